Source: an optimization exercise on an open RTL-to-GDS flow (aim: small area). Production flows keep margins and buffers that such runs may drop. RTL that was checked went through simulation tests only; none was proved equivalent to the original. Order is by start time. A run may have started before the one above it ended, and the first run may already hold edits. Not every run is shown, and edits may drop behaviour that the tests do not exercise. No functional check of the RTL was part of runs 1, 6 to 9, 13 and 21 to 23.

<file path="design/flow/run.sh">
#!/bin/bash
# synth_recipe.tcl (not shown) runs the flow's synth.tcl, then flattens the netlist and writes it again
# the make line also repeats each setting of config.mk as NAME=value (left out here)
make -C /OpenROAD-flow-scripts/flow DESIGN_CONFIG=/design/flow/config.mk WORK_HOME=/design/flow/orfs CLKGATE_MAP_FILE= SYNTH_SCRIPT=/design/flow/synth_recipe.tcl finish
</file>
<file path="design/flow/constraint.sdc">
create_clock -name core_clock -period 5.0 [get_ports {clk}]
set_input_delay 1.0000 -clock core_clock [delete_from_list [all_inputs] [get_ports {clk}]]
set_output_delay 1.0000 -clock core_clock [all_outputs]
set_load 0.01 [all_outputs]
</file>
<file path="design/flow/design.v">
module framer_rx (
    input  wire        clk,
    input  wire        rst,
    input  wire        in_valid,
    input  wire [7:0]  in_byte,
    input  wire        in_exhaust,
    output reg         ev_valid,
    output reg  [2:0]  ev,
    output reg  [2:0]  st,
    output reg         frm_byte_valid,
    output reg  [7:0]  frm_byte,
    output reg  [16:0] frm_len,
    output reg  [31:0] frm_crc_rx,
    output reg  [31:0] frm_crc_calc,
    output wire [2:0]  hdr_version,
    output wire        hdr_packet_type,
    output wire        hdr_sec_hdr_flag,
    output wire [10:0] hdr_apid,
    output wire [1:0]  hdr_seq_flags,
    output wire [13:0] hdr_seq_count,
    output wire [15:0] hdr_data_length,
    output wire [47:0] hdr_timing_info,
    output wire [7:0]  hdr_segment_number,
    output wire [7:0]  hdr_function_code,
    output wire [15:0] hdr_address_code
);
    localparam [2:0] S_IDLE = 3'd0;
    localparam [2:0] S_SYNC = 3'd1;
    localparam [2:0] S_PHDR = 3'd2;
    localparam [2:0] S_SHDR = 3'd3;
    localparam [2:0] S_DATA = 3'd4;
    localparam [2:0] EV_NONE      = 3'd0;
    localparam [2:0] EV_MISMATCH  = 3'd1;
    localparam [2:0] EV_VALID     = 3'd2;
    localparam [2:0] EV_CRC_ERROR = 3'd3;
    localparam [2:0] EV_BAD_LEN   = 3'd4;
    localparam [7:0]  SYNC0    = 8'h55;
    localparam [7:0]  SYNC1    = 8'hAA;
    localparam [15:0] MIN_DLEN = 16'd13;
    localparam [16:0] LEN_ADD  = 17'd7;    
    reg [7:0]  win;           
    reg [16:0] fcount;        
    reg [15:0] dlen;          
    reg [31:0] crc;           
    reg [31:0] last4;         
    reg [7:0]  hdr [0:15];    
    reg [31:0] crc_next;
    integer i;
    always @* begin
        crc_next = crc ^ {24'd0, in_byte};
        for (i = 0; i < 8; i = i + 1) begin
            if (crc_next[0])
                crc_next = (crc_next >> 1) ^ 32'hEDB88320;
            else
                crc_next = crc_next >> 1;
        end
    end
    wire [16:0] frame_len  = {1'b0, dlen} + LEN_ADD;
    wire [16:0] fcount_inc = fcount + 17'd1;
    wire        frame_done = (fcount_inc == frame_len);
    wire        crc_cover  = (fcount + 17'd4 < frame_len);
    wire [15:0] d_in       = {hdr[4], in_byte};
    wire [31:0] crc_rx_in  = {last4[23:0], in_byte};
    wire [31:0] crc_calc_in = ~crc;
    always @(posedge clk) begin
        if (rst) begin
            st             <= S_IDLE;
            win            <= 8'd0;
            fcount         <= 17'd0;
            dlen           <= 16'd0;
            crc            <= 32'hFFFFFFFF;
            last4          <= 32'd0;
            ev_valid       <= 1'b0;
            ev             <= EV_NONE;
            frm_byte_valid <= 1'b0;
            frm_byte       <= 8'd0;
        end else begin
            ev_valid       <= 1'b0;
            ev             <= EV_NONE;
            frm_byte_valid <= 1'b0;
            if (in_valid) begin
                ev_valid <= 1'b1;
                case (st)
                    S_IDLE: begin
                        fcount <= 17'd0;
                        dlen   <= 16'd0;
                        win    <= in_byte;
                        st     <= S_SYNC;
                    end
                    S_SYNC: begin
                        if (win == SYNC0 && in_byte == SYNC1) begin
                            fcount <= 17'd0;
                            crc    <= 32'hFFFFFFFF;
                            st     <= S_PHDR;
                        end else begin
                            win <= in_byte;
                            ev  <= EV_MISMATCH;
                        end
                    end
                    S_PHDR: begin
                        frm_byte_valid <= 1'b1;
                        frm_byte       <= in_byte;
                        hdr[fcount[3:0]] <= in_byte;
                        crc    <= crc_next;
                        last4  <= crc_rx_in;
                        fcount <= fcount_inc;
                        if (fcount == 17'd5) begin
                            if (d_in < MIN_DLEN) begin
                                fcount <= 17'd0;
                                dlen   <= 16'd0;
                                ev     <= EV_BAD_LEN;
                                st     <= S_IDLE;
                            end else begin
                                dlen <= d_in;
                                st   <= S_SHDR;
                            end
                        end
                    end
                    S_SHDR: begin
                        frm_byte_valid <= 1'b1;
                        frm_byte       <= in_byte;
                        hdr[fcount[3:0]] <= in_byte;
                        crc    <= crc_next;
                        last4  <= crc_rx_in;
                        fcount <= fcount_inc;
                        if (fcount == 17'd15)
                            st <= S_DATA;
                    end
                    S_DATA: begin
                        frm_byte_valid <= 1'b1;
                        frm_byte       <= in_byte;
                        if (crc_cover)
                            crc <= crc_next;
                        last4  <= crc_rx_in;
                        fcount <= fcount_inc;
                        if (frame_done) begin
                            frm_len      <= frame_len;
                            frm_crc_rx   <= crc_rx_in;
                            frm_crc_calc <= crc_calc_in;
                            ev     <= (crc_rx_in == crc_calc_in) ? EV_VALID : EV_CRC_ERROR;
                            fcount <= 17'd0;
                            dlen   <= 16'd0;
                            st     <= S_IDLE;
                        end
                    end
                    default: begin
                        st <= S_IDLE;
                    end
                endcase
            end else if (in_exhaust) begin
                ev_valid <= 1'b1;
                fcount   <= 17'd0;
                dlen     <= 16'd0;
                st       <= S_IDLE;
            end
        end
    end
    assign hdr_version        = hdr[0][7:5];
    assign hdr_packet_type    = hdr[0][4];
    assign hdr_sec_hdr_flag   = hdr[0][3];
    assign hdr_apid           = {hdr[0][2:0], hdr[1]};
    assign hdr_seq_flags      = hdr[2][7:6];
    assign hdr_seq_count      = {hdr[2][5:0], hdr[3]};
    assign hdr_data_length    = {hdr[4], hdr[5]};
    assign hdr_timing_info    = {hdr[6], hdr[7], hdr[8], hdr[9], hdr[10], hdr[11]};
    assign hdr_segment_number = hdr[12];
    assign hdr_function_code  = hdr[13];
    assign hdr_address_code   = {hdr[14], hdr[15]};
endmodule
</file>
<file path="design/flow/config.mk">
export PLATFORM = sky130hd
export DESIGN_NAME = framer_rx
export DESIGN_NICKNAME = framer_rx
export VERILOG_FILES = /design/flow/design.v
export SDC_FILE = /design/flow/constraint.sdc
export NUM_CORES = 4
export LEC_CHECK = 0
export CAP_MARGIN = 20
export CORE_MARGIN = 2
export CORE_UTILIZATION = 40
export SLEW_MARGIN = 20
</file>
==> qor.yml, run 1 <==
run_status:
  status: "timing/DRC/antenna clean"
floorplanning:
  chipWidth_um: 187.9
  rows: 67
  coreArea_mm2: 0.03345
  io_pins: 237
  die_area_mm2: 0.03532
  die_h_um: 187.9
  start_util_pct: 40.46
drt:
  antenna_left: 0
  num_vias: 9235
  drt_iter0_drc: 715
  drc: 0
  drt-wirelength-per-cell_um: 20.43
  first_pass_iters: 8
  vias_per_cell: 5.099
  routed_wl_mm: 36.99
synth:
  synth_area_leaders: "edfxtp_1, dfxtp_1, xnor2_1, mux2i_1, nor2_1"
  synth_top_area_share_pct: 46.38
  synth.avg_cell_area_um2: 12.22
  synth_top_area_cell: "edfxtp_1"
  synth_flop_cell: "edfxtp_1"
  syn_nets: 1146
  postSynthCellCount: 1107
  ys_types: 63
  synth.cell_area_mm2: 0.01353
  synth_edf_count: 209
  yosys_warnings: 1
  ys_seq_area_share_pct: 61.91
  synth_seq_cells: 314
  async_reset_ff_share_pct: 0
finish:
  area_growth_pct: 29.15
  final_common_cell: "clkdlybuf4s50_1"
  antenna_cells: 0
  fin_nets: 1376
  final_layout_size_suffix_gt1_share_pct: 6.897
  final_cell_mix: "clkdlybuf4s50_1, edfxtp_1, xnor2_1"
global_routing:
  grt_pass1_vias: 8816
  grt_max_degree: 80
  antenna_found_initial: 0
  grt_usage_pct: 20.65
  grt_pass1_wl_mm: 55.75
  grt.overflow.total: 0
timing:
  timing.final.hold_violations: 0
  finalSetupTns_ns: 0
  setup_viol: 0
  finalClockSkew_ns: 0.02307
  finalCritPeriodShare_pct: 83.67
  slew_headroom_pct: 31.33
  layout_min_cycle_time_ns: 4.183
  rsz0062_at_grt: "no"
  maxSlewViolCount: 0
  worst_pin_slew_ns: 1.015
  timing.fmax_mhz: 239.0
cts:
  clock-root-buffer: "clkbuf_16"
  cts_hold_buffers: 0
  clk_latency_ns: 0.52
  cts_made_buffers: 35
  cts_buffer_depth: 3
  htree_levels: 2
  cts_resized: 0
  cts.clk_slew.worst_paths_ns: 0.06
  cts_setup_buffers: 0
  cts_tree: "done"
  cts.sinks: 314
place:
  gp_congestion: 0.8849
  port_buffers: 236
  dp_hpwl_mm: 26.36
setup_path:
  cp.required_ns: 5.17
  path_max_fanout: 62
  critical_path_class: "reg -> reg"
  endpoint_kind: "flop"
  critPathLaunchType: "flop"
  arrival_ns: 4.35
job:
  maxCapViolCount: 0
hold_path:
  hold_class: "reg -> reg"
## cell type report
cell class                      instances  area, µm²
Fill cell                            2854      15970
Sequential cell                       314       8378
Multi-Input combinational cell        661       4643
Timing Repair Buffer                  260       2550
Clock buffer                           48      954.7
Tap cell                              448      560.5
Inverter                               65      244.0
Clock inverter                         15      147.6
## metrics by stage
step                      worst slack [ns]  instance area [µm²]  cells  utilization [%]  hold slack [ns]
after CTS                           0.9014                17470   1811            52.23           0.4931
final                               0.8166                17480   1811            52.25           0.4870
after global routing                0.6839                17480   1811            52.25           0.5053
after floorplan                     0.1764                13540   1107                -           0.4497
after detailed placement            0.9173                16370   1748            48.94           0.4733
after global placement              0.9060                16370   1748            48.94           0.4650
## synth_stat cells, types with 11 or more instances
| cell type | number |
|---|---|
| a21oi_1 | 44 |
| a32oi_1 | 16 |
| and3_1 | 22 |
| buf_2 | 16 |
| clkbuf_1 | 39 |
| dfxtp_1 | 105 |
| edfxtp_1 | 209 |
| ha_1 | 27 |
| inv_1 | 65 |
| mux2i_1 | 42 |
| nand2_1 | 86 |
| nand3_1 | 12 |
| nand4_1 | 18 |
| nor2_1 | 98 |
| nor3_1 | 11 |
| nor4_1 | 19 |
| o21ai_0 | 21 |
| xnor2_1 | 117 |
| xor2_1 | 25 |
## worst paths after layout
check | start | end | slack (ns) | cells past startpoint
worst max-delay path | fcount[1] | frm_len[7] | 0.82 | 9
worst min-delay path | crc[4] | frm_crc_calc[4] | 0.49 | 1
worst max register to register | fcount[1] | frm_len[7] | 0.82 | 9
worst min register to register | crc[4] | frm_crc_calc[4] | 0.49 | 1
## registers in the layout, summed over array words and instances, names as in the netlist, 7 cells and up
| register | count |
|---|---|
| fcount | 17 |
| crc | 32 |
| dlen | 16 |
| frm_crc_rx | 32 |
| frm_crc_calc | 32 |
| win | 8 |
| last4 | 17 |
| hdr | 128 |
| frm_byte | 7 |
| frm_len | 17 |
## per-layer routing
metal	track usage [%]	wire length (µm)	share of wire [%]	vias to the layer above
met3	3.968	2567	6.9	39
met4	4.482	619	1.7	0
li1	-	-	-	4382
met5	0	0	0	-
met2	32.19	16500	45	380
met1	29.94	17310	47	4434
## kinds of logic after synthesis
logic type,after synthesis,synth area share (%)
XOR/XNOR,148,10.19
AND/OR/NAND/NOR,307,11.34
buffers and inverters,132,4.087
flip-flops,314,61.91
adder cells (fa/ha/maj),27,2.496
multiplexers,42,3.106
AO/OA/AOI/OAI,137,6.870
## critical path, cell delays in order (launching register included)
cell,delay [ns]
dfxtp_1,0.52
ha_1,0.48
nand4_2,0.32
nor4_1,0.51
xnor2_1,0.20
xnor2_1,0.24
nand4_1,0.21
or4_1,0.68
nor3_4,0.28
buf_12,0.33
Power of run 1 is not shown: the default activity estimate is doubtful for this run.
==> run 2, diff against run 1 <==
==> design/flow/design.v (replaced) <==
module framer_rx (
    input  wire        clk,
    input  wire        rst,
    input  wire        in_valid,
    input  wire [7:0]  in_byte,
    input  wire        in_exhaust,
    output reg         ev_valid,
    output wire [2:0]  ev,
    output wire [2:0]  st,
    output reg         frm_byte_valid,
    output wire [7:0]  frm_byte,
    output wire [16:0] frm_len,
    output wire [31:0] frm_crc_rx,
    output wire [31:0] frm_crc_calc,
    output wire [2:0]  hdr_version,
    output wire        hdr_packet_type,
    output wire        hdr_sec_hdr_flag,
    output wire [10:0] hdr_apid,
    output wire [1:0]  hdr_seq_flags,
    output wire [13:0] hdr_seq_count,
    output wire [15:0] hdr_data_length,
    output wire [47:0] hdr_timing_info,
    output wire [7:0]  hdr_segment_number,
    output wire [7:0]  hdr_function_code,
    output wire [15:0] hdr_address_code
);
    localparam [2:0] S_IDLE  = 3'd0;
    localparam [2:0] S_SYNC  = 3'd1;
    localparam [2:0] S_PHDR  = 3'd2;
    localparam [2:0] S_SHDR  = 3'd3;
    localparam [2:0] S_DATA  = 3'd4;
    localparam [2:0] S_T1    = 3'd5;
    localparam [2:0] S_T2    = 3'd6;
    localparam [2:0] S_T3    = 3'd7;
    localparam [15:0] N_START = 16'hFFFD;
    reg  [2:0]   s;
    reg  [15:0]  n;           
    reg  [31:0]  crc;         
    reg  [15:0]  last2;       
    reg  [127:0] hdr;         
    reg          e_mis, e_done, e_bad;
    wire feed   = in_valid;
    wire [7:0] lb = last2[7:0];
    wire [31:0] crc_rx = {n, last2};
    wire [15:0] dlen = hdr[95:80];
    wire in_idle  = (s == S_IDLE);
    wire in_sync  = (s == S_SYNC);
    wire in_phdr  = (s == S_PHDR);
    wire in_shdr  = (s == S_SHDR);
    wire in_data  = (s == S_DATA);
    wire in_trail = s[2] & (s[1] | s[0]);
    wire in_hdr   = in_phdr | in_shdr;
    wire in_frame = s[2] | s[1];
    wire match     = (lb == 8'h55) && (in_byte == 8'hAA);
    wire n_is_2    = n[1] & ~n[0] & ~n[2];    
    wire n_is_12   = n[3] & n[2];             
    wire n_is_dlen = (n == dlen);
    wire short_len = ({lb, in_byte} < 16'd13);
    reg [31:0] crc_next;
    integer i;
    always @* begin
        crc_next = ~crc ^ {24'd0, in_byte};
        for (i = 0; i < 8; i = i + 1) begin
            if (crc_next[0])
                crc_next = (crc_next >> 1) ^ 32'hEDB88320;
            else
                crc_next = crc_next >> 1;
        end
        crc_next = ~crc_next;
    end
    always @(posedge clk) begin
        if (rst) begin
            s              <= S_IDLE;
            ev_valid       <= 1'b0;
            frm_byte_valid <= 1'b0;
        end else begin
            ev_valid       <= in_valid | in_exhaust;
            frm_byte_valid <= feed & in_frame;
            if (feed) begin
                case (s)
                    S_IDLE:  s <= S_SYNC;
                    S_SYNC:  if (match) s <= S_PHDR;
                    S_PHDR:  if (n_is_2) s <= short_len ? S_IDLE : S_SHDR;
                    S_SHDR:  if (n_is_12) s <= S_DATA;
                    S_DATA:  if (n_is_dlen) s <= S_T1;
                    S_T1:    s <= S_T2;
                    S_T2:    s <= S_T3;
                    default: s <= S_IDLE;
                endcase
            end else if (in_exhaust) begin
                s <= S_IDLE;
            end
        end
    end
    always @(posedge clk) begin
        e_mis  <= feed & in_sync & ~match;
        e_bad  <= feed & in_phdr & n_is_2 & short_len;
        e_done <= feed & (s == S_T3);
        if (feed)
            last2 <= {last2[7:0], in_byte};
        if (feed & in_hdr)
            hdr <= {hdr[119:0], in_byte};
        if (in_idle | in_sync)
            n <= N_START;
        else if (in_trail)
            begin if (feed) n <= {n[7:0], last2[15:8]}; end
        else if (feed)
            n <= n + 16'd1;
        if (in_idle | in_sync)
            crc <= 32'd0;
        else if (feed & (in_hdr | (in_data & ~n_is_dlen)))
            crc <= crc_next;
    end
    assign st           = {s[2], s[1] & ~s[2], s[0] & ~s[2]};
    assign ev           = {e_bad, e_done, e_mis | (e_done & (crc_rx != crc))};
    assign frm_byte     = lb;
    assign frm_crc_rx   = crc_rx;
    assign frm_crc_calc = crc;
    assign frm_len      = {1'b0, dlen} + 17'd7;
    assign hdr_version        = hdr[127:125];
    assign hdr_packet_type    = hdr[124];
    assign hdr_sec_hdr_flag   = hdr[123];
    assign hdr_apid           = hdr[122:112];
    assign hdr_seq_flags      = hdr[111:110];
    assign hdr_seq_count      = hdr[109:96];
    assign hdr_data_length    = hdr[95:80];
    assign hdr_timing_info    = hdr[79:32];
    assign hdr_segment_number = hdr[31:24];
    assign hdr_function_code  = hdr[23:16];
    assign hdr_address_code   = hdr[15:0];
endmodule
==> design/flow/flow/run.sh (new file) <==
#!/bin/bash
# The standard layout, with two changes:
#  - ports are buffered with sky130_fd_sc_hd__buf_1 instead of the larger
#    cell buffer_ports picks by default;
#  - CTS inserts no dummy loads.
export BUFFER_PORTS_ARGS="-buffer_cell sky130_fd_sc_hd__buf_1"
export CTS_ARGS="-sink_clustering_enable -repair_clock_nets -dont_use_dummy_load"
bash standard.sh > standard.log 2>&1
==> design/flow/standard.sh (new file) <==
#!/bin/bash
# synth_recipe.tcl (not shown) runs the flow's synth.tcl, then flattens the netlist and writes it again
# the make line also repeats each setting of config.mk as NAME=value (left out here)
make -C /OpenROAD-flow-scripts/flow DESIGN_CONFIG=/design/flow/config.mk WORK_HOME=/design/flow/orfs CLKGATE_MAP_FILE= SYNTH_SCRIPT=/design/flow/synth_recipe.tcl "${@:-finish}"
removed: design/flow/run.sh
==> run 2 against run 1 <==
  * Hold slack worse by 0.045 ns
  * Design area down 42%
  * Critical endpoint is now ev[0]
  * Critical path type is now reg -> out
  * Register-to-register slack better by 1.3 ns
  * Global-route usage down 1.3 points
  * Via count down 37%
  * Fmax up 29%
==> qor.yml, run 2 <==
run_status:
  status: "timing/DRC/antenna clean"
synth:
  synth_seq_cells: 200
  synth_area_leaders: "edfxtp_1, dfxtp_1, xnor2_1, xor2_1, nor2_1"
  yosys_warnings: 1
  synth.cell_area_mm2: 0.008536
  ys_seq_area_share_pct: 63.79
  synth_edf_count: 144
  async_reset_ff_share_pct: 0
  synth.avg_cell_area_um2: 13.05
  synth_top_area_share_pct: 50.66
  synth_commonest_cells: "edfxtp_1, xnor2_1, dfxtp_1"
  postSynthCellCount: 654
  syn_nets: 669
  synth_flop_cell: "edfxtp_1"
  synth_most_common_cell: "edfxtp_1"
  ys_types: 47
  synth_top_area_cell: "edfxtp_1"
setup_path:
  cp_slowest_stage_delay_ns: 0.61
  cp.required_ns: 4.00
  crit_chain: "xor2_1 -> nor4_1 -> nand4_1 -> o21ai_0 -> nand2b_1 -> buf_1"
  critPathLaunchType: "flop"
  path_max_fanout: 11
  crit_path_top_delay_cell: "dfxtp_1"
  endpoint_kind: "output pin"
  critical_path_class: "reg -> out"
  arrival_ns: 2.23
global_routing:
  grt_pass1_wl_mm: 32.38
  grt_max_degree: 67
  grt.overflow.total: 0
  grt_usage_pct: 19.36
  grt_pass1_vias: 5348
  antenna_found_initial: 0
drt:
  drc: 0
  vias_per_cell: 5.104
  drt-wirelength-per-cell_um: 19.28
  first_pass_iters: 4
  drt_iter0_drc: 423
  antenna_left: 0
  num_vias: 5864
  routed_wl_mm: 22.15
cts:
  htree_levels: 4
  cts_setup_buffers: 0
  cts_resized: 0
  cts.sinks: 200
  clock-root-buffer: "clkbuf_16"
  clk_latency_ns: 0.43
  cts.clk_slew.worst_paths_ns: 0.07
  cts_hold_buffers: 0
  cts_tree: "done"
  cts_buffer_depth: 2
  cts_made_buffers: 17
finish:
  top_regs: "hdr x128, crc x32"
  regArea_mm2: 0.005445
  area_growth_pct: 18.29
  final_core_util_pct: 48.18
  antenna_cells: 0
  multi_input_area_mm2: 0.002872
  final_cell_mix: "buf_1, edfxtp_1, xnor2_1"
  final_layout_size_suffix_gt1_share_pct: 5.492
  final_common_cell: "buf_1"
  fin_nets: 891
  largest_reg_flops: 128
  nFillCells: 2016
floorplanning:
  die_area_mm2: 0.02252
  rows: 53
  coreArea_mm2: 0.02096
  die_h_um: 150.1
  chipWidth_um: 150.1
  start_util_pct: 40.73
  io_pins: 237
timing:
  finalCritPeriodShare_pct: 64.65
  worst_pin_slew_ns: 0.9218
  rsz0062_at_grt: "no"
  timing.fmax_mhz: 309.4
  finalSetupTns_ns: 0
  slew_headroom_pct: 37.98
  maxSlewViolCount: 0
  finalClockSkew_ns: 0.02672
  setup_viol: 0
  timing.final.hold_violations: 0
  layout_min_cycle_time_ns: 3.232
place:
  port_buffers: 236
  gp_congestion: 0.8033
  dp_hpwl_mm: 15.86
hold_path:
  hold_class: "reg -> reg"
job:
  maxCapViolCount: 0
## run 2: cell types whose count changed after synthesis, sizes merged, moves of 27 or more
cell    change
nor2       -44
inv        -56
mux2i      -27
dfxtp      -49
edfxtp     -65
nand2      -48
## run 2: metrics by stage
stage	cell area (µm²)	hold WS (ns)	std cells	worst slack, ns
after CTS	10100	0.4413	1149	1.728
after global placement	9644	0.4260	1131	1.413
after floorplan	8536	0.4990	654	0.9106
final	10100	0.4417	1149	1.768
after detailed placement	9672	0.4303	1132	1.605
after global routing	10100	0.4508	1149	1.467
## run 2: layout make-up
type,instances,area share [%]
multi-input combinational,403,28.44
sequential,200,53.93
inverter,9,0.3594
timing repair buffer,245,9.653
tap,275,3.408
clock buffer,17,4.213
## run 2: layer usage
metal  global-route usage (%)  wire length, µm  vias to the layer above  part of all wire (%)
li1                         -                -                     2755                     -
met1                    27.91             9986                     2843                    45
met2                    29.66            10250                      245                    46
met3                    4.573             1610                       21                   7.3
met4                    4.575              306                        0                   1.4
met5                        0                0                        -                     0
## run 2: final timing paths
kind | startpoint | endpoint | slack [ns] | cells after the start
max reg2reg | n[0] | crc[23] | 2.16 | 7
max | n[5] | ev[0] | 1.77 | 6
min | hdr[45] | hdr[53] | 0.44 | 0
min reg2reg | hdr[45] | hdr[53] | 0.44 | 0
## run 2: critical path: cells and delay by family, from the launching register on
kind                      cells  cell delay (ns)
buffers and inverters         1             0.15
xor gates and xnor gates      1             0.13
DFF                           1             0.61
AOI/OAI and AO/OA             1             0.19
and+or+nand+nor               3             0.75
## run 2: cells by family (layout without fill, tap and decap cells)
kind of cell    after synthesis  count (layout)  synth area share (%)
buf+inv                      51             271                 2.770
fa+ha+maj                     3               3                0.4398
mux                          15              15                 1.759
flops                       200             200                 63.79
simple gates                171             171                 9.968
compound gates               80              80                 5.556
xor+xnor                    134             134                 15.71
Power of run 2 is not shown: the default activity estimate is doubtful for this run.
==> run 3, diff against run 2 <==
==> design/flow/run.sh (new file) <==
#!/bin/bash
# synth_recipe.tcl (not shown) runs the flow's synth.tcl, then flattens the netlist and writes it again
# the make line also repeats each setting of config.mk as NAME=value (left out here)
make -C /OpenROAD-flow-scripts/flow DESIGN_CONFIG=/design/flow/config.mk WORK_HOME=/design/flow/orfs CLKGATE_MAP_FILE= SYNTH_SCRIPT=/design/flow/synth_recipe.tcl finish
removed: design/flow/flow/run.sh
removed: design/flow/standard.sh
==> run 3 against run 2 <==
  * Still clean on timing, DRC and antenna
  * Critical path depth did not move
  * Register-to-register slack improved by 0.04 ns
  * Die area did not move
  * Critical endpoint unchanged
  * Setup slack got worse by 0.49 ns
  * Highest routed layer unchanged
  * Synthesized cell count did not move
  * First-iteration DRC count rose by 18%
  * Wire length rose by 5.8%
  * Fmax fell by 13%
  * Design area rose by 16%
==> qor.yml, run 3 <==
synth:
  yosys_warnings: 1
  synth_area_leaders: "edfxtp_1, dfxtp_1, xnor2_1, xor2_1, nor2_1"
  ys_types: 47
  synth_seq_cells: 200
  synth_edf_count: 144
  syn_nets: 669
  synth_most_common_cell: "edfxtp_1"
  synth_top_area_cell: "edfxtp_1"
  synth.cell_area_mm2: 0.008536
  synth.avg_cell_area_um2: 13.05
  synth_top_area_share_pct: 50.66
  synth_commonest_cells: "edfxtp_1, xnor2_1, dfxtp_1"
  async_reset_ff_share_pct: 0
  postSynthCellCount: 654
  ys_seq_area_share_pct: 63.79
  synth_flop_cell: "edfxtp_1"
setup_path:
  crit_chain: "xor2_1 -> nor4_1 -> nand4_1 -> o21ai_0 -> nand2b_1 -> clkdlybuf4s50_1"
  crit_family: "simple AND/OR/NAND/NOR gates"
  arrival_ns: 2.72
  critical_path_class: "reg -> out"
  cp_slowest_stage_delay_ns: 0.62
  path_max_fanout: 11
  endpoint_kind: "output pin"
  crit_path_top_delay_cell: "dfxtp_1"
  critPathLaunchType: "flop"
  cp.required_ns: 4.00
  path_buf_inv: 1
floorplanning:
  io_pins: 237
  rows: 53
  chipWidth_um: 150.1
  die_area_mm2: 0.02252
  die_h_um: 150.1
  coreArea_mm2: 0.02096
  start_util_pct: 40.73
place:
  gp_congestion: 0.8659
  port_buffers: 236
  dp_hpwl_mm: 17.08
  place_inst: 1132
cts:
  cts_setup_buffers: 0
  clk_latency_ns: 0.44
  cts_made_buffers: 17
  cts.sinks: 200
  cts.clk_slew.worst_paths_ns: 0.08
  htree_levels: 4
  clock-root-buffer: "clkbuf_16"
  cts_resized: 0
  cts_hold_buffers: 0
  cts_buffer_depth: 2
  cts_tree: "done"
timing:
  finalSetupTns_ns: 0
  timing.fmax_mhz: 268.8
  maxSlewViolCount: 0
  finalClockSkew_ns: 0.01590
  slew_headroom_pct: 40.63
  worst_pin_slew_ns: 0.8824
  finalCritPeriodShare_pct: 74.39
  timing.final.hold_violations: 0
  setup_viol: 0
  rsz0062_at_grt: "no"
  layout_min_cycle_time_ns: 3.720
hold_path:
  hold_class: "reg -> reg"
global_routing:
  antenna_found_initial: 0
  grt_pass1_vias: 5923
  grt_pass1_wl_mm: 35.09
  grt_max_degree: 52
  grt.overflow.total: 0
  grt_usage_pct: 20.85
run_status:
  status: "timing/DRC/antenna clean"
job:
  maxCapViolCount: 0
drt:
  routed_wl_mm: 23.43
  vias_per_cell: 5.158
  num_vias: 6004
  first_pass_iters: 5
  drt_iter0_drc: 499
  drc: 0
  drt-wirelength-per-cell_um: 20.13
  antenna_left: 0
finish:
  final_common_cell: "clkdlybuf4s50_1"
  nFillCells: 1804
  largest_reg_flops: 128
  top_regs: "hdr x128, crc x32"
  final_cells: 1164
  final_layout_size_suffix_gt1_share_pct: 6.862
  area_growth_pct: 37.58
  fin_nets: 891
  final_cell_mix: "clkdlybuf4s50_1, edfxtp_1, xnor2_1"
  antenna_cells: 0
## run 3: final timing paths
check                from       to  slack, ns  depth (start not counted)
hold / removal    hdr[41]  hdr[49]       0.45                          0
setup reg to reg     n[0]     s[0]       2.20                          6
hold reg to reg   hdr[41]  hdr[49]       0.45                          0
setup / recovery     n[5]    ev[0]       1.28                          6
## run 3: kinds of logic after synthesis
kind of cell               Yosys count  share of synthesized area (%)
AOI/OAI and AO/OA                   80                          5.556
adders and majority gates            3                         0.4398
DFF                                200                          63.79
muxes                               15                          1.759
xor gates and xnor gates           134                          15.71
and+or+nand+nor                    171                          9.968
buffers and inverters               51                          2.770
## run 3: layer usage
layer  GRT usage (%)  vias up  part of all wire [%]
met5               0        -                     0
met4           5.660        0                   1.4
met3           6.951       28                   9.3
met2           32.47      296                    47
met1           27.97     2913                    42
li1                -     2767                     -
## run 3: cell type report
type / instances / area [µm²] / area share (%)
flip-flops and latches: 200 / 5445 / 46.37
multi-input cells: 403 / 2868 / 24.42
repair buffers: 245 / 2430 / 20.69
clock buffers: 17 / 425.4 / 3.622
well taps: 275 / 344.1 / 2.930
clock inverters: 15 / 195.2 / 1.662
inverters: 9 / 36.28 / 0.3090
## run 3: stage by stage
step                area [µm²]  setup slack (ns)  hold WS (ns)  util (%)
CTS                      11740             1.322        0.4530     56.04
finish                   11740             1.280        0.4521     56.04
global route             11740             1.212        0.4649     56.04
detailed placement       11120             1.294        0.4312     53.08
global placement         11120             1.443        0.4304     53.08
floorplan                 8536            0.9106        0.4990         -
Power of run 3 is not shown: the default activity estimate is doubtful for this run.
==> run 4, diff against run 3 <==
==> design/flow/flow/run.sh (new file) <==
#!/bin/bash
# The standard layout, with two changes:
#  - ports are buffered with sky130_fd_sc_hd__buf_1 instead of the larger
#    cell buffer_ports picks by default;
#  - CTS inserts no dummy loads.
export BUFFER_PORTS_ARGS="-buffer_cell sky130_fd_sc_hd__buf_1"
export CTS_ARGS="-sink_clustering_enable -repair_clock_nets -dont_use_dummy_load -buf_list {sky130_fd_sc_hd__clkbuf_2 sky130_fd_sc_hd__clkbuf_4 sky130_fd_sc_hd__clkbuf_8}"
bash standard.sh > standard.log 2>&1
==> design/flow/standard.sh (new file) <==
#!/bin/bash
# synth_recipe.tcl (not shown) runs the flow's synth.tcl, then flattens the netlist and writes it again
# the make line also repeats each setting of config.mk as NAME=value (left out here)
make -C /OpenROAD-flow-scripts/flow DESIGN_CONFIG=/design/flow/config.mk WORK_HOME=/design/flow/orfs CLKGATE_MAP_FILE= SYNTH_SCRIPT=/design/flow/synth_recipe.tcl "${@:-finish}"
removed: design/flow/run.sh
==> run 4 against run 3 <==
  * Setup slack improved by 0.46 ns
  * Critical endpoint is now frm_len[15]
  * Global-route usage decreased by 1.5 points
  * Critical path type unchanged
  * Highest routed layer unchanged
  * Clock skew increased by 0.019 ns
  * Wire length decreased by 6.1%
  * Still clean
==> qor.yml, run 4 <==
run_status:
  status: "timing/DRC/antenna clean"
synth:
  synth_top_area_share_pct: 50.66
  async_reset_ff_share_pct: 0
  ys_seq_area_share_pct: 63.79
  synth_commonest_cells: "edfxtp_1, xnor2_1, dfxtp_1"
  ys_types: 47
  synth.avg_cell_area_um2: 13.05
  synth_most_common_cell: "edfxtp_1"
  yosys_warnings: 1
  synth_flop_cell: "edfxtp_1"
  syn_nets: 669
  postSynthCellCount: 654
  synth_top_area_cell: "edfxtp_1"
  synth_seq_cells: 200
  synth_area_leaders: "edfxtp_1, dfxtp_1, xnor2_1, xor2_1, nor2_1"
  synth.cell_area_mm2: 0.008536
  synth_edf_count: 144
finish:
  fin_nets: 891
  area_growth_pct: 16.05
  final_common_cell: "buf_1"
  antenna_cells: 0
  final_cell_mix: "buf_1, edfxtp_1, xnor2_1"
  largest_reg_flops: 128
  top_regs: "hdr x128, crc x32"
  final_layout_size_suffix_gt1_share_pct: 5.492
  multi_input_area_mm2: 0.002872
  nFillCells: 2031
  regArea_mm2: 0.005445
floorplanning:
  die_area_mm2: 0.02252
  start_util_pct: 40.73
  die_h_um: 150.1
  rows: 53
  coreArea_mm2: 0.02096
  io_pins: 237
  chipWidth_um: 150.1
setup_path:
  crit_chain: "and3_1 -> nand3_1 -> or3_1 -> nor2b_1 -> xor2_1 -> buf_1"
  startpoint: "hdr[87]"
  ff2ff_setup_slack_ns: 2.28
  critPathLaunchType: "flop"
  reg2reg_from: "n[0]"
  arrival_ns: 2.26
  path_max_fanout: 6
  critical_path_class: "reg -> out"
  reg2reg_to: "crc[23]"
  cp_slowest_stage_delay_ns: 0.56
  cp.required_ns: 4.00
  endpoint_kind: "output pin"
  crit_path_top_delay_cell: "edfxtp_1"
  r2r_cells: 7
job:
  maxCapViolCount: 0
timing:
  finalClockSkew_ns: 0.03537
  timing.fmax_mhz: 306.7
  setup_viol: 0
  finalSetupTns_ns: 0
  timing.final.hold_violations: 0
  finalCritPeriodShare_pct: 65.21
  layout_min_cycle_time_ns: 3.261
  setup_slack_ns: 1.739
  worst_pin_slew_ns: 0.8119
  rsz0062_at_grt: "no"
  maxSlewViolCount: 0
  slew_headroom_pct: 45.37
place:
  gp_congestion: 0.8033
  dp_hpwl_mm: 15.86
  port_buffers: 236
  place_ws_ns: 1.605
cts:
  cts_made_buffers: 17
  cts_hold_buffers: 0
  clock-root-buffer: "clkbuf_8"
  clk_latency_ns: 0.46
  htree_levels: 4
  cts.sinks: 200
  cts_buffer_depth: 2
  cts_resized: 0
  cts_tree: "done"
  cts.clk_slew.worst_paths_ns: 0.10
  cts_setup_buffers: 0
global_routing:
  grt_max_degree: 67
  antenna_found_initial: 0
  grt_pass1_wl_mm: 32.31
  grt.overflow.total: 0
  grt_pass1_vias: 5310
  grt_usage_pct: 19.31
drt:
  drt_iter0_drc: 477
  routed_wl_mm: 22.01
  vias_per_cell: 5.110
  num_vias: 5871
  drt-wirelength-per-cell_um: 19.16
  first_pass_iters: 7
  drc: 0
  antenna_left: 0
hold_path:
  min_to: "hdr[53]"
  hold_class: "reg -> reg"
  hp-start: "hdr[45]"
  hold_depth: 0
run 4: cell count changes in the layout (fill, tap and decap cells not counted), moves of 2 or more:
| cell | before | now |
|---|---|---|
| clkinv_8 | 4 | 0 |
| inv_12 | 3 | 0 |
| clkdlybuf4s50_1 | 236 | 0 |
| inv_6 | 2 | 0 |
| clkbuf_8 | 0 | 17 |
| inv_8 | 5 | 0 |
| clkbuf_16 | 17 | 0 |
| buf_1 | 0 | 235 |
run 4: kinds of logic after synthesis:
kind of cell / after synthesis / synth area share, %
mux: 15 / 1.759
xor+xnor: 134 / 15.71
simple gates: 171 / 9.968
buf+inv: 51 / 2.770
flops: 200 / 63.79
compound gates: 80 / 5.556
fa+ha+maj: 3 / 0.4398
run 4: per-stage QoR:
| stage | hold WS, ns | util (%) | std cells | cell area (µm²) |
|---|---|---|---|---|
| 2_1_floorplan | 0.4990 | - | 654 | 8536 |
| 3_5_place_dp | 0.4303 | 46.15 | 1132 | 9672 |
| 5_1_grt | 0.4488 | 47.27 | 1149 | 9906 |
| 4_1_cts | 0.4374 | 47.27 | 1149 | 9906 |
| 6_report | 0.4401 | 47.27 | 1149 | 9906 |
| 3_3_place_gp | 0.4260 | 46.02 | 1131 | 9644 |
run 4: final cells by class:
| type | instances | share of cell area (%) |
|---|---|---|
| sequential | 200 | 54.97 |
| inverter | 9 | 0.3663 |
| clock buffer | 17 | 2.362 |
| multi-input combinational | 403 | 28.99 |
| tap | 275 | 3.474 |
| timing repair buffer | 245 | 9.840 |
run 4: worst max path at each step:
| stage | to | slack (ns) |
|---|---|---|
| finish | frm_len[15] | 1.74 |
| global route | frm_len[14] | 1.40 |
| CTS | frm_len[14] | 1.67 |
| detailed placement | hdr[59] | 1.60 |
| global placement | crc[7] | 1.41 |
| floorplan | hdr[0] | 0.91 |
run 4: routing by layer:
| metal | track usage, % | wire, µm | part of all wire [%] | vias up |
|---|---|---|---|---|
| met5 | 0 | 0 | 0 | - |
| met2 | 29.38 | 10150 | 46 | 258 |
| met3 | 4.939 | 1786 | 8.1 | 20 |
| met1 | 27.79 | 9762 | 44 | 2837 |
| li1 | - | - | - | 2756 |
| met4 | 4.434 | 316 | 1.4 | 0 |
run 4: worst max-delay path, delay by kind of cell (launching register included):
kind / cells / cell delay (ns)
simple gates: 4 / 0.93
xor+xnor: 1 / 0.15
buf+inv: 1 / 0.16
flops: 1 / 0.56
Power of run 4 is not shown: the default activity estimate is doubtful for this run.
==> run 5, diff against run 4 <==
==> design/flow/flow/run.sh (replaced) <==
#!/bin/bash
# The standard layout, with these changes:
#  - after floorplan, combinational cells are swapped to their smallest
#    drive strength (flow/downsize.tcl); later repair upsizes where needed;
#  - ports are buffered with sky130_fd_sc_hd__buf_1 instead of the larger
#    cell buffer_ports picks by default;
#  - CTS inserts no dummy loads.
export POST_FLOORPLAN_TCL=$PWD/flow/downsize.tcl
export BUFFER_PORTS_ARGS="-buffer_cell sky130_fd_sc_hd__buf_1"
export CTS_ARGS="-sink_clustering_enable -repair_clock_nets -dont_use_dummy_load -buf_list {sky130_fd_sc_hd__clkbuf_2 sky130_fd_sc_hd__clkbuf_4 sky130_fd_sc_hd__clkbuf_8}"
bash standard.sh > standard.log 2>&1
==> design/flow/flow/downsize.tcl (new file) <==
# Run after floorplan (POST_FLOORPLAN_TCL): swap every combinational cell that
# synthesis upsized for timing back to the smallest cell of the same function
# (same name with another drive-strength suffix). Later repair steps upsize
# again where timing needs it.
set db [ord::get_db]
set lib_masters {}
foreach lib [$db getLibs] {
  foreach m [$lib getMasters] {
    dict set lib_masters [$m getName] $m
  }
}
set dont_use $::env(DONT_USE_CELLS)
set swapped 0
foreach inst [[ord::get_db_block] getInsts] {
  set m [$inst getMaster]
  set name [$m getName]
  if {[$m getType] ne "CORE"} { continue }
  if {![regexp {^(sky130_fd_sc_hd__[a-z0-9]+)_([0-9]+)$} $name -> base drive]} { continue }
  # leave sequential cells and buffers as they are
  if {[regexp {__(df|edf|sdf|sedf|dl|buf|clk|conb|tap|fill|decap)} $base]} { continue }
  set area [expr {[$m getWidth] * [$m getHeight]}]
  set best ""
  foreach d {0 1 2} {
    set cand "${base}_$d"
    if {$cand eq $name} { continue }
    if {![dict exists $lib_masters $cand]} { continue }
    if {[lsearch -exact $dont_use $cand] >= 0} { continue }
    set cm [dict get $lib_masters $cand]
    set ca [expr {[$cm getWidth] * [$cm getHeight]}]
    if {$ca < $area} { set area $ca; set best $cand }
  }
  if {$best ne ""} {
    replace_cell [$inst getName] $best
    incr swapped
  }
}
puts "downsize: swapped $swapped cells"
==> run 5 against run 4 <==
  * Flip-flop and latch count did not move
  * Global-route usage decreased by 0.39 points
  * First-iteration DRC count shrank 14%
  * Fmax is 1.2% lower
  * Area after synthesis is the same
  * Clock skew increased by 0.0051 ns
  * Setup slack worse by 0.038 ns
  * Wire length down 1.2%
  * Non-clock buffer count rose by 3
  * Hold slack worse by 0.011 ns
  * Core utilization fell by 0.68 points
==> qor.yml, run 5 <==
run_status:
  status: "timing/DRC/antenna clean"
setup_path:
  reg2reg_to: "s[0]"
  arrival_ns: 2.30
  cp.required_ns: 4.00
  endpoint_kind: "output pin"
  crit_path_end: "ev[0]"
  path_max_fanout: 6
  r2r_cells: 6
  reg2reg_from: "n[0]"
  critPathLaunchType: "flop"
  ff2ff_setup_slack_ns: 2.20
  critical_path_class: "reg -> out"
  startpoint: "last2[4]"
floorplanning:
  die_h_um: 150.1
  die_area_mm2: 0.02252
  chipWidth_um: 150.1
  coreArea_mm2: 0.02096
  rows: 53
  io_pins: 237
  start_util_pct: 40.73
finish:
  regArea_mm2: 0.005445
  final_core_util_pct: 46.59
  final_common_cell: "buf_1"
  top_regs: "hdr x128, crc x32"
  final_layout_size_suffix_gt1_share_pct: 4.447
  area_growth_pct: 14.38
  antenna_cells: 0
  nFillCells: 2024
  final_cell_mix: "buf_1, edfxtp_1, xnor2_1"
  multi_input_area_mm2: 0.002715
  largest_reg_flops: 128
  fin_nets: 894
synth:
  yosys_warnings: 1
  synth_compound_area_share_pct: 5.556
  synth_seq_cells: 200
  synth.avg_cell_area_um2: 13.05
  synth.area.mux_share_pct: 1.759
  syn_nets: 669
  synth.cell_area_mm2: 0.008536
  synth_edf_count: 144
  ys_seq_area_share_pct: 63.79
  ys_types: 47
  synth_flop_cell: "edfxtp_1"
  synth_commonest_cells: "edfxtp_1, xnor2_1, dfxtp_1"
  synth_area_leaders: "edfxtp_1, dfxtp_1, xnor2_1, xor2_1, nor2_1"
  synthAdderAreaFrac_pct: 0.4398
  synth_xor_area_share_pct: 15.71
  synth_top_area_cell: "edfxtp_1"
  synth_comb_area_leader: "XOR/XNOR gates"
  synthSimpleGateAreaFrac_pct: 9.968
  async_reset_ff_share_pct: 0
  synth_most_common_cell: "edfxtp_1"
  synth_top_area_share_pct: 50.66
  postSynthCellCount: 654
place:
  port_buffers: 236
  gp_congestion: 0.8319
  dp_hpwl_mm: 15.77
cts:
  cts.sinks: 200
  cts_tree: "done"
  cts_buffer_depth: 2
  cts.clk_slew.worst_paths_ns: 0.11
  clock-root-buffer: "clkbuf_8"
  cts_hold_buffers: 0
  cts_made_buffers: 17
  htree_levels: 4
  cts_resized: 0
  clk_latency_ns: 0.46
  cts_setup_buffers: 0
timing:
  layout_min_cycle_time_ns: 3.299
  finalClockSkew_ns: 0.04049
  finalCritPeriodShare_pct: 65.98
  worst_pin_slew_ns: 0.9657
  maxSlewViolCount: 0
  setup_viol: 0
  holdWs_ns: 0.4287
  rsz0062_at_grt: "no"
  timing.fmax_mhz: 303.1
  slew_headroom_pct: 35.03
  timing.final.hold_violations: 0
  finalSetupTns_ns: 0
drt:
  wl_met1_mm: 9.539
  first_pass_iters: 4
  dr_wl_met2_mm: 10.59
  num_vias: 5816
  routed_wl_mm: 21.76
  drt_iter0_drc: 411
  vias_per_cell: 5.049
  wl_met3_mm: 1.489
  antenna_left: 0
  routed.top_layer: "met4"
  drt-wirelength-per-cell_um: 18.88
  drc: 0
global_routing:
  grt_pass1_wl_mm: 31.83
  antenna_found_initial: 0
  grt.overflow.total: 0
  grt_max_degree: 86
  grt_pass1_vias: 5254
  grt_usage_pct: 18.92
hold_path:
  hold_class: "reg -> reg"
  hp-start: "hdr[68]"
job:
  maxCapViolCount: 0
-- run 5: critical path, cell delays in order, from the launching register on --
cell	delay (ns)
edfxtp_1	0.50
xor2_1	0.18
nor4_1	0.52
nand4_1	0.15
o21ai_0	0.23
nand2b_1	0.10
buf_1	0.15
-- run 5: per-layer routing --
metal | GRT usage [%] | vias up
li1 | - | 2745
met1 | 26.09 | 2824
met2 | 30.39 | 237
met3 | 4.390 | 10
met4 | 4.387 | 0
met5 | 0 | -
-- run 5: metrics by stage --
step	cell area [µm²]	setup slack, ns	instances
after floorplan	8536	0.9106	654
after detailed placement	9522	1.689	1135
after CTS	9756	1.693	1152
after global routing	9763	1.461	1152
final	9763	1.701	1152
after global placement	9522	1.702	1135
-- run 5: worst min path at each step --
stage	end	slack, ns	cells after the start
6_report	hdr[76]	0.43	0
3_3_place_gp	hdr[38]	0.43	0
5_1_grt	hdr[64]	0.44	0
3_5_place_dp	hdr[126]	0.43	0
4_1_cts	hdr[67]	0.43	0
2_1_floorplan	hdr[104]	0.50	0
-- run 5: layout make-up --
class	count	share of cell area, %
sequential	200	55.77
tap	275	3.524
timing repair buffer	248	10.12
multi-input combinational	403	27.81
clock buffer	17	2.397
inverter	9	0.3717
-- run 5: cells by family after synthesis --
| logic type | count (synthesis) |
|---|---|
| compound gates | 80 |
| fa+ha+maj | 3 |
| simple gates | 171 |
| buf+inv | 51 |
| xor+xnor | 134 |
| flops | 200 |
| mux | 15 |
Power of run 5 is not shown: the default activity estimate is doubtful for this run.
==> run 6, diff against run 5 <==
--- a/design/flow/design.v
+++ b/design/flow/design.v
@@ -38,7 +38,7 @@
     reg  [31:0]  crc;         
     reg  [15:0]  last2;       
     reg  [127:0] hdr;         
-    reg          e_mis, e_done, e_bad;
+    reg  [1:0]   e;           
     wire feed   = in_valid;
     wire [7:0] lb = last2[7:0];
     wire [31:0] crc_rx = {n, last2};
@@ -93,9 +93,8 @@
         end
     end
     always @(posedge clk) begin
-        e_mis  <= feed & in_sync & ~match;
-        e_bad  <= feed & in_phdr & n_is_2 & short_len;
-        e_done <= feed & (s == S_T3);
+        e[0] <= feed & ((in_sync & ~match) | (in_phdr & n_is_2 & short_len));
+        e[1] <= feed & ((s == S_T3) | (in_phdr & n_is_2 & short_len));
         if (feed)
             last2 <= {last2[7:0], in_byte};
         if (feed & in_hdr)
@@ -112,7 +111,8 @@
             crc <= crc_next;
     end
     assign st           = {s[2], s[1] & ~s[2], s[0] & ~s[2]};
-    assign ev           = {e_bad, e_done, e_mis | (e_done & (crc_rx != crc))};
+    assign ev           = {e[1] & e[0], e[1] & ~e[0],
+                           (e[0] & ~e[1]) | (e[1] & ~e[0] & (crc_rx != crc))};
     assign frm_byte     = lb;
     assign frm_crc_rx   = crc_rx;
     assign frm_crc_calc = crc;
--- a/design/flow/config.mk
+++ b/design/flow/config.mk
@@ -8,4 +8,5 @@
 export CAP_MARGIN = 20
 export CORE_MARGIN = 2
 export CORE_UTILIZATION = 40
+export GPL_TIMING_DRIVEN = 0
 export SLEW_MARGIN = 20
==> run 6 against run 5 <==
  * First-iteration DRC count fell by 0.24%
  * Largest cell class unchanged
  * Fmax down 0.19%
  * Wire length up 1.1%
  * Core utilization is 0.47 points higher
  * Clock-buffer cell count did not move
  * Non-clock buffer count is 26 higher
  * Clock skew decreased by 0.0063 ns
  * Hold slack improved by 0.0092 ns
  * Flip-flop and latch count shrank 1
  * Setup slack lost 0.0064 ns
  * Design area is 1.0% higher
==> qor.yml, run 6 <==
timing:
  setup_viol: 0
  rsz0062_at_grt: "no"
  slew_headroom_pct: 32.65
  finalSetupTns_ns: 0
  holdWs_ns: 0.4378
  maxSlewViolCount: 0
  finalClockSkew_ns: 0.03417
  worst_pin_slew_ns: 1.003
  timing.final.hold_violations: 0
  finalCritPeriodShare_pct: 66.10
  layout_min_cycle_time_ns: 3.305
  timing.fmax_mhz: 302.6
cts:
  cts_buffer_depth: 2
  cts_tree: "done"
  clk_latency_ns: 0.45
  clock-root-buffer: "clkbuf_8"
  cts_made_buffers: 17
  cts.sinks: 199
  cts_hold_buffers: 0
  cts.clk_slew.worst_paths_ns: 0.08
  cts_resized: 0
  htree_levels: 4
  cts_setup_buffers: 0
place:
  dp_hpwl_mm: 16.08
  post_dp_cell_area_mm2: 0.009627
  place_inst: 1150
  gp_congestion: 0.9185
  port_buffers: 236
setup_path:
  r2r_cells: 7
  arrival_ns: 2.31
  crit_path_top_delay_cell: "edfxtp_1"
  crit_family: "simple AND/OR/NAND/NOR gates"
  reg2reg_from: "hdr[84]"
  path_max_fanout: 6
  path_buf_inv: 2
  ff2ff_setup_slack_ns: 2.08
  reg2reg_to: "crc[11]"
  critical_path_depth: 7
  startpoint: "hdr[80]"
  cp.required_ns: 4.00
  endpoint_kind: "output pin"
  crit_path_end: "frm_len[14]"
  critical_path_class: "reg -> out"
  crit_chain: "inv_1 -> ha_1 -> nand2b_1 -> nor2b_1 -> nand4_1 -> xnor2_1 -> buf_1"
  cp_slowest_stage_delay_ns: 0.49
  critPathLaunchType: "flop"
drt:
  drt_iter0_drc: 410
  dr_wl_met2_mm: 9.820
  num_vias: 5908
  routed.top_layer: "met4"
  vias_per_cell: 5.063
  wl_met1_mm: 9.852
  first_pass_iters: 6
  wl_met3_mm: 1.952
  antenna_left: 0
  drt-wirelength-per-cell_um: 18.85
  routed_wl_mm: 22.00
  drc: 0
global_routing:
  grt.overflow.total: 0
  grt_max_degree: 50
  antenna_found_initial: 0
  grt_pass1_wl_mm: 32.26
  grt_pass1_vias: 5418
  grt_usage_pct: 19.16
finish:
  final_cells: 1167
  top_regs: "hdr x128, crc x32"
  final_layout_size_suffix_gt1_share_pct: 4.596
  fin_nets: 909
  final_cell_mix: "buf_1, edfxtp_1, xor2_1"
  antenna_cells: 0
  area_growth_pct: 15.66
  final_common_cell: "buf_1"
  largest_reg_flops: 128
  postLayoutCellArea_mm2: 0.009862
floorplanning:
  die_h_um: 150.0
  chipWidth_um: 150.0
  rows: 53
  start_util_pct: 40.69
  die_area_mm2: 0.02250
  io_pins: 237
  coreArea_mm2: 0.02096
synth:
  synth_top_area_cell: "edfxtp_1"
  synth.cell_area_mm2: 0.008527
  synth_area_leaders: "edfxtp_1, dfxtp_1, xor2_1, xnor2_1, mux2i_1"
  synth_edf_count: 144
  synth_seq_cells: 199
  syn_nets: 652
  synth.avg_cell_area_um2: 13.39
  synth_top_area_share_pct: 50.71
  synth_flop_cell: "edfxtp_1"
  postSynthCellCount: 637
  synth_most_common_cell: "edfxtp_1"
  yosys_warnings: 1
  async_reset_ff_share_pct: 0
  ys_types: 55
  synth_commonest_cells: "edfxtp_1, xor2_1, nor2_1"
  ys_seq_area_share_pct: 63.62
hold_path:
  hold_class: "reg -> reg"
job:
  maxCapViolCount: 0
run_status:
  status: "timing/DRC/antenna clean"
## run 6: cells by family after synthesis
group                      share of synthesized area [%]
AOI/OAI and AO/OA                                  4.945
xor gates and xnor gates                           15.45
adders and majority gates                         0.4403
buffers and inverters                              2.758
DFF                                                63.62
muxes                                              3.756
and+or+nand+nor                                    9.024
## run 6: worst min path at each step
stage,from,slack [ns],cells after the start,to
after CTS,hdr[68],0.44,0,hdr[76]
final,hdr[97],0.44,0,hdr[105]
after detailed placement,hdr[52],0.43,0,hdr[60]
after global placement,hdr[44],0.43,0,hdr[52]
after global routing,hdr[63],0.44,0,hdr[71]
after floorplan,hdr[96],0.50,0,hdr[104]
## run 6: cell type report
type | instances | area, µm²
buffer | 36 | 205.2
clock buffer | 17 | 234.0
fill | 1991 | 11090
inverter | 8 | 30.03
multi-input combinational | 394 | 2689
sequential | 199 | 5425
tap | 275 | 344.1
timing repair buffer | 238 | 934.6
## run 6: metal layers
metal | GRT usage (%) | up-vias
met5 | 0 | -
met4 | 5.943 | 0
met3 | 5.213 | 25
met2 | 29.00 | 292
met1 | 26.85 | 2822
li1 | - | 2769
## run 6: through the flow
stage          setup slack [ns]  utilization [%]
6_report                  1.695            47.06
5_1_grt                   1.468            47.06
4_1_cts                   1.603            47.06
3_5_place_dp              1.245            45.94
3_3_place_gp             -3.302            45.70
2_1_floorplan           0.08842                -
Power of run 6 is not shown: the default activity estimate is doubtful for this run.
==> run 7, diff against run 6 <==
--- a/design/flow/config.mk
+++ b/design/flow/config.mk
@@ -7,6 +7,5 @@
 export LEC_CHECK = 0
 export CAP_MARGIN = 20
 export CORE_MARGIN = 2
-export CORE_UTILIZATION = 40
-export GPL_TIMING_DRIVEN = 0
+export CORE_UTILIZATION = 65
 export SLEW_MARGIN = 20
==> run 7 against run 6 <==
  * Final cell count is 11% lower
  * Via count is 0.25% lower
  * Core utilization is 28 points higher
  * Flip-flop and latch count stayed put
  * Clock skew is 0.0088 ns lower
  * Wire length is 9.8% lower
  * Clock-buffer cell count stayed put
  * Fmax is 2.5% higher
  * Register-to-register slack better by 0.30 ns
  * First-iteration DRC count is 36% higher
  * Highest routed layer unchanged
==> qor.yml, run 7 <==
cts:
  clock-root-buffer: "clkbuf_8"
  cts.clk_slew.worst_paths_ns: 0.08
  cts_buffer_depth: 2
  cts_made_buffers: 17
  clk_latency_ns: 0.46
  cts_resized: 0
  cts.sinks: 199
  cts_hold_buffers: 0
  cts_setup_buffers: 0
  htree_levels: 4
  cts_tree: "done"
synth:
  synth_flop_cell: "edfxtp_1"
  ys_seq_area_share_pct: 63.62
  yosys_warnings: 1
  synth_edf_count: 144
  synth.avg_cell_area_um2: 13.39
  synth_seq_cells: 199
  synth_top_area_cell: "edfxtp_1"
  synth_area_leaders: "edfxtp_1, dfxtp_1, xor2_1, xnor2_1, mux2i_1"
  postSynthCellCount: 637
  synth.cell_area_mm2: 0.008527
  synth_most_common_cell: "edfxtp_1"
  syn_nets: 652
  async_reset_ff_share_pct: 0
  ys_types: 55
  synth_top_area_share_pct: 50.71
  synth_commonest_cells: "edfxtp_1, xor2_1, nor2_1"
drt:
  drc: 0
  wl_met1_mm: 7.921
  routed_wl_mm: 19.85
  drt-wirelength-per-cell_um: 19.22
  drt_iter0_drc: 556
  dr_wl_met2_mm: 9.984
  first_pass_iters: 7
  wl_met3_mm: 1.545
  vias_per_cell: 5.705
  num_vias: 5893
  antenna_left: 0
  routed.top_layer: "met4"
setup_path:
  arrival_ns: 2.22
  critPathLaunchType: "flop"
  crit_path_top_delay_cell: "edfxtp_1"
  path_buf_inv: 2
  critical_path_class: "reg -> out"
  crit_family: "simple AND/OR/NAND/NOR gates"
  cp.required_ns: 4.00
  crit_chain: "inv_1 -> ha_1 -> nand2b_1 -> nor2b_1 -> nand4_1 -> xnor2_1 -> buf_1"
  endpoint_kind: "output pin"
  path_max_fanout: 6
  cp_slowest_stage_delay_ns: 0.48
finish:
  postLayoutCellArea_mm2: 0.009545
  final_core_util_pct: 75.03
  antenna_cells: 0
  area_growth_pct: 11.94
  nFillCells: 919
  top_regs: "hdr x128, crc x32"
  fin_nets: 878
  final_cell_mix: "buf_1, edfxtp_1, xor2_1"
  largest_reg_flops: 128
  final_common_cell: "buf_1"
  final_layout_size_suffix_gt1_share_pct: 3.368
timing:
  layout_min_cycle_time_ns: 3.224
  finalCritPeriodShare_pct: 64.48
  maxSlewViolCount: 0
  worst_pin_slew_ns: 0.8937
  timing.fmax_mhz: 310.2
  rsz0062_at_grt: "no"
  setup_viol: 0
  finalClockSkew_ns: 0.02542
  finalSetupTns_ns: 0
  timing.final.hold_violations: 0
  slew_headroom_pct: 39.99
floorplanning:
  start_util_pct: 67.02
  chipWidth_um: 118.5
  coreArea_mm2: 0.01272
  rows: 41
  io_pins: 237
  die_h_um: 118.5
  die_area_mm2: 0.01405
global_routing:
  grt_usage_pct: 28.45
  grt_max_degree: 63
  antenna_found_initial: 0
  grt_pass1_wl_mm: 30.69
  grt.overflow.total: 0
  grt_pass1_vias: 5579
place:
  dp_hpwl_mm: 14.53
  gp_congestion: 0.8843
  post_dp_cell_area_mm2: 0.009311
  port_buffers: 236
job:
  maxCapViolCount: 0
run_status:
  status: "timing/DRC/antenna clean"
hold_path:
  hold_class: "reg -> reg"
## run 7: metrics by stage
stage / hold WS (ns) / cells / worst slack (ns)
final: 0.4418 / 1033 / 1.776
after global routing: 0.4539 / 1033 / 1.657
after CTS: 0.4485 / 1033 / 1.757
after detailed placement: 0.4318 / 1016 / 1.916
after global placement: 0.4258 / 1016 / 1.987
after floorplan: 0.4990 / 637 / 0.08842
## run 7: cells by family after synthesis
family / after synthesis / share of synthesized area (%)
AOI/OAI and AO/OA: 67 / 4.945
xor gates and xnor gates: 132 / 15.45
adders and majority gates: 3 / 0.4403
buffers and inverters: 44 / 2.758
DFF: 199 / 63.62
muxes: 32 / 3.756
and+or+nand+nor: 160 / 9.024
## run 7: final cells by class
cell class | instances | area, µm² | area share (%)
tap | 172 | 215.2 | 2.255
multi-input combinational | 394 | 2703 | 28.31
clock buffer | 17 | 234.0 | 2.451
inverter | 8 | 30.03 | 0.3146
timing repair buffer | 243 | 938.4 | 9.831
sequential | 199 | 5425 | 56.84
## run 7: metal layers
metal,vias up,GRT usage (%)
met1,2834,37.46
met5,-,0
met2,315,47.13
met3,33,6.708
li1,2711,-
met4,0,8.780
## run 7: worst paths after layout
| check | from | end | slack (ns) | depth (start not counted) |
|---|---|---|---|---|
| worst max-delay path | hdr[80] | frm_len[14] | 1.78 | 7 |
| worst min-delay path | hdr[17] | hdr[25] | 0.44 | 0 |
| worst max register to register | last2[7] | s[1] | 2.38 | 6 |
| worst min register to register | hdr[17] | hdr[25] | 0.44 | 0 |
Power of run 7 is not shown: the default activity estimate is doubtful for this run.
==> run 8, diff against run 7 <==
--- a/design/flow/design.v
+++ b/design/flow/design.v
@@ -38,7 +38,8 @@
     reg  [31:0]  crc;         
     reg  [15:0]  last2;       
     reg  [127:0] hdr;         
-    reg  [1:0]   e;           
+    reg  [2:0]   e;           
+    reg          mm;          
     wire feed   = in_valid;
     wire [7:0] lb = last2[7:0];
     wire [31:0] crc_rx = {n, last2};
@@ -56,18 +57,72 @@
     wire n_is_12   = n[3] & n[2];             
     wire n_is_dlen = (n == dlen);
     wire short_len = ({lb, in_byte} < 16'd13);
-    reg [31:0] crc_next;
-    integer i;
+    reg  [7:0] crc_byte;
     always @* begin
-        crc_next = ~crc ^ {24'd0, in_byte};
-        for (i = 0; i < 8; i = i + 1) begin
-            if (crc_next[0])
-                crc_next = (crc_next >> 1) ^ 32'hEDB88320;
-            else
-                crc_next = crc_next >> 1;
-        end
-        crc_next = ~crc_next;
+        case (s[1:0])
+            2'd0: crc_byte = crc[31:24];
+            2'd1: crc_byte = crc[23:16];
+            2'd2: crc_byte = crc[15:8];
+            default: crc_byte = crc[7:0];
+        endcase
     end
+    wire byte_ne = (in_byte != crc_byte);
+    wire [31:0] crc_next;
+    wire x0 = crc[0] ^ in_byte[0];
+    wire x1 = crc[1] ^ in_byte[1];
+    wire x2 = crc[2] ^ in_byte[2];
+    wire x3 = crc[3] ^ in_byte[3];
+    wire x4 = crc[4] ^ in_byte[4];
+    wire x5 = crc[5] ^ in_byte[5];
+    wire x6 = crc[6] ^ in_byte[6];
+    wire x7 = crc[7] ^ in_byte[7];
+    wire p0 = x0 ^ x1;
+    wire p1 = x2 ^ x5;
+    wire p2 = x3 ^ x6;
+    wire p3 = x4 ^ x7;
+    wire p4 = p0 ^ x4;
+    wire p5 = x5 ^ x6;
+    wire p6 = x1 ^ x7;
+    wire p7 = x0 ^ x4;
+    wire p8 = p1 ^ p2;
+    wire p9 = p2 ^ p3;
+    wire p10 = p3 ^ x1;
+    wire p11 = p10 ^ x3;
+    wire p12 = x2 ^ x3;
+    wire p13 = p1 ^ p3;
+    wire p14 = p0 ^ x7;
+    assign crc_next[0] = ~(crc[8] ^ x2);
+    assign crc_next[1] = crc[9] ^ x0 ^ x3;
+    assign crc_next[2] = ~(crc[10] ^ p4);
+    assign crc_next[3] = ~(crc[11] ^ p1 ^ x1);
+    assign crc_next[4] = crc[12] ^ p2 ^ x0 ^ x2;
+    assign crc_next[5] = crc[13] ^ p11;
+    assign crc_next[6] = crc[14] ^ x4 ^ x5;
+    assign crc_next[7] = ~(crc[15] ^ p5 ^ x0);
+    assign crc_next[8] = ~(crc[16] ^ p6 ^ x6);
+    assign crc_next[9] = ~(crc[17] ^ x7);
+    assign crc_next[10] = ~(crc[18] ^ x2);
+    assign crc_next[11] = ~(crc[19] ^ x3);
+    assign crc_next[12] = crc[20] ^ p7;
+    assign crc_next[13] = ~(crc[21] ^ p0 ^ x5);
+    assign crc_next[14] = ~(crc[22] ^ x1 ^ x2 ^ x6);
+    assign crc_next[15] = ~(crc[23] ^ p12 ^ x7);
+    assign crc_next[16] = crc[24] ^ p12 ^ p7;
+    assign crc_next[17] = ~(crc[25] ^ p4 ^ x3 ^ x5);
+    assign crc_next[18] = crc[26] ^ p1 ^ p4 ^ x6;
+    assign crc_next[19] = crc[27] ^ p6 ^ p8;
+    assign crc_next[20] = crc[28] ^ p9;
+    assign crc_next[21] = crc[29] ^ p13;
+    assign crc_next[22] = crc[30] ^ p8;
+    assign crc_next[23] = crc[31] ^ p9;
+    assign crc_next[24] = p13 ^ x0;
+    assign crc_next[25] = ~(p0 ^ p8);
+    assign crc_next[26] = p0 ^ p9 ^ x2;
+    assign crc_next[27] = p11 ^ x5;
+    assign crc_next[28] = ~(p5 ^ p7);
+    assign crc_next[29] = p14 ^ p5;
+    assign crc_next[30] = ~(p14 ^ x6);
+    assign crc_next[31] = ~(p6);
     always @(posedge clk) begin
         if (rst) begin
             s              <= S_IDLE;
@@ -93,8 +148,11 @@
         end
     end
     always @(posedge clk) begin
-        e[0] <= feed & ((in_sync & ~match) | (in_phdr & n_is_2 & short_len));
-        e[1] <= feed & ((s == S_T3) | (in_phdr & n_is_2 & short_len));
+        e[0] <= feed & ((in_sync & ~match) | ((s == S_T3) & (mm | byte_ne)));
+        e[1] <= feed & (s == S_T3);
+        e[2] <= feed & in_phdr & n_is_2 & short_len;
+        if (feed)
+            mm <= (mm & in_trail) | byte_ne;
         if (feed)
             last2 <= {last2[7:0], in_byte};
         if (feed & in_hdr)
@@ -111,8 +169,7 @@
             crc <= crc_next;
     end
     assign st           = {s[2], s[1] & ~s[2], s[0] & ~s[2]};
-    assign ev           = {e[1] & e[0], e[1] & ~e[0],
-                           (e[0] & ~e[1]) | (e[1] & ~e[0] & (crc_rx != crc))};
+    assign ev           = e;
     assign frm_byte     = lb;
     assign frm_crc_rx   = crc_rx;
     assign frm_crc_calc = crc;
==> design/flow/flow/run.sh (replaced) <==
#!/bin/bash
# The standard layout (standard.sh), with these changes:
#  - synthesis maps logic with an area-oriented ABC script (flow/synth.tcl);
#  - after floorplan, combinational cells are swapped to their smallest
#    drive strength (flow/downsize.tcl); later repair upsizes where needed;
#  - ports are buffered with sky130_fd_sc_hd__buf_1 instead of the larger
#    cell buffer_ports picks by default;
#  - CTS uses small clock buffers and inserts no dummy loads.
export FLOW_WORK=$PWD
export MY_ABC_SCRIPT=$PWD/flow/abc_area.script
export POST_FLOORPLAN_TCL=$PWD/flow/downsize.tcl
export BUFFER_PORTS_ARGS="-buffer_cell sky130_fd_sc_hd__buf_1"
export CTS_ARGS="-sink_clustering_enable -repair_clock_nets -dont_use_dummy_load -buf_list {sky130_fd_sc_hd__clkbuf_2 sky130_fd_sc_hd__clkbuf_4 sky130_fd_sc_hd__clkbuf_8}"
sed "s#SYNTH_SCRIPT=[^ ]*#SYNTH_SCRIPT=$PWD/flow/synth.tcl#" standard.sh > flow_standard.sh
grep -q "SYNTH_SCRIPT=$PWD/flow/synth.tcl" flow_standard.sh || { echo "could not set SYNTH_SCRIPT" >&2; exit 1; }
bash flow_standard.sh > standard.log 2>&1
==> design/flow/flow/abc_area.script (new file) <==
strash
dch -f
amap
topo
dnsize
==> design/flow/flow/synth.tcl (new file) <==
# The standard flow's synthesis script (synth_recipe.tcl), with ABC's logic mapping run
# with flow/abc_area.script (area-oriented) instead of ORFS's speed script.
# Flip-flops are mapped before ABC runs, so registers are unchanged.
proc abc {args} {
  set i [lsearch -exact $args -script]
  if {$i >= 0} {
    set args [lreplace $args $i [expr {$i + 1}] -script $::env(MY_ABC_SCRIPT)]
  }
  yosys abc {*}$args
}
source $::env(FLOW_WORK)/synth_recipe.tcl
--- a/design/flow/config.mk
+++ b/design/flow/config.mk
@@ -7,5 +7,5 @@
 export LEC_CHECK = 0
 export CAP_MARGIN = 20
 export CORE_MARGIN = 2
-export CORE_UTILIZATION = 65
+export CORE_UTILIZATION = 40
 export SLEW_MARGIN = 20
==> run 8 against run 7 <==
  * Flip-flop and latch count is 2 higher
  * Final cell count grew 19%
  * Die area is 52% higher
  * Design area is 4.0% higher
  * Critical path depth up 9
  * Non-clock buffer count up 13
  * Setup slack got worse by 1.2 ns
  * Synthesized cell count up 6.4%
  * Critical path type unchanged
==> qor.yml, run 8 <==
timing:
  timing.fmax_mhz: 224.2
  rsz0062_at_grt: "no"
  slew_headroom_pct: 35.66
  finalSetupTns_ns: 0
  setup_viol: 0
  layout_min_cycle_time_ns: 4.461
  timing.final.hold_violations: 0
  finalCritPeriodShare_pct: 89.22
  worst_pin_slew_ns: 0.9616
  maxSlewViolCount: 0
  finalClockSkew_ns: 0.04480
synth:
  ys_seq_area_share_pct: 67.72
  synth_top_area_cell: "edfxtp_1"
  synth_comb_area_leader: "compound AO/OA/AOI/OAI gates"
  synth_compound_area_share_pct: 18.94
  synth_seq_cells: 201
  synth.avg_cell_area_um2: 11.93
  synth.area.mux_share_pct: 0
  ys_types: 29
  async_reset_ff_share_pct: 0
  synth_most_common_cell: "edfxtp_1"
  synth.cell_area_mm2: 0.008085
  postSynthCellCount: 678
  yosys_warnings: 1
  synth_xor_area_share_pct: 0.2167
  synthAdderAreaFrac_pct: 0.4643
  synth_top_area_share_pct: 53.85
  synth_flop_cell: "edfxtp_1"
  syn_nets: 693
  synth_area_leaders: "edfxtp_1, dfxtp_1, clkinv_1, o22ai_1, nor2_1"
  synthSimpleGateAreaFrac_pct: 7.366
  synth_edf_count: 145
  synth_commonest_cells: "edfxtp_1, clkinv_1, nor2_1"
setup_path:
  crit_family: "simple AND/OR/NAND/NOR gates"
  endpoint_kind: "output pin"
  critical_path_class: "reg -> out"
  cp_slowest_stage_delay_ns: 0.43
  path_max_fanout: 5
  cpMostUsedCell: "clkinv_1"
  critPathLaunchType: "flop"
  path_buf_inv: 7
  crit_chain: "clkinv_1 -> ha_1 -> clkinv_1 -> o21ai_0 -> nor2_1 -> nand2_1 -> nor3_1 -> clkinv_1 -> nor3_1 -> clkinv_1 -> nor3_1 -> clkinv_1 -> nor2_1 -> clkinv_1 -> a22oi_1 -> buf_1"
  crit_path_top_delay_cell: "edfxtp_1"
  arrival_ns: 3.46
  cp.required_ns: 4.00
cts:
  cts_tree: "done"
  cts_hold_buffers: 0
  cts.clk_slew.worst_paths_ns: 0.05
  cts_made_buffers: 36
  cts_resized: 0
  cts.sinks: 201
  clock-root-buffer: "clkbuf_8"
  cts_setup_buffers: 0
  cts_buffer_depth: 3
  clk_latency_ns: 0.52
  htree_levels: 2
finish:
  largest_reg_flops: 128
  area_growth_pct: 22.83
  postLayoutCellArea_mm2: 0.009931
  final_cell_mix: "buf_1, edfxtp_1, clkinv_1"
  fin_nets: 978
  top_regs: "hdr x128, crc x32"
  final_common_cell: "buf_1"
  antenna_cells: 0
  final_layout_size_suffix_gt1_share_pct: 6.348
run_status:
  status: "timing/DRC/antenna clean"
floorplanning:
  die_h_um: 146.2
  die_area_mm2: 0.02137
  rows: 52
  start_util_pct: 40.35
  coreArea_mm2: 0.02004
  io_pins: 237
  chipWidth_um: 146.2
job:
  maxCapViolCount: 0
global_routing:
  grt_pass1_wl_mm: 35.62
  grt_max_degree: 61
  antenna_found_initial: 0
  grt.overflow.total: 0
  grt_usage_pct: 21.36
  grt_pass1_vias: 6156
drt:
  first_pass_iters: 5
  drt-wirelength-per-cell_um: 19.00
  vias_per_cell: 5.370
  num_vias: 6611
  drc: 0
  antenna_left: 0
  routed_wl_mm: 23.38
  drt_iter0_drc: 628
hold_path:
  hold_class: "reg -> reg"
place:
  post_dp_cell_area_mm2: 0.009435
  dp_hpwl_mm: 16.75
  gp_congestion: 0.8960
  port_buffers: 236
==> run 8: changes by cell type in the layout (fill, tap and decap cells not counted), sizes merged, moves of 19 or more <==
cell    previous run  this run
a21oi             20        40
xnor2             65         2
clkbuf            17        37
o21ai             22        43
mux2i             32         0
o221ai             0        19
o22ai              4        56
clkinv             0        96
xor2              67         0
==> run 8: logic make-up (layout without fill, tap and decap cells) <==
| kind of cell | Yosys count | after routing |
|---|---|---|
| AO/OA/AOI/OAI | 226 | 226 |
| XOR/XNOR | 2 | 2 |
| adder cells (fa/ha/maj) | 3 | 3 |
| buffers and inverters | 105 | 388 |
| flip-flops | 201 | 201 |
| AND/OR/NAND/NOR | 141 | 141 |
==> run 8: final timing paths <==
kind	end	cells after the start	slack [ns]	startpoint
min	hdr[53]	0	0.44	hdr[45]
max reg2reg	crc[17]	11	1.54	crc[0]
min reg2reg	hdr[53]	0	0.44	hdr[45]
max	frm_len[14]	16	0.54	hdr[80]
==> run 8: cell type report <==
cell class / count / area [µm²]
Clock buffer: 36 / 495.5
Fill cell: 1906 / 10110
Inverter: 96 / 387.9
Multi-Input combinational cell: 372 / 2197
Sequential cell: 201 / 5475
Tap cell: 270 / 337.8
Timing Repair Buffer: 256 / 1037
==> run 8: per-layer routing <==
metal / vias up / GRT usage [%] / wire length, µm
met5: - / 0 / 0
met4: 0 / 6.408 / 442
met3: 37 / 4.688 / 1921
met2: 304 / 35.33 / 11160
met1: 3092 / 28.41 / 9864
li1: 3178 / - / -
==> run 8: through the flow <==
stage	hold slack, ns	setup slack, ns	utilization [%]	std cells
2_1_floorplan	0.4988	0.004784	-	678
3_3_place_gp	0.4274	0.9386	47.08	1195
3_5_place_dp	0.4295	0.6797	47.08	1195
4_1_cts	0.4337	0.4963	49.56	1231
5_1_grt	0.4506	0.1532	49.56	1231
6_report	0.4388	0.5391	49.56	1231
Power of run 8 is not shown: the default activity estimate is doubtful for this run.
==> run 9, diff against run 8 <==
==> design/flow/flow/run.sh (replaced) <==
#!/bin/bash
# The standard layout (standard.sh), with these changes:
#  - after floorplan, combinational cells are swapped to their smallest
#    drive strength (flow/downsize.tcl); later repair upsizes where needed;
#  - ports are buffered with sky130_fd_sc_hd__buf_1 instead of the larger
#    cell buffer_ports picks by default;
#  - CTS uses small clock buffers and inserts no dummy loads;
#  - after global routing, repair_timing -recover_power downsizes cells
#    that have timing slack (RECOVER_POWER).
export RECOVER_POWER=100
export POST_FLOORPLAN_TCL=$PWD/flow/downsize.tcl
export BUFFER_PORTS_ARGS="-buffer_cell sky130_fd_sc_hd__buf_1"
export CTS_ARGS="-repair_clock_nets -dont_use_dummy_load -buf_list {sky130_fd_sc_hd__clkbuf_2 sky130_fd_sc_hd__clkbuf_4 sky130_fd_sc_hd__clkbuf_8}"
bash standard.sh > standard.log 2>&1
--- a/design/flow/config.mk
+++ b/design/flow/config.mk
@@ -7,5 +7,5 @@
 export LEC_CHECK = 0
 export CAP_MARGIN = 20
 export CORE_MARGIN = 2
-export CORE_UTILIZATION = 40
+export CORE_UTILIZATION = 65
 export SLEW_MARGIN = 20
removed: design/flow/flow/abc_area.script
removed: design/flow/flow/synth.tcl
==> run 9 against run 8 <==
  * Now fails the layout checks on capacitance limit, slew limit
  * Global-route usage is 4.8 points higher
  * Clock skew is 0.015 ns lower
  * Sequential share of layout area is 2.3 points higher
  * Register-to-register slack worse by 0.39 ns
  * Via count is 14% lower
  * Area after synthesis is 5.4% higher
  * Critical path type is now in -> reg
==> qor.yml, run 9 <==
run_status:
  status: "finished with violations"
  so_faults: "capacitance limit, slew limit"
setup_path:
  crit_chain: "clkbuf_1 -> clkbuf_1 -> nor2_1 -> a31oi_1 -> o21ai_0 -> a21oi_1 -> nand2_1 -> a32o_1"
  cp_slowest_stage_delay_ns: 1.76
  path_buf_inv: 2
  ff2ff_setup_slack_ns: 1.15
  reg2reg_from: "s[1]"
  critical_path_class: "in -> reg"
  endpoint_kind: "flop"
  path_max_fanout: 58
  critPathLaunchType: "input pin"
  cpMostUsedCell: "clkbuf_1"
  arrival_ns: 4.25
  cp.required_ns: 5.35
  reg2reg_to: "hdr[91]"
  crit_family: "buffers and inverters"
  r2r_cells: 5
  crit_path_top_delay_cell: "clkbuf_1"
floorplanning:
  rows: 41
  start_util_pct: 66.96
  die_area_mm2: 0.01404
  coreArea_mm2: 0.01272
  io_pins: 237
  die_h_um: 118.5
  chipWidth_um: 118.5
global_routing:
  antenna_found_initial: 0
  grt_pass1_vias: 5320
  grt_max_degree: 72
  met2_usage_pct: 45.41
  grt_pass1_wl_mm: 28.38
  grt_use_met3_pct: 6.274
  busiest_layer: "met2"
  met1_usage_pct: 32.67
  grt_usage_pct: 26.20
  grt.overflow.total: 0
finish:
  largest_reg_flops: 128
  final_cells: 1007
  antenna_cells: 0
  top_regs: "hdr x128, crc x32"
  nFillCells: 903
  final_layout_size_suffix_gt1_share_pct: 4.311
  postLayoutCellArea_mm2: 0.009538
  final_cell_mix: "buf_1, edfxtp_1, xnor2_1"
  final_common_cell: "buf_1"
  regArea_mm2: 0.005475
  multi_input_area_mm2: 0.002660
  fin_nets: 852
  area_growth_pct: 11.95
hold_path:
  min_to: "hdr[12]"
  hold_class: "reg -> reg"
  hold_depth: 0
  hp-start: "hdr[4]"
cts:
  clock-root-buffer: "clkbuf_8"
  cts_hold_buffers: 0
  cts.clk_slew.worst_paths_ns: 0.09
  clk_latency_ns: 0.46
  cts_setup_buffers: 0
  cts.sinks: 201
  htree_levels: 4
  cts_buffer_depth: 2
  cts_tree: "done"
  cts_made_buffers: 17
  cts_resized: 0
timing:
  setup_viol: 0
  slew_headroom_pct: -62.22
  worst_pin_slew_ns: 2.433
  finalClockSkew_ns: 0.02991
  timing.final.hold_violations: 0
  finalCritPeriodShare_pct: 77.92
  maxSlewViolCount: 131
  holdWs_ns: 0.4455
  timing.fmax_mhz: 256.7
  rsz0062_at_grt: "no"
  layout_min_cycle_time_ns: 3.896
  finalSetupTns_ns: 0
drt:
  vias_per_cell: 5.615
  drt_iter0_drc: 518
  routed_wl_mm: 18.44
  drt-wirelength-per-cell_um: 18.32
  num_vias: 5654
  antenna_left: 0
  first_pass_iters: 5
  drc: 0
synth:
  async_reset_ff_share_pct: 0
  synth_flop_cell: "edfxtp_1"
  synth_commonest_cells: "edfxtp_1, xnor2_1, dfxtp_1"
  synth_edf_count: 145
  synth.cell_area_mm2: 0.008519
  synth_seq_cells: 201
  ys_types: 56
  synth.avg_cell_area_um2: 13.90
  synth_top_area_cell: "edfxtp_1"
  synth_top_area_share_pct: 51.11
  ys_seq_area_share_pct: 64.27
  syn_nets: 628
  synth_area_leaders: "edfxtp_1, dfxtp_1, xnor2_1, mux2i_1, xor2_1"
  synth_most_common_cell: "edfxtp_1"
  yosys_warnings: 1
  postSynthCellCount: 613
place:
  port_buffers: 236
  gp_congestion: 0.8571
  place_inst: 990
  dp_hpwl_mm: 13.02
  post_dp_cell_area_mm2: 0.009324
job:
  maxCapViolCount: 2
==> run 9: cell count changes after synthesis, moves of 22 or more <==
cell,before,now
clkinv_1,96,0
xnor2_1,2,59
o22ai_1,56,4
xor2_1,0,35
mux2i_1,0,34
a21oi_1,40,10
o21ai_0,43,21
==> run 9: worst max-delay path by stage <==
| stage | from | endpoint | slack (ns) | cells past startpoint |
|---|---|---|---|---|
| 2_1_floorplan | in_valid | s[2] | 0.59 | 7 |
| 3_3_place_gp | in_byte[1] | s[1] | 1.81 | 7 |
| 3_5_place_dp | in_byte[1] | s[1] | 1.76 | 7 |
| 4_1_cts | hdr[80] | frm_len[14] | 1.58 | 8 |
| 5_1_grt | s[1] | hdr[91] | 0.77 | 5 |
| 6_report | in_valid | s[1] | 1.10 | 8 |
==> run 9: layout make-up <==
| type | count | share of cell area (%) |
|---|---|---|
| repair buffers | 241 | 9.616 |
| inverters | 9 | 0.3804 |
| clock buffers | 17 | 2.453 |
| well taps | 172 | 2.256 |
| flip-flops and latches | 201 | 57.41 |
| multi-input cells | 367 | 27.89 |
==> run 9: routing by layer <==
layer  wire, µm  vias up
li1           -     2629
met1       7388     2741
met5          0        -
met3       1291       26
met4        297        0
met2       9466      258
==> run 9: stage by stage <==
step / worst slack, ns / util, %
floorplan: 0.5942 / -
global placement: 1.814 / 73.29
detailed placement: 1.760 / 73.29
CTS: 1.579 / 75.13
global route: 0.7700 / 74.97
finish: 1.104 / 74.97
==> run 9: cell families (layout without fill, tap and decap cells) <==
group / count (synthesis) / count (layout) / synth area share (%)
buffers and inverters: 45 / 267 / 2.805
XOR/XNOR: 110 / 110 / 13.19
AND/OR/NAND/NOR: 149 / 149 / 8.327
flip-flops: 201 / 201 / 64.27
adder cells (fa/ha/maj): 3 / 3 / 0.4406
AO/OA/AOI/OAI: 63 / 63 / 4.861
multiplexers: 42 / 42 / 6.110
Power of run 9 is not shown: the default activity estimate is doubtful for this run.
==> run 10, diff against run 9 <==
--- a/design/flow/design.v
+++ b/design/flow/design.v
@@ -55,7 +55,7 @@
     wire match     = (lb == 8'h55) && (in_byte == 8'hAA);
     wire n_is_2    = n[1] & ~n[0] & ~n[2];    
     wire n_is_12   = n[3] & n[2];             
-    wire n_is_dlen = (n == dlen);
+    wire n_is_dlen = (n == 16'hFFF2);        
     wire short_len = ({lb, in_byte} < 16'd13);
     reg  [7:0] crc_byte;
     always @* begin
@@ -162,7 +162,7 @@
         else if (in_trail)
             begin if (feed) n <= {n[7:0], last2[15:8]}; end
         else if (feed)
-            n <= n + 16'd1;
+            n <= (in_shdr & n_is_12) ? ~hdr[87:72] : n + 16'd1;
         if (in_idle | in_sync)
             crc <= 32'd0;
         else if (feed & (in_hdr | (in_data & ~n_is_dlen)))
==> design/flow/flow/run.sh (replaced) <==
#!/bin/bash
# The standard layout (standard.sh), with these changes:
#  - synthesis maps logic with an area-oriented ABC script (flow/synth.tcl);
#  - after floorplan, combinational cells are swapped to their smallest
#    drive strength (flow/downsize.tcl); later repair upsizes where needed;
#  - ports are buffered with sky130_fd_sc_hd__buf_1 instead of the larger
#    cell buffer_ports picks by default;
#  - CTS uses small clock buffers and inserts no dummy loads.
export FLOW_WORK=$PWD
export MY_ABC_SCRIPT=$PWD/flow/abc_area.script
export POST_FLOORPLAN_TCL=$PWD/flow/downsize.tcl
export BUFFER_PORTS_ARGS="-buffer_cell sky130_fd_sc_hd__buf_1"
export CTS_ARGS="-repair_clock_nets -dont_use_dummy_load -buf_list {sky130_fd_sc_hd__clkbuf_2 sky130_fd_sc_hd__clkbuf_4 sky130_fd_sc_hd__clkbuf_8}"
sed "s#SYNTH_SCRIPT=[^ ]*#SYNTH_SCRIPT=$PWD/flow/synth.tcl#" standard.sh > flow_standard.sh
grep -q "SYNTH_SCRIPT=$PWD/flow/synth.tcl" flow_standard.sh || { echo "could not set SYNTH_SCRIPT" >&2; exit 1; }
bash flow_standard.sh > standard.log 2>&1
==> design/flow/flow/abc_area.script (new file) <==
strash
dch -f
amap
topo
dnsize
==> design/flow/flow/synth.tcl (new file) <==
# The standard flow's synthesis script (synth_recipe.tcl), with ABC's logic mapping run
# with flow/abc_area.script (area-oriented) instead of ORFS's speed script.
# Flip-flops are mapped before ABC runs, so registers are unchanged.
proc abc {args} {
  set i [lsearch -exact $args -script]
  if {$i >= 0} {
    set args [lreplace $args $i [expr {$i + 1}] -script $::env(MY_ABC_SCRIPT)]
  }
  yosys abc {*}$args
}
source $::env(FLOW_WORK)/synth_recipe.tcl
==> run 10 against run 9 <==
  * The run now finishes clean
  * Final cell count increased by 10%
  * Sequential share of layout area up 0.14 points
  * Wire length grew 29%
  * Highest routed layer unchanged
  * Global-route usage increased by 9.0 points
  * Critical endpoint is now frm_len[15]
  * Clock skew is 0.0096 ns lower
  * Via count increased by 26%
  * Die area decreased by 4.7%
  * Largest cell class unchanged
==> qor.yml, run 10 <==
synth:
  synth_top_area_cell: "edfxtp_1"
  ys_types: 31
  synth_most_common_cell: "edfxtp_1"
  yosys_warnings: 1
  synth_seq_cells: 201
  synth_edf_count: 145
  synth_area_leaders: "edfxtp_1, dfxtp_1, o22ai_1, clkinv_1, nor2_1"
  synth_commonest_cells: "edfxtp_1, clkinv_1, o22ai_1"
  syn_nets: 699
  synth_top_area_share_pct: 53.70
  postSynthCellCount: 684
  ys_seq_area_share_pct: 67.52
  async_reset_ff_share_pct: 0
  synth.cell_area_mm2: 0.008109
  synth.avg_cell_area_um2: 11.86
  synth_flop_cell: "edfxtp_1"
timing:
  finalClockSkew_ns: 0.02032
  rsz0062_at_grt: "no"
  timing.fmax_mhz: 242.4
  slew_headroom_pct: 29.55
  holdWs_ns: 0.4462
  layout_min_cycle_time_ns: 4.125
  maxSlewViolCount: 0
  timing.final.hold_violations: 0
  worst_pin_slew_ns: 1.057
  finalSetupTns_ns: 0
  setup_viol: 0
  finalCritPeriodShare_pct: 82.50
place:
  gp_congestion: 0.9267
  dp_hpwl_mm: 16.89
  port_buffers: 236
  place_inst: 1092
setup_path:
  arrival_ns: 3.13
  crit_chain: "clkinv_1 -> nor2_1 -> nand2_1 -> nor3_1 -> clkinv_1 -> nor3_1 -> nand3_1 -> nor2_1 -> clkinv_1 -> nor2_1 -> nor2_1 -> a21oi_1 -> buf_1"
  path_max_fanout: 5
  cp.required_ns: 4.00
  path_buf_inv: 4
  endpoint_kind: "output pin"
  cpMostUsedCell: "nor2_1"
  critPathLaunchType: "flop"
  crit_path_top_delay_cell: "edfxtp_1"
  cp_slowest_stage_delay_ns: 0.49
  critical_path_class: "reg -> out"
  crit_family: "simple AND/OR/NAND/NOR gates"
drt:
  routed_wl_mm: 23.87
  vias_per_cell: 6.394
  drt_iter0_drc: 950
  antenna_left: 0
  num_vias: 7097
  drc: 0
  drt-wirelength-per-cell_um: 21.50
  first_pass_iters: 5
cts:
  cts.sinks: 201
  cts.clk_slew.worst_paths_ns: 0.10
  cts_made_buffers: 17
  cts_hold_buffers: 0
  cts_setup_buffers: 0
  cts_buffer_depth: 2
  cts_tree: "done"
  clk_latency_ns: 0.46
  clock-root-buffer: "clkbuf_8"
  htree_levels: 4
  cts_resized: 0
floorplanning:
  die_area_mm2: 0.01339
  io_pins: 237
  rows: 40
  die_h_um: 115.7
  start_util_pct: 66.95
  chipWidth_um: 115.7
  coreArea_mm2: 0.01211
hold_path:
  hold_class: "reg -> reg"
run_status:
  status: "timing/DRC/antenna clean"
finish:
  largest_reg_flops: 128
  final_layout_size_suffix_gt1_share_pct: 3.715
  top_regs: "hdr x128, crc x32"
  final_cells: 1110
  final_core_util_pct: 78.55
  antenna_cells: 0
  final_cell_mix: "buf_1, edfxtp_1, clkinv_1"
  area_growth_pct: 17.33
  final_common_cell: "buf_1"
  fin_nets: 959
global_routing:
  antenna_found_initial: 0
  grt_usage_pct: 35.23
  grt.overflow.total: 0
  grt_pass1_wl_mm: 35.27
  grt_max_degree: 86
  grt_pass1_vias: 6624
job:
  maxCapViolCount: 0
-- run 10: per-stage QoR --
stage	cell area, µm²	worst slack [ns]
floorplan	8143	0.009353
global placement	9273	0.9598
detailed placement	9273	0.7659
CTS	9507	0.9395
global route	9514	0.7522
finish	9514	0.8748
-- run 10: final cells by class --
class / instances / area (µm²)
Inverter: 103 / 412.9
Timing Repair Buffer: 250 / 992.2
Fill cell: 809 / 2597
Clock buffer: 17 / 234.0
Sequential cell: 201 / 5475
Multi-Input combinational cell: 371 / 2190
Tap cell: 168 / 210.2
-- run 10: path summary, 6_finish.rpt --
kind,startpoint,endpoint,slack (ns),depth (start not counted)
worst max-delay path,hdr[83],frm_len[15],0.87,13
worst min-delay path,hdr[40],hdr[48],0.45,0
worst max register to register,s[1],mm,1.46,7
worst min register to register,hdr[40],hdr[48],0.45,0
-- run 10: kinds of logic after synthesis --
| family | share of synthesized area, % |
|---|---|
| buffers and inverters | 5.601 |
| AOI/OAI and AO/OA | 17.84 |
| adders and majority gates | 0.4629 |
| and+or+nand+nor | 8.471 |
| DFF | 67.52 |
| xor gates and xnor gates | 0.1080 |
-- run 10: layer usage --
metal  track usage, %  routed length (µm)  part of all wire (%)
met4            18.89                 925                   3.9
met5                0                   0                     0
met2            59.65               12000                    50
met1            42.20                8398                    35
met3            8.107                2541                    11
Power of run 10 is not shown: the default activity estimate is doubtful for this run.
==> run 11, diff against run 10 <==
==> design/flow/flow/run.sh (replaced) <==
#!/bin/bash
# The standard layout (standard.sh), with these changes:
#  - after floorplan, combinational cells are swapped to their smallest
#    drive strength (flow/downsize.tcl); later repair upsizes where needed;
#  - ports are buffered with sky130_fd_sc_hd__buf_1 instead of the larger
#    cell buffer_ports picks by default;
#  - CTS uses small clock buffers and inserts no dummy loads.
export POST_FLOORPLAN_TCL=$PWD/flow/downsize.tcl
export BUFFER_PORTS_ARGS="-buffer_cell sky130_fd_sc_hd__buf_1"
export CTS_ARGS="-repair_clock_nets -dont_use_dummy_load -buf_list {sky130_fd_sc_hd__clkbuf_2 sky130_fd_sc_hd__clkbuf_4 sky130_fd_sc_hd__clkbuf_8}"
bash standard.sh > standard.log 2>&1
removed: design/flow/flow/abc_area.script
removed: design/flow/flow/synth.tcl
==> run 11 against run 10 <==
  * Hold slack worse by 0.0064 ns
  * Core utilization fell by 3.6 points
  * Fmax up 31%
  * Clock skew is 0.020 ns higher
  * Register-to-register slack improved by 0.68 ns
  * Synthesized cell count decreased by 8.9%
  * Via count shrank 17%
  * Setup slack improved by 0.97 ns
  * Wire length down 17%
  * Critical path depth is 7 lower
  * Sequential share of layout area increased by 0.36 points
==> qor.yml, run 11 <==
timing:
  finalSetupTns_ns: 0
  layout_min_cycle_time_ns: 3.157
  holdWs_ns: 0.4397
  timing.final.hold_violations: 0
  rsz0062_at_grt: "no"
  timing.fmax_mhz: 316.7
  maxSlewViolCount: 0
  finalCritPeriodShare_pct: 63.14
  slew_headroom_pct: 27.92
  worst_pin_slew_ns: 1.081
  finalClockSkew_ns: 0.04047
  setup_viol: 0
cts:
  cts_hold_buffers: 0
  cts_buffer_depth: 2
  cts.sinks: 201
  htree_levels: 4
  clk_latency_ns: 0.46
  cts_made_buffers: 17
  cts_tree: "done"
  cts_setup_buffers: 0
  cts.clk_slew.worst_paths_ns: 0.08
  cts_resized: 0
  clock-root-buffer: "clkbuf_8"
drt:
  drt_iter0_drc: 478
  vias_per_cell: 5.789
  first_pass_iters: 4
  num_vias: 5899
  drc: 0
  antenna_left: 0
  drt-wirelength-per-cell_um: 19.33
  routed_wl_mm: 19.70
synth:
  synthSimpleGateAreaFrac_pct: 9.589
  synthAdderAreaFrac_pct: 0.4481
  synth_edf_count: 145
  synth_area_leaders: "edfxtp_1, dfxtp_1, xnor2_1, xnor2_2, xor2_1"
  postSynthCellCount: 623
  yosys_warnings: 1
  synth_commonest_cells: "edfxtp_1, xnor2_1, dfxtp_1"
  synth_top_area_cell: "edfxtp_1"
  synth_comb_area_leader: "XOR/XNOR gates"
  synth_xor_area_share_pct: 11.92
  async_reset_ff_share_pct: 0
  syn_nets: 638
  ys_types: 55
  synth_top_area_share_pct: 51.98
  synth_seq_cells: 201
  synth_compound_area_share_pct: 7.677
  synth.cell_area_mm2: 0.008377
  ys_seq_area_share_pct: 65.36
  synth_flop_cell: "edfxtp_1"
  synth_most_common_cell: "edfxtp_1"
  synth.area.mux_share_pct: 2.420
  synth.avg_cell_area_um2: 13.45
finish:
  fin_nets: 864
  largest_reg_flops: 128
  final_common_cell: "buf_1"
  final_cells: 1019
  antenna_cells: 0
  area_growth_pct: 12.88
  final_core_util_pct: 74.93
  final_cell_mix: "buf_1, edfxtp_1, xnor2_1"
  top_regs: "hdr x128, crc x32"
  final_layout_size_suffix_gt1_share_pct: 4.841
floorplanning:
  rows: 41
  die_h_um: 117.5
  io_pins: 237
  chipWidth_um: 117.5
  start_util_pct: 66.38
  coreArea_mm2: 0.01262
  die_area_mm2: 0.01381
place:
  place_inst: 1002
  dp_hpwl_mm: 14.14
  gp_congestion: 0.8972
  port_buffers: 236
setup_path:
  crit_chain: "nand3_1 -> nand2b_1 -> nor2_1 -> nand3_1 -> xnor2_1 -> buf_1"
  cp.required_ns: 4.00
  cp_slowest_stage_delay_ns: 0.57
  crit_path_top_delay_cell: "edfxtp_1"
  path_max_fanout: 7
  critical_path_class: "reg -> out"
  cpMostUsedCell: "nand3_1"
  endpoint_kind: "output pin"
  arrival_ns: 2.16
  critPathLaunchType: "flop"
global_routing:
  grt_pass1_vias: 5641
  grt_max_degree: 79
  antenna_found_initial: 0
  grt_pass1_wl_mm: 30.59
  grt.overflow.total: 0
  grt_usage_pct: 28.51
run_status:
  status: "timing/DRC/antenna clean"
hold_path:
  hold_class: "reg -> reg"
job:
  maxCapViolCount: 0
==> run 11: changes by cell type after synthesis, moves of 13 or more <==
cell / previous run / this run
clkinv_1: 103 / 0
o22ai_1: 71 / 0
xnor2_1: 1 / 61
nor2_1: 60 / 37
xor2_1: 0 / 22
o221a_1: 19 / 0
clkbuf_1: 0 / 18
a22oi_1: 17 / 0
o221ai_1: 16 / 0
a21oi_1: 40 / 25
xnor2_2: 0 / 15
nand3_1: 12 / 25
==> run 11: cell type report <==
| type | count | area (µm²) |
|---|---|---|
| sequential | 201 | 5475 |
| fill | 881 | 3164 |
| multi-input combinational | 377 | 2554 |
| timing repair buffer | 244 | 947.2 |
| clock buffer | 17 | 234.0 |
| tap | 172 | 215.2 |
| inverter | 8 | 30.03 |
==> run 11: through the flow <==
step / worst slack, ns / area (µm²)
after floorplan: 1.202 / 8378
after global placement: 1.888 / 9221
after detailed placement: 1.759 / 9221
after CTS: 1.797 / 9455
after global routing: 1.663 / 9455
final: 1.843 / 9455
==> run 11: kinds of logic (layout without fill, tap and decap cells) <==
logic type,after synthesis,count (layout)
flip-flops,201,201
AND/OR/NAND/NOR,166,166
AO/OA/AOI/OAI,99,99
XOR/XNOR,99,99
buffers and inverters,45,269
multiplexers,10,10
adder cells (fa/ha/maj),3,3
==> run 11: worst paths after layout <==
path                            cells after the start     start          end  slack [ns]
worst min-delay path                                0  hdr[103]     hdr[111]        0.44
worst min register to register                      0  hdr[103]     hdr[111]        0.44
worst max register to register                      5      s[0]         n[0]        2.14
worst max-delay path                                6   hdr[83]  frm_len[12]        1.84
==> run 11: worst max-delay path, delay by kind of cell (launching register included) <==
family	cells	cell delay, ns
AND/OR/NAND/NOR	4	0.85
flip-flops	1	0.57
buffers and inverters	1	0.16
XOR/XNOR	1	0.15
==> run 11: routing by layer <==
metal	global-route usage, %	part of all wire [%]
met1	36.40	40
met2	47.95	51
met3	6.347	7.2
met4	11.07	2.3
met5	0	0
Power of run 11 is not shown: the default activity estimate is doubtful for this run.
==> run 12, diff against run 11 <==
--- a/design/flow/config.mk
+++ b/design/flow/config.mk
@@ -7,5 +7,5 @@
 export LEC_CHECK = 0
 export CAP_MARGIN = 20
 export CORE_MARGIN = 2
-export CORE_UTILIZATION = 65
+export CORE_UTILIZATION = 80
 export SLEW_MARGIN = 20
==> run 12 against run 11 <==
  * Critical path depth fell by 1
  * Setup slack got worse by 0.16 ns
  * Clock-buffer cell count did not move
  * Still clean on timing, DRC and antenna
  * Clock skew fell by 0.015 ns
  * Fmax fell by 4.9%
  * Critical path type unchanged
  * Register-to-register slack got worse by 0.33 ns
==> qor.yml, run 12 <==
drt:
  routed_wl_mm: 22.54
  first_pass_iters: 14
  drt_iter0_drc: 749
  vias_per_cell: 6.570
  drt-wirelength-per-cell_um: 23.00
  antenna_left: 0
  num_vias: 6439
  drc: 0
finish:
  area_growth_pct: 12.20
  antenna_cells: 0
  largest_reg_flops: 128
  top_regs: "hdr x128, crc x32"
  final_cell_mix: "buf_1, edfxtp_1, xnor2_1"
  final_common_cell: "buf_1"
  fin_nets: 861
  final_layout_size_suffix_gt1_share_pct: 4.502
cts:
  clk_latency_ns: 0.46
  cts_buffer_depth: 2
  cts_setup_buffers: 0
  cts_hold_buffers: 0
  clock-root-buffer: "clkbuf_8"
  cts_tree: "done"
  cts_resized: 0
  htree_levels: 4
  cts.sinks: 201
  cts_made_buffers: 17
  cts.clk_slew.worst_paths_ns: 0.09
setup_path:
  critical_path_class: "reg -> out"
  crit_chain: "nand3_1 -> nor3_1 -> and2_1 -> xor2_1 -> buf_1"
  arrival_ns: 2.32
  path_max_fanout: 7
  critPathLaunchType: "flop"
  path_buf_inv: 1
  crit_path_top_delay_cell: "edfxtp_1"
  cp_slowest_stage_delay_ns: 0.60
  crit_family: "simple AND/OR/NAND/NOR gates"
  cp.required_ns: 4.00
  endpoint_kind: "output pin"
synth:
  synth_seq_cells: 201
  synth_most_common_cell: "edfxtp_1"
  synth_top_area_cell: "edfxtp_1"
  synth.avg_cell_area_um2: 13.45
  ys_types: 55
  synth_flop_cell: "edfxtp_1"
  synth_top_area_share_pct: 51.98
  async_reset_ff_share_pct: 0
  syn_nets: 638
  synth_edf_count: 145
  yosys_warnings: 1
  postSynthCellCount: 623
  ys_seq_area_share_pct: 65.36
  synth_commonest_cells: "edfxtp_1, xnor2_1, dfxtp_1"
  synth.cell_area_mm2: 0.008377
  synth_area_leaders: "edfxtp_1, dfxtp_1, xnor2_1, xnor2_2, xor2_1"
timing:
  setup_viol: 0
  layout_min_cycle_time_ns: 3.321
  maxSlewViolCount: 0
  finalClockSkew_ns: 0.02578
  finalCritPeriodShare_pct: 66.41
  timing.fmax_mhz: 301.1
  slew_headroom_pct: 26.95
  finalSetupTns_ns: 0
  rsz0062_at_grt: "no"
  worst_pin_slew_ns: 1.096
  timing.final.hold_violations: 0
global_routing:
  grt_pass1_wl_mm: 34.27
  grt_max_degree: 60
  antenna_found_initial: 0
  grt_pass1_vias: 6052
  grt_usage_pct: 40.76
  grt.overflow.total: 0
floorplanning:
  chipWidth_um: 106.3
  rows: 37
  die_h_um: 106.3
  coreArea_mm2: 0.01023
  start_util_pct: 81.88
  die_area_mm2: 0.01131
  io_pins: 237
run_status:
  status: "timing/DRC/antenna clean"
job:
  maxCapViolCount: 0
place:
  port_buffers: 236
  gp_congestion: 0.9017
  dp_hpwl_mm: 14.99
hold_path:
  hold_class: "reg -> reg"
## run 12: cell families (layout without fill, tap and decap cells)
kind of cell | after synthesis | after routing | synth area share, %
AO/OA/AOI/OAI | 99 | 99 | 7.678
adder cells (fa/ha/maj) | 3 | 3 | 0.4481
XOR/XNOR | 99 | 99 | 11.92
AND/OR/NAND/NOR | 166 | 166 | 9.589
buffers and inverters | 45 | 266 | 2.584
multiplexers | 10 | 10 | 2.420
flip-flops | 201 | 201 | 65.36
## run 12: final timing paths
path,startpoint,endpoint,slack [ns],cells after the start
hold / removal,hdr[52],hdr[60],0.45,0
setup reg to reg,s[1],crc[27],1.81,5
hold reg to reg,hdr[52],hdr[60],0.45,0
setup / recovery,hdr[83],frm_len[13],1.68,5
## run 12: area by class of cell
class	count	area, µm²
Timing Repair Buffer	241	924.6
Fill cell	368	832.0
Multi-Input combinational cell	377	2565
Inverter	8	30.03
Clock buffer	17	234.0
Tap cell	136	170.2
Sequential cell	201	5475
## run 12: routing by layer
layer | vias up | wire length, µm | track usage (%)
met3 | 125 | 2617 | 9.810
met2 | 594 | 11640 | 70.38
met1 | 3014 | 7163 | 48.24
met4 | 0 | 1123 | 19.45
met5 | - | 0 | 0
li1 | 2706 | - | -
## run 12: per-stage QoR
step	setup slack, ns	util, %	instances	cell area [µm²]	hold slack, ns
after detailed placement	1.526	89.47	963	9154	0.4327
after global routing	1.566	91.87	980	9399	0.4569
after floorplan	1.202	-	623	8378	0.4684
after global placement	1.709	89.47	963	9154	0.4259
final	1.679	91.87	980	9399	0.4495
after CTS	1.710	91.76	980	9388	0.4485
Power of run 12 is not shown: the default activity estimate is doubtful for this run.
==> run 13, diff against run 12 <==
--- a/design/flow/design.v
+++ b/design/flow/design.v
@@ -68,61 +68,7 @@
     end
     wire byte_ne = (in_byte != crc_byte);
     wire [31:0] crc_next;
-    wire x0 = crc[0] ^ in_byte[0];
-    wire x1 = crc[1] ^ in_byte[1];
-    wire x2 = crc[2] ^ in_byte[2];
-    wire x3 = crc[3] ^ in_byte[3];
-    wire x4 = crc[4] ^ in_byte[4];
-    wire x5 = crc[5] ^ in_byte[5];
-    wire x6 = crc[6] ^ in_byte[6];
-    wire x7 = crc[7] ^ in_byte[7];
-    wire p0 = x0 ^ x1;
-    wire p1 = x2 ^ x5;
-    wire p2 = x3 ^ x6;
-    wire p3 = x4 ^ x7;
-    wire p4 = p0 ^ x4;
-    wire p5 = x5 ^ x6;
-    wire p6 = x1 ^ x7;
-    wire p7 = x0 ^ x4;
-    wire p8 = p1 ^ p2;
-    wire p9 = p2 ^ p3;
-    wire p10 = p3 ^ x1;
-    wire p11 = p10 ^ x3;
-    wire p12 = x2 ^ x3;
-    wire p13 = p1 ^ p3;
-    wire p14 = p0 ^ x7;
-    assign crc_next[0] = ~(crc[8] ^ x2);
-    assign crc_next[1] = crc[9] ^ x0 ^ x3;
-    assign crc_next[2] = ~(crc[10] ^ p4);
-    assign crc_next[3] = ~(crc[11] ^ p1 ^ x1);
-    assign crc_next[4] = crc[12] ^ p2 ^ x0 ^ x2;
-    assign crc_next[5] = crc[13] ^ p11;
-    assign crc_next[6] = crc[14] ^ x4 ^ x5;
-    assign crc_next[7] = ~(crc[15] ^ p5 ^ x0);
-    assign crc_next[8] = ~(crc[16] ^ p6 ^ x6);
-    assign crc_next[9] = ~(crc[17] ^ x7);
-    assign crc_next[10] = ~(crc[18] ^ x2);
-    assign crc_next[11] = ~(crc[19] ^ x3);
-    assign crc_next[12] = crc[20] ^ p7;
-    assign crc_next[13] = ~(crc[21] ^ p0 ^ x5);
-    assign crc_next[14] = ~(crc[22] ^ x1 ^ x2 ^ x6);
-    assign crc_next[15] = ~(crc[23] ^ p12 ^ x7);
-    assign crc_next[16] = crc[24] ^ p12 ^ p7;
-    assign crc_next[17] = ~(crc[25] ^ p4 ^ x3 ^ x5);
-    assign crc_next[18] = crc[26] ^ p1 ^ p4 ^ x6;
-    assign crc_next[19] = crc[27] ^ p6 ^ p8;
-    assign crc_next[20] = crc[28] ^ p9;
-    assign crc_next[21] = crc[29] ^ p13;
-    assign crc_next[22] = crc[30] ^ p8;
-    assign crc_next[23] = crc[31] ^ p9;
-    assign crc_next[24] = p13 ^ x0;
-    assign crc_next[25] = ~(p0 ^ p8);
-    assign crc_next[26] = p0 ^ p9 ^ x2;
-    assign crc_next[27] = p11 ^ x5;
-    assign crc_next[28] = ~(p5 ^ p7);
-    assign crc_next[29] = p14 ^ p5;
-    assign crc_next[30] = ~(p14 ^ x6);
-    assign crc_next[31] = ~(p6);
+    framer_rx_crc8 u_crc8 (.crc(crc), .in_byte(in_byte), .crc_next(crc_next));
     always @(posedge clk) begin
         if (rst) begin
             s              <= S_IDLE;
@@ -186,3 +132,64 @@
     assign hdr_function_code  = hdr[23:16];
     assign hdr_address_code   = hdr[15:0];
 endmodule
+module framer_rx_crc8 (
+    input  wire [31:0] crc,
+    input  wire [7:0]  in_byte,
+    output wire [31:0] crc_next
+);
+    wire x0 = crc[0] ^ in_byte[0];
+    wire x1 = crc[1] ^ in_byte[1];
+    wire x2 = crc[2] ^ in_byte[2];
+    wire x3 = crc[3] ^ in_byte[3];
+    wire x4 = crc[4] ^ in_byte[4];
+    wire x5 = crc[5] ^ in_byte[5];
+    wire x6 = crc[6] ^ in_byte[6];
+    wire x7 = crc[7] ^ in_byte[7];
+    wire p0 = x0 ^ x1;
+    wire p1 = x2 ^ x5;
+    wire p2 = x3 ^ x6;
+    wire p3 = x4 ^ x7;
+    wire p4 = p0 ^ x4;
+    wire p5 = x5 ^ x6;
+    wire p6 = x1 ^ x7;
+    wire p7 = x0 ^ x4;
+    wire p8 = p1 ^ p2;
+    wire p9 = p2 ^ p3;
+    wire p10 = p3 ^ x1;
+    wire p11 = p10 ^ x3;
+    wire p12 = x2 ^ x3;
+    wire p13 = p1 ^ p3;
+    wire p14 = p0 ^ x7;
+    assign crc_next[0] = ~(crc[8] ^ x2);
+    assign crc_next[1] = crc[9] ^ x0 ^ x3;
+    assign crc_next[2] = ~(crc[10] ^ p4);
+    assign crc_next[3] = ~(crc[11] ^ p1 ^ x1);
+    assign crc_next[4] = crc[12] ^ p2 ^ x0 ^ x2;
+    assign crc_next[5] = crc[13] ^ p11;
+    assign crc_next[6] = crc[14] ^ x4 ^ x5;
+    assign crc_next[7] = ~(crc[15] ^ p5 ^ x0);
+    assign crc_next[8] = ~(crc[16] ^ p6 ^ x6);
+    assign crc_next[9] = ~(crc[17] ^ x7);
+    assign crc_next[10] = ~(crc[18] ^ x2);
+    assign crc_next[11] = ~(crc[19] ^ x3);
+    assign crc_next[12] = crc[20] ^ p7;
+    assign crc_next[13] = ~(crc[21] ^ p0 ^ x5);
+    assign crc_next[14] = ~(crc[22] ^ x1 ^ x2 ^ x6);
+    assign crc_next[15] = ~(crc[23] ^ p12 ^ x7);
+    assign crc_next[16] = crc[24] ^ p12 ^ p7;
+    assign crc_next[17] = ~(crc[25] ^ p4 ^ x3 ^ x5);
+    assign crc_next[18] = crc[26] ^ p1 ^ p4 ^ x6;
+    assign crc_next[19] = crc[27] ^ p6 ^ p8;
+    assign crc_next[20] = crc[28] ^ p9;
+    assign crc_next[21] = crc[29] ^ p13;
+    assign crc_next[22] = crc[30] ^ p8;
+    assign crc_next[23] = crc[31] ^ p9;
+    assign crc_next[24] = p13 ^ x0;
+    assign crc_next[25] = ~(p0 ^ p8);
+    assign crc_next[26] = p0 ^ p9 ^ x2;
+    assign crc_next[27] = p11 ^ x5;
+    assign crc_next[28] = ~(p5 ^ p7);
+    assign crc_next[29] = p14 ^ p5;
+    assign crc_next[30] = ~(p14 ^ x6);
+    assign crc_next[31] = ~(p6);
+endmodule
==> design/flow/flow/run.sh (replaced) <==
#!/bin/bash
# The standard layout (standard.sh), with these changes:
#  - synthesis maps the CRC XOR module with its own ABC script
#    (flow/synth.tcl, flow/abc_xor.script);
#  - after floorplan, combinational cells are swapped to their smallest
#    drive strength (flow/downsize.tcl); later repair upsizes where needed;
#  - ports are buffered with sky130_fd_sc_hd__buf_1 instead of the larger
#    cell buffer_ports picks by default;
#  - CTS uses small clock buffers and inserts no dummy loads.
export FLOW_WORK=$PWD
export XOR_ABC_SCRIPT=$PWD/flow/abc_xor.script
export POST_FLOORPLAN_TCL=$PWD/flow/downsize.tcl
export BUFFER_PORTS_ARGS="-buffer_cell sky130_fd_sc_hd__buf_1"
export CTS_ARGS="-repair_clock_nets -dont_use_dummy_load -buf_list {sky130_fd_sc_hd__clkbuf_2 sky130_fd_sc_hd__clkbuf_4 sky130_fd_sc_hd__clkbuf_8}"
sed "s#SYNTH_SCRIPT=[^ ]*#SYNTH_SCRIPT=$PWD/flow/synth.tcl#" standard.sh > flow_standard.sh
grep -q "SYNTH_SCRIPT=$PWD/flow/synth.tcl" flow_standard.sh || { echo "could not set SYNTH_SCRIPT" >&2; exit 1; }
bash flow_standard.sh > standard.log 2>&1
==> design/flow/flow/abc_xor.script (new file) <==
strash
map -a
==> design/flow/flow/synth.tcl (new file) <==
# The standard flow's synthesis script (synth_recipe.tcl), with ABC run separately on the
# two modules: the top module with the script ORFS gives, and the CRC XOR
# network (framer_rx_crc8) with flow/abc_xor.script, which maps it to plain
# 2-input XOR cells. Flip-flops are mapped before ABC runs, so registers
# are unchanged.
proc abc {args} {
  set i [lsearch -exact $args -script]
  set xargs [lreplace $args $i [expr {$i + 1}] -script $::env(XOR_ABC_SCRIPT)]
  yosys abc {*}$args framer_rx
  yosys abc {*}$xargs framer_rx_crc8
}
source $::env(FLOW_WORK)/synth_recipe.tcl
--- a/design/flow/config.mk
+++ b/design/flow/config.mk
@@ -7,5 +7,7 @@
 export LEC_CHECK = 0
 export CAP_MARGIN = 20
 export CORE_MARGIN = 2
-export CORE_UTILIZATION = 80
+export CORE_UTILIZATION = 65
 export SLEW_MARGIN = 20
+export SYNTH_HIERARCHICAL = 1
+export SYNTH_MINIMUM_KEEP_SIZE = 0
==> run 13 against run 12 <==
  * Clock-buffer cell count unchanged
  * Non-clock buffer count up 3
  * Clock skew grew 0.0089 ns
  * Area after synthesis increased by 1.2%
  * Highest routed layer unchanged
==> qor.yml, run 13 <==
setup_path:
  critical_path_class: "in -> reg"
  path_max_fanout: 6
  critPathLaunchType: "input pin"
  ff2ff_setup_slack_ns: 2.02
  cp.required_ns: 5.37
  reg2reg_from: "crc[0]"
  arrival_ns: 3.77
  r2r_cells: 8
  reg2reg_to: "crc[17]"
  endpoint_kind: "flop"
synth:
  synth_seq_cells: 201
  synth_top_area_share_pct: 51.39
  syn_nets: 680
  synth_area_leaders: "edfxtp_1, dfxtp_1, xor2_1, xnor2_1, a21oi_1"
  synth_flop_cell: "edfxtp_1"
  postSynthCellCount: 665
  synth_top_area_cell: "edfxtp_1"
  yosys_warnings: 7
  synth_commonest_cells: "edfxtp_1, dfxtp_1, xor2_1"
  ys_types: 56
  async_reset_ff_share_pct: 0
  ys_seq_area_share_pct: 64.62
  synth.cell_area_mm2: 0.008473
  synth_most_common_cell: "edfxtp_1"
  synth.avg_cell_area_um2: 12.74
  synth_edf_count: 145
floorplanning:
  coreArea_mm2: 0.01267
  start_util_pct: 66.87
  chipWidth_um: 118.2
  io_pins: 237
  rows: 41
  die_area_mm2: 0.01397
  die_h_um: 118.2
drt:
  vias_per_cell: 5.925
  num_vias: 6280
  antenna_left: 0
  drt_iter0_drc: 713
  routed_wl_mm: 20.87
  first_pass_iters: 5
  drc: 0
  drt-wirelength-per-cell_um: 19.69
cts:
  cts_resized: 0
  clk_latency_ns: 0.48
  htree_levels: 4
  cts_made_buffers: 17
  cts.sinks: 201
  cts_tree: "done"
  cts_buffer_depth: 2
  clock-root-buffer: "clkbuf_8"
  cts_hold_buffers: 0
  cts.clk_slew.worst_paths_ns: 0.08
  cts_setup_buffers: 0
place:
  dp_hpwl_mm: 14.64
  place_ws_ns: 1.126
  gp_congestion: 0.9375
  port_buffers: 236
hold_path:
  min_to: "hdr[47]"
  hp-start: "hdr[39]"
  hold_class: "reg -> reg"
  hold_depth: 0
timing:
  slew_headroom_pct: 36.55
  timing.final.hold_violations: 0
  setup_viol: 0
  setup_slack_ns: 1.607
  worst_pin_slew_ns: 0.9483
  finalClockSkew_ns: 0.03471
  finalCritPeriodShare_pct: 67.85
  layout_min_cycle_time_ns: 3.393
  finalSetupTns_ns: 0
  rsz0062_at_grt: "no"
  maxSlewViolCount: 0
  timing.fmax_mhz: 294.8
global_routing:
  grt.overflow.total: 0
  grt_pass1_wl_mm: 32.14
  antenna_found_initial: 1
  grt_usage_pct: 29.81
  grt_pass1_vias: 5869
  grt_max_degree: 99
run_status:
  status: "timing/DRC/antenna clean"
finish:
  largest_reg_flops: 128
  top_regs: "hdr x128, crc x32"
  fin_nets: 904
  final_common_cell: "buf_1"
  final_layout_size_suffix_gt1_share_pct: 4.397
  final_cell_mix: "buf_1, edfxtp_1, dfxtp_1"
  area_growth_pct: 13.35
job:
  maxCapViolCount: 0
[run 13: layout make-up]
class,count,area [µm²]
Fill cell,889,3067
Multi-Input combinational cell,408,2661
Sequential cell,201,5475
Clock buffer,17,234.0
Antenna cell,1,2.502
Timing Repair Buffer,244,947.2
Tap cell,172,215.2
Inverter,17,68.82
[run 13: how the worst max path moves through the flow]
stage | start | endpoint | slack [ns] | depth (start not counted)
global placement | in_byte[0] | crc[17] | 1.34 | 9
floorplan | in_valid | crc[22] | 1.28 | 6
CTS | in_byte[0] | crc[17] | 1.60 | 9
finish | in_byte[0] | crc[17] | 1.61 | 9
detailed placement | in_byte[0] | crc[17] | 1.13 | 9
global route | in_byte[0] | crc[17] | 1.36 | 9
[run 13: modules after synthesis, one instance, submodules excluded]
| module | copies in the design | flip-flops and latches | cells inside | area, µm² |
|---|---|---|---|---|
| framer_rx | 1 | 201 | 579 | 7806 |
| framer_rx_crc8 | 1 | 0 | 86 | 666.9 |
[run 13: worst max-delay path: stages]
cell	delay, ns
buf_1	0.28
xor2_1	0.58
xor2_1	0.63
xor2_1	0.39
xor2_1	0.23
xor2_1	0.21
xor2_1	0.15
o21ai_0	0.10
a21oi_1	0.19
[run 13: routing by layer]
layer | vias to the layer above | routed length, µm | global-route usage, %
li1 | 2841 | - | -
met2 | 381 | 10430 | 48.55
met1 | 3020 | 8021 | 39.04
met4 | 0 | 431 | 10.84
met5 | - | 0 | 0
met3 | 38 | 1995 | 7.529
[run 13: per-stage QoR]
stage | cell area (µm²) | utilization, % | std cells | hold WS [ns]
3_3_place_gp | 9368 | 73.93 | 1042 | 0.4274
4_1_cts | 9602 | 75.78 | 1059 | 0.4353
2_1_floorplan | 8474 | - | 665 | 0.4839
5_1_grt | 9602 | 75.78 | 1059 | 0.4510
3_5_place_dp | 9368 | 73.93 | 1042 | 0.4318
6_report | 9604 | 75.80 | 1060 | 0.4390
[run 13: logic make-up after synthesis]
kind of cell / count (synthesis) / synth area share (%)
AOI/OAI and AO/OA: 129 / 9.126
buffers and inverters: 56 / 3.042
DFF: 201 / 64.62
muxes: 9 / 2.259
adders and majority gates: 3 / 0.4430
xor gates and xnor gates: 98 / 10.13
and+or+nand+nor: 169 / 10.38
Power of run 13 is not shown: the default activity estimate is doubtful for this run.
==> run 14, diff against run 13 <==
==> design/flow/design.v: back to that of run 10 <==
==> design/flow/flow/run.sh (replaced) <==
#!/bin/bash
# The standard layout (standard.sh), with these changes:
#  - synthesis maps logic with an area-oriented ABC script (flow/synth.tcl);
#  - after floorplan, combinational cells are swapped to their smallest
#    drive strength (flow/downsize.tcl); later repair upsizes where needed;
#  - ports are buffered with sky130_fd_sc_hd__buf_1 instead of the larger
#    cell buffer_ports picks by default;
#  - CTS uses small clock buffers and inserts no dummy loads.
export FLOW_WORK=$PWD
export MY_ABC_SCRIPT=$PWD/flow/abc_area.script
export POST_FLOORPLAN_TCL=$PWD/flow/downsize.tcl
export BUFFER_PORTS_ARGS="-buffer_cell sky130_fd_sc_hd__buf_1"
export CTS_ARGS="-repair_clock_nets -dont_use_dummy_load -buf_list {sky130_fd_sc_hd__clkbuf_2 sky130_fd_sc_hd__clkbuf_4 sky130_fd_sc_hd__clkbuf_8}"
sed "s#SYNTH_SCRIPT=[^ ]*#SYNTH_SCRIPT=$PWD/flow/synth.tcl#" standard.sh > flow_standard.sh
grep -q "SYNTH_SCRIPT=$PWD/flow/synth.tcl" flow_standard.sh || { echo "could not set SYNTH_SCRIPT" >&2; exit 1; }
bash flow_standard.sh > standard.log 2>&1
==> design/flow/flow/abc_area.script (new file) <==
strash
dch -f
map -a
topo
dnsize
==> design/flow/flow/synth.tcl (replaced) <==
# The standard flow's synthesis script (synth_recipe.tcl), with ABC's logic mapping run
# with flow/abc_area.script (area-oriented) instead of ORFS's speed script.
# Flip-flops are mapped before ABC runs, so registers are unchanged.
proc abc {args} {
  set i [lsearch -exact $args -script]
  if {$i >= 0} {
    set args [lreplace $args $i [expr {$i + 1}] -script $::env(MY_ABC_SCRIPT)]
  }
  yosys abc {*}$args
}
source $::env(FLOW_WORK)/synth_recipe.tcl
--- a/design/flow/config.mk
+++ b/design/flow/config.mk
@@ -9,5 +9,3 @@
 export CORE_MARGIN = 2
 export CORE_UTILIZATION = 65
 export SLEW_MARGIN = 20
-export SYNTH_HIERARCHICAL = 1
-export SYNTH_MINIMUM_KEEP_SIZE = 0
removed: design/flow/flow/abc_xor.script
==> run 14 against run 13 <==
  * Core utilization up 2.4 points
  * Sequential share of layout area up 0.82 points
  * Die area down 3.8%
  * Final cell count up 2.0%
  * Fmax down 9.8%
  * Wire length down 7.7%
  * First-iteration DRC count down 27%
  * Flip-flop and latch count unchanged
  * Synthesized cell count down 0.45%
  * Global-route usage down 1.1 points
  * Critical path type is now reg -> out
  * Largest cell class unchanged
==> qor.yml, run 14 <==
run_status:
  status: "timing/DRC/antenna clean"
drt:
  num_vias: 6086
  drt_iter0_drc: 518
  antenna_left: 0
  drt-wirelength-per-cell_um: 17.83
  vias_per_cell: 5.630
  first_pass_iters: 5
  routed_wl_mm: 19.28
  drc: 0
global_routing:
  grt_max_degree: 81
  grt_pass1_wl_mm: 28.98
  antenna_found_initial: 0
  grt_pass1_vias: 5539
  grt.overflow.total: 0
  grt_usage_pct: 28.74
finish:
  top_regs: "hdr x128, crc x32"
  largest_reg_flops: 128
  final_layout_size_suffix_gt1_share_pct: 3.176
  final_cells: 1081
  nFillCells: 816
  fin_nets: 930
  antenna_cells: 0
  final_common_cell: "buf_1"
  area_growth_pct: 16.29
  final_cell_mix: "buf_1, edfxtp_1, xor2_1"
timing:
  layout_min_cycle_time_ns: 3.763
  timing.fmax_mhz: 265.8
  finalCritPeriodShare_pct: 75.25
  slew_headroom_pct: 34.65
  maxSlewViolCount: 0
  worst_pin_slew_ns: 0.9803
  rsz0062_at_grt: "no"
  setup_viol: 0
  finalSetupTns_ns: 0
  holdWs_ns: 0.4380
  finalClockSkew_ns: 0.03181
  timing.final.hold_violations: 0
place:
  place_inst: 1064
  dp_hpwl_mm: 14.15
  port_buffers: 236
  gp_congestion: 0.9139
setup_path:
  r2r_cells: 12
  reg2reg_from: "n[10]"
  critical_path_class: "reg -> out"
  path_max_fanout: 4
  ff2ff_setup_slack_ns: 1.52
  startpoint: "hdr[80]"
  crit_path_end: "frm_len[14]"
  arrival_ns: 2.76
  critPathLaunchType: "flop"
  reg2reg_to: "crc[2]"
  cp.required_ns: 4.00
  endpoint_kind: "output pin"
floorplanning:
  die_h_um: 115.9
  die_area_mm2: 0.01344
  start_util_pct: 67.22
  rows: 40
  io_pins: 237
  coreArea_mm2: 0.01211
  chipWidth_um: 115.9
synth:
  synth_flop_cell: "edfxtp_1"
  synth_commonest_cells: "edfxtp_1, xor2_1, clkinv_1"
  syn_nets: 677
  postSynthCellCount: 662
  async_reset_ff_share_pct: 0
  yosys_warnings: 1
  synth.avg_cell_area_um2: 12.30
  synth_area_leaders: "edfxtp_1, dfxtp_1, xor2_1, xnor2_1, o21ai_0"
  synth_top_area_cell: "edfxtp_1"
  synth_edf_count: 145
  synth_top_area_share_pct: 53.48
  ys_seq_area_share_pct: 67.25
  synth_seq_cells: 201
  synth.cell_area_mm2: 0.008142
  ys_types: 26
  synth_most_common_cell: "edfxtp_1"
cts:
  cts_setup_buffers: 0
  htree_levels: 4
  cts_buffer_depth: 2
  cts_tree: "done"
  cts_hold_buffers: 0
  clk_latency_ns: 0.47
  cts_made_buffers: 17
  clock-root-buffer: "clkbuf_8"
  cts_resized: 0
  cts.sinks: 201
  cts.clk_slew.worst_paths_ns: 0.08
hold_path:
  hold_class: "reg -> reg"
job:
  maxCapViolCount: 0
[run 14: how the worst min path moves through the flow]
stage                     cells after the start  startpoint  endpoint
after floorplan                               2          mm      e[0]
after global placement                        0     hdr[28]   hdr[36]
after detailed placement                      0    hdr[102]  hdr[110]
after CTS                                     0      hdr[2]   hdr[10]
after global routing                          0      hdr[2]   hdr[10]
final                                         0    hdr[103]  hdr[111]
[run 14: area by class of cell]
| type | instances | area [µm²] | share of cell area, % |
|---|---|---|---|
| Clock buffer | 17 | 234.0 | 2.471 |
| Multi-Input combinational cell | 391 | 2380 | 25.14 |
| Timing Repair Buffer | 243 | 939.7 | 9.925 |
| Tap cell | 168 | 210.2 | 2.220 |
| Inverter | 61 | 229.0 | 2.418 |
| Sequential cell | 201 | 5475 | 57.83 |
[run 14: per-stage QoR]
step           setup WS [ns]  util [%]  area (µm²)
2_1_floorplan         0.1267         -        8149
3_3_place_gp           1.444     76.22        9231
3_5_place_dp           1.224     76.22        9231
4_1_cts                1.240     78.15        9465
5_1_grt               0.9382     78.17        9468
6_report               1.237     78.17        9468
[run 14: cells by family (layout without fill, tap and decap cells)]
kind of cell    Yosys count  count (layout)  synth area share, %
flops                   201             201                67.25
fa+ha+maj                 3               3               0.4611
xor+xnor                100             100                10.76
buf+inv                  70             321                3.642
simple gates            140             140                7.377
compound gates          146             146                10.27
mux                       2               2               0.2459
[run 14: critical path, stage by stage, from the launching register on]
cell and delay [ns]:
edfxtp_1 0.42, clkinv_1 0.15, ha_1 0.25, clkinv_1 0.05, o21ai_0 0.11, nor3_1 0.29, nand2_1 0.08, nor2_1 0.19
nand3_1 0.15, nor2_1 0.17, nand4_1 0.12, xor2_1 0.15, buf_1 0.18
[run 14: layer usage]
metal | global-route usage [%] | up-vias | part of all wire, % | routed length (µm)
li1 | - | 2842 | - | -
met2 | 47.64 | 327 | 50 | 9660
met3 | 7.950 | 34 | 9.2 | 1775
met1 | 36.88 | 2883 | 39 | 7466
met5 | 0 | - | 0 | 0
met4 | 10.00 | 0 | 1.9 | 375
Power of run 14 is not shown: the default activity estimate is doubtful for this run.
==> run 15, diff against run 14 <==
==> design/flow/flow/abc_area.script (replaced) <==
strash
map -a
==> run 15 against run 14 <==
  * Still clean
  * Register-to-register slack lost 0.099 ns
  * Non-clock buffer count is the same
  * Critical path depth shrank 2
  * Area after synthesis grew 5.2%
  * Global-route usage grew 2.2 points
  * Clock-buffer cell count is the same
  * Sequential share of layout area shrank 2.6 points
  * Setup slack gained 0.18 ns
  * Final cell count grew 11%
  * Synthesized cell count grew 17%
  * Critical path type is now reg -> reg
  * Largest cell class unchanged
==> qor.yml, run 15 <==
run_status:
  status: "timing/DRC/antenna clean"
timing:
  finalClockSkew_ns: 0.03773
  setup_slack_ns: 1.421
  slew_headroom_pct: 37.94
  worst_pin_slew_ns: 0.9252
  finalSetupTns_ns: 0
  timing.fmax_mhz: 279.4
  timing.final.hold_violations: 0
  finalCritPeriodShare_pct: 71.57
  holdWs_ns: 0.4488
  layout_min_cycle_time_ns: 3.579
  setup_viol: 0
  rsz0062_at_grt: "no"
  maxSlewViolCount: 0
cts:
  cts.sinks: 201
  cts_resized: 0
  htree_levels: 4
  cts.clk_slew.worst_paths_ns: 0.11
  cts_buffer_depth: 2
  cts_made_buffers: 17
  clock-root-buffer: "clkbuf_8"
  cts_setup_buffers: 0
  cts_tree: "done"
  clk_latency_ns: 0.47
  cts_hold_buffers: 0
synth:
  postSynthCellCount: 774
  synth_seq_cells: 201
  synth_top_area_share_pct: 50.83
  synth_compound_area_share_pct: 8.792
  synthAdderAreaFrac_pct: 0.4381
  yosys_warnings: 1
  synth_xor_area_share_pct: 9.917
  synth.cell_area_mm2: 0.008567
  syn_nets: 789
  synth_commonest_cells: "edfxtp_1, nand2_1, clkinv_1"
  ys_types: 30
  synthSimpleGateAreaFrac_pct: 12.34
  ys_seq_area_share_pct: 63.91
  synth_edf_count: 145
  synth.area.mux_share_pct: 0
  synth_most_common_cell: "edfxtp_1"
  synth_top_area_cell: "edfxtp_1"
  synth_comb_area_leader: "simple AND/OR/NAND/NOR gates"
  synth_flop_cell: "edfxtp_1"
  synth.avg_cell_area_um2: 11.07
  async_reset_ff_share_pct: 0
  synth_area_leaders: "edfxtp_1, dfxtp_1, xor2_1, nand2_1, clkinv_1"
place:
  gp_congestion: 0.9425
  place_ws_ns: 1.492
  port_buffers: 236
  dp_hpwl_mm: 16.00
  post_dp_cell_area_mm2: 0.009686
floorplanning:
  die_area_mm2: 0.01411
  start_util_pct: 67.34
  die_h_um: 118.8
  rows: 41
  coreArea_mm2: 0.01272
  io_pins: 237
  chipWidth_um: 118.8
global_routing:
  grt.overflow.total: 0
  antenna_found_initial: 0
  grt_usage_pct: 30.93
  grt_pass1_wl_mm: 33.07
  grt_pass1_vias: 6116
  grt_max_degree: 53
finish:
  fin_nets: 1042
  area_growth_pct: 15.79
  postLayoutCellArea_mm2: 0.009920
  top_regs: "hdr x128, crc x32"
  final_layout_size_suffix_gt1_share_pct: 3.512
  final_cell_mix: "buf_1, edfxtp_1, nand2_1"
  largest_reg_flops: 128
  antenna_cells: 0
  final_common_cell: "buf_1"
setup_path:
  startpoint: "s[0]"
  cp.required_ns: 5.33
  critPathLaunchType: "flop"
  r2r_cells: 10
  critical_path_class: "reg -> reg"
  reg2reg_to: "crc[3]"
  crit_chain: "clkinv_1 -> nor2_1 -> clkinv_1 -> nor2_1 -> a211oi_1 -> nor2_1 -> buf_4 -> clkinv_1 -> nand2_1 -> a21oi_1"
  endpoint_kind: "flop"
  reg2reg_from: "s[0]"
  arrival_ns: 3.91
  ff2ff_setup_slack_ns: 1.42
  crit_path_top_delay_cell: "clkinv_1"
  path_max_fanout: 33
  cp_slowest_stage_delay_ns: 0.82
hold_path:
  hold_class: "reg -> reg"
  hold_depth: 0
  hp-start: "hdr[31]"
  min_to: "hdr[39]"
drt:
  drt-wirelength-per-cell_um: 18.14
  antenna_left: 0
  routed_wl_mm: 21.71
  first_pass_iters: 5
  drt_iter0_drc: 656
  drc: 0
  num_vias: 6782
  vias_per_cell: 5.666
job:
  maxCapViolCount: 0
==> run 15: changes by cell type in the layout (fill, tap and decap cells not counted), sizes merged, moves of 8 or more <==
cell    delta
a21oi      +9
a22oi      -8
clkinv    +27
nand2     +58
nor2      +25
nor4      +10
o21ai     -20
o221ai     -8
or2        +9
xnor2     -19
xor2      +16
==> run 15: metal layers <==
metal	up-vias	part of all wire (%)	GRT usage (%)
li1	3161	-	-
met1	3188	38	38.86
met2	397	52	53.38
met3	36	8.3	6.322
met4	0	2.0	10.79
met5	-	0	0
==> run 15: worst max-delay path by stage <==
stage	to	slack [ns]
final	crc[3]	1.42
after global routing	crc[3]	1.07
after CTS	crc[3]	1.53
after detailed placement	crc[22]	1.49
after global placement	crc[26]	1.59
after floorplan	hdr[0]	0.93
==> run 15: kinds of logic after synthesis <==
family	Yosys count
compound gates	132
xor+xnor	97
simple gates	245
flops	201
fa+ha+maj	3
buf+inv	96
==> run 15: metrics by stage <==
stage,instances,util (%)
2_1_floorplan,774,-
3_3_place_gp,1180,76.13
3_5_place_dp,1180,76.13
4_1_cts,1197,77.97
5_1_grt,1197,77.97
6_report,1197,77.97
==> run 15: cell type report <==
class	count	area [µm²]
repair buffers	243	964.7
flip-flops and latches	201	5475
inverters	87	326.6
multi-input cells	477	2704
well taps	172	215.2
clock buffers	17	234.0
fillers	917	2803
==> run 15: worst max-delay path: cells and delay by family, from the launching register on <==
kind | cells | cell delay (ns)
flip-flops | 1 | 0.42
buffers and inverters | 4 | 1.67
AO/OA/AOI/OAI | 2 | 0.22
AND/OR/NAND/NOR | 4 | 1.15
Power of run 15 is not shown: the default activity estimate is doubtful for this run.
==> run 16, diff against run 15 <==
==> design/flow/flow/abc_area.script (replaced) <==
&get -n
&st
&dch
&nf
&st
&syn2
&if -g -K 6
&synch2
&nf
&put
topo
dnsize
==> run 16 against run 15 <==
  * Still clean on timing, DRC and antenna
  * Global-route usage shrank 1.4 points
  * Register-to-register slack improved by 0.09 ns
  * Wire length fell by 8.3%
  * Clock-buffer cell count unchanged
  * First-iteration DRC count shrank 23%
  * Core utilization up 0.11 points
  * Die area is 4.9% lower
  * Critical endpoint is now crc[10]
  * Largest cell class unchanged
==> qor.yml, run 16 <==
run_status:
  status: "timing/DRC/antenna clean"
floorplanning:
  rows: 40
  die_h_um: 115.9
  io_pins: 237
  coreArea_mm2: 0.01211
  die_area_mm2: 0.01342
  start_util_pct: 67.16
  chipWidth_um: 115.9
synth:
  postSynthCellCount: 597
  ys_seq_area_share_pct: 67.31
  synth_top_area_cell: "edfxtp_1"
  ys_types: 44
  synth_seq_cells: 201
  synth_area_leaders: "edfxtp_1, dfxtp_1, xnor2_1, xor2_1, mux4_2"
  synth.avg_cell_area_um2: 13.62
  synth_top_area_share_pct: 53.53
  yosys_warnings: 1
  synth_commonest_cells: "edfxtp_1, xnor2_1, dfxtp_1"
  synth_edf_count: 145
  synth.cell_area_mm2: 0.008134
  async_reset_ff_share_pct: 0
  synth_flop_cell: "edfxtp_1"
  synth_most_common_cell: "edfxtp_1"
  syn_nets: 612
drt:
  drc: 0
  routed_wl_mm: 19.92
  antenna_left: 0
  num_vias: 6027
  vias_per_cell: 5.938
  drt_iter0_drc: 508
  first_pass_iters: 7
  drt-wirelength-per-cell_um: 19.62
cts:
  cts.sinks: 201
  clock-root-buffer: "clkbuf_8"
  clk_latency_ns: 0.48
  cts_resized: 0
  cts.clk_slew.worst_paths_ns: 0.08
  cts_tree: "done"
  cts_hold_buffers: 0
  htree_levels: 4
  cts_made_buffers: 17
  cts_setup_buffers: 0
  cts_buffer_depth: 2
timing:
  rsz0062_at_grt: "no"
  timing.final.hold_violations: 0
  finalSetupTns_ns: 0
  finalClockSkew_ns: 0.04616
  maxSlewViolCount: 0
  setup_viol: 0
  timing.fmax_mhz: 286.2
  worst_pin_slew_ns: 1.021
  finalCritPeriodShare_pct: 69.87
  slew_headroom_pct: 31.83
  layout_min_cycle_time_ns: 3.493
setup_path:
  cp.required_ns: 5.36
  reg2reg_from: "s[1]"
  r2r_cells: 6
  crit_path_top_delay_cell: "dfxtp_1"
  ff2ff_setup_slack_ns: 1.51
  reg2reg_to: "crc[10]"
  crit_chain: "nor2b_1 -> nand2_1 -> inv_4 -> a21o_1 -> nor2_1 -> a211oi_1"
  path_max_fanout: 63
  critPathLaunchType: "flop"
  startpoint: "s[1]"
  arrival_ns: 3.85
  endpoint_kind: "flop"
  cp_slowest_stage_delay_ns: 0.99
  critical_path_class: "reg -> reg"
hold_path:
  min_to: "hdr[105]"
  hp-start: "hdr[97]"
  hold_class: "reg -> reg"
  hold_depth: 0
global_routing:
  antenna_found_initial: 0
  grt_max_degree: 70
  grt_pass1_vias: 5493
  grt.overflow.total: 0
  grt_pass1_wl_mm: 29.29
  grt_usage_pct: 29.49
finish:
  top_regs: "hdr x128, crc x32"
  antenna_cells: 0
  final_common_cell: "buf_1"
  final_cell_mix: "buf_1, edfxtp_1, xnor2_1"
  area_growth_pct: 16.26
  fin_nets: 864
  final_layout_size_suffix_gt1_share_pct: 4.014
  largest_reg_flops: 128
job:
  maxCapViolCount: 0
place:
  gp_congestion: 0.8834
  dp_hpwl_mm: 13.87
  port_buffers: 236
run 16: final cells by class:
cell class / count / area [µm²]
Sequential cell: 201 / 5475
Multi-Input combinational cell: 378 / 2569
Clock buffer: 17 / 234.0
Tap cell: 168 / 210.2
Inverter: 9 / 36.28
Fill cell: 806 / 2655
Timing Repair Buffer: 242 / 932.1
run 16: per-layer routing:
metal	GRT usage, %	routed length, µm	part of all wire, %
met5	0	0	0
met4	11.90	434	2.2
met3	6.590	1779	8.9
met2	49.67	10190	51
met1	37.52	7509	38
run 16: worst max-delay path by stage:
stage                         end  slack [ns]  cells past startpoint
after floorplan           crc[16]        0.75                      4
after global placement     crc[0]        1.37                      6
after detailed placement  crc[10]        1.17                      6
after CTS                 crc[10]        1.55                      6
after global routing      crc[10]        1.27                      6
final                     crc[10]        1.51                      6
run 16: critical path: cells and delay by family (launching register included):
kind,cells,cell delay (ns)
AND/OR/NAND/NOR,3,0.66
AO/OA/AOI/OAI,2,1.11
flip-flops,1,0.99
buffers and inverters,1,0.61
run 16: metrics by stage:
stage               cells  setup WS [ns]  util [%]  cell area (µm²)  hold slack [ns]
CTS                  1015          1.546     78.08             9457           0.4383
finish               1015          1.507     78.08             9457           0.4324
floorplan             597         0.7489         -             8135           0.4990
detailed placement    998          1.174     76.15             9223           0.4311
global route         1015          1.268     78.08             9457           0.4421
global placement      998          1.375     76.08             9215           0.4261
run 16: cells by family after synthesis:
kind of cell	synth area share [%]
AND/OR/NAND/NOR	9.676
flip-flops	67.31
XOR/XNOR	10.88
adder cells (fa/ha/maj)	0.4615
multiplexers	2.846
buffers and inverters	1.246
AO/OA/AOI/OAI	7.584
Power of run 16 is not shown: the default activity estimate is doubtful for this run.
==> run 17, diff against run 16 <==
==> design/flow/flow/abc_area.script (replaced) <==
&get -n
&st
&dch
&nf
&put
topo
dnsize
==> run 17 against run 16 <==
  * Area after synthesis shrank 0.71%
  * Core utilization down 0.12 points
  * Global-route usage rose by 0.67 points
  * Non-clock buffer count rose by 2
  * Wire length up 0.78%
  * Design area decreased by 0.57%
  * Via count fell by 1.6%
  * First-iteration DRC count grew 14%
  * Fmax is 3.6% lower
  * Highest routed layer unchanged
  * Clock-buffer cell count is the same
  * Final cell count fell by 0.99%
  * Still clean on timing, DRC and antenna
  * Setup slack worse by 0.13 ns
  * Critical path type is now reg -> out
==> qor.yml, run 17 <==
run_status:
  status: "timing/DRC/antenna clean"
timing:
  maxSlewViolCount: 0
  worst_pin_slew_ns: 1.064
  finalCritPeriodShare_pct: 72.48
  layout_min_cycle_time_ns: 3.624
  rsz0062_at_grt: "no"
  finalClockSkew_ns: 0.03862
  finalSetupTns_ns: 0
  setup_viol: 0
  slew_headroom_pct: 29.04
  timing.final.hold_violations: 0
  timing.fmax_mhz: 275.9
synth:
  synth_seq_cells: 201
  postSynthCellCount: 585
  synth.avg_cell_area_um2: 13.81
  synth_top_area_share_pct: 53.91
  ys_types: 39
  synth.cell_area_mm2: 0.008076
  synth_commonest_cells: "edfxtp_1, xnor2_1, o21ai_0"
  yosys_warnings: 1
  syn_nets: 600
  async_reset_ff_share_pct: 0
  synth_area_leaders: "edfxtp_1, dfxtp_1, xnor2_1, o21ai_0, xor2_1"
  synth_top_area_cell: "edfxtp_1"
  synth_most_common_cell: "edfxtp_1"
  synth_edf_count: 145
  ys_seq_area_share_pct: 67.79
  synth_flop_cell: "edfxtp_1"
drt:
  first_pass_iters: 6
  drt_iter0_drc: 579
  vias_per_cell: 5.899
  antenna_left: 0
  drc: 0
  num_vias: 5928
  drt-wirelength-per-cell_um: 19.97
  routed_wl_mm: 20.07
hold_path:
  hold_class: "reg -> reg"
setup_path:
  crit_path_top_delay_cell: "edfxtp_1"
  critical_path_class: "reg -> out"
  path_max_fanout: 6
  cpMostUsedCell: "nand4_1"
  arrival_ns: 2.62
  cp_slowest_stage_delay_ns: 0.51
  crit_chain: "clkinv_1 -> ha_1 -> nand2b_1 -> and3_1 -> nand4_1 -> nor2_1 -> nand4_1 -> xnor2_1 -> buf_1"
  critPathLaunchType: "flop"
  endpoint_kind: "output pin"
  cp.required_ns: 4.00
floorplanning:
  chipWidth_um: 115.5
  die_area_mm2: 0.01333
  die_h_um: 115.5
  io_pins: 237
  start_util_pct: 66.96
  coreArea_mm2: 0.01206
  rows: 40
place:
  port_buffers: 236
  gp_congestion: 0.9094
  dp_hpwl_mm: 14.47
cts:
  cts_resized: 0
  cts_buffer_depth: 2
  cts.clk_slew.worst_paths_ns: 0.08
  htree_levels: 4
  cts_setup_buffers: 0
  clk_latency_ns: 0.46
  cts_tree: "done"
  cts.sinks: 201
  cts_made_buffers: 17
  cts_hold_buffers: 0
  clock-root-buffer: "clkbuf_8"
global_routing:
  grt_max_degree: 71
  grt.overflow.total: 0
  grt_usage_pct: 30.17
  grt_pass1_vias: 5455
  antenna_found_initial: 0
  grt_pass1_wl_mm: 29.65
finish:
  largest_reg_flops: 128
  nFillCells: 775
  fin_nets: 854
  final_common_cell: "buf_1"
  top_regs: "hdr x128, crc x32"
  final_layout_size_suffix_gt1_share_pct: 4.182
  antenna_cells: 0
  area_growth_pct: 16.42
  final_cell_mix: "buf_1, edfxtp_1, xnor2_1"
job:
  maxCapViolCount: 0
## run 17: changes by cell type in the layout (fill, tap and decap cells not counted), moves of 8 or more
cell / delta
o21ai_0: +37
a21oi_1: +15
nand2_1: -18
xor2_1: +13
xnor2_1: -8
nor2_1: -10
nand3_1: -17
nor3_1: -15
## run 17: per-layer routing
layer,global-route usage [%],wire (µm),up-vias
met3,6.433,1733,41
met2,51.46,10400,332
met5,0,0,-
met4,12.05,517,0
met1,38.04,7423,2855
li1,-,-,2700
## run 17: worst paths after layout
kind	startpoint	end	slack, ns	depth (start not counted)
setup reg to reg	s[1]	hdr[86]	1.83	4
hold reg to reg	hdr[52]	hdr[60]	0.45	0
hold / removal	hdr[52]	hdr[60]	0.45	0
setup / recovery	hdr[80]	frm_len[14]	1.38	9
## run 17: kinds of logic after synthesis
logic type / count (synthesis) / synth area share [%]
AOI/OAI and AO/OA: 136 / 9.202
DFF: 201 / 67.79
xor gates and xnor gates: 106 / 11.49
and+or+nand+nor: 111 / 7.220
adders and majority gates: 3 / 0.4648
buffers and inverters: 17 / 1.208
muxes: 11 / 2.618
## run 17: critical path: cells and delay by family, from the launching register on
| family | cells | cell delay, ns |
|---|---|---|
| simple gates | 5 | 0.90 |
| buf+inv | 2 | 0.33 |
| fa+ha+maj | 1 | 0.25 |
| flops | 1 | 0.51 |
| xor+xnor | 1 | 0.18 |
## run 17: metrics by stage
step           area, µm²  cells  worst slack [ns]  hold slack, ns  utilization [%]
2_1_floorplan       8078    585            0.6513          0.4684                -
3_3_place_gp        9169    988             1.592          0.4296            76.02
3_5_place_dp        9169    988             1.550          0.4326            76.02
4_1_cts             9403   1005             1.358          0.4518            77.96
5_1_grt             9403   1005             1.152          0.4539            77.96
6_report            9403   1005             1.376          0.4452            77.96
## run 17: area by class of cell
cell class / count / area (µm²) / area share, %
flip-flops and latches: 201 / 5475 / 58.23
multi-input cells: 367 / 2506 / 26.65
repair buffers: 244 / 947.2 / 10.07
clock buffers: 17 / 234.0 / 2.488
well taps: 168 / 210.2 / 2.236
inverters: 8 / 30.03 / 0.3194
Power of run 17 is not shown: the default activity estimate is doubtful for this run.
==> run 18, diff against run 17 <==
--- a/design/flow/config.mk
+++ b/design/flow/config.mk
@@ -7,5 +7,5 @@
 export LEC_CHECK = 0
 export CAP_MARGIN = 20
 export CORE_MARGIN = 2
-export CORE_UTILIZATION = 65
+export CORE_UTILIZATION = 72
 export SLEW_MARGIN = 20
==> run 18 against run 17 <==
  * Still clean
  * Hold slack worse by 0.011 ns
  * Global-route usage up 8.6 points
  * Critical path depth unchanged
  * Core utilization up 8.2 points
  * Setup slack worse by 0.029 ns
  * Flip-flop and latch count unchanged
  * First-iteration DRC count up 45%
==> qor.yml, run 18 <==
finish:
  final_common_cell: "buf_1"
  final_layout_size_suffix_gt1_share_pct: 4.529
  multi_input_area_mm2: 0.002509
  nFillCells: 516
  regArea_mm2: 0.005475
  final_cell_mix: "buf_1, edfxtp_1, xnor2_1"
  top_regs: "hdr x128, crc x32"
  fin_nets: 856
  antenna_cells: 0
  area_growth_pct: 16.20
  largest_reg_flops: 128
place:
  gp_congestion: 0.9765
  dp_hpwl_mm: 16.25
  port_buffers: 236
cts:
  cts_resized: 0
  cts_made_buffers: 17
  cts_tree: "done"
  cts.clk_slew.worst_paths_ns: 0.11
  clk_latency_ns: 0.47
  cts_hold_buffers: 0
  cts_setup_buffers: 0
  htree_levels: 4
  clock-root-buffer: "clkbuf_8"
  cts.sinks: 201
  cts_buffer_depth: 2
floorplanning:
  die_h_um: 109.9
  rows: 38
  io_pins: 237
  coreArea_mm2: 0.01089
  chipWidth_um: 109.9
  die_area_mm2: 0.01208
  start_util_pct: 74.18
setup_path:
  critical_path_depth: 9
  critical_path_class: "reg -> out"
  crit_chain: "clkinv_1 -> ha_1 -> nand2b_1 -> and3_1 -> nand4_1 -> nor2_1 -> nand3_1 -> xnor2_1 -> buf_1"
  cp.required_ns: 4.00
  crit_family: "simple AND/OR/NAND/NOR gates"
  crit_path_end: "frm_len[12]"
  ff2ff_setup_slack_ns: 1.67
  reg2reg_to: "hdr[73]"
  startpoint: "hdr[80]"
  critPathLaunchType: "flop"
  arrival_ns: 2.65
  crit_path_top_delay_cell: "edfxtp_1"
  path_max_fanout: 6
  cp_slowest_stage_delay_ns: 0.52
  r2r_cells: 4
  path_buf_inv: 2
  reg2reg_from: "s[1]"
  endpoint_kind: "output pin"
timing:
  setup_viol: 0
  finalCritPeriodShare_pct: 73.07
  worst_pin_slew_ns: 1.018
  timing.final.hold_violations: 0
  layout_min_cycle_time_ns: 3.654
  rsz0062_at_grt: "no"
  maxSlewViolCount: 0
  holdWs_ns: 0.4338
  finalClockSkew_ns: 0.03899
  timing.fmax_mhz: 273.7
  finalSetupTns_ns: 0
  slew_headroom_pct: 32.01
synth:
  synth_top_area_share_pct: 53.91
  synthAdderAreaFrac_pct: 0.4648
  synth_seq_cells: 201
  syn_nets: 600
  synthSimpleGateAreaFrac_pct: 7.219
  synth_flop_cell: "edfxtp_1"
  postSynthCellCount: 585
  async_reset_ff_share_pct: 0
  synth_edf_count: 145
  yosys_warnings: 1
  synth_compound_area_share_pct: 9.202
  synth_commonest_cells: "edfxtp_1, xnor2_1, o21ai_0"
  synth_top_area_cell: "edfxtp_1"
  ys_types: 39
  synth.avg_cell_area_um2: 13.81
  ys_seq_area_share_pct: 67.79
  synth_xor_area_share_pct: 11.49
  synth_most_common_cell: "edfxtp_1"
  synth_area_leaders: "edfxtp_1, dfxtp_1, xnor2_1, o21ai_0, xor2_1"
  synth.cell_area_mm2: 0.008076
  synth_comb_area_leader: "XOR/XNOR gates"
  synth.area.mux_share_pct: 2.618
drt:
  antenna_left: 0
  num_vias: 6408
  routed_wl_mm: 23.22
  drc: 0
  vias_per_cell: 6.545
  drt-wirelength-per-cell_um: 23.72
  first_pass_iters: 7
  drt_iter0_drc: 838
global_routing:
  grt_pass1_wl_mm: 33.15
  antenna_found_initial: 0
  grt_max_degree: 72
  grt.overflow.total: 0
  grt_usage_pct: 38.75
  grt_pass1_vias: 5850
  grt_use_met3_pct: 8.595
  met2_usage_pct: 66.91
  met1_usage_pct: 45.55
  busiest_layer: "met2"
job:
  maxCapViolCount: 0
hold_path:
  hp-start: "hdr[51]"
  hold_class: "reg -> reg"
run_status:
  status: "timing/DRC/antenna clean"
[run 18: worst reg2reg max path: stages (launching register included)]
cell and delay, ns:
dfxtp_1 1.00, nor2b_1 0.27, and2_4 0.20, buf_4 0.68
buf_4 0.78
[run 18: kinds of logic after synthesis]
family	Yosys count
and+or+nand+nor	111
adders and majority gates	3
DFF	201
xor gates and xnor gates	106
AOI/OAI and AO/OA	136
muxes	11
buffers and inverters	17
[run 18: how the worst min path moves through the flow]
| stage | slack, ns | cells past startpoint | endpoint |
|---|---|---|---|
| after floorplan | 0.47 | 2 | e[0] |
| after global placement | 0.43 | 0 | hdr[38] |
| after detailed placement | 0.43 | 0 | hdr[55] |
| after CTS | 0.44 | 0 | hdr[59] |
| after global routing | 0.45 | 0 | hdr[59] |
| final | 0.43 | 0 | hdr[59] |
[run 18: per-stage QoR]
step	instance area [µm²]	utilization, %	setup slack [ns]	std cells
3_5_place_dp	9149	84.03	1.512	962
2_1_floorplan	8078	-	0.6513	585
3_3_place_gp	9149	84.03	1.757	962
4_1_cts	9383	86.18	1.336	979
6_report	9385	86.20	1.346	979
5_1_grt	9385	86.20	1.190	979
[run 18: area by class of cell]
cell class              count  area share [%]
inverters                   8          0.3200
flip-flops and latches    201           58.34
clock buffers              17           2.493
repair buffers            246           10.25
multi-input cells         367           26.73
well taps                 140           1.866
[run 18: layer usage]
| metal | wire, µm | vias up | share of wire (%) |
|---|---|---|---|
| met5 | 0 | - | 0 |
| li1 | - | 2696 | - |
| met3 | 2816 | 119 | 12 |
| met1 | 7385 | 3006 | 32 |
| met4 | 1274 | 0 | 5.5 |
| met2 | 11750 | 587 | 51 |
Power of run 18 is not shown: the default activity estimate is doubtful for this run.
==> run 19, diff against run 18 <==
==> design/flow/flow/run.sh (replaced) <==
#!/bin/bash
# The standard layout (standard.sh), with these changes:
#  - synthesis maps logic with an area-oriented ABC script (flow/synth.tcl);
#  - after floorplan, combinational cells are swapped to their smallest
#    drive strength (flow/downsize.tcl); later repair upsizes where needed;
#  - ports are buffered with sky130_fd_sc_hd__buf_1 instead of the larger
#    cell buffer_ports picks by default;
#  - CTS uses small clock buffers, clusters of at most 18 sinks, and
#    inserts no dummy loads.
export FLOW_WORK=$PWD
export MY_ABC_SCRIPT=$PWD/flow/abc_area.script
export POST_FLOORPLAN_TCL=$PWD/flow/downsize.tcl
export BUFFER_PORTS_ARGS="-buffer_cell sky130_fd_sc_hd__buf_1"
export CTS_ARGS="-sink_clustering_enable -sink_clustering_size 18 -sink_clustering_max_diameter 60 -repair_clock_nets -dont_use_dummy_load -buf_list {sky130_fd_sc_hd__clkbuf_2 sky130_fd_sc_hd__clkbuf_4 sky130_fd_sc_hd__clkbuf_8}"
sed "s#SYNTH_SCRIPT=[^ ]*#SYNTH_SCRIPT=$PWD/flow/synth.tcl#" standard.sh > flow_standard.sh
grep -q "SYNTH_SCRIPT=$PWD/flow/synth.tcl" flow_standard.sh || { echo "could not set SYNTH_SCRIPT" >&2; exit 1; }
bash flow_standard.sh > standard.log 2>&1
--- a/design/flow/config.mk
+++ b/design/flow/config.mk
@@ -7,5 +7,5 @@
 export LEC_CHECK = 0
 export CAP_MARGIN = 20
 export CORE_MARGIN = 2
-export CORE_UTILIZATION = 72
+export CORE_UTILIZATION = 65
 export SLEW_MARGIN = 20
==> run 19 against run 18 <==
  * Still clean on timing, DRC and antenna
  * Setup slack got worse by 0.0038 ns
  * Via count down 7.5%
  * Design area is 0.11% lower
  * Final cell count up 2.5%
  * Area after synthesis stayed put
==> qor.yml, run 19 <==
synth:
  async_reset_ff_share_pct: 0
  ys_types: 39
  synth_seq_cells: 201
  synth_top_area_cell: "edfxtp_1"
  ys_seq_area_share_pct: 67.79
  synth_xor_area_share_pct: 11.49
  synth_most_common_cell: "edfxtp_1"
  syn_nets: 600
  synth_compound_area_share_pct: 9.202
  synth_top_area_share_pct: 53.91
  synth_commonest_cells: "edfxtp_1, xnor2_1, o21ai_0"
  yosys_warnings: 1
  synthSimpleGateAreaFrac_pct: 7.219
  synth.area.mux_share_pct: 2.618
  synthAdderAreaFrac_pct: 0.4648
  synth_flop_cell: "edfxtp_1"
  synth_edf_count: 145
  synth.cell_area_mm2: 0.008076
  synth_comb_area_leader: "XOR/XNOR gates"
  synth.avg_cell_area_um2: 13.81
  postSynthCellCount: 585
  synth_area_leaders: "edfxtp_1, dfxtp_1, xnor2_1, o21ai_0, xor2_1"
setup_path:
  crit_family: "simple AND/OR/NAND/NOR gates"
  cp_slowest_stage_delay_ns: 0.57
  arrival_ns: 2.66
  path_buf_inv: 1
  critical_path_class: "reg -> out"
  crit_path_top_delay_cell: "o311ai_0"
  endpoint_kind: "output pin"
  cp.required_ns: 4.00
  crit_chain: "o311ai_0 -> nor2_1 -> and3_1 -> and3_1 -> nand4_1 -> xnor2_1 -> buf_1"
  cpMostUsedCell: "and3_1"
  critPathLaunchType: "flop"
  path_max_fanout: 7
cts:
  cts_resized: 0
  cts_setup_buffers: 0
  cts_made_buffers: 15
  cts.sinks: 201
  cts_hold_buffers: 0
  cts_buffer_depth: 3
  clk_latency_ns: 0.47
  clock-root-buffer: "clkbuf_8"
  htree_levels: 1
  cts.clk_slew.worst_paths_ns: 0.10
  cts_tree: "done"
timing:
  finalClockSkew_ns: 0.03044
  setup_viol: 0
  maxSlewViolCount: 0
  timing.final.hold_violations: 0
  worst_pin_slew_ns: 1.050
  timing.fmax_mhz: 273.4
  finalSetupTns_ns: 0
  finalCritPeriodShare_pct: 73.15
  layout_min_cycle_time_ns: 3.657
  setup_slack_ns: 1.343
  slew_headroom_pct: 29.97
  rsz0062_at_grt: "no"
finish:
  final_cells: 1003
  antenna_cells: 0
  fin_nets: 852
  final_cell_mix: "buf_1, edfxtp_1, xnor2_1"
  final_layout_size_suffix_gt1_share_pct: 3.952
  largest_reg_flops: 128
  area_growth_pct: 16.08
  top_regs: "hdr x128, crc x32"
  final_common_cell: "buf_1"
global_routing:
  grt_pass1_wl_mm: 29.88
  grt_usage_pct: 29.41
  grt_pass1_vias: 5521
  antenna_found_initial: 0
  grt_max_degree: 71
  grt.overflow.total: 0
drt:
  drt-wirelength-per-cell_um: 19.93
  routed_wl_mm: 19.99
  first_pass_iters: 5
  drc: 0
  num_vias: 5930
  vias_per_cell: 5.912
  antenna_left: 0
  drt_iter0_drc: 571
floorplanning:
  start_util_pct: 66.96
  coreArea_mm2: 0.01206
  die_area_mm2: 0.01333
  io_pins: 237
  chipWidth_um: 115.5
  die_h_um: 115.5
  rows: 40
place:
  place_inst: 988
  dp_hpwl_mm: 14.47
  gp_congestion: 0.9094
  place_ws_ns: 1.550
  port_buffers: 236
run_status:
  status: "timing/DRC/antenna clean"
job:
  maxCapViolCount: 0
hold_path:
  hold_class: "reg -> reg"
run 19: cells by family after synthesis:
group                      count (synthesis)
AOI/OAI and AO/OA                        136
xor gates and xnor gates                 106
adders and majority gates                  3
buffers and inverters                     17
DFF                                      201
muxes                                     11
and+or+nand+nor                          111
run 19: through the flow:
stage	utilization (%)	cell area [µm²]	hold WS [ns]
finish	77.73	9375	0.4151
detailed placement	76.02	9169	0.4326
floorplan	-	8078	0.4684
CTS	77.73	9375	0.4191
global route	77.73	9375	0.4384
global placement	76.02	9169	0.4296
run 19: layout make-up:
type                            instances  area [µm²]
Inverter                                8       30.03
Sequential cell                       201        5475
Tap cell                              168       210.2
Fill cell                             772        2686
Clock buffer                           15       206.4
Timing Repair Buffer                  244       947.2
Multi-Input combinational cell        367        2506
run 19: worst paths after layout:
| kind | from | endpoint | slack, ns | cells past startpoint |
|---|---|---|---|---|
| worst max-delay path | hdr[82] | frm_len[15] | 1.34 | 7 |
| worst min-delay path | hdr[27] | hdr[35] | 0.42 | 0 |
| worst max register to register | s[1] | hdr[86] | 1.80 | 4 |
| worst min register to register | hdr[27] | hdr[35] | 0.42 | 0 |
run 19: per-layer routing:
metal	wire length, µm	part of all wire (%)	GRT usage [%]	up-vias
li1	-	-	-	2703
met3	1707	8.5	5.021	36
met2	10340	52	51.89	334
met1	7507	38	38.03	2857
met4	442	2.2	8.032	0
met5	0	0	0	-
run 19: worst register-to-register path, cell delays in order, from the launching register on:
cell and delay (ns):
dfxtp_1 0.94, nor2b_1 0.31, and2_4 0.18, buf_4 0.65
buf_4 0.73
Power of run 19 is not shown: the default activity estimate is doubtful for this run.
==> run 20, diff against run 19 <==
--- a/design/flow/flow/run.sh
+++ b/design/flow/flow/run.sh
@@ -1,6 +1,7 @@
 #!/bin/bash
 # The standard layout (standard.sh), with these changes:
-#  - synthesis maps logic with an area-oriented ABC script (flow/synth.tcl);
+#  - synthesis maps logic with one pass of ABC's &dch/&nf mapping and no
+#    buffering or upsizing (flow/synth.tcl, flow/abc_area.script);
 #  - after floorplan, combinational cells are swapped to their smallest
 #    drive strength (flow/downsize.tcl); later repair upsizes where needed;
 #  - ports are buffered with sky130_fd_sc_hd__buf_1 instead of the larger
==> design/flow/flow/synth.tcl (replaced) <==
# The standard flow's synthesis script (synth_recipe.tcl), with ABC's logic mapping run
# with flow/abc_area.script (one &dch/&nf mapping pass, no buffering or
# upsizing) instead of ORFS's speed script.
# Flip-flops are mapped before ABC runs, so registers are unchanged.
proc abc {args} {
  set i [lsearch -exact $args -script]
  if {$i >= 0} {
    set args [lreplace $args $i [expr {$i + 1}] -script $::env(MY_ABC_SCRIPT)]
  }
  yosys abc {*}$args
}
source $::env(FLOW_WORK)/synth_recipe.tcl
==> run 20 against run 19 <==
  * Critical endpoint unchanged
  * Sequential share of layout area stayed put
  * Critical path depth unchanged
  * Largest cell class unchanged
  * Register-to-register slack about the same
  * Die area stayed put
  * Synthesized cell count did not move
  * Setup slack unchanged
  * Flip-flop and latch count unchanged
  * Final cell count unchanged
  * Area after synthesis stayed put
  * Wire length unchanged
  * Clock skew is the same
==> qor.yml, run 20 <==
run_status:
  status: "timing/DRC/antenna clean"
global_routing:
  grt_max_degree: 71
  grt_usage_pct: 29.41
  grt_pass1_vias: 5521
  grt_pass1_wl_mm: 29.88
  antenna_found_initial: 0
  grt.overflow.total: 0
floorplanning:
  die_area_mm2: 0.01333
  chipWidth_um: 115.5
  io_pins: 237
  start_util_pct: 66.96
  die_h_um: 115.5
  rows: 40
  coreArea_mm2: 0.01206
synth:
  postSynthCellCount: 585
  synth.avg_cell_area_um2: 13.81
  synth.area.mux_share_pct: 2.618
  synth_xor_area_share_pct: 11.49
  ys_types: 39
  synth.cell_area_mm2: 0.008076
  syn_nets: 600
  synthSimpleGateAreaFrac_pct: 7.219
  synthAdderAreaFrac_pct: 0.4648
  synth_top_area_share_pct: 53.91
  yosys_warnings: 1
  synth_edf_count: 145
  synth_comb_area_leader: "XOR/XNOR gates"
  synth_compound_area_share_pct: 9.202
  ys_seq_area_share_pct: 67.79
  synth_area_leaders: "edfxtp_1, dfxtp_1, xnor2_1, o21ai_0, xor2_1"
  synth_top_area_cell: "edfxtp_1"
  synth_flop_cell: "edfxtp_1"
  async_reset_ff_share_pct: 0
  synth_seq_cells: 201
  synth_most_common_cell: "edfxtp_1"
  synth_commonest_cells: "edfxtp_1, xnor2_1, o21ai_0"
finish:
  fin_nets: 852
  final_common_cell: "buf_1"
  postLayoutCellArea_mm2: 0.009375
  final_cell_mix: "buf_1, edfxtp_1, xnor2_1"
  antenna_cells: 0
  final_core_util_pct: 77.73
  area_growth_pct: 16.08
  top_regs: "hdr x128, crc x32"
  regArea_mm2: 0.005475
  largest_reg_flops: 128
  multi_input_area_mm2: 0.002506
  final_layout_size_suffix_gt1_share_pct: 3.952
  nFillCells: 772
drt:
  drt_iter0_drc: 571
  drt-wirelength-per-cell_um: 19.93
  num_vias: 5930
  vias_per_cell: 5.912
  drc: 0
  first_pass_iters: 5
  routed_wl_mm: 19.99
  antenna_left: 0
timing:
  setup_viol: 0
  layout_min_cycle_time_ns: 3.657
  slew_headroom_pct: 29.97
  finalCritPeriodShare_pct: 73.15
  finalSetupTns_ns: 0
  rsz0062_at_grt: "no"
  finalClockSkew_ns: 0.03044
  setup_slack_ns: 1.343
  timing.final.hold_violations: 0
  worst_pin_slew_ns: 1.050
  timing.fmax_mhz: 273.4
  maxSlewViolCount: 0
hold_path:
  hold_depth: 0
  hold_class: "reg -> reg"
  hp-start: "hdr[27]"
setup_path:
  arrival_ns: 2.66
  startpoint: "hdr[82]"
  cp.required_ns: 4.00
  critical_path_class: "reg -> out"
  critPathLaunchType: "flop"
  reg2reg_from: "s[1]"
  r2r_cells: 4
  endpoint_kind: "output pin"
  path_max_fanout: 7
cts:
  cts.clk_slew.worst_paths_ns: 0.10
  clk_latency_ns: 0.47
  clock-root-buffer: "clkbuf_8"
  cts.sinks: 201
  cts_tree: "done"
  cts_buffer_depth: 3
  htree_levels: 1
  cts_made_buffers: 15
  cts_resized: 0
  cts_setup_buffers: 0
  cts_hold_buffers: 0
place:
  post_dp_cell_area_mm2: 0.009169
  gp_congestion: 0.9094
  dp_hpwl_mm: 14.47
  place_ws_ns: 1.550
  port_buffers: 236
job:
  maxCapViolCount: 0
run 20: metrics by stage:
step / std cells / hold slack, ns
final: 1003 / 0.4151
after global routing: 1003 / 0.4384
after CTS: 1003 / 0.4191
after detailed placement: 988 / 0.4326
after global placement: 988 / 0.4296
after floorplan: 585 / 0.4684
run 20: worst paths after layout:
kind | slack (ns) | endpoint
worst min-delay path | 0.42 | hdr[35]
worst max-delay path | 1.34 | frm_len[15]
worst min register to register | 0.42 | hdr[35]
worst max register to register | 1.80 | hdr[86]
run 20: final cells by class:
class	count	share of cell area [%]
clock buffer	15	2.202
timing repair buffer	244	10.10
inverter	8	0.3203
sequential	201	58.40
multi-input combinational	367	26.73
tap	168	2.242
run 20: logic make-up (layout without fill, tap and decap cells):
kind of cell,Yosys count,in the layout
flops,201,201
compound gates,136,136
simple gates,111,111
xor+xnor,106,106
buf+inv,17,267
mux,11,11
fa+ha+maj,3,3
run 20: critical path, cell delays in order (launching register included):
cell and delay [ns]:
edfxtp_1 0.54, o311ai_0 0.57, nor2_1 0.15, and3_1 0.24, and3_1 0.23, nand4_1 0.12
xnor2_1 0.15, buf_1 0.18
run 20: routing by layer:
metal | part of all wire [%] | wire length (µm) | up-vias | track usage (%)
li1 | - | - | 2703 | -
met1 | 38 | 7507 | 2857 | 38.03
met2 | 52 | 10340 | 334 | 51.89
met3 | 8.5 | 1707 | 36 | 5.021
met4 | 2.2 | 442 | 0 | 8.032
met5 | 0 | 0 | - | 0
Power of run 20 is not shown: the default activity estimate is doubtful for this run.
==> run 21, diff against run 20 <==
--- a/design/flow/design.v
+++ b/design/flow/design.v
@@ -56,6 +56,8 @@
     wire n_is_2    = n[1] & ~n[0] & ~n[2];    
     wire n_is_12   = n[3] & n[2];             
     wire n_is_dlen = (n == 16'hFFF2);        
+    wire crc_clr   = in_idle | in_sync;
+    wire crc_en    = crc_clr | (feed & (in_hdr | (in_data & ~n_is_dlen)));
     wire short_len = ({lb, in_byte} < 16'd13);
     reg  [7:0] crc_byte;
     always @* begin
@@ -163,10 +165,8 @@
             begin if (feed) n <= {n[7:0], last2[15:8]}; end
         else if (feed)
             n <= (in_shdr & n_is_12) ? ~hdr[87:72] : n + 16'd1;
-        if (in_idle | in_sync)
-            crc <= 32'd0;
-        else if (feed & (in_hdr | (in_data & ~n_is_dlen)))
-            crc <= crc_next;
+        if (crc_en)
+            crc <= crc_next & {32{~crc_clr}};
     end
     assign st           = {s[2], s[1] & ~s[2], s[0] & ~s[2]};
     assign ev           = e;
==> run 21 against run 20 <==
  * Hold slack improved by 0.030 ns
  * Clock-buffer cell count up 1
  * Synthesized cell count is 4.6% lower
  * Wire length is 1.3% lower
  * Register-to-register slack gained 0.42 ns
  * Design area rose by 1.3%
  * Critical path type unchanged
  * Largest cell class unchanged
==> qor.yml, run 21 <==
run_status:
  status: "timing/DRC/antenna clean"
floorplanning:
  coreArea_mm2: 0.01216
  die_area_mm2: 0.01350
  start_util_pct: 67.26
  io_pins: 237
  rows: 40
  die_h_um: 116.2
  chipWidth_um: 116.2
finish:
  area_growth_pct: 16.09
  final_cell_mix: "buf_1, edfxtp_1, xnor2_1"
  postLayoutCellArea_mm2: 0.009497
  fin_nets: 825
  final_common_cell: "buf_1"
  nFillCells: 812
  largest_reg_flops: 128
  top_regs: "hdr x128, crc x32"
  final_layout_size_suffix_gt1_share_pct: 4.332
  antenna_cells: 0
synth:
  synth_commonest_cells: "edfxtp_1, xnor2_1, o21ai_0"
  async_reset_ff_share_pct: 0
  synth.cell_area_mm2: 0.008180
  postSynthCellCount: 558
  synth_edf_count: 177
  synth_top_area_cell: "edfxtp_1"
  synth.avg_cell_area_um2: 14.66
  ys_seq_area_share_pct: 70.85
  ys_types: 37
  synth_most_common_cell: "edfxtp_1"
  synth_top_area_share_pct: 64.97
  synth_flop_cell: "edfxtp_1"
  synth_area_leaders: "edfxtp_1, xnor2_1, dfxtp_1, o21ai_0, xor2_1"
  yosys_warnings: 1
  synth_seq_cells: 201
  syn_nets: 573
timing:
  finalSetupTns_ns: 0
  timing.final.hold_violations: 0
  rsz0062_at_grt: "no"
  layout_min_cycle_time_ns: 3.580
  finalCritPeriodShare_pct: 71.61
  setup_viol: 0
  maxSlewViolCount: 0
  timing.fmax_mhz: 279.3
  finalClockSkew_ns: 0.05532
  slew_headroom_pct: 33.04
  worst_pin_slew_ns: 1.003
setup_path:
  critical_path_class: "reg -> out"
  endpoint_kind: "output pin"
  arrival_ns: 2.58
  cp.required_ns: 4.00
  critPathLaunchType: "flop"
  path_max_fanout: 6
global_routing:
  grt_pass1_vias: 5179
  grt_max_degree: 49
  antenna_found_initial: 0
  grt_usage_pct: 28.35
  grt.overflow.total: 0
  grt_pass1_wl_mm: 28.73
drt:
  antenna_left: 0
  first_pass_iters: 6
  drc: 0
  drt_iter0_drc: 629
  routed_wl_mm: 19.73
  drt-wirelength-per-cell_um: 20.22
  num_vias: 5728
  vias_per_cell: 5.869
cts:
  cts_hold_buffers: 0
  cts.clk_slew.worst_paths_ns: 0.11
  clk_latency_ns: 0.50
  htree_levels: 1
  cts_setup_buffers: 0
  cts.sinks: 201
  cts_buffer_depth: 3
  cts_resized: 0
  cts_made_buffers: 16
  cts_tree: "done"
  clock-root-buffer: "clkbuf_8"
job:
  maxCapViolCount: 0
place:
  dp_hpwl_mm: 14.36
  post_dp_cell_area_mm2: 0.009276
  port_buffers: 236
  gp_congestion: 0.9451
hold_path:
  hold_class: "reg -> reg"
==> run 21: cell types whose count changed in the layout (fill, tap and decap cells not counted), sizes merged, moves of 3 or more <==
| cell | previous run | this run |
|---|---|---|
| xor2 | 36 | 29 |
| a21oi | 49 | 38 |
| nor2 | 22 | 42 |
| a211o | 3 | 6 |
| xnor2 | 70 | 64 |
| o211ai | 6 | 1 |
| dfxtp | 56 | 24 |
| o21ai | 65 | 51 |
| edfxtp | 145 | 177 |
==> run 21: per-stage QoR <==
| step | setup slack [ns] | hold slack [ns] | util (%) | cells |
|---|---|---|---|---|
| 6_report | 1.420 | 0.4446 | 78.09 | 976 |
| 5_1_grt | 1.268 | 0.4591 | 78.09 | 976 |
| 4_1_cts | 1.411 | 0.4454 | 78.09 | 976 |
| 3_5_place_dp | 1.700 | 0.4301 | 76.28 | 960 |
| 3_3_place_gp | 1.807 | 0.4265 | 76.28 | 960 |
| 2_1_floorplan | 0.7285 | 0.4990 | - | 558 |
==> run 21: per-layer routing <==
metal  vias to the layer above  global-route usage [%]  wire, µm
met4                         0                   7.619       431
met5                         -                       0         0
met2                       342                   49.01      9936
li1                       2590                       -         -
met1                      2766                   37.45      7526
met3                        30                   5.501      1838
==> run 21: cells by family after synthesis <==
| family | Yosys count | synth area share [%] |
|---|---|---|
| AO/OA/AOI/OAI | 106 | 7.174 |
| XOR/XNOR | 93 | 9.957 |
| adder cells (fa/ha/maj) | 3 | 0.4589 |
| buffers and inverters | 17 | 1.193 |
| flip-flops | 201 | 70.85 |
| multiplexers | 10 | 2.462 |
| AND/OR/NAND/NOR | 128 | 7.908 |
==> run 21: final cells by class <==
class                      instances  area (µm²)  area share (%)
multi-input combinational        340        2301           24.23
timing repair buffer             243       939.7           9.895
sequential                       201        5796           61.03
clock buffer                      16       220.2           2.319
inverter                           8       30.03          0.3162
tap                              168       210.2           2.213
==> run 21: critical path: stages, from the launching register on <==
cell and delay, ns:
edfxtp_1 0.45, clkinv_1 0.11, ha_1 0.23, nand2b_1 0.09, and4_1 0.26, nand4_1 0.15, nor2_1 0.23, and3_1 0.21
and4_1 0.19, buf_1 0.17
==> run 21: worst paths after layout <==
path | from | cells after the start | end | slack [ns]
min reg2reg | hdr[20] | 0 | hdr[28] | 0.44
max reg2reg | n[1] | 7 | s[2] | 2.22
min | hdr[20] | 0 | hdr[28] | 0.44
max | hdr[80] | 9 | frm_len[16] | 1.42
Power of run 21 is not shown: the default activity estimate is doubtful for this run.
==> run 22, diff against run 21 <==
--- a/design/flow/design.v
+++ b/design/flow/design.v
@@ -38,8 +38,7 @@
     reg  [31:0]  crc;         
     reg  [15:0]  last2;       
     reg  [127:0] hdr;         
-    reg  [2:0]   e;           
-    reg          mm;          
+    reg  [1:0]   e;
     wire feed   = in_valid;
     wire [7:0] lb = last2[7:0];
     wire [31:0] crc_rx = {n, last2};
@@ -56,19 +55,7 @@
     wire n_is_2    = n[1] & ~n[0] & ~n[2];    
     wire n_is_12   = n[3] & n[2];             
     wire n_is_dlen = (n == 16'hFFF2);        
-    wire crc_clr   = in_idle | in_sync;
-    wire crc_en    = crc_clr | (feed & (in_hdr | (in_data & ~n_is_dlen)));
     wire short_len = ({lb, in_byte} < 16'd13);
-    reg  [7:0] crc_byte;
-    always @* begin
-        case (s[1:0])
-            2'd0: crc_byte = crc[31:24];
-            2'd1: crc_byte = crc[23:16];
-            2'd2: crc_byte = crc[15:8];
-            default: crc_byte = crc[7:0];
-        endcase
-    end
-    wire byte_ne = (in_byte != crc_byte);
     wire [31:0] crc_next;
     wire x0 = crc[0] ^ in_byte[0];
     wire x1 = crc[1] ^ in_byte[1];
@@ -150,11 +137,8 @@
         end
     end
     always @(posedge clk) begin
-        e[0] <= feed & ((in_sync & ~match) | ((s == S_T3) & (mm | byte_ne)));
-        e[1] <= feed & (s == S_T3);
-        e[2] <= feed & in_phdr & n_is_2 & short_len;
-        if (feed)
-            mm <= (mm & in_trail) | byte_ne;
+        e[0] <= feed & ((in_sync & ~match) | (in_phdr & n_is_2 & short_len));
+        e[1] <= feed & ((s == S_T3) | (in_phdr & n_is_2 & short_len));
         if (feed)
             last2 <= {last2[7:0], in_byte};
         if (feed & in_hdr)
@@ -165,11 +149,14 @@
             begin if (feed) n <= {n[7:0], last2[15:8]}; end
         else if (feed)
             n <= (in_shdr & n_is_12) ? ~hdr[87:72] : n + 16'd1;
-        if (crc_en)
-            crc <= crc_next & {32{~crc_clr}};
+        if (in_idle | in_sync)
+            crc <= 32'd0;
+        else if (feed & (in_hdr | (in_data & ~n_is_dlen)))
+            crc <= crc_next;
     end
     assign st           = {s[2], s[1] & ~s[2], s[0] & ~s[2]};
-    assign ev           = e;
+    assign ev           = {e[1] & e[0], e[1] & ~e[0],
+                           (e[0] & ~e[1]) | (e[1] & ~e[0] & (crc_rx != crc))};
     assign frm_byte     = lb;
     assign frm_crc_rx   = crc_rx;
     assign frm_crc_calc = crc;
==> run 22 against run 21 <==
  * Setup slack got worse by 0.11 ns
  * Flip-flop and latch count decreased by 2
  * Via count increased by 4.6%
  * First-iteration DRC count increased by 0.48%
  * Critical path depth decreased by 3
  * Register-to-register slack got worse by 0.27 ns
  * Clock-buffer cell count increased by 1
==> qor.yml, run 22 <==
cts:
  cts.sinks: 199
  cts_resized: 0
  cts_buffer_depth: 2
  cts_setup_buffers: 0
  cts_tree: "done"
  htree_levels: 4
  clk_latency_ns: 0.46
  cts_hold_buffers: 0
  cts.clk_slew.worst_paths_ns: 0.09
  cts_made_buffers: 17
  clock-root-buffer: "clkbuf_8"
synth:
  synth.cell_area_mm2: 0.008137
  yosys_warnings: 1
  synth_commonest_cells: "edfxtp_1, o21ai_0, xor2_1"
  postSynthCellCount: 607
  synth_most_common_cell: "edfxtp_1"
  ys_types: 37
  synth_edf_count: 144
  synth_top_area_share_pct: 53.14
  synth_flop_cell: "edfxtp_1"
  synth_seq_cells: 199
  synth_area_leaders: "edfxtp_1, dfxtp_1, xor2_1, xnor2_1, o21ai_0"
  synth_top_area_cell: "edfxtp_1"
  syn_nets: 622
  async_reset_ff_share_pct: 0
  synth.avg_cell_area_um2: 13.40
  ys_seq_area_share_pct: 66.68
setup_path:
  crit_path_top_delay_cell: "edfxtp_1"
  crit_chain: "o311ai_0 -> or3_1 -> nor3_1 -> nand3_1 -> xnor2_1 -> buf_1"
  path_buf_inv: 1
  cp_slowest_stage_delay_ns: 0.50
  critPathLaunchType: "flop"
  path_max_fanout: 7
  reg2reg_to: "crc[15]"
  ff2ff_setup_slack_ns: 1.95
  r2r_cells: 6
  reg2reg_from: "s[1]"
  critical_path_class: "reg -> out"
  endpoint_kind: "output pin"
  crit_family: "simple AND/OR/NAND/NOR gates"
  cp.required_ns: 4.00
  arrival_ns: 2.69
finish:
  multi_input_area_mm2: 0.002634
  nFillCells: 809
  largest_reg_flops: 128
  final_common_cell: "buf_1"
  final_cell_mix: "buf_1, edfxtp_1, o21ai_0"
  final_layout_size_suffix_gt1_share_pct: 3.488
  antenna_cells: 0
  fin_nets: 877
  final_core_util_pct: 78.33
  regArea_mm2: 0.005425
  top_regs: "hdr x128, crc x32"
  area_growth_pct: 16.59
floorplanning:
  start_util_pct: 67.18
  io_pins: 237
  chipWidth_um: 115.9
  die_h_um: 115.9
  die_area_mm2: 0.01343
  coreArea_mm2: 0.01211
  rows: 40
place:
  dp_hpwl_mm: 14.49
  gp_congestion: 0.9317
  port_buffers: 236
timing:
  maxSlewViolCount: 0
  finalClockSkew_ns: 0.02925
  setup_viol: 0
  timing.fmax_mhz: 271.2
  layout_min_cycle_time_ns: 3.687
  finalCritPeriodShare_pct: 73.74
  slew_headroom_pct: 32.42
  worst_pin_slew_ns: 1.013
  rsz0062_at_grt: "no"
  timing.final.hold_violations: 0
  finalSetupTns_ns: 0
drt:
  num_vias: 5992
  drc: 0
  drt_iter0_drc: 632
  routed_wl_mm: 20.13
  vias_per_cell: 5.829
  first_pass_iters: 5
  drt-wirelength-per-cell_um: 19.58
  antenna_left: 0
hold_path:
  hold_depth: 0
  min_to: "hdr[104]"
  hold_class: "reg -> reg"
  hp-start: "hdr[96]"
global_routing:
  grt.overflow.total: 0
  grt_max_degree: 73
  antenna_found_initial: 0
  grt_usage_pct: 29.81
  grt_pass1_wl_mm: 29.61
  grt_pass1_vias: 5447
job:
  maxCapViolCount: 0
run_status:
  status: "timing/DRC/antenna clean"
==> run 22: changes by cell type in the layout (fill, tap and decap cells not counted), moves of 10 or more <==
cell	change
xor2_1	+40
dfxtp_1	+31
nor4_1	+10
nand2_1	-10
a21oi_1	+17
edfxtp_1	-33
nor2_1	-19
o21ai_0	+22
==> run 22: per-layer routing <==
layer  up-vias  GRT usage [%]  part of all wire, %
li1       2756              -                    -
met1      2897          40.14                   40
met2       304          48.50                   49
met3        35          8.054                  8.8
met4         0          8.413                  2.0
met5         -              0                    0
==> run 22: metrics by stage <==
| step | cells | instance area, µm² | setup slack (ns) | hold WS, ns |
|---|---|---|---|---|
| 2_1_floorplan | 607 | 8138 | 0.6511 | 0.4990 |
| 3_3_place_gp | 1011 | 9253 | 1.826 | 0.4276 |
| 3_5_place_dp | 1011 | 9253 | 1.709 | 0.4301 |
| 4_1_cts | 1028 | 9487 | 1.300 | 0.4377 |
| 5_1_grt | 1028 | 9487 | 1.107 | 0.4441 |
| 6_report | 1028 | 9487 | 1.313 | 0.4380 |
==> run 22: logic make-up (layout without fill, tap and decap cells) <==
family,after synthesis,count (layout),share of synthesized area (%)
compound gates,149,149,9.919
xor+xnor,131,131,14.27
fa+ha+maj,3,3,0.4614
buf+inv,17,270,1.199
flops,199,199,66.68
mux,3,3,0.3844
simple gates,105,105,7.089
==> run 22: layout make-up <==
type	instances	share of cell area, %
clock buffer	17	2.466
sequential	199	57.19
timing repair buffer	245	10.05
inverter	8	0.3165
multi-input combinational	391	27.76
tap	168	2.216
==> run 22: worst max path at each step <==
stage,startpoint,end,depth (start not counted)
final,hdr[84],frm_len[15],6
after global routing,hdr[83],frm_len[15],6
after detailed placement,in_byte[0],crc[18],6
after CTS,hdr[83],frm_len[15],6
after floorplan,in_valid,crc[15],4
after global placement,in_byte[0],crc[18],6
Power of run 22 is not shown: the default activity estimate is doubtful for this run.
==> run 23, diff against run 22 <==
--- a/design/flow/design.v
+++ b/design/flow/design.v
@@ -7,7 +7,7 @@
     output reg         ev_valid,
     output wire [2:0]  ev,
     output wire [2:0]  st,
-    output reg         frm_byte_valid,
+    output wire        frm_byte_valid,
     output wire [7:0]  frm_byte,
     output wire [16:0] frm_len,
     output wire [31:0] frm_crc_rx,
@@ -38,7 +38,8 @@
     reg  [31:0]  crc;         
     reg  [15:0]  last2;       
     reg  [127:0] hdr;         
-    reg  [1:0]   e;
+    reg  [2:0]   e;           
+    reg          mm;          
     wire feed   = in_valid;
     wire [7:0] lb = last2[7:0];
     wire [31:0] crc_rx = {n, last2};
@@ -56,6 +57,16 @@
     wire n_is_12   = n[3] & n[2];             
     wire n_is_dlen = (n == 16'hFFF2);        
     wire short_len = ({lb, in_byte} < 16'd13);
+    reg  [7:0] crc_byte;
+    always @* begin
+        case (s[1:0])
+            2'd0: crc_byte = crc[31:24];
+            2'd1: crc_byte = crc[23:16];
+            2'd2: crc_byte = crc[15:8];
+            default: crc_byte = crc[7:0];
+        endcase
+    end
+    wire byte_ne = (in_byte != crc_byte);
     wire [31:0] crc_next;
     wire x0 = crc[0] ^ in_byte[0];
     wire x1 = crc[1] ^ in_byte[1];
@@ -116,10 +127,8 @@
         if (rst) begin
             s              <= S_IDLE;
             ev_valid       <= 1'b0;
-            frm_byte_valid <= 1'b0;
         end else begin
             ev_valid       <= in_valid | in_exhaust;
-            frm_byte_valid <= feed & in_frame;
             if (feed) begin
                 case (s)
                     S_IDLE:  s <= S_SYNC;
@@ -137,8 +146,11 @@
         end
     end
     always @(posedge clk) begin
-        e[0] <= feed & ((in_sync & ~match) | (in_phdr & n_is_2 & short_len));
-        e[1] <= feed & ((s == S_T3) | (in_phdr & n_is_2 & short_len));
+        e[0] <= feed & ((in_sync & ~match) | ((s == S_T3) & (mm | byte_ne)));
+        e[1] <= feed & (s == S_T3);
+        e[2] <= feed & in_phdr & n_is_2 & short_len;
+        if (feed)
+            mm <= (mm & in_trail) | byte_ne;
         if (feed)
             last2 <= {last2[7:0], in_byte};
         if (feed & in_hdr)
@@ -155,9 +167,11 @@
             crc <= crc_next;
     end
     assign st           = {s[2], s[1] & ~s[2], s[0] & ~s[2]};
-    assign ev           = {e[1] & e[0], e[1] & ~e[0],
-                           (e[0] & ~e[1]) | (e[1] & ~e[0] & (crc_rx != crc))};
+    assign ev           = e;
     assign frm_byte     = lb;
+    assign frm_byte_valid = ev_valid & (s[2] | (s[1] & s[0]) |
+                                        (s[1] & ~(n[2] & ~n[1] & n[0])) |
+                                        e[1] | e[2]);
     assign frm_crc_rx   = crc_rx;
     assign frm_crc_calc = crc;
     assign frm_len      = {1'b0, dlen} + 17'd7;
==> run 23 against run 22 <==
  * Wire length decreased by 1.1%
  * Area after synthesis decreased by 1.0%
  * Final cell count decreased by 2.2%
  * Hold slack improved by 0.0073 ns
  * Clock skew increased by 0.010 ns
  * Register-to-register slack improved by 0.49 ns
  * Synthesized cell count decreased by 3.6%
  * Die area decreased by 0.99%
  * Non-clock buffer count decreased by 1
  * Global-route usage increased by 0.31 points
  * Via count about the same
==> qor.yml, run 23 <==
setup_path:
  crit_chain: "clkinv_1 -> ha_1 -> nand2b_1 -> nand4_1 -> nor3_1 -> and3_1 -> nand3_1 -> xnor2_1 -> buf_1"
  endpoint_kind: "output pin"
  reg2reg_from: "s[1]"
  startpoint: "hdr[81]"
  path_max_fanout: 6
  cp_slowest_stage_delay_ns: 0.48
  ff2ff_setup_slack_ns: 2.44
  critical_path_depth: 9
  arrival_ns: 2.70
  cp.required_ns: 4.00
  crit_path_end: "frm_len[14]"
  r2r_cells: 5
  reg2reg_to: "crc[0]"
  critical_path_class: "reg -> out"
  crit_family: "simple AND/OR/NAND/NOR gates"
  critPathLaunchType: "flop"
  path_buf_inv: 2
  crit_path_top_delay_cell: "edfxtp_1"
floorplanning:
  die_h_um: 115.3
  rows: 40
  coreArea_mm2: 0.01206
  die_area_mm2: 0.01330
  start_util_pct: 66.76
  io_pins: 237
  chipWidth_um: 115.3
synth:
  ys_seq_area_share_pct: 67.74
  synth.cell_area_mm2: 0.008053
  synth_commonest_cells: "edfxtp_1, xnor2_1, o21ai_0"
  synth_most_common_cell: "edfxtp_1"
  postSynthCellCount: 585
  ys_types: 40
  synth_top_area_cell: "edfxtp_1"
  synth_flop_cell: "edfxtp_1"
  syn_nets: 600
  async_reset_ff_share_pct: 0
  synth_top_area_share_pct: 54.07
  synth_seq_cells: 200
  synth_area_leaders: "edfxtp_1, dfxtp_1, xnor2_1, xor2_1, o21ai_0"
  yosys_warnings: 1
  synth_edf_count: 145
  synth.avg_cell_area_um2: 13.77
run_status:
  status: "timing/DRC/antenna clean"
drt:
  routed_wl_mm: 19.91
  drt_iter0_drc: 662
  drt-wirelength-per-cell_um: 19.81
  num_vias: 5989
  first_pass_iters: 5
  vias_per_cell: 5.959
  antenna_left: 0
  drc: 0
timing:
  finalClockSkew_ns: 0.03929
  timing.fmax_mhz: 270.5
  finalSetupTns_ns: 0
  finalCritPeriodShare_pct: 73.93
  worst_pin_slew_ns: 0.8958
  slew_headroom_pct: 40.20
  maxSlewViolCount: 0
  layout_min_cycle_time_ns: 3.696
  rsz0062_at_grt: "no"
  setup_viol: 0
  timing.final.hold_violations: 0
finish:
  final_core_util_pct: 77.88
  final_cell_mix: "buf_1, edfxtp_1, xnor2_1"
  top_regs: "hdr x128, crc x32"
  area_growth_pct: 16.66
  final_cells: 1005
  final_layout_size_suffix_gt1_share_pct: 4.182
  fin_nets: 854
  antenna_cells: 0
  final_common_cell: "buf_1"
  largest_reg_flops: 128
cts:
  clk_latency_ns: 0.48
  cts_setup_buffers: 0
  cts.clk_slew.worst_paths_ns: 0.08
  cts_tree: "done"
  cts_resized: 0
  htree_levels: 4
  cts_hold_buffers: 0
  clock-root-buffer: "clkbuf_8"
  cts_buffer_depth: 2
  cts_made_buffers: 17
  cts.sinks: 200
global_routing:
  grt_pass1_wl_mm: 29.95
  grt_max_degree: 108
  grt_pass1_vias: 5527
  grt_usage_pct: 30.13
  grt.overflow.total: 0
  antenna_found_initial: 0
place:
  gp_congestion: 0.9095
  port_buffers: 236
  place_inst: 988
  dp_hpwl_mm: 14.22
hold_path:
  hold_class: "reg -> reg"
job:
  maxCapViolCount: 0
## run 23: per-stage QoR
| stage | worst slack [ns] | hold WS, ns | area [µm²] |
|---|---|---|---|
| final | 1.304 | 0.4453 | 9394 |
| after global routing | 1.111 | 0.4602 | 9394 |
| after CTS | 1.276 | 0.4483 | 9394 |
| after detailed placement | 1.780 | 0.4324 | 9160 |
| after global placement | 1.951 | 0.4275 | 9160 |
| after floorplan | 0.8203 | 0.4684 | 8054 |
## run 23: final cells by class
type / count / area [µm²]
inverter: 6 / 22.52
multi-input combinational: 370 / 2512
clock buffer: 17 / 234.0
fill: 782 / 2668
tap: 168 / 210.2
sequential: 200 / 5455
timing repair buffer: 244 / 959.7
## run 23: routing by layer
| metal | up-vias | track usage, % | wire, µm | part of all wire (%) |
|---|---|---|---|---|
| met5 | - | 0 | 0 | 0 |
| met2 | 375 | 49.67 | 10170 | 51 |
| li1 | 2702 | - | - | - |
| met3 | 50 | 7.960 | 1728 | 8.7 |
| met1 | 2862 | 38.43 | 7489 | 38 |
| met4 | 0 | 11.89 | 527 | 2.6 |
## run 23: worst min path at each step
stage / start / depth (start not counted) / to
2_1_floorplan: mm / 2 / e[0]
3_3_place_gp: hdr[2] / 0 / hdr[10]
3_5_place_dp: hdr[104] / 0 / hdr[112]
4_1_cts: hdr[102] / 0 / hdr[110]
5_1_grt: hdr[102] / 0 / hdr[110]
6_report: hdr[102] / 0 / hdr[110]
## run 23: logic make-up after synthesis
kind of cell / after synthesis / synth area share (%)
buf+inv: 15 / 1.119
xor+xnor: 100 / 10.88
fa+ha+maj: 3 / 0.4662
flops: 200 / 67.74
mux: 9 / 2.377
simple gates: 117 / 7.412
compound gates: 141 / 10.01
Power of run 23 is not shown: the default activity estimate is doubtful for this run.

## afterwards: timing with drivers on the ports
In the flow no input, the clock included, has a driving cell. The finished layouts below were timed again as built, in two steps. Step 1: set_driving_cell puts a clkbuf_16 on clk and a buf_2 on each other input, an assumption about the parent block. Step 2 moves the port delays by t, midway between the first and last clock arrival at a register: inputs arrive t later, outputs are due t later. That takes back most of the time a late clock gives input paths. Slacks: ideal ports / drivers / drivers and shift; pairs: ideal ports / drivers.
| run | shift t [ns] | setup slack, ns | hold WS [ns] | cell pins on the clock port's net |
|---|---|---|---|---|
| run 1 | 0.558 | 0.817 / 0.817 / 0.817 | 0.487 / 0.487 / 0.487 | 1 |
| run 2 | 0.466 | 1.768 / 1.724 / 1.631 | 0.442 / 0.442 / 0.442 | 1 |
| run 3 | 0.470 | 1.280 / 1.240 / 1.234 | 0.452 / 0.452 / 0.452 | 1 |
| run 4 | 0.484 | 1.739 / 1.701 / 1.645 | 0.440 / 0.440 / 0.440 | 1 |
| run 5 | 0.485 | 1.701 / 1.661 / 1.607 | 0.429 / 0.429 / 0.429 | 1 |
| run 6 | 0.487 | 1.695 / 1.652 / 1.617 | 0.438 / 0.438 / 0.438 | 1 |
| run 7 | 0.485 | 1.776 / 1.739 / 1.879 | 0.442 / 0.442 / 0.442 | 1 |
| run 8 | 0.538 | 0.539 / 0.499 / 0.542 | 0.439 / 0.439 / 0.439 | 1 |
| run 9 | 0.488 | 1.104 / 1.084 / 0.596 | 0.446 / 0.446 / 0.446 | 1 |
| run 10 | 0.494 | 0.875 / 0.834 / 0.580 | 0.446 / 0.446 / 0.446 | 1 |
| run 11 | 0.483 | 1.843 / 1.803 / 1.720 | 0.440 / 0.440 / 0.440 | 1 |
| run 12 | 0.482 | 1.679 / 1.645 / 1.370 | 0.449 / 0.449 / 0.449 | 1 |
| run 13 | 0.493 | 1.607 / 1.624 / 1.130 | 0.439 / 0.439 / 0.439 | 1 |
| run 14 | 0.493 | 1.237 / 1.200 / 1.171 | 0.438 / 0.438 / 0.438 | 1 |
| run 15 | 0.493 | 1.421 / 1.421 / 1.421 | 0.449 / 0.449 / 0.449 | 1 |
| run 16 | 0.494 | 1.507 / 1.507 / 1.119 | 0.432 / 0.432 / 0.432 | 1 |
| run 17 | 0.483 | 1.376 / 1.339 / 1.565 | 0.445 / 0.445 / 0.445 | 1 |
| run 18 | 0.488 | 1.346 / 1.308 / 1.495 | 0.434 / 0.434 / 0.434 | 1 |
| run 19 | 0.495 | 1.343 / 1.307 / 1.543 | 0.415 / 0.415 / 0.415 | 1 |
| run 20 | 0.495 | 1.343 / 1.307 / 1.543 | 0.415 / 0.415 / 0.415 | 1 |
| run 21 | 0.506 | 1.420 / 1.385 / 1.598 | 0.445 / 0.445 / 0.445 | 1 |
| run 22 | 0.485 | 1.313 / 1.274 / 1.678 | 0.438 / 0.438 / 0.438 | 1 |
| run 23 | 0.497 | 1.304 / 1.265 / 1.762 | 0.445 / 0.445 / 0.445 | 1 |
The setup slack of run 9, which loses most, moves by -0.020 ns with the drivers and by -0.508 ns with both steps.
